Context: an optimization exercise on an open-source flow, tuned for small area, a short achievable clock period and few clock cycles per item. The choices shown serve that exercise and are no tape-out recipe.
At most, simulation tests tie the RTL to the original design; equivalence was not proved.
The runs stand in the order in which they began. Some may have run side by side, so a run need not build on the results above it, and the first need not be the original design.
Not every run is shown, and edits may drop behaviour that the tests do not exercise.
No functional check of the RTL was part of runs 2, 5 to 9 and 11.

===== flow/config.mk =====
export PLATFORM = sky130hd
export DESIGN_NAME = aes128_ctr
export DESIGN_NICKNAME = aes128_ctr
export VERILOG_FILES = /design/flow/design.v
export SDC_FILE = /design/flow/constraint.sdc
export NUM_CORES = 8
export LEC_CHECK = 0
export CAP_MARGIN = 20
export CORE_MARGIN = 2
export CORE_UTILIZATION = 25
export PLACE_DENSITY = 0.4
export SLEW_MARGIN = 20

===== flow/constraint.sdc =====
create_clock -name core_clock -period 10.0 [get_ports {clk}]
set_input_delay 2.0000 -clock core_clock [delete_from_list [all_inputs] [get_ports {clk}]]
set_output_delay 2.0000 -clock core_clock [all_outputs]
set_load 0.01 [all_outputs]

===== flow/design.v =====
module aes_sbox (
    input  wire [7:0] a,
    output reg  [7:0] y
);
  always @(*) begin
    case (a)
      8'h00: y = 8'h63;
      8'h01: y = 8'h7c;
      8'h02: y = 8'h77;
      8'h03: y = 8'h7b;
      8'h04: y = 8'hf2;
      8'h05: y = 8'h6b;
      8'h06: y = 8'h6f;
      8'h07: y = 8'hc5;
      8'h08: y = 8'h30;
      8'h09: y = 8'h01;
      8'h0a: y = 8'h67;
      8'h0b: y = 8'h2b;
      8'h0c: y = 8'hfe;
      8'h0d: y = 8'hd7;
      8'h0e: y = 8'hab;
      8'h0f: y = 8'h76;
      8'h10: y = 8'hca;
      8'h11: y = 8'h82;
      8'h12: y = 8'hc9;
      8'h13: y = 8'h7d;
      8'h14: y = 8'hfa;
      8'h15: y = 8'h59;
      8'h16: y = 8'h47;
      8'h17: y = 8'hf0;
      8'h18: y = 8'had;
      8'h19: y = 8'hd4;
      8'h1a: y = 8'ha2;
      8'h1b: y = 8'haf;
      8'h1c: y = 8'h9c;
      8'h1d: y = 8'ha4;
      8'h1e: y = 8'h72;
      8'h1f: y = 8'hc0;
      8'h20: y = 8'hb7;
      8'h21: y = 8'hfd;
      8'h22: y = 8'h93;
      8'h23: y = 8'h26;
      8'h24: y = 8'h36;
      8'h25: y = 8'h3f;
      8'h26: y = 8'hf7;
      8'h27: y = 8'hcc;
      8'h28: y = 8'h34;
      8'h29: y = 8'ha5;
      8'h2a: y = 8'he5;
      8'h2b: y = 8'hf1;
      8'h2c: y = 8'h71;
      8'h2d: y = 8'hd8;
      8'h2e: y = 8'h31;
      8'h2f: y = 8'h15;
      8'h30: y = 8'h04;
      8'h31: y = 8'hc7;
      8'h32: y = 8'h23;
      8'h33: y = 8'hc3;
      8'h34: y = 8'h18;
      8'h35: y = 8'h96;
      8'h36: y = 8'h05;
      8'h37: y = 8'h9a;
      8'h38: y = 8'h07;
      8'h39: y = 8'h12;
      8'h3a: y = 8'h80;
      8'h3b: y = 8'he2;
      8'h3c: y = 8'heb;
      8'h3d: y = 8'h27;
      8'h3e: y = 8'hb2;
      8'h3f: y = 8'h75;
      8'h40: y = 8'h09;
      8'h41: y = 8'h83;
      8'h42: y = 8'h2c;
      8'h43: y = 8'h1a;
      8'h44: y = 8'h1b;
      8'h45: y = 8'h6e;
      8'h46: y = 8'h5a;
      8'h47: y = 8'ha0;
      8'h48: y = 8'h52;
      8'h49: y = 8'h3b;
      8'h4a: y = 8'hd6;
      8'h4b: y = 8'hb3;
      8'h4c: y = 8'h29;
      8'h4d: y = 8'he3;
      8'h4e: y = 8'h2f;
      8'h4f: y = 8'h84;
      8'h50: y = 8'h53;
      8'h51: y = 8'hd1;
      8'h52: y = 8'h00;
      8'h53: y = 8'hed;
      8'h54: y = 8'h20;
      8'h55: y = 8'hfc;
      8'h56: y = 8'hb1;
      8'h57: y = 8'h5b;
      8'h58: y = 8'h6a;
      8'h59: y = 8'hcb;
      8'h5a: y = 8'hbe;
      8'h5b: y = 8'h39;
      8'h5c: y = 8'h4a;
      8'h5d: y = 8'h4c;
      8'h5e: y = 8'h58;
      8'h5f: y = 8'hcf;
      8'h60: y = 8'hd0;
      8'h61: y = 8'hef;
      8'h62: y = 8'haa;
      8'h63: y = 8'hfb;
      8'h64: y = 8'h43;
      8'h65: y = 8'h4d;
      8'h66: y = 8'h33;
      8'h67: y = 8'h85;
      8'h68: y = 8'h45;
      8'h69: y = 8'hf9;
      8'h6a: y = 8'h02;
      8'h6b: y = 8'h7f;
      8'h6c: y = 8'h50;
      8'h6d: y = 8'h3c;
      8'h6e: y = 8'h9f;
      8'h6f: y = 8'ha8;
      8'h70: y = 8'h51;
      8'h71: y = 8'ha3;
      8'h72: y = 8'h40;
      8'h73: y = 8'h8f;
      8'h74: y = 8'h92;
      8'h75: y = 8'h9d;
      8'h76: y = 8'h38;
      8'h77: y = 8'hf5;
      8'h78: y = 8'hbc;
      8'h79: y = 8'hb6;
      8'h7a: y = 8'hda;
      8'h7b: y = 8'h21;
      8'h7c: y = 8'h10;
      8'h7d: y = 8'hff;
      8'h7e: y = 8'hf3;
      8'h7f: y = 8'hd2;
      8'h80: y = 8'hcd;
      8'h81: y = 8'h0c;
      8'h82: y = 8'h13;
      8'h83: y = 8'hec;
      8'h84: y = 8'h5f;
      8'h85: y = 8'h97;
      8'h86: y = 8'h44;
      8'h87: y = 8'h17;
      8'h88: y = 8'hc4;
      8'h89: y = 8'ha7;
      8'h8a: y = 8'h7e;
      8'h8b: y = 8'h3d;
      8'h8c: y = 8'h64;
      8'h8d: y = 8'h5d;
      8'h8e: y = 8'h19;
      8'h8f: y = 8'h73;
      8'h90: y = 8'h60;
      8'h91: y = 8'h81;
      8'h92: y = 8'h4f;
      8'h93: y = 8'hdc;
      8'h94: y = 8'h22;
      8'h95: y = 8'h2a;
      8'h96: y = 8'h90;
      8'h97: y = 8'h88;
      8'h98: y = 8'h46;
      8'h99: y = 8'hee;
      8'h9a: y = 8'hb8;
      8'h9b: y = 8'h14;
      8'h9c: y = 8'hde;
      8'h9d: y = 8'h5e;
      8'h9e: y = 8'h0b;
      8'h9f: y = 8'hdb;
      8'ha0: y = 8'he0;
      8'ha1: y = 8'h32;
      8'ha2: y = 8'h3a;
      8'ha3: y = 8'h0a;
      8'ha4: y = 8'h49;
      8'ha5: y = 8'h06;
      8'ha6: y = 8'h24;
      8'ha7: y = 8'h5c;
      8'ha8: y = 8'hc2;
      8'ha9: y = 8'hd3;
      8'haa: y = 8'hac;
      8'hab: y = 8'h62;
      8'hac: y = 8'h91;
      8'had: y = 8'h95;
      8'hae: y = 8'he4;
      8'haf: y = 8'h79;
      8'hb0: y = 8'he7;
      8'hb1: y = 8'hc8;
      8'hb2: y = 8'h37;
      8'hb3: y = 8'h6d;
      8'hb4: y = 8'h8d;
      8'hb5: y = 8'hd5;
      8'hb6: y = 8'h4e;
      8'hb7: y = 8'ha9;
      8'hb8: y = 8'h6c;
      8'hb9: y = 8'h56;
      8'hba: y = 8'hf4;
      8'hbb: y = 8'hea;
      8'hbc: y = 8'h65;
      8'hbd: y = 8'h7a;
      8'hbe: y = 8'hae;
      8'hbf: y = 8'h08;
      8'hc0: y = 8'hba;
      8'hc1: y = 8'h78;
      8'hc2: y = 8'h25;
      8'hc3: y = 8'h2e;
      8'hc4: y = 8'h1c;
      8'hc5: y = 8'ha6;
      8'hc6: y = 8'hb4;
      8'hc7: y = 8'hc6;
      8'hc8: y = 8'he8;
      8'hc9: y = 8'hdd;
      8'hca: y = 8'h74;
      8'hcb: y = 8'h1f;
      8'hcc: y = 8'h4b;
      8'hcd: y = 8'hbd;
      8'hce: y = 8'h8b;
      8'hcf: y = 8'h8a;
      8'hd0: y = 8'h70;
      8'hd1: y = 8'h3e;
      8'hd2: y = 8'hb5;
      8'hd3: y = 8'h66;
      8'hd4: y = 8'h48;
      8'hd5: y = 8'h03;
      8'hd6: y = 8'hf6;
      8'hd7: y = 8'h0e;
      8'hd8: y = 8'h61;
      8'hd9: y = 8'h35;
      8'hda: y = 8'h57;
      8'hdb: y = 8'hb9;
      8'hdc: y = 8'h86;
      8'hdd: y = 8'hc1;
      8'hde: y = 8'h1d;
      8'hdf: y = 8'h9e;
      8'he0: y = 8'he1;
      8'he1: y = 8'hf8;
      8'he2: y = 8'h98;
      8'he3: y = 8'h11;
      8'he4: y = 8'h69;
      8'he5: y = 8'hd9;
      8'he6: y = 8'h8e;
      8'he7: y = 8'h94;
      8'he8: y = 8'h9b;
      8'he9: y = 8'h1e;
      8'hea: y = 8'h87;
      8'heb: y = 8'he9;
      8'hec: y = 8'hce;
      8'hed: y = 8'h55;
      8'hee: y = 8'h28;
      8'hef: y = 8'hdf;
      8'hf0: y = 8'h8c;
      8'hf1: y = 8'ha1;
      8'hf2: y = 8'h89;
      8'hf3: y = 8'h0d;
      8'hf4: y = 8'hbf;
      8'hf5: y = 8'he6;
      8'hf6: y = 8'h42;
      8'hf7: y = 8'h68;
      8'hf8: y = 8'h41;
      8'hf9: y = 8'h99;
      8'hfa: y = 8'h2d;
      8'hfb: y = 8'h0f;
      8'hfc: y = 8'hb0;
      8'hfd: y = 8'h54;
      8'hfe: y = 8'hbb;
      8'hff: y = 8'h16;
      default: y = 8'h00;
    endcase
  end
endmodule
module aes128_ctr (
    input  wire         clk,
    input  wire         rst,
    input  wire         cmd_valid,
    output wire         cmd_ready,
    input  wire [2:0]   cmd_op,
    input  wire [4:0]   cmd_len,
    input  wire [127:0] cmd_data,
    output reg          res_valid,
    output reg          res_err,
    output reg  [127:0] res_data
);
  localparam OP_KEYEXP = 3'd0;
  localparam OP_ENCB   = 3'd1;
  localparam OP_SETCTR = 3'd2;
  localparam OP_CTRX   = 3'd3;
  localparam OP_CLR    = 3'd4;
  localparam MODE_KEY = 2'd0;
  localparam MODE_ENC = 2'd1;
  localparam MODE_CTR = 2'd2;
  reg [127:0] rk [0:10];    
  reg         kvalid;
  reg [127:0] ctr;
  reg         busy;
  reg [1:0]   mode;
  reg [3:0]   round;
  reg [127:0] st;           
  reg [127:0] data_q;       
  reg [4:0]   len_q;        
  assign cmd_ready = ~busy;
  wire accept = cmd_valid & ~busy;
  wire [127:0] rk_cur = rk[round];
  wire [127:0] sb;
  wire [127:0] sr;
  wire [127:0] mc;
  genvar i, c;
  generate
    for (i = 0; i < 16; i = i + 1) begin : g_sub
      aes_sbox u_sbox (.a(st[127-8*i -: 8]), .y(sb[127-8*i -: 8]));
    end
    for (i = 0; i < 16; i = i + 1) begin : g_shift
      assign sr[127-8*i -: 8] = sb[127-8*((i % 4) + 4*(((i / 4) + (i % 4)) % 4)) -: 8];
    end
    for (c = 0; c < 4; c = c + 1) begin : g_mix
      wire [7:0] a0 = sr[127-8*(4*c+0) -: 8];
      wire [7:0] a1 = sr[127-8*(4*c+1) -: 8];
      wire [7:0] a2 = sr[127-8*(4*c+2) -: 8];
      wire [7:0] a3 = sr[127-8*(4*c+3) -: 8];
      wire [7:0] d0 = {a0[6:0], 1'b0} ^ (a0[7] ? 8'h1b : 8'h00);
      wire [7:0] d1 = {a1[6:0], 1'b0} ^ (a1[7] ? 8'h1b : 8'h00);
      wire [7:0] d2 = {a2[6:0], 1'b0} ^ (a2[7] ? 8'h1b : 8'h00);
      wire [7:0] d3 = {a3[6:0], 1'b0} ^ (a3[7] ? 8'h1b : 8'h00);
      assign mc[127-8*(4*c+0) -: 8] = d0 ^ (d1 ^ a1) ^ a2 ^ a3;
      assign mc[127-8*(4*c+1) -: 8] = a0 ^ d1 ^ (d2 ^ a2) ^ a3;
      assign mc[127-8*(4*c+2) -: 8] = a0 ^ a1 ^ d2 ^ (d3 ^ a3);
      assign mc[127-8*(4*c+3) -: 8] = (d0 ^ a0) ^ a1 ^ a2 ^ d3;
    end
  endgenerate
  wire         last_round = (round == 4'd10);
  wire [127:0] round_out  = (last_round ? sr : mc) ^ rk_cur;
  wire [127:0] rk_prev = rk[round - 4'd1];
  wire [31:0]  w3 = rk_prev[31:0];
  wire [31:0]  rot = {w3[23:0], w3[31:24]};
  wire [31:0]  sub;
  reg  [7:0]   rcon;
  generate
    for (i = 0; i < 4; i = i + 1) begin : g_ksub
      aes_sbox u_sbox (.a(rot[31-8*i -: 8]), .y(sub[31-8*i -: 8]));
    end
  endgenerate
  always @(*) begin
    case (round)
      4'd1:    rcon = 8'h01;
      4'd2:    rcon = 8'h02;
      4'd3:    rcon = 8'h04;
      4'd4:    rcon = 8'h08;
      4'd5:    rcon = 8'h10;
      4'd6:    rcon = 8'h20;
      4'd7:    rcon = 8'h40;
      4'd8:    rcon = 8'h80;
      4'd9:    rcon = 8'h1b;
      4'd10:   rcon = 8'h36;
      default: rcon = 8'h00;
    endcase
  end
  wire [31:0]  t  = sub ^ {rcon, 24'h000000};
  wire [31:0]  n0 = rk_prev[127:96] ^ t;
  wire [31:0]  n1 = rk_prev[95:64]  ^ n0;
  wire [31:0]  n2 = rk_prev[63:32]  ^ n1;
  wire [31:0]  n3 = rk_prev[31:0]   ^ n2;
  wire [127:0] rk_next = {n0, n1, n2, n3};
  reg [127:0] len_mask;
  integer b;
  always @(*) begin
    for (b = 0; b < 16; b = b + 1)
      len_mask[127-8*b -: 8] = (b < len_q) ? 8'hff : 8'h00;
  end
  always @(posedge clk) begin
    if (rst) begin
      busy      <= 1'b0;
      kvalid    <= 1'b0;
      ctr       <= 128'd0;
      res_valid <= 1'b0;
      round     <= 4'd0;
      mode      <= MODE_KEY;
    end else begin
      res_valid <= 1'b0;
      if (accept) begin
        res_err  <= 1'b0;
        res_data <= 128'd0;
        case (cmd_op)
          OP_KEYEXP: begin
            rk[0] <= cmd_data;
            mode  <= MODE_KEY;
            round <= 4'd1;
            busy  <= 1'b1;
          end
          OP_ENCB: begin
            if (!kvalid) begin
              res_valid <= 1'b1;
              res_err   <= 1'b1;
            end else begin
              st    <= cmd_data ^ rk[0];
              mode  <= MODE_ENC;
              round <= 4'd1;
              busy  <= 1'b1;
            end
          end
          OP_SETCTR: begin
            ctr       <= cmd_data;
            res_valid <= 1'b1;
          end
          OP_CTRX: begin
            if (!kvalid || cmd_len > 5'd16) begin
              res_valid <= 1'b1;
              res_err   <= 1'b1;
            end else if (cmd_len == 5'd0) begin
              res_valid <= 1'b1;
            end else begin
              st     <= ctr ^ rk[0];
              data_q <= cmd_data;
              len_q  <= cmd_len;
              mode   <= MODE_CTR;
              round  <= 4'd1;
              busy   <= 1'b1;
            end
          end
          OP_CLR: begin
            kvalid    <= 1'b0;
            ctr       <= 128'd0;
            res_valid <= 1'b1;
          end
          default: begin
            res_valid <= 1'b1;
            res_err   <= 1'b1;
          end
        endcase
      end else if (busy) begin
        if (mode == MODE_KEY) begin
          rk[round] <= rk_next;
          if (last_round) begin
            kvalid    <= 1'b1;
            busy      <= 1'b0;
            res_valid <= 1'b1;
          end else begin
            round <= round + 4'd1;
          end
        end else begin
          st <= round_out;
          if (last_round) begin
            busy      <= 1'b0;
            res_valid <= 1'b1;
            if (mode == MODE_CTR) begin
              res_data <= (round_out ^ data_q) & len_mask;
              ctr      <= ctr + 128'd1;
            end else begin
              res_data <= round_out;
            end
          end else begin
            round <= round + 4'd1;
          end
        end
      end
    end
  end
endmodule

===== flow/run.sh =====
#!/bin/bash
# synth_recipe.tcl (not shown) runs the flow's synth.tcl, then flattens the netlist and writes it again
# the make line also repeats each setting of config.mk as NAME=value (left out here)
make -C /OpenROAD-flow-scripts/flow DESIGN_CONFIG=/design/flow/config.mk WORK_HOME=/design/flow/orfs CLKGATE_MAP_FILE= SYNTH_SCRIPT=/design/flow/synth_recipe.tcl finish

==> impl_metrics.json, run 1 <==
{
  "grt_max_degree": 108,
  "wl_um": 988500,
  "numPortBuffers": 269,
  "ys_warn_count": 2,
  "fin_cells": 28093,
  "worst-slew-pin-transition_ps": 1276,
  "end_kind": "flip-flop",
  "arrival_ps": 9400,
  "path_class": "flip-flop to flip-flop",
  "ff2ff_setup_slack_ps": 1160,
  "switching_share_pct": 52.01,
  "cts-root-buf": "clkbuf_16",
  "fin_crit_ps": 8842,
  "grt_overflow": 0,
  "power_mw": 55.59,
  "rsz0062_at_grt": "no",
  "cts.repair.resized": 0,
  "drive_above_1_share_pct": 12.77,
  "cts_tree": "built",
  "syn_nets": 19616,
  "post_cts_buffers": 0,
  "dr.pass1.iters": 7,
  "final_nets": 19202,
  "antenna_found_initial": 73,
  "critical_path_required_ps": 10560,
  "vias_per_cell": 6.220,
  "synth-main-ff-cell": "edfxtp_1",
  "clk_latency_ps": 1040,
  "power.leakage_nw": 63.42,
  "crit_path_start_kind": "flip-flop",
  "cp_max_fo": 36,
  "syn2layout_area_growth_pct": 13.61,
  "vias": 174727,
  "avgSynthCellArea_sq_um": 8.870,
  "min_period_over_period_pct": 88.42,
  "io_pins": 270,
  "dpl.cell_count": 27568,
  "clkPwrFrac_pct": 18.7,
  "final_max_slew_viol_count": 0,
  "final_hold_viol_count": 0,
  "htreeDepth": 5,
  "reg2reg_to": "rk[7][13]",
  "dp_hpwl_um": 698700,
  "relSlewSlack_pct": 14.23,
  "synth.most_common_cell": "nand2_1",
  "fin_util_pct": 28.50,
  "synth-seq-cells": 2075,
  "pwr_density_cell_mw_per_mm2": 286.5,
  "synth_edf_count": 1798,
  "power_switching_mw": 28.91,
  "syn-cell-area_sq_mm": 0.1708,
  "die_x_um": 830.6,
  "fin_worst_skew_ps": 120.1,
  "ys_seq_area_share_pct": 34.86,
  "syn_inst": 19256,
  "cts.sinks": 2075,
  "clock_path_buffers": 4,
  "wl_per_cell_um": 35.19,
  "start_util_pct": 25.08,
  "dr.first_iter.drc_count": 28134,
  "grt_pass1_vias": 162241,
  "clk_pin_slew_ps": 80,
  "ant_nets": 0,
  "grt_pass1_wl_um": 1361000,
  "r2r_start": "round[0]",
  "die-area_sq_mm": 0.6898,
  "synth_area_leader_cell": "edfxtp_1",
  "seq_power_share_pct": 20.8,
  "drc": 0,
  "setup_viol": 0,
  "place.gp.congestion": 0.9945,
  "rows": 303,
  "rr_worst_depth": 19,
  "postCtsHoldBufs": 0,
  "coreArea_sq_mm": 0.6809,
  "die_h_um": 830.6,
  "gr-usage-all-layers_pct": 27.11,
  "hp-class": "flip-flop to flip-flop",
  "p_int_mw": 26.67,
  "comb_power_share_pct": 60.5,
  "synthArstFlopShare_pct": 0,
  "critPathLaunch": "round[0]",
  "clock.fmax_mhz": 113.1,
  "status": "no timing/DRC/antenna violations",
  "cts_inserted_buffers": 267,
  "cap_violations": 0,
  "synthTopCellsByCount": "nand2_1 (2,405), nor2_1 (1,859), edfxtp_1 (1,798)",
  "crit_end": "rk[7][13]",
  "synth_top_cell_area_share_pct": 31.61,
  "ys_types": 132,
  "synth.area.top_cells": "edfxtp_1 (32%), mux4_2 (7.0%), nand2_1 (5.3%), a21oi_1 (5.2%), o21ai_0 (4.7%)",
  "irDropWorstVdd_mv": 0.1961
}
[cells in the final DEF (no fill, tap or decap), types with 111 or more instances in the layout]
master              n
o21ai_1           179
a2111oi_0         112
xnor3_1           111
o31ai_1           123
o211ai_1          395
a311oi_1          190
buf_4             881
edfxtp_1         1798
clkdlybuf4s50_1   268
o21ai_0          1507
a221oi_1          197
o221ai_1          149
nor2_1           1843
mux4_2            528
ha_1              220
o311ai_0          154
dfxtp_1           272
a21oi_1          1737
nand3_1           535
clkbuf_16         275
mux2_2            205
nor3_1            509
nand4_1           125
xnor2_1           504
a31oi_1           434
a211oi_1          361
xor2_1            280
o22ai_1           204
nand2_1          2403
mux2i_1           521
[cell families after synthesis]
kind of cell | Yosys count | share of synthesized area [%]
DFF | 2075 | 34.86
and+or+nand+nor | 6019 | 15.21
buffers and inverters | 2033 | 5.476
adders and majority gates | 221 | 1.619
xor gates and xnor gates | 949 | 6.130
muxes | 1308 | 11.73
AOI/OAI and AO/OA | 6651 | 24.98
[metal layers]
metal | part of all wire, % | track usage [%]
met3 | 9.3 | 5.097
met2 | 44 | 41.97
met1 | 41 | 36.78
met5 | 0.026 | 0
met4 | 5.4 | 11.99
[power groups by stage]
stage	Sequential, mW	Combinational (mW)	Clock (mW)
2_1_floorplan	11.1	17.2	0
6_report	11.6	33.6	10.4
5_1_grt	11.6	34.7	10.8
3_5_place_dp	11.8	33.0	0
3_3_place_gp	11.8	33.3	0
4_1_cts	11.6	33.1	10.6
[through the flow]
step           TNS (ps)  setup slack [ps]  cell area [sq um]  hold WS, ps
5_1_grt               0              1086             194000        537.8
3_3_place_gp          0              1065             184700        494.8
4_1_cts               0              1140             193900        509.5
3_5_place_dp          0              1210             184800        502.5
6_report              0              1158             194000        514.1
2_1_floorplan    -79880            -624.1             170900        469.4
[cell type report]
cell class	instances	area, sq um
Sequential cell	2075	59560
Clock inverter	138	1740
Fill cell	72422	486800
Timing Repair Buffer	1202	10290
Multi-Input combinational cell	15148	103200
Inverter	148	568.0
Clock buffer	348	7356
Tap cell	8997	11260
Antenna cell	37	92.59
[state kept, by name, indices dropped and copies added (netlist names), 2 cells and up, named ones only]
register / flops
g_mix.a0: 32
g_mix.a1: 32
g_mix.a3: 32
mode: 2
g_mix.a2: 32
rk: 1408
ctr: 128
data_q: 128
res_data: 128
rcon: 8
st: 128
len_q: 5
round: 4
[critical path, cell delays in order, from the launching register on]
cell	delay (ps)
dfxtp_4	780
inv_2	120
ha_4	440
inv_6	410
nand3_1	170
and4_1	340
a21boi_4	700
ha_1	830
o21ai_1	460
o21ai_1	310
a22oi_1	140
a22oi_1	180
o311ai_0	150
mux2i_1	930
buf_4	340
xor2_1	220
buf_4	190
xor3_1	620
xnor2_1	560
o21ai_1	370
[worst min-delay path by stage]
| stage | startpoint | to | slack (ps) | cells past startpoint |
|---|---|---|---|---|
| detailed placement | ctr[65] | ctr[65] | 500 | 2 |
| CTS | ctr[126] | ctr[126] | 510 | 2 |
| floorplan | ctr[126] | ctr[126] | 470 | 2 |
| finish | ctr[126] | ctr[126] | 510 | 2 |
| global route | ctr[127] | ctr[127] | 540 | 2 |
| global placement | ctr[126] | ctr[126] | 490 | 2 |
Testbench counts, summed over its fixed seeds: cycles 10,248, blocks 896.
==> run 2: changes to the inputs <==
==> flow/design.v (replaced) <==
module aes_sbox (input wire [7:0] a, output wire [7:0] y);
  wire U0, U1, U2, U3, U4, U5, U6, U7;
  assign U0 = a[7];
  assign U1 = a[6];
  assign U2 = a[5];
  assign U3 = a[4];
  assign U4 = a[3];
  assign U5 = a[2];
  assign U6 = a[1];
  assign U7 = a[0];
  wire T1, T2, T3, T4, T5, T6, T7, T8, T9, T10, T11, T12, T13, T14, T15, T16, T17, T18, T19, T20, T21, T22, T23, T24, T25, T26, T27, M1, M2, M3, M4, M5, M6, M7, M8, M9, M10, M11, M12, M13, M14, M15, M16, M17, M18, M19, M20, M21, M22, M23, M24, M25, M26, M27, M28, M29, M30, M31, M32, M33, M34, M35, M36, M37, M38, M39, M40, M41, M42, M43, M44, M45, M46, M47, M48, M49, M50, M51, M52, M53, M54, M55, M56, M57, M58, M59, M60, M61, M62, M63, L0, L1, L2, L3, L4, L5, L6, L7, L8, L9, L10, L11, L12, L13, L14, L15, L16, L17, L18, L19, L20, L21, L22, L23, L24, L25, L26, L27, L28, L29, S0, S1, S2, S3, S4, S5, S6, S7;
  sb_xor u_T1 (.a(U0), .b(U3), .y(T1));
  sb_xor u_T2 (.a(U0), .b(U5), .y(T2));
  sb_xor u_T3 (.a(U0), .b(U6), .y(T3));
  sb_xor u_T4 (.a(U3), .b(U5), .y(T4));
  sb_xor u_T5 (.a(U4), .b(U6), .y(T5));
  sb_xor u_T6 (.a(T1), .b(T5), .y(T6));
  sb_xor u_T7 (.a(U1), .b(U2), .y(T7));
  sb_xor u_T8 (.a(U7), .b(T6), .y(T8));
  sb_xor u_T9 (.a(U7), .b(T7), .y(T9));
  sb_xor u_T10 (.a(T6), .b(T7), .y(T10));
  sb_xor u_T11 (.a(U1), .b(U5), .y(T11));
  sb_xor u_T12 (.a(U2), .b(U5), .y(T12));
  sb_xor u_T13 (.a(T3), .b(T4), .y(T13));
  sb_xor u_T14 (.a(T6), .b(T11), .y(T14));
  sb_xor u_T15 (.a(T5), .b(T11), .y(T15));
  sb_xor u_T16 (.a(T5), .b(T12), .y(T16));
  sb_xor u_T17 (.a(T9), .b(T16), .y(T17));
  sb_xor u_T18 (.a(U3), .b(U7), .y(T18));
  sb_xor u_T19 (.a(T7), .b(T18), .y(T19));
  sb_xor u_T20 (.a(T1), .b(T19), .y(T20));
  sb_xor u_T21 (.a(U6), .b(U7), .y(T21));
  sb_xor u_T22 (.a(T7), .b(T21), .y(T22));
  sb_xor u_T23 (.a(T2), .b(T22), .y(T23));
  sb_xor u_T24 (.a(T2), .b(T10), .y(T24));
  sb_xor u_T25 (.a(T20), .b(T17), .y(T25));
  sb_xor u_T26 (.a(T3), .b(T16), .y(T26));
  sb_xor u_T27 (.a(T1), .b(T12), .y(T27));
  sb_nand u_M1 (.a(T13), .b(T6), .y(M1));
  sb_nand u_M2 (.a(T23), .b(T8), .y(M2));
  sb_xnor u_M3 (.a(T14), .b(M1), .y(M3));
  sb_nand u_M4 (.a(T19), .b(U7), .y(M4));
  sb_xor u_M5 (.a(M4), .b(M1), .y(M5));
  sb_nand u_M6 (.a(T3), .b(T16), .y(M6));
  sb_nand u_M7 (.a(T22), .b(T9), .y(M7));
  sb_xnor u_M8 (.a(T26), .b(M6), .y(M8));
  sb_nand u_M9 (.a(T20), .b(T17), .y(M9));
  sb_xor u_M10 (.a(M9), .b(M6), .y(M10));
  sb_nand u_M11 (.a(T1), .b(T15), .y(M11));
  sb_nand u_M12 (.a(T4), .b(T27), .y(M12));
  sb_xor u_M13 (.a(M12), .b(M11), .y(M13));
  sb_nand u_M14 (.a(T2), .b(T10), .y(M14));
  sb_xor u_M15 (.a(M14), .b(M11), .y(M15));
  sb_xnor u_M16 (.a(M3), .b(M2), .y(M16));
  sb_xor u_M17 (.a(M5), .b(T24), .y(M17));
  sb_xnor u_M18 (.a(M8), .b(M7), .y(M18));
  sb_xor u_M19 (.a(M10), .b(M15), .y(M19));
  sb_xor u_M20 (.a(M16), .b(M13), .y(M20));
  sb_xor u_M21 (.a(M17), .b(M15), .y(M21));
  sb_xor u_M22 (.a(M18), .b(M13), .y(M22));
  sb_xor u_M23 (.a(M19), .b(T25), .y(M23));
  sb_xor u_M24 (.a(M22), .b(M23), .y(M24));
  sb_nand u_M25 (.a(M22), .b(M20), .y(M25));
  sb_xnor u_M26 (.a(M21), .b(M25), .y(M26));
  sb_xor u_M27 (.a(M20), .b(M21), .y(M27));
  sb_xnor u_M28 (.a(M23), .b(M25), .y(M28));
  sb_nand u_M29 (.a(M28), .b(M27), .y(M29));
  sb_nand u_M30 (.a(M26), .b(M24), .y(M30));
  sb_nand u_M31 (.a(M20), .b(M23), .y(M31));
  sb_nor2b u_M32 (.a(M31), .b(M27), .y(M32));
  sb_xnor u_M33 (.a(M27), .b(M25), .y(M33));
  sb_nand u_M34 (.a(M21), .b(M22), .y(M34));
  sb_nor2b u_M35 (.a(M34), .b(M24), .y(M35));
  sb_xnor u_M36 (.a(M24), .b(M25), .y(M36));
  sb_xnor u_M37 (.a(M21), .b(M29), .y(M37));
  sb_xor u_M38 (.a(M32), .b(M33), .y(M38));
  sb_xnor u_M39 (.a(M23), .b(M30), .y(M39));
  sb_xor u_M40 (.a(M35), .b(M36), .y(M40));
  sb_xor u_M41 (.a(M38), .b(M40), .y(M41));
  sb_xor u_M42 (.a(M37), .b(M39), .y(M42));
  sb_xor u_M43 (.a(M37), .b(M38), .y(M43));
  sb_xor u_M44 (.a(M39), .b(M40), .y(M44));
  sb_xor u_M45 (.a(M42), .b(M41), .y(M45));
  sb_nand u_M46 (.a(M44), .b(T6), .y(M46));
  sb_nand u_M47 (.a(M40), .b(T8), .y(M47));
  sb_nand u_M48 (.a(M39), .b(U7), .y(M48));
  sb_nand u_M49 (.a(M43), .b(T16), .y(M49));
  sb_nand u_M50 (.a(M38), .b(T9), .y(M50));
  sb_nand u_M51 (.a(M37), .b(T17), .y(M51));
  sb_nand u_M52 (.a(M42), .b(T15), .y(M52));
  sb_nand u_M53 (.a(M45), .b(T27), .y(M53));
  sb_nand u_M54 (.a(M41), .b(T10), .y(M54));
  sb_nand u_M55 (.a(M44), .b(T13), .y(M55));
  sb_nand u_M56 (.a(M40), .b(T23), .y(M56));
  sb_nand u_M57 (.a(M39), .b(T19), .y(M57));
  sb_nand u_M58 (.a(M43), .b(T3), .y(M58));
  sb_nand u_M59 (.a(M38), .b(T22), .y(M59));
  sb_nand u_M60 (.a(M37), .b(T20), .y(M60));
  sb_nand u_M61 (.a(M42), .b(T1), .y(M61));
  sb_nand u_M62 (.a(M45), .b(T4), .y(M62));
  sb_nand u_M63 (.a(M41), .b(T2), .y(M63));
  sb_xor u_L0 (.a(M61), .b(M62), .y(L0));
  sb_xor u_L1 (.a(M50), .b(M56), .y(L1));
  sb_xor u_L2 (.a(M46), .b(M48), .y(L2));
  sb_xor u_L3 (.a(M47), .b(M55), .y(L3));
  sb_xor u_L4 (.a(M54), .b(M58), .y(L4));
  sb_xor u_L5 (.a(M49), .b(M61), .y(L5));
  sb_xnor u_L6 (.a(M62), .b(L5), .y(L6));
  sb_xnor u_L7 (.a(M46), .b(L3), .y(L7));
  sb_xor u_L8 (.a(M51), .b(M59), .y(L8));
  sb_xor u_L9 (.a(M52), .b(M53), .y(L9));
  sb_xnor u_L10 (.a(M53), .b(L4), .y(L10));
  sb_xnor u_L11 (.a(M60), .b(L2), .y(L11));
  sb_xor u_L12 (.a(M48), .b(M51), .y(L12));
  sb_xnor u_L13 (.a(M50), .b(L0), .y(L13));
  sb_xor u_L14 (.a(M52), .b(M61), .y(L14));
  sb_xnor u_L15 (.a(M55), .b(L1), .y(L15));
  sb_xnor u_L16 (.a(M56), .b(L0), .y(L16));
  sb_xnor u_L17 (.a(M57), .b(L1), .y(L17));
  sb_xnor u_L18 (.a(M58), .b(L8), .y(L18));
  sb_xnor u_L19 (.a(M63), .b(L4), .y(L19));
  sb_xor u_L20 (.a(L0), .b(L1), .y(L20));
  sb_xor u_L21 (.a(L1), .b(L7), .y(L21));
  sb_xor u_L22 (.a(L3), .b(L12), .y(L22));
  sb_xor u_L23 (.a(L18), .b(L2), .y(L23));
  sb_xor u_L24 (.a(L15), .b(L9), .y(L24));
  sb_xor u_L25 (.a(L6), .b(L10), .y(L25));
  sb_xor u_L26 (.a(L7), .b(L9), .y(L26));
  sb_xor u_L27 (.a(L8), .b(L10), .y(L27));
  sb_xor u_L28 (.a(L11), .b(L14), .y(L28));
  sb_xor u_L29 (.a(L11), .b(L17), .y(L29));
  sb_xor u_S0 (.a(L6), .b(L24), .y(S0));
  sb_xnor u_S1 (.a(L16), .b(L26), .y(S1));
  sb_xnor u_S2 (.a(L19), .b(L28), .y(S2));
  sb_xor u_S3 (.a(L6), .b(L21), .y(S3));
  sb_xor u_S4 (.a(L20), .b(L22), .y(S4));
  sb_xor u_S5 (.a(L25), .b(L29), .y(S5));
  sb_xnor u_S6 (.a(L13), .b(L27), .y(S6));
  sb_xnor u_S7 (.a(L6), .b(L23), .y(S7));
  assign y = {S0, S1, S2, S3, S4, S5, S6, S7};
endmodule
module sb_nand (input wire a, input wire b, output wire y);
  assign y = ~(a & b);
endmodule
module sb_nor2b (input wire a, input wire b, output wire y);
  assign y = ~a & b;
endmodule
module sb_xnor (input wire a, input wire b, output wire y);
  assign y = ~(a ^ b);
endmodule
module sb_xor (input wire a, input wire b, output wire y);
  assign y = a ^ b;
endmodule
module aes128_ctr (
    input  wire         clk,
    input  wire         rst,
    input  wire         cmd_valid,
    output wire         cmd_ready,
    input  wire [2:0]   cmd_op,
    input  wire [4:0]   cmd_len,
    input  wire [127:0] cmd_data,
    output reg          res_valid,
    output reg          res_err,
    output reg  [127:0] res_data
);
  localparam OP_KEYEXP = 3'd0;
  localparam OP_ENCB   = 3'd1;
  localparam OP_SETCTR = 3'd2;
  localparam OP_CTRX   = 3'd3;
  localparam OP_CLR    = 3'd4;
  reg [127:0] key;
  reg         kvalid;
  reg [127:0] ctr;
  reg         sk_v;
  reg [2:0]   sk_op;
  reg [4:0]   sk_len;
  reg [127:0] sk_data;
  reg [9:0]   kstep;        
  assign cmd_ready = ~sk_v;
  wire         in_v    = sk_v | cmd_valid;
  wire [2:0]   in_op   = sk_v ? sk_op   : cmd_op;
  wire [4:0]   in_len  = sk_v ? sk_len  : cmd_len;
  wire [127:0] in_data = sk_v ? sk_data : cmd_data;
  wire op_key   = (in_op == OP_KEYEXP);
  wire op_enc   = (in_op == OP_ENCB);
  wire op_set   = (in_op == OP_SETCTR);
  wire op_ctr   = (in_op == OP_CTRX);
  wire op_clr   = (in_op == OP_CLR);
  wire op_ill   = in_op[2] & (in_op[1] | in_op[0]);
  wire len_big  = in_len[4] & (|in_len[3:0]);
  wire len_zero = ~(|in_len);
  wire stall = op_key & (|kstep[8:0]);
  wire go    = in_v & ~stall & ~rst;    
  wire enc_go   = op_enc & kvalid;
  wire ctr_go   = op_ctr & kvalid & ~len_big & ~len_zero;
  wire cmd_err  = op_ill | (op_enc & ~kvalid) | (op_ctr & (~kvalid | len_big));
  wire [4:0] cmd_keep = enc_go ? 5'd16 : (ctr_go ? in_len : 5'd0);
  always @(posedge clk) begin
    sk_v <= in_v & stall & ~rst;
    if (!sk_v) begin
      sk_op   <= cmd_op;
      sk_len  <= cmd_len;
      sk_data <= cmd_data;
    end
  end
  always @(posedge clk) begin
    if (rst) begin
      kvalid <= 1'b0;
      ctr    <= 128'd0;
    end else if (go) begin
      if (op_key) kvalid <= 1'b1;
      if (op_clr) begin
        kvalid <= 1'b0;
        ctr    <= 128'd0;
      end
      if (op_set) ctr <= in_data;
      if (ctr_go) ctr <= ctr + 128'd1;
    end
  end
  wire         kstart = go & op_key;
  reg  [127:0] kc;
  wire [127:0] knext;
  reg  [7:0]   rcon;
  always @(*) begin
    rcon = 8'h00;
    if (kstep[0]) rcon = rcon | 8'h01;
    if (kstep[1]) rcon = rcon | 8'h02;
    if (kstep[2]) rcon = rcon | 8'h04;
    if (kstep[3]) rcon = rcon | 8'h08;
    if (kstep[4]) rcon = rcon | 8'h10;
    if (kstep[5]) rcon = rcon | 8'h20;
    if (kstep[6]) rcon = rcon | 8'h40;
    if (kstep[7]) rcon = rcon | 8'h80;
    if (kstep[8]) rcon = rcon | 8'h1b;
    if (kstep[9]) rcon = rcon | 8'h36;
  end
  aes_key_step u_kstep (.k(kc), .rcon(rcon), .n(knext));
  always @(posedge clk) begin
    if (kstart) begin
      key   <= in_data;
      kc    <= in_data;
      kstep <= 10'b1;
    end else begin
      kc    <= knext;
      kstep <= {kstep[8:0], 1'b0};
    end
  end
  reg [128*10-1:0] rk_all;
  integer kr;
  always @(posedge clk) begin
    for (kr = 1; kr <= 10; kr = kr + 1)
      if (kstep[kr-1]) rk_all[128*(kr-1) +: 128] <= knext;
  end
  reg [128*10-1:0] st_all;
  reg [128*10-1:0] dt_all;
  reg [10-1:0]     v_all;      
  reg [10-1:0]     e_all;      
  reg [10-1:0]     c_all;      
  reg [5*10-1:0]   k_all;      
  wire [128*9-1:0]  rnd_all;    
  genvar i;
  generate
    for (i = 1; i <= 9; i = i + 1) begin : g_round
      aes_round u_round (
          .s (st_all[128*(i-1) +: 128]),
          .rk(rk_all[128*(i-1) +: 128]),
          .y (rnd_all[128*(i-1) +: 128]));
    end
  endgenerate
  integer j;
  always @(posedge clk) begin
    st_all[0 +: 128] <= (op_enc ? in_data : ctr) ^ key;
    dt_all[0 +: 128] <= in_data;
    v_all[0]         <= go;
    e_all[0]         <= cmd_err;
    c_all[0]         <= op_ctr;
    k_all[0 +: 5]    <= cmd_keep;
    for (j = 1; j <= 9; j = j + 1) begin
      st_all[128*j +: 128] <= rnd_all[128*(j-1) +: 128];
      dt_all[128*j +: 128] <= dt_all[128*(j-1) +: 128];
      v_all[j]             <= v_all[j-1] & ~rst;
      e_all[j]             <= e_all[j-1];
      c_all[j]             <= c_all[j-1];
      k_all[5*j +: 5]      <= k_all[5*(j-1) +: 5];
    end
  end
  wire [127:0] last;
  aes_last_round u_last (
      .s (st_all[128*9 +: 128]),
      .rk(rk_all[128*9 +: 128]),
      .y (last));
  wire [4:0]   keep9 = k_all[5*9 +: 5];
  reg  [127:0] keep_mask;
  integer b;
  always @(*) begin
    for (b = 0; b < 16; b = b + 1)
      keep_mask[127-8*b -: 8] = (b < keep9) ? 8'hff : 8'h00;
  end
  always @(posedge clk) begin
    res_valid <= v_all[9] & ~rst;
    res_err   <= e_all[9];
    res_data  <= (last ^ (dt_all[128*9 +: 128] & {128{c_all[9]}})) & keep_mask;
  end
endmodule
module aes_round (
    input  wire [127:0] s,
    input  wire [127:0] rk,
    output wire [127:0] y
);
  wire [127:0] sb;
  wire [127:0] sr;
  wire [127:0] mc;
  genvar i, c;
  generate
    for (i = 0; i < 16; i = i + 1) begin : g_sub
      aes_sbox u_sbox (.a(s[127-8*i -: 8]), .y(sb[127-8*i -: 8]));
    end
    for (i = 0; i < 16; i = i + 1) begin : g_shift
      assign sr[127-8*i -: 8] = sb[127-8*((i % 4) + 4*(((i / 4) + (i % 4)) % 4)) -: 8];
    end
    for (c = 0; c < 4; c = c + 1) begin : g_mix
      wire [7:0] a0 = sr[127-8*(4*c+0) -: 8];
      wire [7:0] a1 = sr[127-8*(4*c+1) -: 8];
      wire [7:0] a2 = sr[127-8*(4*c+2) -: 8];
      wire [7:0] a3 = sr[127-8*(4*c+3) -: 8];
      wire [7:0] d0 = {a0[6:0], 1'b0} ^ (a0[7] ? 8'h1b : 8'h00);
      wire [7:0] d1 = {a1[6:0], 1'b0} ^ (a1[7] ? 8'h1b : 8'h00);
      wire [7:0] d2 = {a2[6:0], 1'b0} ^ (a2[7] ? 8'h1b : 8'h00);
      wire [7:0] d3 = {a3[6:0], 1'b0} ^ (a3[7] ? 8'h1b : 8'h00);
      assign mc[127-8*(4*c+0) -: 8] = d0 ^ (d1 ^ a1) ^ a2 ^ a3;
      assign mc[127-8*(4*c+1) -: 8] = a0 ^ d1 ^ (d2 ^ a2) ^ a3;
      assign mc[127-8*(4*c+2) -: 8] = a0 ^ a1 ^ d2 ^ (d3 ^ a3);
      assign mc[127-8*(4*c+3) -: 8] = (d0 ^ a0) ^ a1 ^ a2 ^ d3;
    end
  endgenerate
  assign y = mc ^ rk;
endmodule
module aes_last_round (
    input  wire [127:0] s,
    input  wire [127:0] rk,
    output wire [127:0] y
);
  wire [127:0] sb;
  wire [127:0] sr;
  genvar i;
  generate
    for (i = 0; i < 16; i = i + 1) begin : g_sub
      aes_sbox u_sbox (.a(s[127-8*i -: 8]), .y(sb[127-8*i -: 8]));
    end
    for (i = 0; i < 16; i = i + 1) begin : g_shift
      assign sr[127-8*i -: 8] = sb[127-8*((i % 4) + 4*(((i / 4) + (i % 4)) % 4)) -: 8];
    end
  endgenerate
  assign y = sr ^ rk;
endmodule
module aes_key_step (
    input  wire [127:0] k,
    input  wire [7:0]   rcon,
    output wire [127:0] n
);
  wire [31:0] w3  = k[31:0];
  wire [31:0] rot = {w3[23:0], w3[31:24]};
  wire [31:0] sub;
  genvar i;
  generate
    for (i = 0; i < 4; i = i + 1) begin : g_ksub
      aes_sbox u_sbox (.a(rot[31-8*i -: 8]), .y(sub[31-8*i -: 8]));
    end
  endgenerate
  wire [31:0] t  = sub ^ {rcon, 24'h000000};
  wire [31:0] n0 = k[127:96] ^ t;
  wire [31:0] n1 = k[95:64]  ^ n0;
  wire [31:0] n2 = k[63:32]  ^ n1;
  wire [31:0] n3 = k[31:0]   ^ n2;
  assign n = {n0, n1, n2, n3};
endmodule
--- a/flow/config.mk
+++ b/flow/config.mk
@@ -8,5 +8,6 @@
 export CAP_MARGIN = 20
 export CORE_MARGIN = 2
-export CORE_UTILIZATION = 25
-export PLACE_DENSITY = 0.4
+export CORE_UTILIZATION = 50
+export PLACE_DENSITY = 0.6
 export SLEW_MARGIN = 20
+export SYNTH_HIERARCHICAL = 1
==> impl_metrics.json, run 2 <==
{
  "status": "no timing/DRC/antenna violations",
  "end_kind": "flip-flop",
  "clk_latency_ps": 1180,
  "syn_inst": 34805,
  "grt_overflow": 0,
  "arrival_ps": 9270,
  "critical_path_buf_inv_count": 2,
  "grt_pass1_vias": 221108,
  "crit_path_start_kind": "flip-flop",
  "antenna_found_initial": 184,
  "die-area_sq_mm": 0.6775,
  "die_x_um": 823.1,
  "coreArea_sq_mm": 0.6681,
  "clock_path_buffers": 4,
  "synth.most_common_cell": "xor2_1",
  "start_util_pct": 50.21,
  "cts.repair.resized": 0,
  "die_h_um": 823.1,
  "grt_pass1_wl_um": 1685000,
  "ys_seq_area_share_pct": 30.78,
  "hp-class": "flip-flop to flip-flop",
  "cts_inserted_buffers": 481,
  "tns_ps": 0,
  "cts.sinks": 4454,
  "worst-slew-pin-transition_ps": 1302,
  "synthArstFlopShare_pct": 0,
  "ant_nets": 0,
  "worst_path_max_delay_cell": "xor2_4",
  "wl_um": 1235000,
  "cp_max_fo": 13,
  "fillers": 60819,
  "relSlewSlack_pct": 12.91,
  "largestRegisters": "rk_all x1280, st_all x1280, dt_all x1155",
  "drive_above_1_share_pct": 5.176,
  "wl_per_cell_um": 28.25,
  "cp_top_family": "XOR/XNOR gates",
  "final_common_cell": "xor2_1",
  "ys_warn_count": 7,
  "dr.pass1.iters": 6,
  "avgSynthCellArea_sq_um": 9.639,
  "fin_crit_ps": 8527,
  "min_period_over_period_pct": 85.27,
  "syn_nets": 34945,
  "dp_hpwl_um": 1020000,
  "met3_usage_pct": 6.749,
  "synth_edf_count": 1408,
  "ys_types": 81,
  "vias": 226245,
  "critical_path_required_ps": 10740,
  "gr-usage-all-layers_pct": 35.07,
  "rows": 300,
  "numPortBuffers": 269,
  "io_pins": 270,
  "synthTopCellsByCount": "xor2_1 (12,504), xnor2_1 (8,307), nand2_1 (5,655)",
  "clk_pin_slew_ps": 70,
  "path_cells": "xor2_1, xor2_1, xor2_1, nand2_1, xor2_1, xor2_1, xor2_1, xor2_1, nand2_1, xnor2_1, xor2_1, nand2_1, xor2_1, xnor2_1, xor2_1, xor2_1, xor2_4, buf_4, xnor2_2, buf_4, xor2_4",
  "place.gp.congestion": 1.022,
  "final_max_slew_viol_count": 0,
  "synth_area_leader_cell": "xor2_1",
  "final_nets": 34391,
  "rsz0062_at_grt": "no",
  "critPathMaxStageDelay_ps": 720,
  "post_cts_buffers": 0,
  "path_class": "flip-flop to flip-flop",
  "dr.first_iter.drc_count": 21771,
  "synth-seq-cells": 4454,
  "synth-main-ff-cell": "dfxtp_1",
  "fin_worst_skew_ps": 140.3,
  "final_hold_viol_count": 0,
  "clock.fmax_mhz": 117.3,
  "layout_common_cells": "xor2_1 (12,411), xnor2_1 (8,244), nand2_1 (5,655), dfxtp_1 (3,034), edfxtp_1 (1,408)",
  "syn2layout_area_growth_pct": 7.471,
  "syn-cell-area_sq_mm": 0.3355,
  "setup_viol": 0,
  "vias_per_cell": 5.176,
  "multi_input_area_sq_mm": 0.2230,
  "grt_max_degree": 186,
  "cap_violations": 0,
  "top_usage_layer": "met2",
  "hold_slack_ps": 288.0,
  "crit_top_cell": "xor2_1",
  "synth_top_cell_area_share_pct": 32.64,
  "postCtsHoldBufs": 0,
  "met1_usage_pct": 45.35,
  "htreeDepth": 5,
  "grtUsageMet2_pct": 53.64,
  "cts_tree": "built",
  "synth.area.top_cells": "xor2_1 (33%), xnor2_1 (22%), dfxtp_1 (18%), edfxtp_1 (13%), nand2_1 (6.3%)",
  "seqCellArea_sq_mm": 0.1033,
  "cts-root-buf": "clkbuf_16",
  "drc": 0
}
==> run 2: cell count changes in the layout (fill, tap and decap cells not counted), sizes merged, moves of 461 or more <==
cell / previous run / this run
buf: 933 / 307
xor2: 285 / 12531
mux4: 528 / 0
nand3: 538 / 77
dfxtp: 277 / 3046
nand2: 2410 / 5656
a21oi: 1769 / 219
nor2: 1874 / 417
o21ai: 1718 / 288
xnor2: 523 / 8308
==> run 2: final timing paths <==
kind                                   from           to  slack (ps)  depth (start not counted)
worst min register to register  dt_all[235]  dt_all[363]         290                          0
worst min-delay path            dt_all[235]  dt_all[363]         290                          0
worst max register to register        kc[7]  rk_all[394]        1470                         21
worst max-delay path                  kc[7]  rk_all[394]        1470                         21
==> run 2: final cells by class <==
cell class              instances  area share, %
clock buffers                 607          3.742
well taps                    8909          3.092
multi-input cells           28585          61.86
inverters                     154         0.1603
diodes                        126        0.08745
repair buffers                575          1.408
flip-flops and latches       4454          28.65
clock inverters               302         0.9946
==> run 2: metal layers <==
metal | wire, um | part of all wire, % | up-vias
met2 | 532900 | 43 | 8763
met4 | 94930 | 7.7 | 70
met3 | 98710 | 8.0 | 1977
li1 | - | - | 105815
met5 | 782 | 0.063 | -
met1 | 507600 | 41 | 109620
==> run 2: per-stage QoR <==
step	cells	setup WS, ps	cell area [sq um]	utilization, %
2_1_floorplan	34805	2167	335500	-
3_3_place_gp	42672	1714	342900	51.32
3_5_place_dp	42676	1921	343100	51.35
4_1_cts	43585	1743	360100	53.90
5_1_grt	43601	1234	360300	53.92
6_report	43712	1473	360500	53.96
==> run 2: modules after synthesis (local to each module, per instance), excerpt <==
module / times used / area (sq um)
aes_round: 9 / 5055
aes128_ctr: 1 / 118200
sb_xnor: 3936 / 8.758
sb_nand: 5248 / 3.754
sb_nor2b: 328 / 13.76
aes_last_round: 1 / 1121
sb_xor: 11480 / 8.758
aes_key_step: 1 / 1550
==> run 2: cell families after synthesis <==
family,synth area share [%]
xor+xnor,55.20
simple gates,8.966
flops,30.78
buf+inv,3.509
compound gates,1.114
mux,0.4267
fa+ha+maj,0.003729
Power of run 2 is not shown: default switching activity piles up to over one toggle a cycle in this logic, so the estimate is an artifact.
==> run 3: changes to the inputs <==
==> flow/design.v (replaced) <==
module aes_sbox_a (input wire [7:0] a, output wire [3:0] m);
  wire T1, T2, T3, T4, T5, T6, T7, T8, T9, T10, T11, T12, T13, T14, T15, T16, T17, T18, T19, T20, T21, T22, T23, T24, T25, T26, T27, M1, M2, M3, M4, M5, M6, M7, M8, M9, M10, M11, M12, M13, M14, M15, M16, M17, M18, M19, M20, M21, M22, M23, M24, M25, M26, M27, M28, M29, M30, M31, M32, M33, M34, M35, M36;
  sb_xor u_T1 (.a(a[7]), .b(a[4]), .y(T1));
  sb_xor u_T2 (.a(a[7]), .b(a[2]), .y(T2));
  sb_xor u_T3 (.a(a[7]), .b(a[1]), .y(T3));
  sb_xor u_T4 (.a(a[4]), .b(a[2]), .y(T4));
  sb_xor u_T5 (.a(a[3]), .b(a[1]), .y(T5));
  sb_xor u_T6 (.a(T1), .b(T5), .y(T6));
  sb_xor u_T7 (.a(a[6]), .b(a[5]), .y(T7));
  sb_xor u_T8 (.a(a[0]), .b(T6), .y(T8));
  sb_xor u_T9 (.a(a[0]), .b(T7), .y(T9));
  sb_xor u_T10 (.a(T6), .b(T7), .y(T10));
  sb_xor u_T11 (.a(a[6]), .b(a[2]), .y(T11));
  sb_xor u_T12 (.a(a[5]), .b(a[2]), .y(T12));
  sb_xor u_T13 (.a(T3), .b(T4), .y(T13));
  sb_xor u_T14 (.a(T6), .b(T11), .y(T14));
  sb_xor u_T15 (.a(T5), .b(T11), .y(T15));
  sb_xor u_T16 (.a(T5), .b(T12), .y(T16));
  sb_xor u_T17 (.a(T9), .b(T16), .y(T17));
  sb_xor u_T18 (.a(a[4]), .b(a[0]), .y(T18));
  sb_xor u_T19 (.a(T7), .b(T18), .y(T19));
  sb_xor u_T20 (.a(T1), .b(T19), .y(T20));
  sb_xor u_T21 (.a(a[1]), .b(a[0]), .y(T21));
  sb_xor u_T22 (.a(T7), .b(T21), .y(T22));
  sb_xor u_T23 (.a(T2), .b(T22), .y(T23));
  sb_xor u_T24 (.a(T2), .b(T10), .y(T24));
  sb_xor u_T25 (.a(T20), .b(T17), .y(T25));
  sb_xor u_T26 (.a(T3), .b(T16), .y(T26));
  sb_xor u_T27 (.a(T1), .b(T12), .y(T27));
  sb_nand u_M1 (.a(T13), .b(T6), .y(M1));
  sb_nand u_M2 (.a(T23), .b(T8), .y(M2));
  sb_xnor u_M3 (.a(T14), .b(M1), .y(M3));
  sb_nand u_M4 (.a(T19), .b(a[0]), .y(M4));
  sb_xor u_M5 (.a(M4), .b(M1), .y(M5));
  sb_nand u_M6 (.a(T3), .b(T16), .y(M6));
  sb_nand u_M7 (.a(T22), .b(T9), .y(M7));
  sb_xnor u_M8 (.a(T26), .b(M6), .y(M8));
  sb_nand u_M9 (.a(T20), .b(T17), .y(M9));
  sb_xor u_M10 (.a(M9), .b(M6), .y(M10));
  sb_nand u_M11 (.a(T1), .b(T15), .y(M11));
  sb_nand u_M12 (.a(T4), .b(T27), .y(M12));
  sb_xor u_M13 (.a(M12), .b(M11), .y(M13));
  sb_nand u_M14 (.a(T2), .b(T10), .y(M14));
  sb_xor u_M15 (.a(M14), .b(M11), .y(M15));
  sb_xnor u_M16 (.a(M3), .b(M2), .y(M16));
  sb_xor u_M17 (.a(M5), .b(T24), .y(M17));
  sb_xnor u_M18 (.a(M8), .b(M7), .y(M18));
  sb_xor u_M19 (.a(M10), .b(M15), .y(M19));
  sb_xor u_M20 (.a(M16), .b(M13), .y(M20));
  sb_xor u_M21 (.a(M17), .b(M15), .y(M21));
  sb_xor u_M22 (.a(M18), .b(M13), .y(M22));
  sb_xor u_M23 (.a(M19), .b(T25), .y(M23));
  sb_xnor u_M24 (.a(M22), .b(M23), .y(M24));
  sb_nand u_M25 (.a(M22), .b(M20), .y(M25));
  sb_xor u_M26 (.a(M21), .b(M25), .y(M26));
  sb_xnor u_M27 (.a(M20), .b(M21), .y(M27));
  sb_xor u_M28 (.a(M23), .b(M25), .y(M28));
  sb_nor u_M29 (.a(M28), .b(M27), .y(M29));
  sb_nor u_M30 (.a(M26), .b(M24), .y(M30));
  sb_nand u_M31 (.a(M20), .b(M23), .y(M31));
  sb_nor u_M32 (.a(M27), .b(M31), .y(M32));
  sb_xor u_M33 (.a(M27), .b(M25), .y(M33));
  sb_nand u_M34 (.a(M21), .b(M22), .y(M34));
  sb_nor u_M35 (.a(M24), .b(M34), .y(M35));
  sb_xor u_M36 (.a(M24), .b(M25), .y(M36));
  sb_xor u_M37 (.a(M21), .b(M29), .y(m[3]));
  sb_xor u_M38 (.a(M32), .b(M33), .y(m[2]));
  sb_xor u_M39 (.a(M23), .b(M30), .y(m[1]));
  sb_xor u_M40 (.a(M35), .b(M36), .y(m[0]));
endmodule
module aes_sbox_b (input wire [7:0] a, input wire [3:0] m, output wire [7:0] y);
  wire T1, T2, T3, T4, T5, T6, T7, T8, T9, T10, T11, T12, T13, T15, T16, T17, T18, T19, T20, T21, T22, T23, T27, M41, M42, M43, M44, M45, M46, M47, M48, M49, M50, M51, M52, M53, M54, M55, M56, M57, M58, M59, M60, M61, M62, M63, L0, L1, L2, L3, L4, L5, L6, L7, L8, L9, L10, L11, L12, L13, L14, L15, L16, L17, L18, L19, L20, L21, L22, L23, L24, L25, L26, L27, L28, L29;
  sb_xor u_T1 (.a(a[7]), .b(a[4]), .y(T1));
  sb_xor u_T2 (.a(a[7]), .b(a[2]), .y(T2));
  sb_xor u_T3 (.a(a[7]), .b(a[1]), .y(T3));
  sb_xor u_T4 (.a(a[4]), .b(a[2]), .y(T4));
  sb_xor u_T5 (.a(a[3]), .b(a[1]), .y(T5));
  sb_xor u_T6 (.a(T1), .b(T5), .y(T6));
  sb_xor u_T7 (.a(a[6]), .b(a[5]), .y(T7));
  sb_xor u_T8 (.a(a[0]), .b(T6), .y(T8));
  sb_xor u_T9 (.a(a[0]), .b(T7), .y(T9));
  sb_xor u_T10 (.a(T6), .b(T7), .y(T10));
  sb_xor u_T11 (.a(a[6]), .b(a[2]), .y(T11));
  sb_xor u_T12 (.a(a[5]), .b(a[2]), .y(T12));
  sb_xor u_T13 (.a(T3), .b(T4), .y(T13));
  sb_xor u_T15 (.a(T5), .b(T11), .y(T15));
  sb_xor u_T16 (.a(T5), .b(T12), .y(T16));
  sb_xor u_T17 (.a(T9), .b(T16), .y(T17));
  sb_xor u_T18 (.a(a[4]), .b(a[0]), .y(T18));
  sb_xor u_T19 (.a(T7), .b(T18), .y(T19));
  sb_xor u_T20 (.a(T1), .b(T19), .y(T20));
  sb_xor u_T21 (.a(a[1]), .b(a[0]), .y(T21));
  sb_xor u_T22 (.a(T7), .b(T21), .y(T22));
  sb_xor u_T23 (.a(T2), .b(T22), .y(T23));
  sb_xor u_T27 (.a(T1), .b(T12), .y(T27));
  sb_xor u_M41 (.a(m[2]), .b(m[0]), .y(M41));
  sb_xor u_M42 (.a(m[3]), .b(m[1]), .y(M42));
  sb_xor u_M43 (.a(m[3]), .b(m[2]), .y(M43));
  sb_xor u_M44 (.a(m[1]), .b(m[0]), .y(M44));
  sb_xor u_M45 (.a(M42), .b(M41), .y(M45));
  sb_nand u_M46 (.a(M44), .b(T6), .y(M46));
  sb_nand u_M47 (.a(m[0]), .b(T8), .y(M47));
  sb_nand u_M48 (.a(m[1]), .b(a[0]), .y(M48));
  sb_nand u_M49 (.a(M43), .b(T16), .y(M49));
  sb_nand u_M50 (.a(m[2]), .b(T9), .y(M50));
  sb_nand u_M51 (.a(m[3]), .b(T17), .y(M51));
  sb_nand u_M52 (.a(M42), .b(T15), .y(M52));
  sb_nand u_M53 (.a(M45), .b(T27), .y(M53));
  sb_nand u_M54 (.a(M41), .b(T10), .y(M54));
  sb_nand u_M55 (.a(M44), .b(T13), .y(M55));
  sb_nand u_M56 (.a(m[0]), .b(T23), .y(M56));
  sb_nand u_M57 (.a(m[1]), .b(T19), .y(M57));
  sb_nand u_M58 (.a(M43), .b(T3), .y(M58));
  sb_nand u_M59 (.a(m[2]), .b(T22), .y(M59));
  sb_nand u_M60 (.a(m[3]), .b(T20), .y(M60));
  sb_nand u_M61 (.a(M42), .b(T1), .y(M61));
  sb_nand u_M62 (.a(M45), .b(T4), .y(M62));
  sb_nand u_M63 (.a(M41), .b(T2), .y(M63));
  sb_xor u_L0 (.a(M61), .b(M62), .y(L0));
  sb_xor u_L1 (.a(M50), .b(M56), .y(L1));
  sb_xor u_L2 (.a(M46), .b(M48), .y(L2));
  sb_xor u_L3 (.a(M47), .b(M55), .y(L3));
  sb_xor u_L4 (.a(M54), .b(M58), .y(L4));
  sb_xor u_L5 (.a(M49), .b(M61), .y(L5));
  sb_xnor u_L6 (.a(M62), .b(L5), .y(L6));
  sb_xnor u_L7 (.a(M46), .b(L3), .y(L7));
  sb_xor u_L8 (.a(M51), .b(M59), .y(L8));
  sb_xor u_L9 (.a(M52), .b(M53), .y(L9));
  sb_xnor u_L10 (.a(M53), .b(L4), .y(L10));
  sb_xnor u_L11 (.a(M60), .b(L2), .y(L11));
  sb_xor u_L12 (.a(M48), .b(M51), .y(L12));
  sb_xnor u_L13 (.a(M50), .b(L0), .y(L13));
  sb_xor u_L14 (.a(M52), .b(M61), .y(L14));
  sb_xnor u_L15 (.a(M55), .b(L1), .y(L15));
  sb_xnor u_L16 (.a(M56), .b(L0), .y(L16));
  sb_xnor u_L17 (.a(M57), .b(L1), .y(L17));
  sb_xnor u_L18 (.a(M58), .b(L8), .y(L18));
  sb_xnor u_L19 (.a(M63), .b(L4), .y(L19));
  sb_xor u_L20 (.a(L0), .b(L1), .y(L20));
  sb_xor u_L21 (.a(L1), .b(L7), .y(L21));
  sb_xor u_L22 (.a(L3), .b(L12), .y(L22));
  sb_xor u_L23 (.a(L18), .b(L2), .y(L23));
  sb_xor u_L24 (.a(L15), .b(L9), .y(L24));
  sb_xor u_L25 (.a(L6), .b(L10), .y(L25));
  sb_xor u_L26 (.a(L7), .b(L9), .y(L26));
  sb_xor u_L27 (.a(L8), .b(L10), .y(L27));
  sb_xor u_L28 (.a(L11), .b(L14), .y(L28));
  sb_xor u_L29 (.a(L11), .b(L17), .y(L29));
  sb_xor u_S0 (.a(L6), .b(L24), .y(y[7]));
  sb_xnor u_S1 (.a(L16), .b(L26), .y(y[6]));
  sb_xnor u_S2 (.a(L19), .b(L28), .y(y[5]));
  sb_xor u_S3 (.a(L6), .b(L21), .y(y[4]));
  sb_xor u_S4 (.a(L20), .b(L22), .y(y[3]));
  sb_xor u_S5 (.a(L25), .b(L29), .y(y[2]));
  sb_xnor u_S6 (.a(L13), .b(L27), .y(y[1]));
  sb_xnor u_S7 (.a(L6), .b(L23), .y(y[0]));
endmodule
module sb_nand (input wire a, input wire b, output wire y);
  assign y = ~(a & b);
endmodule
module sb_nor (input wire a, input wire b, output wire y);
  assign y = ~(a | b);
endmodule
module sb_xnor (input wire a, input wire b, output wire y);
  assign y = ~(a ^ b);
endmodule
module sb_xor (input wire a, input wire b, output wire y);
  assign y = a ^ b;
endmodule
module aes128_ctr (
    input  wire         clk,
    input  wire         rst,
    input  wire         cmd_valid,
    output wire         cmd_ready,
    input  wire [2:0]   cmd_op,
    input  wire [4:0]   cmd_len,
    input  wire [127:0] cmd_data,
    output reg          res_valid,
    output reg          res_err,
    output reg  [127:0] res_data
);
  localparam OP_KEYEXP = 3'd0;
  localparam OP_ENCB   = 3'd1;
  localparam OP_SETCTR = 3'd2;
  localparam OP_CTRX   = 3'd3;
  localparam OP_CLR    = 3'd4;
  localparam NS = 20;           
  reg [127:0] key;
  reg         kvalid;
  reg [127:0] ctr;
  reg [128*NS-1:0] dt_all;      
  reg              s0_key;      
  reg              s0_set;      
  reg              s0_inc;      
  reg              s0_clr;      
  wire [127:0] ctr_now    = s0_clr ? 128'd0 :
                            s0_set ? dt_all[0 +: 128] :
                            s0_inc ? ctr + 128'd1 : ctr;
  wire         kvalid_now = s0_key | (kvalid & ~s0_clr);
  always @(posedge clk) begin
    ctr    <= ctr_now;
    kvalid <= kvalid_now;
    if (s0_key) key <= dt_all[0 +: 128];
  end
  reg         sk_v;
  reg         rdy;          
  reg [2:0]   sk_op;
  reg [4:0]   sk_len;
  reg [127:0] sk_data;
  reg [19:0]  kstep;        
  assign cmd_ready = rdy;
  wire         in_v    = sk_v | cmd_valid;
  wire [2:0]   in_op   = sk_v ? sk_op   : cmd_op;
  wire [4:0]   in_len  = sk_v ? sk_len  : cmd_len;
  wire [127:0] in_data = sk_v ? sk_data : cmd_data;
  wire op_key   = (in_op == OP_KEYEXP);
  wire op_enc   = (in_op == OP_ENCB);
  wire op_set   = (in_op == OP_SETCTR);
  wire op_ctr   = (in_op == OP_CTRX);
  wire op_clr   = (in_op == OP_CLR);
  wire op_ill   = in_op[2] & (in_op[1] | in_op[0]);
  wire len_big  = in_len[4] & (|in_len[3:0]);
  wire len_zero = ~(|in_len);
  wire kc_busy = |kstep[18:0];
  wire stall   = op_key & kc_busy;
  wire go    = in_v & ~stall & ~rst;    
  wire enc_go   = op_enc & kvalid_now;
  wire ctr_go   = op_ctr & kvalid_now & ~len_big & ~len_zero;
  wire cmd_err  = op_ill | (op_enc & ~kvalid_now) | (op_ctr & (~kvalid_now | len_big));
  wire [4:0] cmd_keep = enc_go ? 5'd16 : (ctr_go ? in_len : 5'd0);
  always @(posedge clk) begin
    sk_v <= in_v & stall & ~rst;
    rdy  <= ~(in_v & stall & ~rst);
    if (!sk_v) begin
      sk_op   <= cmd_op;
      sk_len  <= cmd_len;
      sk_data <= cmd_data;
    end
    s0_key <= go & op_key;
    s0_set <= go & op_set;
    s0_inc <= go & ctr_go;
    s0_clr <= rst | (go & op_clr);
  end
  reg  [127:0] kc;
  reg  [15:0]  kmid;
  wire [15:0]  kmid_d;
  wire [31:0]  ksub;
  reg  [7:0]   rcon;
  wire         kwr = kstep[1] | kstep[3] | kstep[5] | kstep[7] | kstep[9] |
                     kstep[11] | kstep[13] | kstep[15] | kstep[17] | kstep[19];
  always @(*) begin
    rcon = 8'h00;
    if (kstep[1])  rcon = rcon | 8'h01;
    if (kstep[3])  rcon = rcon | 8'h02;
    if (kstep[5])  rcon = rcon | 8'h04;
    if (kstep[7])  rcon = rcon | 8'h08;
    if (kstep[9])  rcon = rcon | 8'h10;
    if (kstep[11]) rcon = rcon | 8'h20;
    if (kstep[13]) rcon = rcon | 8'h40;
    if (kstep[15]) rcon = rcon | 8'h80;
    if (kstep[17]) rcon = rcon | 8'h1b;
    if (kstep[19]) rcon = rcon | 8'h36;
  end
  wire [31:0] krot = {kc[23:0], kc[31:24]};
  genvar i;
  generate
    for (i = 0; i < 4; i = i + 1) begin : g_ksub
      aes_sbox_a u_a (.a(krot[31-8*i -: 8]), .m(kmid_d[15-4*i -: 4]));
      aes_sbox_b u_b (.a(krot[31-8*i -: 8]), .m(kmid[15-4*i -: 4]), .y(ksub[31-8*i -: 8]));
    end
  endgenerate
  wire [31:0]  kt  = ksub ^ {rcon, 24'h000000};
  wire [31:0]  kp0 = kc[127:96];
  wire [31:0]  kp1 = kp0 ^ kc[95:64];
  wire [31:0]  kp2 = kp1 ^ kc[63:32];
  wire [31:0]  kp3 = kp2 ^ kc[31:0];
  wire [127:0] knext = {kp0 ^ kt, kp1 ^ kt, kp2 ^ kt, kp3 ^ kt};
  always @(posedge clk) begin
    kmid  <= kmid_d;
    kstep <= {kstep[18:0], go & op_key};
    if (!kc_busy)  kc <= in_data;
    else if (kwr)  kc <= knext;
  end
  reg [128*10-1:0] rk_all;
  integer kr;
  always @(posedge clk) begin
    for (kr = 1; kr <= 10; kr = kr + 1)
      if (kstep[2*kr-1]) rk_all[128*(kr-1) +: 128] <= knext;
  end
  reg [128*10-1:0] st_all;      
  reg [128*10-1:0] hu_all;      
  reg [64*10-1:0]  hm_all;      
  reg [NS-1:0]     v_all;       
  reg [NS-1:0]     e_all;       
  reg [NS-1:0]     c_all;       
  reg [5*NS-1:0]   k_all;       
  wire [128*10-1:0] ak_all;     
  wire [64*10-1:0]  ha_all;     
  wire [128*9-1:0]  rnd_all;    
  assign ak_all[0 +: 128] = st_all[0 +: 128] ^ key;
  generate
    for (i = 2; i <= 10; i = i + 1) begin : g_ark
      assign ak_all[128*(i-1) +: 128] = st_all[128*(i-1) +: 128] ^ rk_all[128*(i-2) +: 128];
    end
    for (i = 1; i <= 10; i = i + 1) begin : g_half_a
      aes_round_a u_ra (
          .s(ak_all[128*(i-1) +: 128]),
          .m(ha_all[64*(i-1) +: 64]));
    end
    for (i = 1; i <= 9; i = i + 1) begin : g_half_b
      aes_round_b u_rb (
          .s (hu_all[128*(i-1) +: 128]),
          .m (hm_all[64*(i-1) +: 64]),
          .y (rnd_all[128*(i-1) +: 128]));
    end
  endgenerate
  integer j;
  always @(posedge clk) begin
    st_all[0 +: 128] <= op_enc ? in_data : ctr_now;
    for (j = 1; j <= 9; j = j + 1)
      st_all[128*j +: 128] <= rnd_all[128*(j-1) +: 128];
    hu_all <= ak_all;
    hm_all <= ha_all;
    dt_all[0 +: 128] <= in_data;
    v_all[0]         <= go;
    e_all[0]         <= cmd_err;
    c_all[0]         <= op_ctr;
    k_all[0 +: 5]    <= cmd_keep;
    for (j = 1; j < NS; j = j + 1) begin
      dt_all[128*j +: 128] <= dt_all[128*(j-1) +: 128];
      v_all[j]             <= v_all[j-1] & ~rst;
      e_all[j]             <= e_all[j-1];
      c_all[j]             <= c_all[j-1];
      k_all[5*j +: 5]      <= k_all[5*(j-1) +: 5];
    end
  end
  wire [127:0] last;
  aes_last_round_b u_last (
      .s (hu_all[128*9 +: 128]),
      .m (hm_all[64*9 +: 64]),
      .rk(rk_all[128*9 +: 128]),
      .y (last));
  wire [4:0]   keep_l = k_all[5*(NS-1) +: 5];
  reg  [127:0] keep_mask;
  integer b;
  always @(*) begin
    for (b = 0; b < 16; b = b + 1)
      keep_mask[127-8*b -: 8] = (b < keep_l) ? 8'hff : 8'h00;
  end
  always @(posedge clk) begin
    res_valid <= v_all[NS-1] & ~rst;
    res_err   <= e_all[NS-1];
    res_data  <= (last ^ (dt_all[128*(NS-1) +: 128] & {128{c_all[NS-1]}})) & keep_mask;
  end
endmodule
module aes_round_a (
    input  wire [127:0] s,
    output wire [63:0]  m
);
  genvar i;
  generate
    for (i = 0; i < 16; i = i + 1) begin : g_sub
      aes_sbox_a u_sbox (.a(s[127-8*i -: 8]), .m(m[63-4*i -: 4]));
    end
  endgenerate
endmodule
module aes_round_b (
    input  wire [127:0] s,
    input  wire [63:0]  m,
    output wire [127:0] y
);
  wire [127:0] sb;
  wire [127:0] sr;
  wire [127:0] mc;
  genvar i, c;
  generate
    for (i = 0; i < 16; i = i + 1) begin : g_sub
      aes_sbox_b u_sbox (.a(s[127-8*i -: 8]), .m(m[63-4*i -: 4]), .y(sb[127-8*i -: 8]));
    end
    for (i = 0; i < 16; i = i + 1) begin : g_shift
      assign sr[127-8*i -: 8] = sb[127-8*((i % 4) + 4*(((i / 4) + (i % 4)) % 4)) -: 8];
    end
    for (c = 0; c < 4; c = c + 1) begin : g_mix
      wire [7:0] a0 = sr[127-8*(4*c+0) -: 8];
      wire [7:0] a1 = sr[127-8*(4*c+1) -: 8];
      wire [7:0] a2 = sr[127-8*(4*c+2) -: 8];
      wire [7:0] a3 = sr[127-8*(4*c+3) -: 8];
      wire [7:0] d0 = {a0[6:0], 1'b0} ^ (a0[7] ? 8'h1b : 8'h00);
      wire [7:0] d1 = {a1[6:0], 1'b0} ^ (a1[7] ? 8'h1b : 8'h00);
      wire [7:0] d2 = {a2[6:0], 1'b0} ^ (a2[7] ? 8'h1b : 8'h00);
      wire [7:0] d3 = {a3[6:0], 1'b0} ^ (a3[7] ? 8'h1b : 8'h00);
      assign mc[127-8*(4*c+0) -: 8] = d0 ^ (d1 ^ a1) ^ a2 ^ a3;
      assign mc[127-8*(4*c+1) -: 8] = a0 ^ d1 ^ (d2 ^ a2) ^ a3;
      assign mc[127-8*(4*c+2) -: 8] = a0 ^ a1 ^ d2 ^ (d3 ^ a3);
      assign mc[127-8*(4*c+3) -: 8] = (d0 ^ a0) ^ a1 ^ a2 ^ d3;
    end
  endgenerate
  assign y = mc;
endmodule
module aes_last_round_b (
    input  wire [127:0] s,
    input  wire [63:0]  m,
    input  wire [127:0] rk,
    output wire [127:0] y
);
  wire [127:0] sb;
  wire [127:0] sr;
  genvar i;
  generate
    for (i = 0; i < 16; i = i + 1) begin : g_sub
      aes_sbox_b u_sbox (.a(s[127-8*i -: 8]), .m(m[63-4*i -: 4]), .y(sb[127-8*i -: 8]));
    end
    for (i = 0; i < 16; i = i + 1) begin : g_shift
      assign sr[127-8*i -: 8] = sb[127-8*((i % 4) + 4*(((i / 4) + (i % 4)) % 4)) -: 8];
    end
  endgenerate
  assign y = sr ^ rk;
endmodule
==> flow/flow/run.sh (new file) <==
#!/bin/bash
set -euo pipefail
SETUP_MARGIN=6.2
bash standard.sh SETUP_SLACK_MARGIN=$SETUP_MARGIN finish > standard_flow.log 2>&1
==> flow/standard.sh (new file) <==
#!/bin/bash
# synth_recipe.tcl (not shown) runs the flow's synth.tcl, then flattens the netlist and writes it again
# the make line also repeats each setting of config.mk as NAME=value (left out here)
make -C /OpenROAD-flow-scripts/flow DESIGN_CONFIG=/design/flow/config.mk WORK_HOME=/design/flow/orfs CLKGATE_MAP_FILE= SYNTH_SCRIPT=/design/flow/synth_recipe.tcl "${@:-finish}"
--- a/flow/config.mk
+++ b/flow/config.mk
@@ -10,4 +10,5 @@
 export CORE_UTILIZATION = 50
 export PLACE_DENSITY = 0.6
+export SETUP_SLACK_MARGIN = 5
 export SLEW_MARGIN = 20
 export SYNTH_HIERARCHICAL = 1
removed: flow/run.sh
==> impl_metrics.json, run 3 <==
{
  "status": "no timing/DRC/antenna violations",
  "final_hold_viol_count": 0,
  "die_x_um": 936.2,
  "gr-usage-all-layers_pct": 31.59,
  "final_nets": 41182,
  "fillers": 72726,
  "ys_types": 67,
  "synth_top_cell_area_share_pct": 36.29,
  "cp_max_fo": 7,
  "drive_above_1_share_pct": 11.00,
  "cts.sinks": 7764,
  "clock_path_buffers": 4,
  "coreArea_sq_mm": 0.8665,
  "synth_edf_count": 1536,
  "critical_path_required_ps": 10840,
  "vias": 265597,
  "numPortBuffers": 269,
  "grt_overflow": 0,
  "wl_per_cell_um": 26.72,
  "worst-slew-pin-transition_ps": 1313,
  "cts_inserted_buffers": 819,
  "synthTopCellsByCount": "xor2_1 (18,004), dfxtp_1 (6,228), nand2_1 (5,241)",
  "ys_warn_count": 7,
  "syn2layout_area_growth_pct": 16.30,
  "largest_register": "dt_all",
  "synth.area.top_cells": "xor2_1 (36%), dfxtp_1 (29%), edfxtp_1 (11%), xnor2_1 (8.2%), xnor3_1 (5.9%)",
  "path_class": "flip-flop to flip-flop",
  "ant_nets": 0,
  "fin_crit_ps": 4045,
  "cap_violations": 0,
  "relSlewSlack_pct": 12.35,
  "vias_per_cell": 4.949,
  "largest_register_ffs": 2433,
  "setup_viol": 0,
  "start_util_pct": 50.15,
  "htreeDepth": 6,
  "ys_seq_area_share_pct": 39.31,
  "synth.most_common_cell": "xor2_1",
  "fin_util_pct": 58.32,
  "syn-cell-area_sq_mm": 0.4345,
  "die_h_um": 936.2,
  "dr.first_iter.drc_count": 19788,
  "die-area_sq_mm": 0.8765,
  "crit_path_start_kind": "flip-flop",
  "final_common_cell": "xor2_1",
  "rows": 342,
  "drc": 0,
  "synth-main-ff-cell": "dfxtp_1",
  "fin_worst_skew_ps": 152.2,
  "synthArstFlopShare_pct": 0,
  "rsz0062_at_grt": "yes",
  "syn_nets": 39601,
  "synth-seq-cells": 7764,
  "dp_hpwl_um": 1156000,
  "dr.pass1.iters": 6,
  "clk_pin_slew_ps": 70,
  "final_max_slew_viol_count": 0,
  "synth_area_leader_cell": "xor2_1",
  "cts_tree": "built",
  "hold_slack_ps": 241.4,
  "layout_common_cells": "xor2_1 (16,585), dfxtp_1 (6,129), nand2_1 (5,214), xnor2_1 (3,817), edfxtp_1 (1,536)",
  "cts-root-buf": "clkbuf_16",
  "tns_ps": 0,
  "clk_latency_ps": 1290,
  "syn_inst": 39461,
  "arrival_ps": 4890,
  "place.gp.congestion": 0.9974,
  "hp-class": "flip-flop to flip-flop",
  "min_period_over_period_pct": 40.45,
  "avgSynthCellArea_sq_um": 11.01,
  "io_pins": 270,
  "wl_um": 1434000,
  "end_kind": "flip-flop",
  "grt_max_degree": 158,
  "grt_pass1_vias": 266082,
  "antenna_found_initial": 201,
  "clock.fmax_mhz": 247.2,
  "grt_pass1_wl_um": 1966000
}
-- run 3: worst paths after layout --
check             cells after the start           to       from  slack [ps]
hold reg to reg                       0    k_all[95]  k_all[90]         240
setup reg to reg                     15  rk_all[516]     kc[26]        5960
setup / recovery                     15  rk_all[516]     kc[26]        5960
hold / removal                        0    k_all[95]  k_all[90]         240
-- run 3: repair_timing --
action	4_1_cts	5_1_grt
pin swaps	135	235
endpoints found under the setup margin	2079	1987
gates resized for setup	1441	1364
cloned	4	5
setup buffers	244	268
hold buffers	0	0
-- run 3: worst max-delay path, cell delays in order (launching register included) --
cell and delay [ps]:
edfxtp_1 510, buf_4 210, xor2_1 260, xor2_1 230, nand2_1 210, xor2_2 320
xnor2_2 170, buf_4 170, xor2_4 190, xor2_4 250, xor2_4 260, xnor2_4 180
xor2_4 240, xnor2_4 110, buf_6 140, buf_12 150
-- run 3: cell type report --
cell class	instances	area (sq um)	area share, %
Clock inverter	497	6504	1.287
Antenna cell	368	920.9	0.1822
Multi-Input combinational cell	31122	277800	54.97
Clock buffer	1057	22730	4.498
Inverter	152	676.9	0.1339
Tap cell	11524	14420	2.853
Timing Repair Buffer	1183	11290	2.234
Sequential cell	7764	171000	33.84
-- run 3: layer usage --
metal / share of wire (%) / wire [um] / GRT usage (%)
met5: 0.0047 / 68 / 0
met4: 8.5 / 122500 / 21.48
met3: 5.3 / 76630 / 3.736
met2: 45 / 648500 / 50.83
met1: 41 / 586400 / 40.01
-- run 3: per-stage QoR --
stage | instance area (sq um) | instances | setup slack (ps)
6_report | 505400 | 53667 | 5955
5_1_grt | 505100 | 53546 | 5824
4_1_cts | 491900 | 53026 | 5957
3_5_place_dp | 454600 | 51224 | 4607
3_3_place_gp | 454500 | 51223 | 4579
2_1_floorplan | 434700 | 39461 | 6068
-- run 3: logic make-up after synthesis --
family	count (synthesis)	share of synthesized area, %
flip-flops	7764	39.31
XOR/XNOR	23656	52.72
AND/OR/NAND/NOR	6892	6.295
adder cells (fa/ha/maj)	1	0.002879
multiplexers	230	0.5606
AO/OA/AOI/OAI	342	0.5316
buffers and inverters	576	0.5831
-- run 3: modules after synthesis (local to each module, per instance), excerpt --
| module | area [sq um] | times used | cells inside | flops+latches |
|---|---|---|---|---|
| aes128_ctr | 197000 | 1 | 11554 | 7764 |
| aes_round_b | 5264 | 9 | 335 | 0 |
| sb_xor | 8.758 | 15908 | 1 | 0 |
| sb_nand | 3.754 | 4920 | 1 | 0 |
| aes_last_round_b | 1121 | 1 | 128 | 0 |
| sb_xnor | 8.758 | 3280 | 1 | 0 |
| sb_nor | 3.754 | 656 | 1 | 0 |
Testbench counts for the RTL of run 3, summed over its fixed seeds: cycles 1,128, blocks 896.
Power of run 3 is left out for the same reason.
==> run 4: changes to the inputs <==
==> flow/run.sh (new file) <==
#!/bin/bash
# synth_recipe.tcl (not shown) runs the flow's synth.tcl, then flattens the netlist and writes it again
# the make line also repeats each setting of config.mk as NAME=value (left out here)
make -C /OpenROAD-flow-scripts/flow DESIGN_CONFIG=/design/flow/config.mk WORK_HOME=/design/flow/orfs CLKGATE_MAP_FILE= SYNTH_SCRIPT=/design/flow/synth_recipe.tcl finish
removed: flow/flow/run.sh
removed: flow/standard.sh
==> impl_metrics.json, run 4 <==
{
  "syn_nets": 39601,
  "clk_latency_ps": 1260,
  "synth_edf_count": 1536,
  "layout_common_cells": "xor2_1 (17,833), dfxtp_1 (6,211), nand2_1 (5,241), xnor2_1 (4,027), edfxtp_1 (1,536)",
  "syn_inst": 39461,
  "drive_above_1_share_pct": 5.608,
  "drc": 0,
  "ff2ff_setup_slack_ps": 5080,
  "largest_register_ffs": 2433,
  "synthTopCellsByCount": "xor2_1 (18,004), dfxtp_1 (6,228), nand2_1 (5,241)",
  "gr-usage-all-layers_pct": 30.95,
  "status": "no timing/DRC/antenna violations",
  "wl_um": 1403000,
  "tns_ps": 0,
  "cp_max_fo": 10,
  "syn2layout_area_growth_pct": 11.67,
  "io_pins": 270,
  "arrival_ps": 5610,
  "grt_overflow": 0,
  "die-area_sq_mm": 0.8765,
  "wl_per_cell_um": 26.49,
  "hp-class": "flip-flop to flip-flop",
  "coreArea_sq_mm": 0.8665,
  "synth.most_common_cell": "xor2_1",
  "synth.area.top_cells": "xor2_1 (36%), dfxtp_1 (29%), edfxtp_1 (11%), xnor2_1 (8.2%), xnor3_1 (5.9%)",
  "grt_pass1_vias": 261876,
  "vias": 261999,
  "start_util_pct": 50.15,
  "synth_area_leader_cell": "xor2_1",
  "rows": 342,
  "die_h_um": 936.2,
  "cap_violations": 0,
  "final_max_slew_viol_count": 0,
  "synthArstFlopShare_pct": 0,
  "clock_path_buffers": 4,
  "antenna_found_initial": 196,
  "die_x_um": 936.2,
  "final_nets": 40655,
  "fin_worst_skew_ps": 163.0,
  "fillers": 74466,
  "cts_inserted_buffers": 818,
  "cts_tree": "built",
  "rr_worst_depth": 11,
  "place.gp.congestion": 0.9817,
  "grt_max_degree": 145,
  "cts.sinks": 7764,
  "numPortBuffers": 269,
  "dp_hpwl_um": 1148000,
  "ant_nets": 0,
  "cts-root-buf": "clkbuf_16",
  "fin_crit_ps": 4924,
  "final_hold_viol_count": 0,
  "postCtsHoldBufs": 0,
  "ys_warn_count": 7,
  "crit_path_start_kind": "flip-flop",
  "synth-main-ff-cell": "dfxtp_1",
  "htreeDepth": 6,
  "avgSynthCellArea_sq_um": 11.01,
  "worst-slew-pin-transition_ps": 1293,
  "clk_pin_slew_ps": 60,
  "min_period_over_period_pct": 49.24,
  "ys_types": 67,
  "synth-seq-cells": 7764,
  "final_common_cell": "xor2_1",
  "critical_path_required_ps": 10680,
  "end_kind": "flip-flop",
  "relSlewSlack_pct": 11.32,
  "ys_seq_area_share_pct": 39.31,
  "vias_per_cell": 4.947,
  "synth_top_cell_area_share_pct": 36.29,
  "rsz0062_at_grt": "yes",
  "clock.fmax_mhz": 203.1,
  "dr.pass1.iters": 6,
  "dr.first_iter.drc_count": 19197,
  "syn-cell-area_sq_mm": 0.4345,
  "setup_viol": 0,
  "grt_pass1_wl_um": 1928000,
  "path_class": "flip-flop to flip-flop",
  "hold_depth": 0,
  "largest_register": "dt_all"
}
-- run 4: Yosys stat by module, one instance, submodules excluded, a selection --
| module | cells | flops+latches | area, sq um |
|---|---|---|---|
| sb_xnor | 1 | 0 | 8.758 |
| sb_xor | 1 | 0 | 8.758 |
| sb_nand | 1 | 0 | 3.754 |
| aes_last_round_b | 128 | 0 | 1121 |
| aes_round_b | 335 | 0 | 5264 |
| sb_nor | 1 | 0 | 3.754 |
| aes128_ctr | 11554 | 7764 | 197000 |
-- run 4: worst max-delay path, stage by stage (launching register included) --
cell and delay (ps):
edfxtp_1 610, xor2_1 440, xor2_1 370, nand2_1 180
xor2_1 210, xnor2_1 360, xor2_1 130, xnor2_1 400
xor2_4 130, xnor2_1 410, xor2_1 510, inv_1 600
-- run 4: cells by family after synthesis --
family / count (synthesis) / share of synthesized area, %
and+or+nand+nor: 6892 / 6.295
DFF: 7764 / 39.31
buffers and inverters: 576 / 0.5831
AOI/OAI and AO/OA: 342 / 0.5316
xor gates and xnor gates: 23656 / 52.72
adders and majority gates: 1 / 0.002879
muxes: 230 / 0.5606
-- run 4: metrics by stage --
step | util [%] | cells | hold WS [ps] | cell area [sq um] | worst slack [ps]
after floorplan | - | 39461 | 309.6 | 434500 | 5541
after global placement | 52.41 | 51162 | 309.8 | 454200 | 4342
after detailed placement | 52.42 | 51162 | 312.1 | 454200 | 4396
after CTS | 55.87 | 52730 | 237.8 | 484100 | 4923
after global routing | 55.97 | 52867 | 233.9 | 485000 | 4824
final | 56.00 | 52965 | 242.7 | 485200 | 5076
-- run 4: final timing paths --
kind / startpoint / to
max: kc[15] / rk_all[693]
min: dt_all[163] / dt_all[291]
max reg2reg: kc[15] / rk_all[693]
min reg2reg: dt_all[163] / dt_all[291]
-- run 4: cell type report --
class	instances	area, sq um	area share [%]
Antenna cell	200	500.5	0.1031
Clock buffer	1093	23160	4.773
Clock inverter	453	6392	1.317
Inverter	152	633.1	0.1305
Multi-Input combinational cell	31121	263400	54.29
Sequential cell	7764	170900	35.21
Tap cell	11524	14420	2.972
Timing Repair Buffer	658	5826	1.201
-- run 4: layer usage --
metal | part of all wire (%) | global-route usage, % | up-vias
met2 | 46 | 50.49 | 7003
met4 | 8.0 | 20.59 | 20
met5 | 0.011 | 0 | -
li1 | - | - | 126155
met3 | 4.8 | 3.724 | 2121
met1 | 41 | 38.74 | 126700
-- run 4: what timing repair did --
item                                    CTS  global route
setup buffers                            22            32
endpoints found under the setup margin  446           294
pin swaps                                17             3
gates resized for setup                  18            30
Power of run 4 is left out for the same reason.
==> run 5: changes to the inputs <==
--- a/flow/design.v
+++ b/flow/design.v
@@ -285,6 +285,7 @@
   integer kr;
   always @(posedge clk) begin
-    for (kr = 1; kr <= 10; kr = kr + 1)
-      if (kstep[2*kr-1]) rk_all[128*(kr-1) +: 128] <= knext;
+    for (kr = 1; kr <= 9; kr = kr + 1)
+      if (kstep[2*kr]) rk_all[128*(kr-1) +: 128] <= kc;
+    if (kstep[19]) rk_all[128*9 +: 128] <= knext;
   end
   reg [128*10-1:0] st_all;      
==> flow/flow/run.sh (new file) <==
#!/bin/bash
set -euo pipefail
SETUP_MARGIN=6.3
bash standard.sh SETUP_SLACK_MARGIN=$SETUP_MARGIN finish > standard_flow.log 2>&1
==> flow/standard.sh (new file) <==
#!/bin/bash
# synth_recipe.tcl (not shown) runs the flow's synth.tcl, then flattens the netlist and writes it again
# the make line also repeats each setting of config.mk as NAME=value (left out here)
make -C /OpenROAD-flow-scripts/flow DESIGN_CONFIG=/design/flow/config.mk WORK_HOME=/design/flow/orfs CLKGATE_MAP_FILE= SYNTH_SCRIPT=/design/flow/synth_recipe.tcl "${@:-finish}"
--- a/flow/config.mk
+++ b/flow/config.mk
@@ -8,6 +8,6 @@
 export CAP_MARGIN = 20
 export CORE_MARGIN = 2
-export CORE_UTILIZATION = 50
-export PLACE_DENSITY = 0.6
+export CORE_UTILIZATION = 60
+export PLACE_DENSITY = 0.7
 export SETUP_SLACK_MARGIN = 5
 export SLEW_MARGIN = 20
removed: flow/run.sh
==> impl_metrics.json, run 5 <==
{
  "ant_nets": 2,
  "syn_nets": 39601,
  "final_max_slew_viol_count": 0,
  "cp_max_fo": 10,
  "avgSynthCellArea_sq_um": 11.01,
  "start_util_pct": 60.20,
  "cap_violations": 0,
  "dr.pass1.iters": 8,
  "cts-root-buf": "clkbuf_16",
  "syn-cell-area_sq_mm": 0.4345,
  "grt_pass1_wl_um": 1887000,
  "cp_top_family": "simple AND/OR/NAND/NOR gates",
  "layout_common_cells": "xor2_1 (16,297), dfxtp_1 (6,138), nand2_1 (5,231), xnor2_1 (3,788), edfxtp_1 (1,536)",
  "relSlewSlack_pct": 11.01,
  "drive_above_1_share_pct": 10.97,
  "coreArea_sq_mm": 0.7218,
  "rsz0062_at_grt": "yes",
  "fin_crit_ps": 3947,
  "clk_pin_slew_ps": 70,
  "wl_per_cell_um": 26.46,
  "met3_wirelength_um": 132100,
  "setup_viol": 0,
  "final_common_cell": "xor2_1",
  "clk_latency_ps": 1260,
  "die_x_um": 855,
  "largest_register": "dt_all",
  "critical_path_buf_inv_count": 0,
  "final_hold_viol_count": 0,
  "die-area_sq_mm": 0.7310,
  "synth_edf_count": 1536,
  "synth.most_common_cell": "xor2_1",
  "crit_path_start_kind": "flip-flop",
  "seqCellArea_sq_mm": 0.1710,
  "grt_max_degree": 72,
  "synth_top_cell_area_share_pct": 36.29,
  "synth-seq-cells": 7764,
  "ys_warn_count": 7,
  "multi_input_area_sq_mm": 0.2792,
  "dr.first_iter.drc_count": 26499,
  "synthArstFlopShare_pct": 0,
  "crit_end": "ctr[41]",
  "io_pins": 270,
  "crit_cells": 6,
  "rr_worst_depth": 6,
  "grt_pass1_vias": 269940,
  "ys_types": 67,
  "ys_seq_area_share_pct": 39.31,
  "htreeDepth": 6,
  "r2r_start": "s0_inc",
  "die_h_um": 855,
  "critPathMaxStageDelay_ps": 710,
  "syn2layout_area_growth_pct": 15.30,
  "cts_tree": "built",
  "critical_path_required_ps": 10960,
  "wl_met2_um": 616200,
  "vias_per_cell": 5.350,
  "place.gp.congestion": 1.011,
  "drc": 0,
  "rows": 312,
  "path_cells": "nand4_2, nor3_1, nand4_1, o31a_1, nor3_1, nor3_1",
  "dp_hpwl_um": 1036000,
  "drt-met1-wl_um": 545300,
  "fillers": 52525,
  "synth_area_leader_cell": "xor2_1",
  "tns_ps": 0,
  "grt_overflow": 0,
  "largest_register_ffs": 2433,
  "fin_worst_skew_ps": 177.3,
  "gr-usage-all-layers_pct": 35.82,
  "arrival_ps": 4910,
  "synthTopCellsByCount": "xor2_1 (18,004), dfxtp_1 (6,228), nand2_1 (5,241)",
  "syn_inst": 39461,
  "final_nets": 40968,
  "ff2ff_setup_slack_ps": 6050,
  "so.violations": "antenna violations",
  "clock_path_buffers": 4,
  "min_period_over_period_pct": 39.47,
  "clock.fmax_mhz": 253.3,
  "routed.top_layer": "met5",
  "antenna_found_initial": 247,
  "end_kind": "flip-flop",
  "synth.area.top_cells": "xor2_1 (36%), dfxtp_1 (29%), edfxtp_1 (11%), xnor2_1 (8.2%), xnor3_1 (5.9%)",
  "numPortBuffers": 269,
  "vias": 276688,
  "crit_top_cell": "nor3_1",
  "worst-slew-pin-transition_ps": 1309,
  "synth-main-ff-cell": "dfxtp_1",
  "status": "complete, but fails checks",
  "wl_um": 1369000,
  "reg2reg_to": "ctr[41]",
  "cts_inserted_buffers": 790,
  "cts.sinks": 7764,
  "hp-class": "flip-flop to flip-flop",
  "critPathLaunch": "s0_inc",
  "worst_path_max_delay_cell": "dfxtp_1",
  "path_class": "flip-flop to flip-flop"
}
run 5: per-stage QoR:
step	area, sq um	hold slack (ps)	instances	setup slack [ps]	util, %
finish	501000	226.0	51722	6053	69.41
global route	500100	244.5	51342	6026	69.28
CTS	484400	234.5	50852	6150	67.11
detailed placement	450400	312.1	49246	4946	62.40
global placement	450300	309.5	49244	4880	62.38
floorplan	434600	309.6	39461	6316	-
run 5: repair_timing:
item                       in CTS  in global routing
setup buffers                 117                248
cloned                          2                  0
pin swaps                      64                184
setup endpoints to repair    1294               1588
resized for setup            1357               1678
hold buffers                    0                  0
run 5: Yosys stat by module (local to each module, per instance), excerpt:
module            cell area, sq um  flops+latches  copies in the design  cells
aes_round_b                   5264              0                     9    335
aes128_ctr                  197000           7764                     1  11554
aes_last_round_b              1121              0                     1    128
sb_nor                       3.754              0                   656      1
sb_nand                      3.754              0                  4920      1
sb_xor                       8.758              0                 15908      1
run 5: logic make-up after synthesis:
kind of cell | after synthesis | synth area share (%)
fa+ha+maj | 1 | 0.002879
simple gates | 6892 | 6.295
mux | 230 | 0.5606
flops | 7764 | 39.31
buf+inv | 576 | 0.5831
compound gates | 342 | 0.5316
xor+xnor | 23656 | 52.72
run 5: final cells by class:
class,count,area share [%]
diodes,622,0.3107
repair buffers,997,1.737
clock buffers,1087,4.541
clock inverters,400,1.044
well taps,9577,2.392
inverters,152,0.1144
flip-flops and latches,7764,34.13
multi-input cells,31123,55.74
run 5: worst min-delay path by stage:
stage | to | cells past startpoint | from
after floorplan | c_all[10] | 0 | c_all[9]
after global placement | k_all[48] | 0 | k_all[43]
after detailed placement | dt_all[531] | 0 | dt_all[403]
after CTS | dt_all[2526] | 0 | dt_all[2398]
after global routing | dt_all[1028] | 0 | dt_all[900]
final | dt_all[2526] | 0 | dt_all[2398]
run 5: per-layer routing:
metal	vias to the layer above	global-route usage [%]
met5	-	0
met4	76	19.70
met3	2708	8.191
met2	12425	55.06
met1	135458	46.93
li1	126021	-
Power of run 5 is left out for the same reason.
==> run 6: changes to the inputs <==
--- a/flow/design.v
+++ b/flow/design.v
@@ -203,15 +203,12 @@
     if (s0_key) key <= dt_all[0 +: 128];
   end
-  reg         sk_v;
+  reg         sk_v;         
   reg         rdy;          
-  reg [2:0]   sk_op;
-  reg [4:0]   sk_len;
-  reg [127:0] sk_data;
   reg [19:0]  kstep;        
   assign cmd_ready = rdy;
   wire         in_v    = sk_v | cmd_valid;
-  wire [2:0]   in_op   = sk_v ? sk_op   : cmd_op;
-  wire [4:0]   in_len  = sk_v ? sk_len  : cmd_len;
-  wire [127:0] in_data = sk_v ? sk_data : cmd_data;
+  wire [2:0]   in_op   = sk_v ? OP_KEYEXP : cmd_op;
+  wire [4:0]   in_len  = cmd_len;
+  wire [127:0] in_data = sk_v ? dt_all[0 +: 128] : cmd_data;
   wire op_key   = (in_op == OP_KEYEXP);
   wire op_enc   = (in_op == OP_ENCB);
@@ -232,9 +229,4 @@
     sk_v <= in_v & stall & ~rst;
     rdy  <= ~(in_v & stall & ~rst);
-    if (!sk_v) begin
-      sk_op   <= cmd_op;
-      sk_len  <= cmd_len;
-      sk_data <= cmd_data;
-    end
     s0_key <= go & op_key;
     s0_set <= go & op_set;
@@ -383,20 +375,34 @@
     end
     for (c = 0; c < 4; c = c + 1) begin : g_mix
-      wire [7:0] a0 = sr[127-8*(4*c+0) -: 8];
-      wire [7:0] a1 = sr[127-8*(4*c+1) -: 8];
-      wire [7:0] a2 = sr[127-8*(4*c+2) -: 8];
-      wire [7:0] a3 = sr[127-8*(4*c+3) -: 8];
-      wire [7:0] d0 = {a0[6:0], 1'b0} ^ (a0[7] ? 8'h1b : 8'h00);
-      wire [7:0] d1 = {a1[6:0], 1'b0} ^ (a1[7] ? 8'h1b : 8'h00);
-      wire [7:0] d2 = {a2[6:0], 1'b0} ^ (a2[7] ? 8'h1b : 8'h00);
-      wire [7:0] d3 = {a3[6:0], 1'b0} ^ (a3[7] ? 8'h1b : 8'h00);
-      assign mc[127-8*(4*c+0) -: 8] = d0 ^ (d1 ^ a1) ^ a2 ^ a3;
-      assign mc[127-8*(4*c+1) -: 8] = a0 ^ d1 ^ (d2 ^ a2) ^ a3;
-      assign mc[127-8*(4*c+2) -: 8] = a0 ^ a1 ^ d2 ^ (d3 ^ a3);
-      assign mc[127-8*(4*c+3) -: 8] = (d0 ^ a0) ^ a1 ^ a2 ^ d3;
+      aes_mix_column u_mix (.a(sr[127-32*c -: 32]), .b(mc[127-32*c -: 32]));
     end
   endgenerate
   assign y = mc;
 endmodule
+module aes_mix_column (
+    input  wire [31:0] a,
+    output wire [31:0] b
+);
+  wire [31:0] t;     
+  wire [31:0] xt;    
+  wire [31:0] u;     
+  genvar i, k;
+  generate
+    for (i = 0; i < 4; i = i + 1) begin : g_byte
+      for (k = 0; k < 8; k = k + 1) begin : g_bit
+        sb_xor u_t (.a(a[31-8*i-7+k]), .b(a[31-8*((i+1)%4)-7+k]), .y(t[31-8*i-7+k]));
+        sb_xor u_u (.a(a[31-8*((i+1)%4)-7+k]), .b(t[31-8*((i+2)%4)-7+k]), .y(u[31-8*i-7+k]));
+        sb_xor u_b (.a(xt[31-8*i-7+k]), .b(u[31-8*i-7+k]), .y(b[31-8*i-7+k]));
+        if (k == 1 || k == 3 || k == 4) begin : g_red
+          sb_xor u_x (.a(t[31-8*i-7+k-1]), .b(t[31-8*i]), .y(xt[31-8*i-7+k]));
+        end else if (k == 0) begin : g_lsb
+          assign xt[31-8*i-7] = t[31-8*i];
+        end else begin : g_shl
+          assign xt[31-8*i-7+k] = t[31-8*i-7+k-1];
+        end
+      end
+    end
+  endgenerate
+endmodule
 module aes_last_round_b (
     input  wire [127:0] s,
--- a/flow/config.mk
+++ b/flow/config.mk
@@ -8,6 +8,8 @@
 export CAP_MARGIN = 20
 export CORE_MARGIN = 2
-export CORE_UTILIZATION = 60
-export PLACE_DENSITY = 0.7
+export CORE_UTILIZATION = 50
+export CTS_CLUSTER_DIAMETER = 100
+export CTS_CLUSTER_SIZE = 22
+export PLACE_DENSITY = 0.6
 export SETUP_SLACK_MARGIN = 5
 export SLEW_MARGIN = 20
==> impl_metrics.json, run 6 <==
{
  "synth.most_common_cell": "xor2_1",
  "seqCellArea_sq_mm": 0.1708,
  "ant_nets": 2,
  "vias_per_cell": 4.946,
  "cts.sinks": 7756,
  "antenna_found_initial": 237,
  "htreeDepth": 5,
  "grt_pass1_vias": 260375,
  "start_util_pct": 50.19,
  "arrival_ps": 4600,
  "synth-main-ff-cell": "dfxtp_1",
  "critical_path_required_ps": 10780,
  "worst_path_max_delay_cell": "edfxtp_1",
  "synthTopCellsByCount": "xor2_1 (21,456), dfxtp_1 (6,220), nand2_1 (5,313)",
  "ys_seq_area_share_pct": 40.62,
  "die_h_um": 920.6,
  "crit_top_cell": "xor2_1",
  "final_hold_viol_count": 0,
  "syn-cell-area_sq_mm": 0.4201,
  "syn2layout_area_growth_pct": 13.62,
  "avgSynthCellArea_sq_um": 10.44,
  "ys_warn_count": 7,
  "syn_inst": 40245,
  "synth_area_leader_cell": "xor2_1",
  "tns_ps": 0,
  "path_class": "flip-flop to flip-flop",
  "grt_max_degree": 115,
  "synth_edf_count": 1536,
  "rows": 336,
  "layout_common_cells": "xor2_1 (19,406), dfxtp_1 (6,116), nand2_1 (5,307), xnor2_1 (3,092), xor2_2 (1,843)",
  "postCtsHoldBufs": 0,
  "fin_crit_ps": 3813,
  "drive_above_1_share_pct": 9.623,
  "dr.first_iter.drc_count": 22037,
  "io_pins": 270,
  "end_kind": "flip-flop",
  "cp_max_fo": 4,
  "synth_top_cell_area_share_pct": 44.74,
  "final_common_cell": "xor2_1",
  "so.violations": "antenna violations",
  "cap_violations": 0,
  "rsz0062_at_grt": "yes",
  "place.gp.congestion": 0.9639,
  "fin_worst_skew_ps": 177.0,
  "numPortBuffers": 269,
  "drc": 0,
  "clk_latency_ps": 1210,
  "syn_nets": 40385,
  "clk_pin_slew_ps": 90,
  "cts-root-buf": "clkbuf_16",
  "synth-seq-cells": 7756,
  "status": "complete, but fails checks",
  "fillers": 72488,
  "relSlewSlack_pct": 14.86,
  "grt_pass1_wl_um": 1887000,
  "coreArea_sq_mm": 0.8370,
  "dr.pass1.iters": 8,
  "min_period_over_period_pct": 38.13,
  "gr-usage-all-layers_pct": 30.93,
  "grt_overflow": 0,
  "die-area_sq_mm": 0.8475,
  "final_max_slew_viol_count": 0,
  "setup_viol": 0,
  "hp-class": "flip-flop to flip-flop",
  "path_cells": "buf_12, xor2_4, buf_6, xor2_2, xor2_1, nand2_2, xor2_4, buf_4, xnor2_2, xor2_1, xor2_1, xor2_1, xnor2_2, xnor2_2, xor2_2, xnor2_1, nand2_1, o21ai_1",
  "largest_register_ffs": 2560,
  "clock.fmax_mhz": 262.3,
  "wl_per_cell_um": 25.63,
  "cts_tree": "built",
  "synth.area.top_cells": "xor2_1 (45%), dfxtp_1 (30%), edfxtp_1 (11%), xnor2_1 (7.1%), nand2_1 (4.7%)",
  "wl_um": 1368000,
  "ys_types": 66,
  "synthArstFlopShare_pct": 0,
  "dp_hpwl_um": 1081000,
  "fin_util_pct": 57.02,
  "worst-slew-pin-transition_ps": 1242,
  "largest_register": "dt_all",
  "die_x_um": 920.6,
  "clock_path_buffers": 4,
  "vias": 264020,
  "multi_input_area_sq_mm": 0.2687,
  "critPathMaxStageDelay_ps": 440,
  "cts_inserted_buffers": 436,
  "crit_path_start_kind": "flip-flop",
  "final_nets": 41631
}
-- run 6: through the flow --
step	hold slack (ps)	cell area, sq um	setup WS [ps]	cells
floorplan	309.6	420100	6330	40245
global placement	309.5	438900	4598	51847
detailed placement	311.8	439100	4723	51849
CTS	267.4	460600	6038	52728
global route	270.1	476600	6044	53114
finish	273.3	477300	6187	53384
-- run 6: cell type report --
cell class | count | share of cell area [%]
flip-flops and latches | 7756 | 35.79
clock buffers | 608 | 2.492
repair buffers | 958 | 1.798
inverters | 133 | 0.1051
multi-input cells | 32206 | 56.30
diodes | 435 | 0.2281
well taps | 11154 | 2.924
clock inverters | 134 | 0.3610
-- run 6: path summary, 6_finish.rpt --
check / from / end / slack, ps / cells past startpoint
setup / recovery: kc[22] / kc[26] / 6190 / 18
hold reg to reg: dt_all[2123] / dt_all[2251] / 270 / 0
hold / removal: dt_all[2123] / dt_all[2251] / 270 / 0
setup reg to reg: kc[22] / kc[26] / 6190 / 18
-- run 6: Yosys stat by module, one instance, submodules excluded, a selection --
| module | flip-flops and latches | times used |
|---|---|---|
| aes128_ctr | 7756 | 1 |
| sb_nor | 0 | 656 |
| sb_xor | 0 | 19796 |
| sb_xnor | 0 | 3280 |
| aes_last_round_b | 0 | 1 |
| sb_nand | 0 | 4920 |
-- run 6: logic make-up after synthesis --
family	Yosys count	share of synthesized area, %
xor+xnor	24844	51.80
mux	186	0.4724
flops	7756	40.62
compound gates	283	0.4337
simple gates	6891	6.414
fa+ha+maj	1	0.002978
buf+inv	284	0.2556
-- run 6: per-layer routing --
layer	global-route usage, %	part of all wire, %
met1	42.00	43
met2	49.41	46
met3	4.025	6.1
met4	13.86	4.8
met5	0	0.026
-- run 6: timing repair --
action | CTS | global route
setup endpoints to repair | 1322 | 1609
pin swaps | 72 | 203
gates cloned | 1 | 0
resized for setup | 1559 | 1791
setup buffers | 136 | 221
-- run 6: worst max-delay path, delay by kind of cell, from the launching register on --
| family | cells | cell delay, ps |
|---|---|---|
| compound gates | 1 | 90 |
| simple gates | 2 | 220 |
| buf+inv | 3 | 450 |
| flops | 1 | 440 |
| xor+xnor | 12 | 2230 |
Power of run 6 is left out for the same reason.
==> run 7: changes to the inputs <==
--- a/flow/design.v
+++ b/flow/design.v
@@ -194,11 +194,13 @@
   reg              s0_inc;      
   reg              s0_clr;      
+  reg [127:0] ctr_inc;           
   wire [127:0] ctr_now    = s0_clr ? 128'd0 :
                             s0_set ? dt_all[0 +: 128] :
-                            s0_inc ? ctr + 128'd1 : ctr;
+                            s0_inc ? ctr_inc : ctr;
   wire         kvalid_now = s0_key | (kvalid & ~s0_clr);
   always @(posedge clk) begin
-    ctr    <= ctr_now;
-    kvalid <= kvalid_now;
+    ctr     <= ctr_now;
+    ctr_inc <= ctr_now + 128'd1;
+    kvalid  <= kvalid_now;
     if (s0_key) key <= dt_all[0 +: 128];
   end
==> impl_metrics.json, run 7 <==
{
  "hp-class": "flip-flop to flip-flop",
  "avgSynthCellArea_sq_um": 10.50,
  "setup_viol": 0,
  "synthMuxAreaShare_pct": 0.6804,
  "numPortBuffers": 269,
  "clk_latency_ps": 1190,
  "place.gp.congestion": 0.9970,
  "dr.pass1.iters": 9,
  "synth_edf_count": 1536,
  "synthTopCellsByCount": "xor2_1 (21,468), dfxtp_1 (6,348), nand2_1 (5,149)",
  "synth_xor_area_share_pct": 51.35,
  "ys_seq_area_share_pct": 40.83,
  "drc": 0,
  "dp_hpwl_um": 1076000,
  "clk_pin_slew_ps": 100,
  "wl_um": 1365000,
  "die_h_um": 925.1,
  "cts_inserted_buffers": 435,
  "r2r_start": "kc[17]",
  "synth-main-ff-cell": "dfxtp_1",
  "final_max_slew_viol_count": 0,
  "drive_above_1_share_pct": 10.26,
  "status": "complete, but fails checks",
  "so.violations": "antenna violations",
  "die_x_um": 925.1,
  "critical_path_required_ps": 10880,
  "synth_top_cell_area_share_pct": 44.32,
  "end_kind": "flip-flop",
  "synth_compound_area_share_pct": 0.5952,
  "tns_ps": 0,
  "vias_per_cell": 4.930,
  "crit_path_start_kind": "flip-flop",
  "syn_nets": 40543,
  "dr.first_iter.drc_count": 20432,
  "cap_violations": 0,
  "coreArea_sq_mm": 0.8462,
  "fin_worst_skew_ps": 157.3,
  "layout_common_cells": "xor2_1 (19,389), dfxtp_1 (6,254), nand2_1 (5,133), xnor2_1 (3,099), xor2_2 (1,813)",
  "hold_slack_ps": 208.8,
  "ys_types": 56,
  "min_period_over_period_pct": 37.76,
  "grt_overflow": 0,
  "placed_area_sq_mm": 0.4439,
  "ant_nets": 2,
  "final_nets": 41968,
  "critPathLaunch": "kc[17]",
  "ys_warn_count": 7,
  "synthAdderAreaFrac_pct": 0.002949,
  "arrival_ps": 4650,
  "clock.fmax_mhz": 264.9,
  "grt_max_degree": 175,
  "die-area_sq_mm": 0.8559,
  "io_pins": 270,
  "relSlewSlack_pct": 13.89,
  "synth_area_leader_cell": "xor2_1",
  "synth_comb_area_leader": "XOR/XNOR gates",
  "fin_crit_ps": 3776,
  "ff2ff_setup_slack_ps": 6220,
  "synth.most_common_cell": "xor2_1",
  "grt_pass1_vias": 262143,
  "cp_max_fo": 5,
  "largest_register": "dt_all",
  "rows": 338,
  "hold_start": "dt_all[2246]",
  "vias": 265925,
  "cts.sinks": 7884,
  "rsz0062_at_grt": "yes",
  "worst-slew-pin-transition_ps": 1267,
  "start_util_pct": 50.13,
  "cts-root-buf": "clkbuf_16",
  "clock_path_buffers": 4,
  "syn2layout_area_growth_pct": 14.29,
  "synth_simple_gate_area_share_pct": 6.162,
  "synthArstFlopShare_pct": 0,
  "wl_per_cell_um": 25.30,
  "syn_inst": 40403,
  "grt_pass1_wl_um": 1885000,
  "final_common_cell": "xor2_1",
  "largest_register_ffs": 2560,
  "final_hold_viol_count": 0,
  "antenna_found_initial": 213,
  "gr-usage-all-layers_pct": 30.47,
  "htreeDepth": 5,
  "postCtsHoldBufs": 0,
  "path_class": "flip-flop to flip-flop",
  "synth.area.top_cells": "xor2_1 (44%), dfxtp_1 (30%), edfxtp_1 (11%), xnor2_1 (7.0%), nand2_1 (4.6%)",
  "syn-cell-area_sq_mm": 0.4242,
  "cts_tree": "built",
  "fin_area_sq_mm": 0.4849,
  "synth-seq-cells": 7884
}
run 7: cell types whose count changed in the layout (fill, tap and decap cells not counted), moves of 59 or more:
cell / change
a211oi_2: +79
a21oi_1: +114
buf_4: +165
dfxtp_1: +138
diode_2: +174
inv_1: +93
mux2_2: -94
mux2i_1: +161
nand2_1: -174
nor2_1: -73
nor2b_1: +122
nor3_1: -77
xor2_4: +59
run 7: layout make-up:
type / count / area (sq um)
inverter: 225 / 849.6
sequential: 7884 / 173400
antenna: 609 / 1524
clock inverter: 131 / 1871
timing repair buffer: 1140 / 9955
tap: 11220 / 14040
clock buffer: 592 / 11780
fill: 72941 / 361400
multi-input combinational: 32142 / 271500
run 7: cell families (layout without fill, tap and decap cells):
logic type | Yosys count | after routing
muxes | 288 | 288
other | 0 | 609
adders and majority gates | 1 | 1
buffers and inverters | 378 | 2088
xor gates and xnor gates | 24875 | 24875
and+or+nand+nor | 6609 | 6610
DFF | 7884 | 7884
AOI/OAI and AO/OA | 368 | 368
run 7: worst paths after layout:
check / to / cells past startpoint
setup reg to reg: kc[24] / 17
setup / recovery: kc[24] / 17
hold reg to reg: dt_all[2374] / 0
hold / removal: dt_all[2374] / 0
run 7: routing by layer:
metal	routed length, um	global-route usage (%)	part of all wire (%)
met1	588400	40.78	43
met2	625300	48.79	46
met3	86190	4.627	6.3
met4	64330	13.89	4.7
met5	253	0	0.019
run 7: Yosys stat by module, one instance, submodules excluded, excerpt:
| module | cells | times used | flops+latches |
|---|---|---|---|
| aes_last_round_b | 128 | 1 | 0 |
| sb_nor | 1 | 656 | 0 |
| sb_xnor | 1 | 3280 | 0 |
| sb_nand | 1 | 4920 | 0 |
| aes128_ctr | 11623 | 1 | 7884 |
| sb_xor | 1 | 19796 | 0 |
run 7: per-stage QoR:
stage / std cells / util, % / setup slack [ps]
after floorplan: 40403 / - / 6330
after global placement: 52152 / 52.44 / 4624
after detailed placement: 52154 / 52.45 / 4735
after CTS: 53040 / 55.12 / 6168
after global routing: 53556 / 57.18 / 6074
final: 53943 / 57.30 / 6224
run 7: critical path, stage by stage (launching register included):
cell and delay (ps):
edfxtp_1 420, buf_12 170, xor2_4 270, buf_6 150, xor2_2 160, xor2_1 190
nand2_2 150, xor2_4 260, xnor2_2 140, xor2_1 200, xnor2_1 180, xnor2_1 150
xnor2_2 250, xor2_2 230, xor2_2 290, xnor2_2 120, nand2_1 80, o21ai_1 70
run 7: timing repair:
item	4_1_cts	5_1_grt
gates resized for setup	1623	1889
cloned	3	0
endpoints found under the setup margin	1405	1639
setup buffers	160	293
pin swaps	80	264
Power of run 7 is left out for the same reason.
==> run 8: changes to the inputs <==
--- a/flow/design.v
+++ b/flow/design.v
@@ -1,45 +1,45 @@
-module aes_sbox_a (input wire [7:0] a, output wire [3:0] m);
-  wire T1, T2, T3, T4, T5, T6, T7, T8, T9, T10, T11, T12, T13, T14, T15, T16, T17, T18, T19, T20, T21, T22, T23, T24, T25, T26, T27, M1, M2, M3, M4, M5, M6, M7, M8, M9, M10, M11, M12, M13, M14, M15, M16, M17, M18, M19, M20, M21, M22, M23, M24, M25, M26, M27, M28, M29, M30, M31, M32, M33, M34, M35, M36;
-  sb_xor u_T1 (.a(a[7]), .b(a[4]), .y(T1));
-  sb_xor u_T2 (.a(a[7]), .b(a[2]), .y(T2));
-  sb_xor u_T3 (.a(a[7]), .b(a[1]), .y(T3));
+module aes_sbox_a (input wire [7:0] a, output wire [3:0] m, output wire [7:0] t);
+  wire T4, T5, T7, T10, T11, T12, T13, T14, T15, T17, T18, T19, T21, T22, T23, T24, T25, T26, T27, M1, M2, M3, M4, M5, M6, M7, M8, M9, M10, M11, M12, M13, M14, M15, M16, M17, M18, M19, M20, M21, M22, M23, M24, M25, M26, M27, M28, M29, M30, M31, M32, M33, M34, M35, M36;
+  sb_xor u_T1 (.a(a[7]), .b(a[4]), .y(t[7]));
+  sb_xor u_T2 (.a(a[7]), .b(a[2]), .y(t[6]));
+  sb_xor u_T3 (.a(a[7]), .b(a[1]), .y(t[5]));
   sb_xor u_T4 (.a(a[4]), .b(a[2]), .y(T4));
   sb_xor u_T5 (.a(a[3]), .b(a[1]), .y(T5));
-  sb_xor u_T6 (.a(T1), .b(T5), .y(T6));
+  sb_xor u_T6 (.a(t[7]), .b(T5), .y(t[4]));
   sb_xor u_T7 (.a(a[6]), .b(a[5]), .y(T7));
-  sb_xor u_T8 (.a(a[0]), .b(T6), .y(T8));
-  sb_xor u_T9 (.a(a[0]), .b(T7), .y(T9));
-  sb_xor u_T10 (.a(T6), .b(T7), .y(T10));
+  sb_xor u_T8 (.a(a[0]), .b(t[4]), .y(t[3]));
+  sb_xor u_T9 (.a(a[0]), .b(T7), .y(t[2]));
+  sb_xor u_T10 (.a(t[4]), .b(T7), .y(T10));
   sb_xor u_T11 (.a(a[6]), .b(a[2]), .y(T11));
   sb_xor u_T12 (.a(a[5]), .b(a[2]), .y(T12));
-  sb_xor u_T13 (.a(T3), .b(T4), .y(T13));
-  sb_xor u_T14 (.a(T6), .b(T11), .y(T14));
+  sb_xor u_T13 (.a(t[5]), .b(T4), .y(T13));
+  sb_xor u_T14 (.a(t[4]), .b(T11), .y(T14));
   sb_xor u_T15 (.a(T5), .b(T11), .y(T15));
-  sb_xor u_T16 (.a(T5), .b(T12), .y(T16));
-  sb_xor u_T17 (.a(T9), .b(T16), .y(T17));
+  sb_xor u_T16 (.a(T5), .b(T12), .y(t[1]));
+  sb_xor u_T17 (.a(t[2]), .b(t[1]), .y(T17));
   sb_xor u_T18 (.a(a[4]), .b(a[0]), .y(T18));
   sb_xor u_T19 (.a(T7), .b(T18), .y(T19));
-  sb_xor u_T20 (.a(T1), .b(T19), .y(T20));
+  sb_xor u_T20 (.a(t[7]), .b(T19), .y(t[0]));
   sb_xor u_T21 (.a(a[1]), .b(a[0]), .y(T21));
   sb_xor u_T22 (.a(T7), .b(T21), .y(T22));
-  sb_xor u_T23 (.a(T2), .b(T22), .y(T23));
-  sb_xor u_T24 (.a(T2), .b(T10), .y(T24));
-  sb_xor u_T25 (.a(T20), .b(T17), .y(T25));
-  sb_xor u_T26 (.a(T3), .b(T16), .y(T26));
-  sb_xor u_T27 (.a(T1), .b(T12), .y(T27));
-  sb_nand u_M1 (.a(T13), .b(T6), .y(M1));
-  sb_nand u_M2 (.a(T23), .b(T8), .y(M2));
+  sb_xor u_T23 (.a(t[6]), .b(T22), .y(T23));
+  sb_xor u_T24 (.a(t[6]), .b(T10), .y(T24));
+  sb_xor u_T25 (.a(t[0]), .b(T17), .y(T25));
+  sb_xor u_T26 (.a(t[5]), .b(t[1]), .y(T26));
+  sb_xor u_T27 (.a(t[7]), .b(T12), .y(T27));
+  sb_nand u_M1 (.a(T13), .b(t[4]), .y(M1));
+  sb_nand u_M2 (.a(T23), .b(t[3]), .y(M2));
   sb_xnor u_M3 (.a(T14), .b(M1), .y(M3));
   sb_nand u_M4 (.a(T19), .b(a[0]), .y(M4));
   sb_xor u_M5 (.a(M4), .b(M1), .y(M5));
-  sb_nand u_M6 (.a(T3), .b(T16), .y(M6));
-  sb_nand u_M7 (.a(T22), .b(T9), .y(M7));
+  sb_nand u_M6 (.a(t[5]), .b(t[1]), .y(M6));
+  sb_nand u_M7 (.a(T22), .b(t[2]), .y(M7));
   sb_xnor u_M8 (.a(T26), .b(M6), .y(M8));
-  sb_nand u_M9 (.a(T20), .b(T17), .y(M9));
+  sb_nand u_M9 (.a(t[0]), .b(T17), .y(M9));
   sb_xor u_M10 (.a(M9), .b(M6), .y(M10));
-  sb_nand u_M11 (.a(T1), .b(T15), .y(M11));
+  sb_nand u_M11 (.a(t[7]), .b(T15), .y(M11));
   sb_nand u_M12 (.a(T4), .b(T27), .y(M12));
   sb_xor u_M13 (.a(M12), .b(M11), .y(M13));
-  sb_nand u_M14 (.a(T2), .b(T10), .y(M14));
+  sb_nand u_M14 (.a(t[6]), .b(T10), .y(M14));
   sb_xor u_M15 (.a(M14), .b(M11), .y(M15));
   sb_xnor u_M16 (.a(M3), .b(M2), .y(M16));
@@ -69,29 +69,16 @@
   sb_xor u_M40 (.a(M35), .b(M36), .y(m[0]));
 endmodule
-module aes_sbox_b (input wire [7:0] a, input wire [3:0] m, output wire [7:0] y);
-  wire T1, T2, T3, T4, T5, T6, T7, T8, T9, T10, T11, T12, T13, T15, T16, T17, T18, T19, T20, T21, T22, T23, T27, M41, M42, M43, M44, M45, M46, M47, M48, M49, M50, M51, M52, M53, M54, M55, M56, M57, M58, M59, M60, M61, M62, M63, L0, L1, L2, L3, L4, L5, L6, L7, L8, L9, L10, L11, L12, L13, L14, L15, L16, L17, L18, L19, L20, L21, L22, L23, L24, L25, L26, L27, L28, L29;
-  sb_xor u_T1 (.a(a[7]), .b(a[4]), .y(T1));
-  sb_xor u_T2 (.a(a[7]), .b(a[2]), .y(T2));
-  sb_xor u_T3 (.a(a[7]), .b(a[1]), .y(T3));
-  sb_xor u_T4 (.a(a[4]), .b(a[2]), .y(T4));
-  sb_xor u_T5 (.a(a[3]), .b(a[1]), .y(T5));
-  sb_xor u_T6 (.a(T1), .b(T5), .y(T6));
-  sb_xor u_T7 (.a(a[6]), .b(a[5]), .y(T7));
-  sb_xor u_T8 (.a(a[0]), .b(T6), .y(T8));
-  sb_xor u_T9 (.a(a[0]), .b(T7), .y(T9));
-  sb_xor u_T10 (.a(T6), .b(T7), .y(T10));
-  sb_xor u_T11 (.a(a[6]), .b(a[2]), .y(T11));
-  sb_xor u_T12 (.a(a[5]), .b(a[2]), .y(T12));
-  sb_xor u_T13 (.a(T3), .b(T4), .y(T13));
-  sb_xor u_T15 (.a(T5), .b(T11), .y(T15));
-  sb_xor u_T16 (.a(T5), .b(T12), .y(T16));
-  sb_xor u_T17 (.a(T9), .b(T16), .y(T17));
-  sb_xor u_T18 (.a(a[4]), .b(a[0]), .y(T18));
-  sb_xor u_T19 (.a(T7), .b(T18), .y(T19));
-  sb_xor u_T20 (.a(T1), .b(T19), .y(T20));
-  sb_xor u_T21 (.a(a[1]), .b(a[0]), .y(T21));
-  sb_xor u_T22 (.a(T7), .b(T21), .y(T22));
-  sb_xor u_T23 (.a(T2), .b(T22), .y(T23));
-  sb_xor u_T27 (.a(T1), .b(T12), .y(T27));
+module aes_sbox_b (input wire [7:0] t, input wire [3:0] m, output wire [7:0] y);
+  wire T4, T19, T22, T23, T13, U7, T27, T10, T17, T15, M41, M42, M43, M44, M45, M46, M47, M48, M49, M50, M51, M52, M53, M54, M55, M56, M57, M58, M59, M60, M61, M62, M63, L0, L1, L2, L3, L4, L5, L6, L7, L8, L9, L10, L11, L12, L13, L14, L15, L16, L17, L18, L19, L20, L21, L22, L23, L24, L25, L26, L27, L28, L29;
+  sb_xor u_T4 (.a(t[7]), .b(t[6]), .y(T4));
+  sb_xor u_T19 (.a(t[7]), .b(t[0]), .y(T19));
+  sb_xor u_T22 (.a(t[5]), .b(t[0]), .y(T22));
+  sb_xor u_T23 (.a(t[6]), .b(T22), .y(T23));
+  sb_xor u_T13 (.a(t[5]), .b(T4), .y(T13));
+  sb_xor u_U7 (.a(t[4]), .b(t[3]), .y(U7));
+  sb_xor u_T27 (.a(t[4]), .b(t[1]), .y(T27));
+  sb_xor u_T10 (.a(t[3]), .b(t[2]), .y(T10));
+  sb_xor u_T17 (.a(t[2]), .b(t[1]), .y(T17));
+  sb_xor u_T15 (.a(U7), .b(T17), .y(T15));
   sb_xor u_M41 (.a(m[2]), .b(m[0]), .y(M41));
   sb_xor u_M42 (.a(m[3]), .b(m[1]), .y(M42));
@@ -99,9 +86,9 @@
   sb_xor u_M44 (.a(m[1]), .b(m[0]), .y(M44));
   sb_xor u_M45 (.a(M42), .b(M41), .y(M45));
-  sb_nand u_M46 (.a(M44), .b(T6), .y(M46));
-  sb_nand u_M47 (.a(m[0]), .b(T8), .y(M47));
-  sb_nand u_M48 (.a(m[1]), .b(a[0]), .y(M48));
-  sb_nand u_M49 (.a(M43), .b(T16), .y(M49));
-  sb_nand u_M50 (.a(m[2]), .b(T9), .y(M50));
+  sb_nand u_M46 (.a(M44), .b(t[4]), .y(M46));
+  sb_nand u_M47 (.a(m[0]), .b(t[3]), .y(M47));
+  sb_nand u_M48 (.a(m[1]), .b(U7), .y(M48));
+  sb_nand u_M49 (.a(M43), .b(t[1]), .y(M49));
+  sb_nand u_M50 (.a(m[2]), .b(t[2]), .y(M50));
   sb_nand u_M51 (.a(m[3]), .b(T17), .y(M51));
   sb_nand u_M52 (.a(M42), .b(T15), .y(M52));
@@ -111,10 +98,10 @@
   sb_nand u_M56 (.a(m[0]), .b(T23), .y(M56));
   sb_nand u_M57 (.a(m[1]), .b(T19), .y(M57));
-  sb_nand u_M58 (.a(M43), .b(T3), .y(M58));
+  sb_nand u_M58 (.a(M43), .b(t[5]), .y(M58));
   sb_nand u_M59 (.a(m[2]), .b(T22), .y(M59));
-  sb_nand u_M60 (.a(m[3]), .b(T20), .y(M60));
-  sb_nand u_M61 (.a(M42), .b(T1), .y(M61));
+  sb_nand u_M60 (.a(m[3]), .b(t[0]), .y(M60));
+  sb_nand u_M61 (.a(M42), .b(t[7]), .y(M61));
   sb_nand u_M62 (.a(M45), .b(T4), .y(M62));
-  sb_nand u_M63 (.a(M41), .b(T2), .y(M63));
+  sb_nand u_M63 (.a(M41), .b(t[6]), .y(M63));
   sb_xor u_L0 (.a(M61), .b(M62), .y(L0));
   sb_xor u_L1 (.a(M50), .b(M56), .y(L1));
@@ -237,6 +224,8 @@
   end
   reg  [127:0] kc;
-  reg  [15:0]  kmid;
+  reg  [15:0]  kmid;         
+  reg  [31:0]  klin;         
   wire [15:0]  kmid_d;
+  wire [31:0]  klin_d;
   wire [31:0]  ksub;
   reg  [7:0]   rcon;
@@ -260,6 +249,6 @@
   generate
     for (i = 0; i < 4; i = i + 1) begin : g_ksub
-      aes_sbox_a u_a (.a(krot[31-8*i -: 8]), .m(kmid_d[15-4*i -: 4]));
-      aes_sbox_b u_b (.a(krot[31-8*i -: 8]), .m(kmid[15-4*i -: 4]), .y(ksub[31-8*i -: 8]));
+      aes_sbox_a u_a (.a(krot[31-8*i -: 8]), .m(kmid_d[15-4*i -: 4]), .t(klin_d[31-8*i -: 8]));
+      aes_sbox_b u_b (.t(klin[31-8*i -: 8]), .m(kmid[15-4*i -: 4]), .y(ksub[31-8*i -: 8]));
     end
   endgenerate
@@ -272,4 +261,5 @@
   always @(posedge clk) begin
     kmid  <= kmid_d;
+    klin  <= klin_d;
     kstep <= {kstep[18:0], go & op_key};
     if (!kc_busy)  kc <= in_data;
@@ -284,5 +274,5 @@
   end
   reg [128*10-1:0] st_all;      
-  reg [128*10-1:0] hu_all;      
+  reg [128*10-1:0] ht_all;      
   reg [64*10-1:0]  hm_all;      
   reg [NS-1:0]     v_all;       
@@ -292,4 +282,5 @@
   wire [128*10-1:0] ak_all;     
   wire [64*10-1:0]  ha_all;     
+  wire [128*10-1:0] hl_all;     
   wire [128*9-1:0]  rnd_all;    
   assign ak_all[0 +: 128] = st_all[0 +: 128] ^ key;
@@ -301,9 +292,10 @@
       aes_round_a u_ra (
           .s(ak_all[128*(i-1) +: 128]),
-          .m(ha_all[64*(i-1) +: 64]));
+          .m(ha_all[64*(i-1) +: 64]),
+          .t(hl_all[128*(i-1) +: 128]));
     end
     for (i = 1; i <= 9; i = i + 1) begin : g_half_b
       aes_round_b u_rb (
-          .s (hu_all[128*(i-1) +: 128]),
+          .t (ht_all[128*(i-1) +: 128]),
           .m (hm_all[64*(i-1) +: 64]),
           .y (rnd_all[128*(i-1) +: 128]));
@@ -315,5 +307,5 @@
     for (j = 1; j <= 9; j = j + 1)
       st_all[128*j +: 128] <= rnd_all[128*(j-1) +: 128];
-    hu_all <= ak_all;
+    ht_all <= hl_all;
     hm_all <= ha_all;
     dt_all[0 +: 128] <= in_data;
@@ -332,5 +324,5 @@
   wire [127:0] last;
   aes_last_round_b u_last (
-      .s (hu_all[128*9 +: 128]),
+      .t (ht_all[128*9 +: 128]),
       .m (hm_all[64*9 +: 64]),
       .rk(rk_all[128*9 +: 128]),
@@ -351,15 +343,16 @@
 module aes_round_a (
     input  wire [127:0] s,
-    output wire [63:0]  m
+    output wire [63:0]  m,
+    output wire [127:0] t
 );
   genvar i;
   generate
     for (i = 0; i < 16; i = i + 1) begin : g_sub
-      aes_sbox_a u_sbox (.a(s[127-8*i -: 8]), .m(m[63-4*i -: 4]));
+      aes_sbox_a u_sbox (.a(s[127-8*i -: 8]), .m(m[63-4*i -: 4]), .t(t[127-8*i -: 8]));
     end
   endgenerate
 endmodule
 module aes_round_b (
-    input  wire [127:0] s,
+    input  wire [127:0] t,
     input  wire [63:0]  m,
     output wire [127:0] y
@@ -371,5 +364,5 @@
   generate
     for (i = 0; i < 16; i = i + 1) begin : g_sub
-      aes_sbox_b u_sbox (.a(s[127-8*i -: 8]), .m(m[63-4*i -: 4]), .y(sb[127-8*i -: 8]));
+      aes_sbox_b u_sbox (.t(t[127-8*i -: 8]), .m(m[63-4*i -: 4]), .y(sb[127-8*i -: 8]));
     end
     for (i = 0; i < 16; i = i + 1) begin : g_shift
@@ -408,5 +401,5 @@
 endmodule
 module aes_last_round_b (
-    input  wire [127:0] s,
+    input  wire [127:0] t,
     input  wire [63:0]  m,
     input  wire [127:0] rk,
@@ -418,5 +411,5 @@
   generate
     for (i = 0; i < 16; i = i + 1) begin : g_sub
-      aes_sbox_b u_sbox (.a(s[127-8*i -: 8]), .m(m[63-4*i -: 4]), .y(sb[127-8*i -: 8]));
+      aes_sbox_b u_sbox (.t(t[127-8*i -: 8]), .m(m[63-4*i -: 4]), .y(sb[127-8*i -: 8]));
     end
     for (i = 0; i < 16; i = i + 1) begin : g_shift
==> impl_metrics.json, run 8 <==
{
  "path_cells": "buf_12, a211oi_2, nand4_1, buf_4, nor4_4, buf_12, nand4_2, nor3_1, xor2_1",
  "post-place-ws_ps": 5030,
  "hold_depth": 0,
  "synthArstFlopShare_pct": 0,
  "synth-seq-cells": 7916,
  "antenna_found_initial": 222,
  "setup_viol": 0,
  "min_period_over_period_pct": 39.31,
  "clk_latency_ps": 1170,
  "fillers": 71361,
  "final_common_cell": "xor2_1",
  "so.violations": "antenna violations",
  "drive_above_1_share_pct": 6.356,
  "hp-class": "flip-flop to flip-flop",
  "grt_overflow": 0,
  "synth_area_leader_cell": "xor2_1",
  "final_max_slew_viol_count": 0,
  "ys_warn_count": 7,
  "ant_nets": 1,
  "cts_inserted_buffers": 435,
  "layout_common_cells": "xor2_1 (18,254), dfxtp_1 (6,320), nand2_1 (5,149), xnor2_1 (3,353), edfxtp_1 (1,536)",
  "drc": 0,
  "cts_tree": "built",
  "end_kind": "flip-flop",
  "largest_register_ffs": 2560,
  "tns_ps": 0,
  "place.gp.congestion": 0.9667,
  "syn_inst": 38303,
  "avgSynthCellArea_sq_um": 10.61,
  "numPortBuffers": 269,
  "wl_per_cell_um": 25.18,
  "synth.most_common_cell": "xor2_1",
  "synth.area.top_cells": "xor2_1 (42%), dfxtp_1 (31%), edfxtp_1 (11%), xnor2_1 (7.3%), nand2_1 (4.8%)",
  "rsz0062_at_grt": "yes",
  "fin_ws_ps": 6069,
  "dr.first_iter.drc_count": 22181,
  "ys_seq_area_share_pct": 42.80,
  "synthAdderAreaFrac_pct": 0.003080,
  "start_util_pct": 50.09,
  "worst_path_max_delay_cell": "a211oi_2",
  "synth_comb_area_leader": "XOR/XNOR gates",
  "grt_max_degree": 107,
  "cts-root-buf": "clkbuf_16",
  "fin_util_pct": 55.52,
  "fin_crit_ps": 3931,
  "synth_simple_gate_area_share_pct": 6.436,
  "path_class": "flip-flop to flip-flop",
  "synth_compound_area_share_pct": 0.6216,
  "dr.pass1.iters": 6,
  "io_pins": 270,
  "fin_worst_skew_ps": 113.1,
  "vias_per_cell": 4.964,
  "largest_register": "dt_all",
  "syn2layout_area_growth_pct": 10.83,
  "status": "complete, but fails checks",
  "relSlewSlack_pct": 7.559,
  "rr_worst_depth": 9,
  "wl_met2_um": 590000,
  "synth-main-ff-cell": "dfxtp_1",
  "grt_pass1_wl_um": 1779000,
  "crit_path_start_kind": "flip-flop",
  "syn_nets": 38443,
  "met3_wirelength_um": 89450,
  "cts.sinks": 7916,
  "cp_max_fo": 106,
  "gr-usage-all-layers_pct": 30.05,
  "coreArea_sq_mm": 0.8109,
  "critical_path_required_ps": 11080,
  "worst-slew-pin-transition_ps": 1377,
  "cap_violations": 0,
  "drt-met1-wl_um": 554500,
  "dp_hpwl_um": 992300,
  "die_x_um": 905.3,
  "wl_um": 1286000,
  "critPathMaxStageDelay_ps": 700,
  "routed.top_layer": "met5",
  "clock_path_buffers": 4,
  "final_nets": 39416,
  "clk_pin_slew_ps": 100,
  "synth_xor_area_share_pct": 49.04,
  "rows": 331,
  "final_hold_viol_count": 0,
  "vias": 253574,
  "clock.fmax_mhz": 254.4,
  "syn-cell-area_sq_mm": 0.4062,
  "synth_edf_count": 1536,
  "postCtsHoldBufs": 0,
  "synth_top_cell_area_share_pct": 41.69,
  "crit_top_cell": "buf_12",
  "arrival_ps": 5010,
  "grt_pass1_vias": 246771,
  "die-area_sq_mm": 0.8196,
  "htreeDepth": 5,
  "die_h_um": 905.3,
  "hold_slack_ps": 300.0,
  "synthTopCellsByCount": "xor2_1 (19,336), dfxtp_1 (6,380), nand2_1 (5,149)",
  "ys_types": 56,
  "synthMuxAreaShare_pct": 0.7106
}
run 8: cell count changes in the layout (fill, tap and decap cells not counted), sizes merged, moves of 14 or more:
cell / change
xor2: -2132
buf: -439
diode: +65
clkbuf: +43
dfxtp: +32
clkinv: -27
clkdlybuf4s15: -14
run 8: final cells by class:
type	count	area (sq um)	area share [%]
Clock inverter	112	1600	0.3554
Antenna cell	674	1687	0.3746
Inverter	225	849.6	0.1887
Multi-Input combinational cell	30010	241000	53.53
Timing Repair Buffer	688	5743	1.276
Sequential cell	7916	174000	38.64
Tap cell	10822	13540	3.008
Clock buffer	632	11800	2.622
run 8: what timing repair did:
item	CTS	global route
cloned	3	0
gates resized for setup	991	962
hold endpoints to repair	0	0
setup buffers	37	47
setup endpoints to repair	676	910
pin swaps	24	27
run 8: path summary, 6_finish.rpt:
path,startpoint,endpoint,slack (ps)
max reg2reg,s0_clr,ctr_inc[98],6070
max,s0_clr,ctr_inc[98],6070
min,dt_all[207],dt_all[335],300
min reg2reg,dt_all[207],dt_all[335],300
run 8: critical path, delay by kind of cell, from the launching register on:
kind / cells / cell delay [ps]
simple gates: 4 / 1340
flops: 1 / 520
compound gates: 1 / 700
xor+xnor: 1 / 160
buf+inv: 3 / 690
run 8: logic make-up after synthesis:
kind of cell | count (synthesis)
buf+inv | 378
xor+xnor | 22743
mux | 288
compound gates | 368
simple gates | 6609
fa+ha+maj | 1
flops | 7916
run 8: Yosys stat by module, one instance, submodules excluded, excerpt:
module | flops+latches | cells inside | cell area (sq um)
aes128_ctr | 7916 | 11655 | 200700
aes_last_round_b | 0 | 128 | 1121
sb_nand | 0 | 1 | 3.754
sb_nor | 0 | 1 | 3.754
sb_xnor | 0 | 1 | 8.758
sb_xor | 0 | 1 | 8.758
run 8: per-stage QoR:
stage,std cells,instance area (sq um)
2_1_floorplan,38303,406300
3_3_place_gp,49570,424500
3_5_place_dp,49572,424600
4_1_cts,50356,440700
5_1_grt,50655,449200
6_report,51079,450200
run 8: layer usage:
metal | vias up | GRT usage, %
met5 | - | 0
met4 | 32 | 13.23
met3 | 1756 | 4.857
met2 | 8315 | 47.66
met1 | 123330 | 40.57
li1 | 120141 | -
Power of run 8 is left out for the same reason.
==> run 9: changes to the inputs <==
--- a/flow/design.v
+++ b/flow/design.v
@@ -181,4 +181,5 @@
   reg              s0_inc;      
   reg              s0_clr;      
+  reg              s0_enc;      
   reg [127:0] ctr_inc;           
   wire [127:0] ctr_now    = s0_clr ? 128'd0 :
@@ -222,4 +223,5 @@
     s0_inc <= go & ctr_go;
     s0_clr <= rst | (go & op_clr);
+    s0_enc <= op_enc;
   end
   reg  [127:0] kc;
@@ -273,5 +275,5 @@
     if (kstep[19]) rk_all[128*9 +: 128] <= knext;
   end
-  reg [128*10-1:0] st_all;      
+  reg [128*10-1:128] st_all;    
   reg [128*10-1:0] ht_all;      
   reg [64*10-1:0]  hm_all;      
@@ -284,5 +286,5 @@
   wire [128*10-1:0] hl_all;     
   wire [128*9-1:0]  rnd_all;    
-  assign ak_all[0 +: 128] = st_all[0 +: 128] ^ key;
+  assign ak_all[0 +: 128] = (s0_enc ? dt_all[0 +: 128] : ctr) ^ key;
   generate
     for (i = 2; i <= 10; i = i + 1) begin : g_ark
@@ -304,5 +306,4 @@
   integer j;
   always @(posedge clk) begin
-    st_all[0 +: 128] <= op_enc ? in_data : ctr_now;
     for (j = 1; j <= 9; j = j + 1)
       st_all[128*j +: 128] <= rnd_all[128*(j-1) +: 128];
--- a/flow/config.mk
+++ b/flow/config.mk
@@ -10,5 +10,5 @@
 export CORE_UTILIZATION = 50
 export CTS_CLUSTER_DIAMETER = 100
-export CTS_CLUSTER_SIZE = 22
+export CTS_CLUSTER_SIZE = 20
 export PLACE_DENSITY = 0.6
 export SETUP_SLACK_MARGIN = 5
==> impl_metrics.json, run 9 <==
{
  "cap_violations": 0,
  "ant_nets": 3,
  "htreeDepth": 5,
  "met1_usage_pct": 38.99,
  "cts_inserted_buffers": 451,
  "synthArstFlopShare_pct": 0,
  "postCtsHoldBufs": 0,
  "die-area_sq_mm": 0.8155,
  "final_nets": 39537,
  "io_pins": 270,
  "fin_worst_skew_ps": 155.3,
  "antenna_found_initial": 230,
  "path_class": "flip-flop to flip-flop",
  "fin_area_sq_mm": 0.4590,
  "dpl.cell_count": 49298,
  "cts.sinks": 7789,
  "end_kind": "flip-flop",
  "start_util_pct": 50.12,
  "setup_viol": 0,
  "clk_latency_ps": 1210,
  "tns_ps": 0,
  "cts_tree": "built",
  "largestRegisters": "dt_all x2560, ht_all x1280, rk_all x1280",
  "dp_hpwl_um": 1089000,
  "top_usage_layer": "met2",
  "layout_common_cells": "xor2_1 (17,668), dfxtp_1 (6,115), nand2_1 (5,195), xnor2_1 (3,277), edfxtp_1 (1,536)",
  "status": "complete, but fails checks",
  "place.gp.congestion": 0.9885,
  "dr.first_iter.drc_count": 20000,
  "synth_edf_count": 1536,
  "synth-seq-cells": 7789,
  "clock.fmax_mhz": 263.8,
  "cts-root-buf": "clkbuf_16",
  "die_x_um": 903.0,
  "final_hold_viol_count": 0,
  "syn2layout_area_growth_pct": 13.56,
  "syn_inst": 37951,
  "largest_register": "dt_all",
  "worst-slew-pin-transition_ps": 1245,
  "synth-main-ff-cell": "dfxtp_1",
  "largest_register_ffs": 2560,
  "synthTopCellsByCount": "xor2_1 (19,212), dfxtp_1 (6,253), nand2_1 (5,216)",
  "critPathMaxStageDelay_ps": 840,
  "fin_crit_ps": 3790,
  "final_max_slew_viol_count": 0,
  "wl_um": 1373000,
  "grt_overflow": 0,
  "ys_warn_count": 7,
  "numPortBuffers": 269,
  "wl_per_cell_um": 26.96,
  "clock_path_buffers": 4,
  "arrival_ps": 4690,
  "met3_usage_pct": 3.772,
  "placed_area_sq_mm": 0.4239,
  "crit_top_cell": "xor2_1",
  "rows": 330,
  "syn-cell-area_sq_mm": 0.4041,
  "clk_pin_slew_ps": 90,
  "synth_area_leader_cell": "xor2_1",
  "crit_path_start_kind": "flip-flop",
  "dr.pass1.iters": 6,
  "drive_above_1_share_pct": 9.956,
  "cp_max_fo": 4,
  "grt_pass1_wl_um": 1869000,
  "syn_nets": 38091,
  "fillers": 69662,
  "ys_types": 59,
  "min_period_over_period_pct": 37.90,
  "path_cells": "xor2_1, nand2_1, xor2_1, xnor2_4, xnor2_2, xor2_1, xor2_1, xor2_1",
  "grt_max_degree": 109,
  "final_common_cell": "xor2_1",
  "rsz0062_at_grt": "yes",
  "synth_top_cell_area_share_pct": 41.64,
  "fin_util_pct": 56.91,
  "vias_per_cell": 4.965,
  "grt_pass1_vias": 250397,
  "gr-usage-all-layers_pct": 32.36,
  "hp-class": "flip-flop to flip-flop",
  "avgSynthCellArea_sq_um": 10.65,
  "vias": 252924,
  "drc": 0,
  "so.violations": "antenna violations",
  "critical_path_required_ps": 10900,
  "synth.area.top_cells": "xor2_1 (42%), dfxtp_1 (31%), edfxtp_1 (11%), xnor2_1 (7.7%), nand2_1 (4.8%)",
  "fin_cells": 50943,
  "worst_path_max_delay_cell": "xnor2_2",
  "coreArea_sq_mm": 0.8064,
  "relSlewSlack_pct": 16.39,
  "ys_seq_area_share_pct": 42.39,
  "synth.most_common_cell": "xor2_1",
  "die_h_um": 903.0,
  "grtUsageMet2_pct": 53.63
}
[run 9: cell count changes after synthesis, moves of 20 or more]
cell,change
a211oi_1,-40
a211oi_2,+26
a21oi_1,-157
dfxtp_1,-127
inv_1,-131
mux2_2,+164
mux2i_1,-29
nand2_1,+67
nand3_1,+20
nor2_1,-154
xnor2_1,+124
xor2_1,-124
[run 9: final timing paths]
path | from | endpoint | slack, ps | cells after the start
max | hm_all[567] | st_all[1208] | 6210 | 8
min | dt_all[1774] | dt_all[1902] | 220 | 0
max reg2reg | hm_all[567] | st_all[1208] | 6210 | 8
min reg2reg | dt_all[1774] | dt_all[1902] | 220 | 0
[run 9: through the flow]
stage	hold WS (ps)	worst slack, ps
floorplan	309.6	6082
global placement	309.7	4566
detailed placement	312.1	4669
CTS	210.6	6032
global route	233.9	6069
finish	224.9	6210
[run 9: cells by family after synthesis]
group                      after synthesis  synth area share (%)
DFF                                   7789                 42.39
xor gates and xnor gates             22743                 49.29
muxes                                  423                 1.099
and+or+nand+nor                       6547                 6.451
buffers and inverters                  237                0.2768
AOI/OAI and AO/OA                      211                0.4944
adders and majority gates                1              0.003095
[run 9: Yosys stat by module (local to each module, per instance), excerpt]
module	area (sq um)	cells inside	copies in the design
aes128_ctr	198700	11303	1
aes_last_round_b	1121	128	1
sb_xnor	8.758	1	3280
sb_xor	8.758	1	17664
sb_nand	3.754	1	4920
sb_nor	3.754	1	656
[run 9: final cells by class]
type / count / area, sq um / share of cell area, %
Tap cell: 10790 / 13500 / 2.942
Clock buffer: 659 / 12450 / 2.713
Inverter: 97 / 376.6 / 0.08206
Antenna cell: 467 / 1169 / 0.2546
Clock inverter: 83 / 1115 / 0.2429
Timing Repair Buffer: 1133 / 10010 / 2.180
Multi-Input combinational cell: 29925 / 248800 / 54.21
Sequential cell: 7789 / 171500 / 37.38
[run 9: critical path, delay by kind of cell, from the launching register on]
family	cells	cell delay, ps
XOR/XNOR	7	2970
flip-flops	1	420
AND/OR/NAND/NOR	1	180
[run 9: timing repair]
item                                   4_1_cts  5_1_grt
setup buffers                              163      263
setup endpoints to repair                  844      953
pin swaps                                  104      212
gates resized for setup                   1510     1342
endpoints found under the hold margin        0        0
cloned                                       2        7
[run 9: metal layers]
metal,vias up,share of wire [%]
li1,119426,-
met1,123178,39
met2,7961,47
met3,2349,5.3
met4,10,8.7
met5,-,0.0055
Power of run 9 is left out for the same reason.
==> run 10: changes to the inputs <==
--- a/flow/design.v
+++ b/flow/design.v
@@ -181,5 +181,4 @@
   reg              s0_inc;      
   reg              s0_clr;      
-  reg              s0_enc;      
   reg [127:0] ctr_inc;           
   wire [127:0] ctr_now    = s0_clr ? 128'd0 :
@@ -189,5 +188,7 @@
   always @(posedge clk) begin
     ctr     <= ctr_now;
-    ctr_inc <= ctr_now + 128'd1;
+    ctr_inc <= s0_clr ? 128'd1 :
+               s0_set ? dt_all[0 +: 128] + 128'd1 :
+               s0_inc ? ctr_inc + 128'd1 : ctr_inc;
     kvalid  <= kvalid_now;
     if (s0_key) key <= dt_all[0 +: 128];
@@ -223,5 +224,4 @@
     s0_inc <= go & ctr_go;
     s0_clr <= rst | (go & op_clr);
-    s0_enc <= op_enc;
   end
   reg  [127:0] kc;
@@ -275,5 +275,5 @@
     if (kstep[19]) rk_all[128*9 +: 128] <= knext;
   end
-  reg [128*10-1:128] st_all;    
+  reg [128*10-1:0] st_all;      
   reg [128*10-1:0] ht_all;      
   reg [64*10-1:0]  hm_all;      
@@ -286,5 +286,5 @@
   wire [128*10-1:0] hl_all;     
   wire [128*9-1:0]  rnd_all;    
-  assign ak_all[0 +: 128] = (s0_enc ? dt_all[0 +: 128] : ctr) ^ key;
+  assign ak_all[0 +: 128] = st_all[0 +: 128] ^ key;
   generate
     for (i = 2; i <= 10; i = i + 1) begin : g_ark
@@ -306,4 +306,5 @@
   integer j;
   always @(posedge clk) begin
+    st_all[0 +: 128] <= op_enc ? in_data : ctr_now;
     for (j = 1; j <= 9; j = j + 1)
       st_all[128*j +: 128] <= rnd_all[128*(j-1) +: 128];
==> flow/flow/run.sh (replaced) <==
#!/bin/bash
set -euo pipefail
SETUP_MARGIN=6.5
bash standard.sh SETUP_SLACK_MARGIN=$SETUP_MARGIN finish > standard_flow.log 2>&1
==> impl_metrics.json, run 10 <==
{
  "status": "complete, but fails checks",
  "so.violations": "antenna violations",
  "cts_tree": "built",
  "clock_path_buffers": 4,
  "coreArea_sq_mm": 0.8212,
  "vias_per_cell": 5.027,
  "critPathMaxStageDelay_ps": 310,
  "die-area_sq_mm": 0.8303,
  "postCtsHoldBufs": 0,
  "arrival_ps": 1690,
  "synth.area.top_cells": "xor2_1 (41%), dfxtp_1 (31%), edfxtp_1 (11%), xnor2_1 (7.3%), nand2_1 (4.9%)",
  "synth_edf_count": 1536,
  "worst_path_max_delay_cell": "dfxtp_1",
  "numPortBuffers": 269,
  "crit_path_start_kind": "flip-flop",
  "worst-slew-pin-transition_ps": 1247,
  "grt_pass1_vias": 256785,
  "cts.sinks": 7916,
  "ys_types": 74,
  "ys_warn_count": 7,
  "htreeDepth": 5,
  "final_hold_viol_count": 0,
  "grt_max_degree": 136,
  "reg2reg_to": "res_data[15]",
  "syn2layout_area_growth_pct": 14.49,
  "setup_viol": 0,
  "final_nets": 40545,
  "dr.pass1.iters": 7,
  "vias": 262460,
  "layout_common_cells": "xor2_1 (17,298), dfxtp_1 (6,249), nand2_1 (5,326), xnor2_1 (3,289), xor2_2 (1,632)",
  "crit_end": "res_err",
  "syn-cell-area_sq_mm": 0.4115,
  "relSlewSlack_pct": 16.30,
  "synthAdderAreaFrac_pct": 0.003040,
  "fin_util_pct": 57.38,
  "dp_hpwl_um": 1044000,
  "cap_violations": 0,
  "wl_um": 1345000,
  "cts_inserted_buffers": 468,
  "grt_pass1_wl_um": 1855000,
  "dr.first_iter.drc_count": 23285,
  "hold_slack_ps": 242.3,
  "dpl.cell_count": 50504,
  "path_class": "flip-flop to output port",
  "largest_register_ffs": 2560,
  "r2r_start": "ht_all[1229]",
  "place.gp.congestion": 0.9700,
  "synth-main-ff-cell": "dfxtp_1",
  "ff2ff_setup_slack_ps": 6410,
  "final_max_slew_viol_count": 0,
  "avgSynthCellArea_sq_um": 10.50,
  "crit_cells": 1,
  "path_cells": "buf_2",
  "antenna_found_initial": 255,
  "synthMuxAreaShare_pct": 1.134,
  "synth_top_cell_area_share_pct": 41.22,
  "ys_seq_area_share_pct": 42.24,
  "cp_max_fo": 1,
  "end_kind": "output port",
  "wl_per_cell_um": 25.76,
  "syn_nets": 39352,
  "synth_xor_area_share_pct": 48.54,
  "min_period_over_period_pct": 36.86,
  "critical_path_required_ps": 8000,
  "cts-root-buf": "clkbuf_16",
  "rows": 333,
  "synth_compound_area_share_pct": 0.7935,
  "fin_crit_ps": 3686,
  "critical_path_buf_inv_count": 1,
  "clock.fmax_mhz": 271.3,
  "syn_inst": 39212,
  "synthTopCellsByCount": "xor2_1 (19,368), dfxtp_1 (6,380), nand2_1 (5,337)",
  "tns_ps": 0,
  "synth_comb_area_leader": "XOR/XNOR gates",
  "cp_top_family": "flip-flops",
  "rsz0062_at_grt": "yes",
  "clk_latency_ps": 1260,
  "final_common_cell": "xor2_1",
  "drc": 0,
  "synth-seq-cells": 7916,
  "critPathLaunch": "res_err",
  "largest_register": "dt_all",
  "hp-class": "flip-flop to flip-flop",
  "fin_worst_skew_ps": 186.9,
  "die_x_um": 911.2,
  "start_util_pct": 50.11,
  "fin_cells": 52205,
  "synth_area_leader_cell": "xor2_1",
  "grt_overflow": 0,
  "rr_worst_depth": 10,
  "gr-usage-all-layers_pct": 30.88,
  "synth.most_common_cell": "xor2_1",
  "ant_nets": 4,
  "die_h_um": 911.2,
  "io_pins": 270,
  "clk_pin_slew_ps": 80,
  "synthArstFlopShare_pct": 0,
  "drive_above_1_share_pct": 10.20,
  "synth_simple_gate_area_share_pct": 6.956
}
-- run 10: cell count changes after synthesis, moves of 67 or more --
cell	before	now
a211oi_2	92	0
a21oi_1	38	198
xnor2_1	3531	3440
xor2_1	19212	19368
nand2_1	5216	5337
clkbuf_1	82	188
mux2_2	167	283
dfxtp_1	6253	6380
nor2b_1	145	30
nand4_1	51	118
mux2i_1	256	148
nor2_1	877	1211
nand3_1	61	168
-- run 10: how the worst min path moves through the flow --
| stage | start | endpoint | slack [ps] | cells after the start |
|---|---|---|---|---|
| 2_1_floorplan | c_all[9] | c_all[10] | 310 | 0 |
| 3_3_place_gp | dt_all[2241] | dt_all[2369] | 310 | 0 |
| 3_5_place_dp | c_all[1] | c_all[2] | 310 | 0 |
| 4_1_cts | dt_all[802] | dt_all[930] | 220 | 0 |
| 5_1_grt | dt_all[1060] | dt_all[1188] | 230 | 0 |
| 6_report | dt_all[802] | dt_all[930] | 240 | 0 |
-- run 10: per-module statistics from Yosys (local to each module, per instance), excerpt --
| module | flip-flops and latches | area, sq um | cells inside |
|---|---|---|---|
| aes128_ctr | 7916 | 206000 | 12564 |
| sb_xor | 0 | 8.758 | 1 |
| sb_xnor | 0 | 8.758 | 1 |
| sb_nor | 0 | 3.754 | 1 |
| aes_last_round_b | 0 | 1121 | 128 |
| sb_nand | 0 | 3.754 | 1 |
-- run 10: cells by family after synthesis --
kind of cell	Yosys count
AO/OA/AOI/OAI	522
XOR/XNOR	22808
adder cells (fa/ha/maj)	1
buffers and inverters	340
flip-flops	7916
multiplexers	431
AND/OR/NAND/NOR	7194
-- run 10: final cells by class --
type	count	area [sq um]
clock buffers	690	12780
clock inverters	104	1525
flip-flops and latches	7916	174100
multi-input cells	30957	258600
well taps	10887	13620
repair buffers	966	8783
fillers	70325	350000
inverters	96	361.6
diodes	589	1474
-- run 10: metrics by stage --
| step | worst slack (ps) | instance area [sq um] |
|---|---|---|
| 2_1_floorplan | 5910 | 411800 |
| 3_3_place_gp | 4826 | 430200 |
| 3_5_place_dp | 4768 | 430200 |
| 4_1_cts | 6205 | 452800 |
| 5_1_grt | 6254 | 470200 |
| 6_report | 6314 | 471200 |
-- run 10: repair_timing --
item | 4_1_cts | 5_1_grt
cloned | 4 | 7
endpoints found under the setup margin | 1181 | 1381
resized for setup | 1692 | 1807
pin swaps | 37 | 251
setup buffers | 85 | 221
-- run 10: layer usage --
metal | share of wire, % | track usage [%]
met3 | 6.7 | 4.261
met2 | 46 | 49.58
met1 | 42 | 41.38
met4 | 4.6 | 14.39
met5 | 0.016 | 0
Testbench counts for the RTL of run 10, summed over its fixed seeds: cycles 1,128, blocks 896.
Power of run 10 is left out for the same reason.
==> run 11: changes to the inputs <==
--- a/flow/design.v
+++ b/flow/design.v
@@ -181,4 +181,5 @@
   reg              s0_inc;      
   reg              s0_clr;      
+  reg              s0_enc;      
   reg [127:0] ctr_inc;           
   wire [127:0] ctr_now    = s0_clr ? 128'd0 :
@@ -224,4 +225,5 @@
     s0_inc <= go & ctr_go;
     s0_clr <= rst | (go & op_clr);
+    s0_enc <= op_enc;
   end
   reg  [127:0] kc;
@@ -275,5 +277,5 @@
     if (kstep[19]) rk_all[128*9 +: 128] <= knext;
   end
-  reg [128*10-1:0] st_all;      
+  reg [128*10-1:128] st_all;    
   reg [128*10-1:0] ht_all;      
   reg [64*10-1:0]  hm_all;      
@@ -286,5 +288,5 @@
   wire [128*10-1:0] hl_all;     
   wire [128*9-1:0]  rnd_all;    
-  assign ak_all[0 +: 128] = st_all[0 +: 128] ^ key;
+  assign ak_all[0 +: 128] = (s0_enc ? dt_all[0 +: 128] : ctr) ^ key;
   generate
     for (i = 2; i <= 10; i = i + 1) begin : g_ark
@@ -306,5 +308,4 @@
   integer j;
   always @(posedge clk) begin
-    st_all[0 +: 128] <= op_enc ? in_data : ctr_now;
     for (j = 1; j <= 9; j = j + 1)
       st_all[128*j +: 128] <= rnd_all[128*(j-1) +: 128];
==> flow/flow/run.sh (replaced) <==
#!/bin/bash
set -euo pipefail
SETUP_MARGIN=6.4
bash standard.sh SETUP_SLACK_MARGIN=$SETUP_MARGIN finish > standard_flow.log 2>&1
==> impl_metrics.json, run 11 <==
{
  "status": "no timing/DRC/antenna violations",
  "largestRegisters": "dt_all x2560, ht_all x1280, rk_all x1280",
  "relSlewSlack_pct": 5.989,
  "final_common_cell": "xor2_1",
  "ant_nets": 0,
  "synth_edf_count": 1536,
  "grt_pass1_wl_um": 1939000,
  "gr-usage-all-layers_pct": 33.10,
  "final_max_slew_viol_count": 0,
  "reg2reg_to": "res_data[61]",
  "antenna_found_initial": 248,
  "layout_common_cells": "xor2_1 (17,226), dfxtp_1 (6,099), nand2_1 (5,315), xnor2_1 (3,225), xor2_2 (1,719)",
  "vias_per_cell": 5.070,
  "numPortBuffers": 269,
  "critPathLaunch": "ht_all[1211]",
  "hp-class": "flip-flop to flip-flop",
  "largest_register": "dt_all",
  "largest_register_ffs": 2560,
  "drc": 0,
  "path_class": "flip-flop to flip-flop",
  "postCtsHoldBufs": 0,
  "critical_path_required_ps": 11090,
  "rows": 332,
  "min_period_over_period_pct": 38.22,
  "cts-root-buf": "clkbuf_16",
  "crit_path_start_kind": "flip-flop",
  "rr_worst_depth": 9,
  "final_hold_viol_count": 0,
  "synth.most_common_cell": "xor2_1",
  "tns_ps": 0,
  "dp_hpwl_um": 1118000,
  "syn_inst": 38988,
  "wl_per_cell_um": 27.32,
  "worst-slew-pin-transition_ps": 1400,
  "final_nets": 40574,
  "synth.area.top_cells": "xor2_1 (41%), dfxtp_1 (31%), edfxtp_1 (11%), xnor2_1 (7.6%), nand2_1 (4.9%)",
  "hold_depth": 0,
  "fin_worst_skew_ps": 176.0,
  "grt_max_degree": 109,
  "crit_end": "res_data[61]",
  "synth-seq-cells": 7789,
  "synth_area_leader_cell": "xor2_1",
  "setup_viol": 0,
  "syn2layout_area_growth_pct": 15.14,
  "drive_above_1_share_pct": 11.29,
  "synthArstFlopShare_pct": 0,
  "ff2ff_setup_slack_ps": 6180,
  "vias": 264621,
  "syn_nets": 39128,
  "cts.sinks": 7789,
  "cap_violations": 0,
  "wl_um": 1426000,
  "clock_path_buffers": 4,
  "rsz0062_at_grt": "yes",
  "arrival_ps": 4910,
  "htreeDepth": 5,
  "io_pins": 270,
  "avgSynthCellArea_sq_um": 10.49,
  "clock.fmax_mhz": 261.7,
  "synth-main-ff-cell": "dfxtp_1",
  "fin_crit_ps": 3822,
  "die_x_um": 908.2,
  "fillers": 69841,
  "start_util_pct": 50.09,
  "dr.pass1.iters": 9,
  "die_h_um": 908.2,
  "grt_overflow": 0,
  "synthTopCellsByCount": "xor2_1 (19,244), dfxtp_1 (6,253), nand2_1 (5,355)",
  "end_kind": "flip-flop",
  "ys_seq_area_share_pct": 41.90,
  "die-area_sq_mm": 0.8249,
  "grt_pass1_vias": 259498,
  "cts_tree": "built",
  "clk_pin_slew_ps": 90,
  "place.gp.congestion": 1.017,
  "cp_max_fo": 3,
  "synth_top_cell_area_share_pct": 41.23,
  "ys_types": 79,
  "clk_latency_ps": 1240,
  "r2r_start": "ht_all[1211]",
  "ys_warn_count": 7,
  "syn-cell-area_sq_mm": 0.4088,
  "cts_inserted_buffers": 459,
  "coreArea_sq_mm": 0.8163,
  "dr.first_iter.drc_count": 23814
}
==> run 11: changes by cell type in the layout (fill, tap and decap cells not counted), sizes merged, moves of 86 or more <==
| cell | previous run | this run |
|---|---|---|
| mux2 | 283 | 197 |
| dfxtp | 6380 | 6253 |
| mux2i | 148 | 266 |
| xnor2 | 3440 | 3548 |
| nor2 | 1211 | 1109 |
| buf | 817 | 1078 |
| xor2 | 19368 | 19244 |
==> run 11: layout make-up <==
cell class	count	area [sq um]	share of cell area, %
antenna	608	1521	0.3232
tap	10855	13580	2.885
clock inverter	103	1429	0.3036
multi-input combinational	30866	258600	54.95
clock buffer	656	12520	2.659
sequential	7789	171600	36.45
inverter	85	321.6	0.06831
timing repair buffer	1233	11140	2.366
==> run 11: critical path, stage by stage, from the launching register on <==
cell,delay (ps)
dfxtp_1,400
xor2_1,260
nand2_1,150
xor2_1,300
xnor2_1,220
xor2_1,130
xnor2_1,1030
xor2_1,630
xor2_1,570
nor2_1,90
==> run 11: metal layers <==
metal | part of all wire, % | vias to the layer above | GRT usage, %
met5 | 0.046 | - | 0
met4 | 7.4 | 42 | 23.09
met3 | 6.9 | 2565 | 5.961
met2 | 47 | 9466 | 53.50
met1 | 39 | 129282 | 40.12
li1 | - | 123266 | -
==> run 11: cell families after synthesis <==
| family | Yosys count | synth area share [%] |
|---|---|---|
| buffers and inverters | 337 | 0.3333 |
| AOI/OAI and AO/OA | 522 | 0.8233 |
| and+or+nand+nor | 7084 | 6.917 |
| DFF | 7789 | 41.90 |
| xor gates and xnor gates | 22792 | 48.83 |
| adders and majority gates | 1 | 0.003060 |
| muxes | 463 | 1.194 |
==> run 11: how the worst min path moves through the flow <==
stage | from | to | slack, ps
after CTS | dt_all[1690] | dt_all[1818] | 190
after detailed placement | dt_all[2166] | dt_all[2294] | 310
after floorplan | c_all[9] | c_all[10] | 310
after global routing | dt_all[1194] | dt_all[1322] | 200
after global placement | dt_all[1082] | dt_all[1210] | 310
final | dt_all[1690] | dt_all[1818] | 170
==> run 11: repair_timing <==
item,4_1_cts,5_1_grt
setup buffers,200,279
endpoints found under the hold margin,0,0
endpoints found under the setup margin,1103,1335
gates cloned,15,10
pin swaps,127,333
resized for setup,1809,1821
==> run 11: stage by stage <==
step           worst slack, ps  cell area [sq um]  std cells  utilization (%)  hold WS [ps]
6_report                  6178             470700      52195            57.67         166.9
5_1_grt                   6129             469800      51835            57.56         197.0
4_1_cts                   6141             452900      51298            55.49         191.7
3_5_place_dp              5194             428700      50324            52.53         312.1
3_3_place_gp              5254             428500      50317            52.50         309.5
2_1_floorplan             6401             409300      38988                -         309.6
==> run 11: per-module statistics from Yosys, one instance, submodules excluded, a selection <==
module | flip-flops and latches | cells inside | cell area [sq um]
aes128_ctr | 7789 | 12340 | 203300
aes_last_round_b | 0 | 128 | 1121
sb_nand | 0 | 1 | 3.754
sb_nor | 0 | 1 | 3.754
sb_xnor | 0 | 1 | 8.758
sb_xor | 0 | 1 | 8.758
Power of run 11 is left out for the same reason.
==> run 12: changes to the inputs <==
--- a/flow/design.v
+++ b/flow/design.v
@@ -181,5 +181,4 @@
   reg              s0_inc;      
   reg              s0_clr;      
-  reg              s0_enc;      
   reg [127:0] ctr_inc;           
   wire [127:0] ctr_now    = s0_clr ? 128'd0 :
@@ -225,5 +224,4 @@
     s0_inc <= go & ctr_go;
     s0_clr <= rst | (go & op_clr);
-    s0_enc <= op_enc;
   end
   reg  [127:0] kc;
@@ -277,5 +275,5 @@
     if (kstep[19]) rk_all[128*9 +: 128] <= knext;
   end
-  reg [128*10-1:128] st_all;    
+  reg [128*10-1:0] st_all;      
   reg [128*10-1:0] ht_all;      
   reg [64*10-1:0]  hm_all;      
@@ -288,5 +286,5 @@
   wire [128*10-1:0] hl_all;     
   wire [128*9-1:0]  rnd_all;    
-  assign ak_all[0 +: 128] = (s0_enc ? dt_all[0 +: 128] : ctr) ^ key;
+  assign ak_all[0 +: 128] = st_all[0 +: 128] ^ key;
   generate
     for (i = 2; i <= 10; i = i + 1) begin : g_ark
@@ -308,4 +306,5 @@
   integer j;
   always @(posedge clk) begin
+    st_all[0 +: 128] <= op_enc ? in_data : ctr_now;
     for (j = 1; j <= 9; j = j + 1)
       st_all[128*j +: 128] <= rnd_all[128*(j-1) +: 128];
==> flow/flow/run.sh (replaced) <==
#!/bin/bash
set -euo pipefail
SETUP_MARGIN=6.5
bash standard.sh SETUP_SLACK_MARGIN=$SETUP_MARGIN MAX_REPAIR_ANTENNAS_ITER_DRT=15 finish > standard_flow.log 2>&1
==> impl_metrics.json, run 12 <==
{
  "status": "no timing/DRC/antenna violations",
  "clock_path_buffers": 4,
  "synthTopCellsByCount": "xor2_1 (19,368), dfxtp_1 (6,380), nand2_1 (5,337)",
  "final_nets": 40545,
  "grt_overflow": 0,
  "dr.pass1.iters": 7,
  "final_max_slew_viol_count": 0,
  "end_kind": "output port",
  "coreArea_sq_mm": 0.8212,
  "setup_viol": 0,
  "synth-main-ff-cell": "dfxtp_1",
  "htreeDepth": 5,
  "vias_per_cell": 5.028,
  "cts_tree": "built",
  "place.gp.congestion": 0.9700,
  "synthAdderAreaFrac_pct": 0.003040,
  "syn-cell-area_sq_mm": 0.4115,
  "cts-root-buf": "clkbuf_16",
  "io_pins": 270,
  "tns_ps": 0,
  "critical_path_required_ps": 8000,
  "wl_per_cell_um": 25.75,
  "wl_um": 1345000,
  "die_x_um": 911.2,
  "synth_compound_area_share_pct": 0.7935,
  "critical_path_buf_inv_count": 1,
  "grt_pass1_vias": 256785,
  "synth_comb_area_leader": "XOR/XNOR gates",
  "final_common_cell": "xor2_1",
  "fillers": 70329,
  "dr.first_iter.drc_count": 23285,
  "fin_worst_skew_ps": 186.8,
  "path_cells": "buf_2",
  "start_util_pct": 50.11,
  "clk_pin_slew_ps": 80,
  "drc": 0,
  "ant_nets": 0,
  "fin_crit_ps": 3686,
  "cap_violations": 0,
  "syn2layout_area_growth_pct": 14.50,
  "worst-slew-pin-transition_ps": 1247,
  "cp_max_fo": 1,
  "layout_common_cells": "xor2_1 (17,298), dfxtp_1 (6,249), nand2_1 (5,326), xnor2_1 (3,289), xor2_2 (1,632)",
  "synth_edf_count": 1536,
  "hp-class": "flip-flop to flip-flop",
  "path_class": "flip-flop to output port",
  "gr-usage-all-layers_pct": 30.88,
  "die_h_um": 911.2,
  "grt_pass1_wl_um": 1855000,
  "ys_warn_count": 7,
  "syn_nets": 39352,
  "multi_input_area_sq_mm": 0.2586,
  "drive_above_1_share_pct": 10.20,
  "cts_inserted_buffers": 468,
  "ys_types": 74,
  "cts.sinks": 7916,
  "grt_max_degree": 136,
  "worst_path_max_delay_cell": "dfxtp_1",
  "crit_path_start_kind": "flip-flop",
  "final_hold_viol_count": 0,
  "largest_register": "dt_all",
  "synth_xor_area_share_pct": 48.54,
  "min_period_over_period_pct": 36.86,
  "dp_hpwl_um": 1044000,
  "synth-seq-cells": 7916,
  "rsz0062_at_grt": "yes",
  "largest_register_ffs": 2560,
  "synth.most_common_cell": "xor2_1",
  "clock.fmax_mhz": 271.3,
  "critPathMaxStageDelay_ps": 310,
  "syn_inst": 39212,
  "seqCellArea_sq_mm": 0.1741,
  "synth_area_leader_cell": "xor2_1",
  "synthArstFlopShare_pct": 0,
  "vias": 262517,
  "cp_top_family": "flip-flops",
  "die-area_sq_mm": 0.8303,
  "postCtsHoldBufs": 0,
  "synthMuxAreaShare_pct": 1.134,
  "clk_latency_ps": 1260,
  "avgSynthCellArea_sq_um": 10.50,
  "antenna_found_initial": 255,
  "arrival_ps": 1690,
  "numPortBuffers": 269,
  "relSlewSlack_pct": 16.30,
  "synth_simple_gate_area_share_pct": 6.956,
  "synth_top_cell_area_share_pct": 41.22,
  "synth.area.top_cells": "xor2_1 (41%), dfxtp_1 (31%), edfxtp_1 (11%), xnor2_1 (7.3%), nand2_1 (4.9%)",
  "rows": 333,
  "ys_seq_area_share_pct": 42.24
}
## run 12: changes by cell type after synthesis, sizes merged, moves of 19 or more
cell / previous run / this run
dfxtp: 6253 / 6380
xor2: 19244 / 19368
mux2i: 266 / 148
xnor2: 3548 / 3440
nor2: 1108 / 1211
mux2: 197 / 283
nor4: 66 / 46
a211oi: 93 / 74
nor3: 61 / 80
## run 12: per-module statistics from Yosys, one instance, submodules excluded, excerpt
module,flops+latches,cell area [sq um],cells,times used
aes128_ctr,7916,206000,12564,1
sb_nor,0,3.754,1,656
sb_xnor,0,8.758,1,3280
sb_xor,0,8.758,1,17664
aes_last_round_b,0,1121,128,1
sb_nand,0,3.754,1,4920
## run 12: worst register-to-register path: cells and delay by family (launching register included)
family | cells | cell delay (ps)
simple gates | 2 | 180
xor+xnor | 8 | 2860
flops | 1 | 420
## run 12: cells by family (layout without fill, tap and decap cells)
| kind of cell | Yosys count | after routing |
|---|---|---|
| compound gates | 522 | 522 |
| xor+xnor | 22808 | 22808 |
| fa+ha+maj | 1 | 1 |
| buf+inv | 340 | 1856 |
| flops | 7916 | 7916 |
| mux | 431 | 431 |
| other cells | 0 | 599 |
| simple gates | 7194 | 7195 |
## run 12: area by class of cell
type,instances,area share [%]
repair buffers,966,1.864
inverters,96,0.07674
diodes,599,0.3181
well taps,10887,2.891
flip-flops and latches,7916,36.94
clock buffers,690,2.713
clock inverters,104,0.3237
multi-input cells,30957,54.88
## run 12: through the flow
step | hold slack, ps | std cells | instance area [sq um] | setup WS (ps) | util, %
after detailed placement | 312.1 | 50504 | 430200 | 4768 | 52.39
after global placement | 309.6 | 50502 | 430200 | 4826 | 52.38
after CTS | 223.0 | 51387 | 452800 | 6205 | 55.14
after floorplan | 309.6 | 39212 | 411800 | 5910 | -
final | 242.4 | 52215 | 471200 | 6314 | 57.38
after global routing | 225.4 | 51828 | 470200 | 6254 | 57.26
## run 12: metal layers
metal | vias up | track usage (%) | routed length, um
met4 | 30 | 14.39 | 61590
met2 | 8511 | 49.58 | 623200
met1 | 128780 | 41.38 | 569200
met5 | - | 0 | 220
li1 | 123332 | - | -
met3 | 1864 | 4.261 | 90440
## run 12: worst paths after layout
check | from | to | slack, ps | depth (start not counted)
setup / recovery | res_err | res_err | 6310 | 1
hold / removal | dt_all[802] | dt_all[930] | 240 | 0
setup reg to reg | ht_all[1229] | res_data[15] | 6410 | 10
hold reg to reg | dt_all[802] | dt_all[930] | 240 | 0
## run 12: timing repair
item / in CTS / in global routing
pin swaps: 37 / 251
setup buffers: 85 / 221
resized for setup: 1692 / 1807
cloned: 4 / 7
endpoints found under the setup margin: 1181 / 1381
Testbench counts for the RTL of run 12, summed over its fixed seeds: cycles 1,128, blocks 896.
Power of run 12 is left out for the same reason.
==> run 13: changes to the inputs <==
--- a/flow/config.mk
+++ b/flow/config.mk
@@ -8,8 +8,8 @@
 export CAP_MARGIN = 20
 export CORE_MARGIN = 2
-export CORE_UTILIZATION = 50
+export CORE_UTILIZATION = 55
 export CTS_CLUSTER_DIAMETER = 100
 export CTS_CLUSTER_SIZE = 20
-export PLACE_DENSITY = 0.6
+export PLACE_DENSITY = 0.65
 export SETUP_SLACK_MARGIN = 5
 export SLEW_MARGIN = 20
==> impl_metrics.json, run 13 <==
{
  "synth_area_leader_cell": "xor2_1",
  "hold_depth": 0,
  "cts_inserted_buffers": 455,
  "setup_viol": 0,
  "avgSynthCellArea_sq_um": 10.50,
  "die-area_sq_mm": 0.7552,
  "path_cells": "buf_6",
  "ys_seq_area_share_pct": 42.24,
  "ys_types": 74,
  "status": "complete, but fails checks",
  "vias": 265296,
  "relSlewSlack_pct": 7.278,
  "place.gp.congestion": 0.9925,
  "final_nets": 40513,
  "synth-main-ff-cell": "dfxtp_1",
  "fin_worst_skew_ps": 189.6,
  "reg2reg_to": "res_data[122]",
  "rsz0062_at_grt": "yes",
  "die_x_um": 869.0,
  "cts.sinks": 7916,
  "worst-slew-pin-transition_ps": 1381,
  "largest_register_ffs": 2560,
  "synth-seq-cells": 7916,
  "rows": 317,
  "dr.first_iter.drc_count": 23766,
  "ff2ff_setup_slack_ps": 6410,
  "cp_max_fo": 1,
  "dr.pass1.iters": 8,
  "coreArea_sq_mm": 0.7453,
  "rr_worst_depth": 9,
  "min_period_over_period_pct": 36.56,
  "start_util_pct": 55.22,
  "critical_path_buf_inv_count": 1,
  "clk_pin_slew_ps": 80,
  "cts_tree": "built",
  "clock.fmax_mhz": 273.5,
  "numPortBuffers": 269,
  "hp-class": "flip-flop to flip-flop",
  "synth_top_cell_area_share_pct": 41.22,
  "arrival_ps": 1660,
  "grt_overflow": 0,
  "htreeDepth": 5,
  "crit_cells": 1,
  "wl_um": 1324000,
  "synthTopCellsByCount": "xor2_1 (19,368), dfxtp_1 (6,380), nand2_1 (5,337)",
  "end_kind": "output port",
  "so.violations": "antenna violations",
  "vias_per_cell": 5.186,
  "tns_ps": 0,
  "syn-cell-area_sq_mm": 0.4115,
  "worst_path_max_delay_cell": "dfxtp_2",
  "syn2layout_area_growth_pct": 14.10,
  "clk_latency_ps": 1230,
  "synth_edf_count": 1536,
  "largest_register": "dt_all",
  "r2r_start": "hm_all[639]",
  "grt_pass1_vias": 255814,
  "cp_top_family": "flip-flops",
  "synth.most_common_cell": "xor2_1",
  "ys_warn_count": 7,
  "cap_violations": 0,
  "fin_crit_ps": 3656,
  "holdPathEnd": "dt_all[843]",
  "ant_nets": 1,
  "drc": 0,
  "final_common_cell": "xor2_1",
  "path_class": "flip-flop to output port",
  "final_max_slew_viol_count": 0,
  "syn_nets": 39352,
  "clock_path_buffers": 4,
  "critical_path_required_ps": 8000,
  "antenna_found_initial": 241,
  "cts-root-buf": "clkbuf_16",
  "io_pins": 270,
  "dp_hpwl_um": 1019000,
  "grt_max_degree": 136,
  "hold_start": "dt_all[715]",
  "drive_above_1_share_pct": 10.15,
  "postCtsHoldBufs": 0,
  "critPathMaxStageDelay_ps": 340,
  "final_hold_viol_count": 0,
  "gr-usage-all-layers_pct": 33.52,
  "synth.area.top_cells": "xor2_1 (41%), dfxtp_1 (31%), edfxtp_1 (11%), xnor2_1 (7.3%), nand2_1 (4.9%)",
  "crit_path_start_kind": "flip-flop",
  "syn_inst": 39212,
  "wl_per_cell_um": 25.88,
  "layout_common_cells": "xor2_1 (17,258), dfxtp_1 (6,240), nand2_1 (5,330), xnor2_1 (3,310), xor2_2 (1,643)",
  "grt_pass1_wl_um": 1822000,
  "die_h_um": 869.0,
  "synthArstFlopShare_pct": 0
}
run 13: per-module statistics from Yosys, one instance, submodules excluded, excerpt:
module / times used / cells / area (sq um) / flops+latches
aes128_ctr: 1 / 12564 / 206000 / 7916
aes_last_round_b: 1 / 128 / 1121 / 0
sb_xnor: 3280 / 1 / 8.758 / 0
sb_xor: 17664 / 1 / 8.758 / 0
sb_nand: 4920 / 1 / 3.754 / 0
sb_nor: 656 / 1 / 3.754 / 0
run 13: worst max-delay path by stage:
stage	startpoint	endpoint	slack, ps
global placement	s0_set	ctr_inc[70]	5050
CTS	res_data[27]	res_data[27]	6280
finish	res_data[61]	res_data[61]	6340
global route	res_data[13]	res_data[13]	6310
floorplan	s0_set	ctr_inc[74]	5910
detailed placement	s0_set	ctr_inc[103]	5190
run 13: per-layer routing:
| layer | routed length [um] | share of wire [%] | GRT usage, % |
|---|---|---|---|
| met5 | 225 | 0.017 | 0 |
| met4 | 76960 | 5.8 | 18.90 |
| met3 | 107000 | 8.1 | 6.427 |
| met2 | 597100 | 45 | 52.03 |
| met1 | 543000 | 41 | 43.97 |
run 13: what timing repair did:
| action | CTS | global route |
|---|---|---|
| endpoints found under the setup margin | 1154 | 1347 |
| gates resized for setup | 1743 | 1862 |
| cloned | 4 | 3 |
| endpoints found under the hold margin | 0 | 0 |
| setup buffers | 60 | 242 |
| pin swaps | 33 | 254 |
run 13: cells by family after synthesis:
family / share of synthesized area [%]
AND/OR/NAND/NOR: 6.956
AO/OA/AOI/OAI: 0.7935
adder cells (fa/ha/maj): 0.003040
multiplexers: 1.134
XOR/XNOR: 48.54
buffers and inverters: 0.3290
flip-flops: 42.24
run 13: stage by stage:
step                      hold WS (ps)  utilization [%]  instances  setup slack, ps  area [sq um]
after floorplan                  309.6                -      39212             5910        411800
after global placement           309.5            57.52      49490             5049        428700
after detailed placement         312.1            57.55      49495             5189        428900
after CTS                        202.5            60.48      50329             6284        450800
after global routing             214.6            62.88      50792             6314        468600
final                            187.7            63.01      51161             6344        469600
run 13: layout make-up:
cell class,count,area (sq um)
repair buffers,947,8680
clock buffers,691,12460
clock inverters,79,1086
diodes,586,1466
flip-flops and latches,7916,174100
multi-input cells,30957,259100
well taps,9889,12370
inverters,96,362.8
fillers,60615,275700
Power of run 13 is left out for the same reason.
==> run 14: changes to the inputs <==
--- a/flow/config.mk
+++ b/flow/config.mk
@@ -8,8 +8,8 @@
 export CAP_MARGIN = 20
 export CORE_MARGIN = 2
-export CORE_UTILIZATION = 55
+export CORE_UTILIZATION = 50
 export CTS_CLUSTER_DIAMETER = 100
 export CTS_CLUSTER_SIZE = 20
-export PLACE_DENSITY = 0.65
+export PLACE_DENSITY = 0.7
 export SETUP_SLACK_MARGIN = 5
 export SLEW_MARGIN = 20
==> impl_metrics.json, run 14 <==
{
  "path_class": "flip-flop to output port",
  "synthArstFlopShare_pct": 0,
  "synth_area_leader_cell": "xor2_1",
  "dr.pass1.iters": 7,
  "fin_worst_skew_ps": 135.1,
  "dpl.cell_count": 50469,
  "fin_crit_ps": 3735,
  "status": "no timing/DRC/antenna violations",
  "cp_top_family": "flip-flops",
  "place.gp.congestion": 0.9703,
  "critical_path_required_ps": 8000,
  "cap_violations": 0,
  "dr.first_iter.drc_count": 24851,
  "final_nets": 40466,
  "grt_max_degree": 133,
  "die_h_um": 911.2,
  "drc": 0,
  "largest_register": "dt_all",
  "met3_wirelength_um": 92550,
  "postCtsHoldBufs": 0,
  "multi_input_area_sq_mm": 0.2581,
  "path_cells": "buf_6",
  "ys_seq_area_share_pct": 42.24,
  "die_x_um": 911.2,
  "critPathLaunch": "res_data[122]",
  "rows": 333,
  "wl_per_cell_um": 25.21,
  "min_period_over_period_pct": 37.35,
  "hp-class": "flip-flop to flip-flop",
  "drt-met1-wl_um": 545500,
  "largest_register_ffs": 2560,
  "worst_path_max_delay_cell": "dfxtp_4",
  "worst-slew-pin-transition_ps": 1314,
  "synth.area.top_cells": "xor2_1 (41%), dfxtp_1 (31%), edfxtp_1 (11%), xnor2_1 (7.3%), nand2_1 (4.9%)",
  "final_hold_viol_count": 0,
  "crit_path_start_kind": "flip-flop",
  "clk_pin_slew_ps": 90,
  "avgSynthCellArea_sq_um": 10.50,
  "cts_inserted_buffers": 458,
  "arrival_ps": 1730,
  "final_max_slew_viol_count": 0,
  "vias": 264526,
  "cts-root-buf": "clkbuf_16",
  "clk_latency_ps": 1200,
  "cp_max_fo": 1,
  "grt_pass1_wl_um": 1815000,
  "clock.fmax_mhz": 267.8,
  "io_pins": 270,
  "critical_path_buf_inv_count": 1,
  "syn2layout_area_growth_pct": 14.15,
  "ys_types": 74,
  "drive_above_1_share_pct": 9.772,
  "cts_tree": "built",
  "die-area_sq_mm": 0.8303,
  "syn_nets": 39352,
  "synthTopCellsByCount": "xor2_1 (19,368), dfxtp_1 (6,380), nand2_1 (5,337)",
  "htreeDepth": 5,
  "final_common_cell": "xor2_1",
  "routed.top_layer": "met5",
  "ant_nets": 0,
  "vias_per_cell": 5.074,
  "critPathMaxStageDelay_ps": 480,
  "fin_cells": 52135,
  "setup_viol": 0,
  "wl_um": 1314000,
  "hold_start": "dt_all[2259]",
  "clock_path_buffers": 4,
  "syn_inst": 39212,
  "synth.most_common_cell": "xor2_1",
  "numPortBuffers": 269,
  "start_util_pct": 50.11,
  "wl_met2_um": 604900,
  "cts.sinks": 7916,
  "grt_pass1_vias": 257235,
  "ys_warn_count": 7,
  "syn-cell-area_sq_mm": 0.4115,
  "fillers": 69180,
  "grt_overflow": 0,
  "coreArea_sq_mm": 0.8212,
  "seqCellArea_sq_mm": 0.1741,
  "gr-usage-all-layers_pct": 30.00,
  "antenna_found_initial": 228,
  "synth-main-ff-cell": "dfxtp_1",
  "tns_ps": 0,
  "rsz0062_at_grt": "yes",
  "r2r_start": "hm_all[375]",
  "synth-seq-cells": 7916,
  "dp_hpwl_um": 1006000,
  "synth_top_cell_area_share_pct": 41.22,
  "end_kind": "output port",
  "layout_common_cells": "xor2_1 (17,361), dfxtp_1 (6,247), nand2_1 (5,329), xnor2_1 (3,315), xor2_2 (1,556)",
  "synth_edf_count": 1536,
  "relSlewSlack_pct": 11.77
}
[run 14: cell counts after synthesis]
No cell type changed its count.
[run 14: timing repair]
action / 4_1_cts / 5_1_grt
cloned: 3 / 7
resized for setup: 1676 / 1771
setup endpoints to repair: 1264 / 1426
setup buffers: 100 / 173
pin swaps: 45 / 236
[run 14: layer usage]
layer  vias up  track usage [%]
li1     123263                -
met2      9644            47.52
met3      2143            4.408
met1    129454            39.59
met4        22            16.44
met5         -                0
[run 14: kinds of logic (layout without fill, tap and decap cells)]
| group | count (synthesis) | count (layout) | share of synthesized area, % |
|---|---|---|---|
| AO/OA/AOI/OAI | 522 | 522 | 0.7935 |
| XOR/XNOR | 22808 | 22808 | 48.54 |
| adder cells (fa/ha/maj) | 1 | 1 | 0.003040 |
| buffers and inverters | 340 | 1774 | 0.3290 |
| flip-flops | 7916 | 7916 | 42.24 |
| multiplexers | 431 | 431 | 1.134 |
| other | 0 | 601 | 0 |
| AND/OR/NAND/NOR | 7194 | 7195 | 6.956 |
[run 14: final timing paths]
path                                       to  slack, ps  cells after the start
worst max register to register    st_all[811]       6420                      9
worst max-delay path            res_data[122]       6270                      1
worst min-delay path             dt_all[2387]        220                      0
worst min register to register   dt_all[2387]        220                      0
[run 14: cell type report]
| class | instances | area share [%] |
|---|---|---|
| Clock buffer | 700 | 2.718 |
| Tap cell | 10887 | 2.900 |
| Clock inverter | 81 | 0.2203 |
| Timing Repair Buffer | 897 | 1.776 |
| Inverter | 96 | 0.07670 |
| Sequential cell | 7916 | 37.05 |
| Antenna cell | 601 | 0.3201 |
| Multi-Input combinational cell | 30957 | 54.94 |
[run 14: modules after synthesis, one instance, submodules excluded, a selection]
module | times used | cell area [sq um]
aes128_ctr | 1 | 206000
sb_xor | 17664 | 8.758
sb_nor | 656 | 3.754
aes_last_round_b | 1 | 1121
sb_xnor | 3280 | 8.758
sb_nand | 4920 | 3.754
[run 14: stage by stage]
| step | utilization (%) | area [sq um] | hold slack [ps] | setup WS (ps) |
|---|---|---|---|---|
| 2_1_floorplan | - | 411800 | 309.6 | 5910 |
| 3_3_place_gp | 52.33 | 429700 | 309.6 | 4634 |
| 6_report | 57.21 | 469800 | 222.2 | 6265 |
| 5_1_grt | 57.10 | 469000 | 212.0 | 6200 |
| 3_5_place_dp | 52.34 | 429800 | 312.1 | 4634 |
| 4_1_cts | 55.06 | 452100 | 211.3 | 6159 |
Power of run 14 is left out for the same reason.
==> run 15: changes to the inputs <==
--- a/flow/config.mk
+++ b/flow/config.mk
@@ -10,6 +10,6 @@
 export CORE_UTILIZATION = 50
 export CTS_CLUSTER_DIAMETER = 100
-export CTS_CLUSTER_SIZE = 20
-export PLACE_DENSITY = 0.7
+export CTS_CLUSTER_SIZE = 25
+export PLACE_DENSITY = 0.6
 export SETUP_SLACK_MARGIN = 5
 export SLEW_MARGIN = 20
==> impl_metrics.json, run 15 <==
{
  "status": "no timing/DRC/antenna violations",
  "grt_max_degree": 136,
  "critPathLaunch": "res_data[0]",
  "syn2layout_area_growth_pct": 14.37,
  "min_period_over_period_pct": 36.58,
  "ant_nets": 0,
  "critPathMaxStageDelay_ps": 330,
  "path_class": "flip-flop to output port",
  "fin_crit_ps": 3658,
  "end_kind": "output port",
  "fillers": 70363,
  "cp_max_fo": 1,
  "fin_util_pct": 57.31,
  "synth.area.top_cells": "xor2_1 (41%), dfxtp_1 (31%), edfxtp_1 (11%), xnor2_1 (7.3%), nand2_1 (4.9%)",
  "htreeDepth": 5,
  "path_cells": "buf_2",
  "die_h_um": 911.2,
  "avgSynthCellArea_sq_um": 10.50,
  "cts.sinks": 7916,
  "hp-class": "flip-flop to flip-flop",
  "grt_overflow": 0,
  "die_x_um": 911.2,
  "syn_inst": 39212,
  "critical_path_buf_inv_count": 1,
  "worst-slew-pin-transition_ps": 1277,
  "relSlewSlack_pct": 14.26,
  "drc": 0,
  "multi_input_area_sq_mm": 0.2589,
  "io_pins": 270,
  "clk_pin_slew_ps": 100,
  "tns_ps": 0,
  "grt_pass1_wl_um": 1852000,
  "crit_cells": 1,
  "ys_seq_area_share_pct": 42.24,
  "dr.first_iter.drc_count": 23060,
  "largest_register_ffs": 2560,
  "worst_path_max_delay_cell": "dfxtp_1",
  "cp_top_family": "flip-flops",
  "place.gp.congestion": 0.9700,
  "final_max_slew_viol_count": 0,
  "syn_nets": 39352,
  "synth_area_leader_cell": "xor2_1",
  "cts-root-buf": "clkbuf_16",
  "hold_start": "dt_all[1020]",
  "synth-main-ff-cell": "dfxtp_1",
  "critical_path_required_ps": 8000,
  "synthTopCellsByCount": "xor2_1 (19,368), dfxtp_1 (6,380), nand2_1 (5,337)",
  "largest_register": "dt_all",
  "wl_per_cell_um": 25.76,
  "synth_top_cell_area_share_pct": 41.22,
  "synth_edf_count": 1536,
  "postCtsHoldBufs": 0,
  "grt_pass1_vias": 256149,
  "cts_tree": "built",
  "crit_path_start_kind": "flip-flop",
  "vias": 262895,
  "start_util_pct": 50.11,
  "synthArstFlopShare_pct": 0,
  "vias_per_cell": 5.041,
  "synth.most_common_cell": "xor2_1",
  "fin_ws_ps": 6342,
  "final_hold_viol_count": 0,
  "post-place-ws_ps": 4768,
  "synth-seq-cells": 7916,
  "drive_above_1_share_pct": 10.22,
  "dp_hpwl_um": 1044000,
  "clk_latency_ps": 1210,
  "antenna_found_initial": 267,
  "numPortBuffers": 269,
  "final_common_cell": "xor2_1",
  "layout_common_cells": "xor2_1 (17,299), dfxtp_1 (6,244), nand2_1 (5,328), xnor2_1 (3,290), xor2_2 (1,605)",
  "seqCellArea_sq_mm": 0.1741,
  "die-area_sq_mm": 0.8303,
  "arrival_ps": 1660,
  "r2r_start": "s0_set",
  "hold_depth": 0,
  "fin_worst_skew_ps": 159.0,
  "dr.pass1.iters": 8,
  "rr_worst_depth": 10,
  "cap_violations": 0,
  "rsz0062_at_grt": "yes",
  "wl_um": 1343000,
  "ys_types": 74,
  "syn-cell-area_sq_mm": 0.4115,
  "coreArea_sq_mm": 0.8212,
  "rows": 333,
  "ys_warn_count": 7,
  "clock_path_buffers": 4,
  "clock.fmax_mhz": 273.3,
  "cts_inserted_buffers": 408,
  "setup_viol": 0,
  "gr-usage-all-layers_pct": 30.83,
  "final_nets": 40489
}
## run 15: cell counts after synthesis
Identical to the previous run, type by type.
## run 15: layout make-up
| cell class | count | share of cell area, % |
|---|---|---|
| inverter | 96 | 0.07683 |
| clock inverter | 154 | 0.4655 |
| antenna | 621 | 0.3302 |
| multi-input combinational | 30957 | 55.01 |
| sequential | 7916 | 36.98 |
| timing repair buffer | 970 | 1.903 |
| tap | 10887 | 2.894 |
| clock buffer | 550 | 2.342 |
## run 15: cells by family after synthesis
logic type	synth area share, %
AOI/OAI and AO/OA	0.7935
xor gates and xnor gates	48.54
adders and majority gates	0.003040
buffers and inverters	0.3290
DFF	42.24
muxes	1.134
and+or+nand+nor	6.956
## run 15: per-module statistics from Yosys (local to each module, per instance), excerpt
| module | cell area (sq um) | cells | flip-flops and latches | times used |
|---|---|---|---|---|
| sb_xor | 8.758 | 1 | 0 | 17664 |
| sb_xnor | 8.758 | 1 | 0 | 3280 |
| sb_nand | 3.754 | 1 | 0 | 4920 |
| sb_nor | 3.754 | 1 | 0 | 656 |
| aes128_ctr | 206000 | 12564 | 7916 | 1 |
| aes_last_round_b | 1121 | 128 | 0 | 1 |
## run 15: path summary, 6_finish.rpt
kind / endpoint / slack (ps)
setup / recovery: res_data[0] / 6340
hold / removal: dt_all[1148] / 200
setup reg to reg: ctr_inc[127] / 6520
hold reg to reg: dt_all[1148] / 200
## run 15: layer usage
layer | global-route usage (%) | vias up | part of all wire, %
li1 | - | 123256 | -
met1 | 41.08 | 128814 | 42
met2 | 49.43 | 8759 | 46
met3 | 4.584 | 2004 | 6.7
met4 | 14.54 | 62 | 4.6
met5 | 0 | - | 0.031
## run 15: metrics by stage
step | instance area [sq um] | cells | hold WS [ps]
final | 470700 | 52151 | 199.5
after global placement | 430200 | 50502 | 309.6
after global routing | 469800 | 51784 | 236.5
after detailed placement | 430200 | 50504 | 312.1
after floorplan | 411800 | 39212 | 309.6
after CTS | 452000 | 51303 | 218.5
## run 15: what timing repair did
action | in CTS | in global routing
pin swaps | 38 | 237
cloned | 5 | 8
resized for setup | 1708 | 1834
setup buffers | 90 | 218
endpoints found under the setup margin | 1164 | 1442
Power of run 15 is left out for the same reason.

-- what the ideal ports hide --
The results above use ideal ports. As a check the final layouts listed here were re-extracted and re-timed, cells and wires unchanged.
Step 1 (the two cells are an assumption about what drives the block):
set clk [get_ports {clk}]
set_driving_cell -lib_cell sky130_fd_sc_hd__clkbuf_16 $clk
set_driving_cell -lib_cell sky130_fd_sc_hd__buf_2 [delete_from_list [all_inputs] $clk]
Step 2 times the ports against the registers' clock, not the clock port: input delays grow and output delays shrink by t, the midpoint of the rising clock arrivals with the driver on.
Slacks: ideal / step 1 / step 2; pairs: ideal / step 1.
run	t (ns)	setup slack, ns	worst setup path at the end	worst register clock-pin slew, ns	pins driven straight from the clock port
run 1	1.103	1.158 / 1.158 / 1.002	input to register	0.08 / 0.08	1
run 2	1.269	1.473 / 1.473 / 1.473	register to register	0.07 / 0.07	1
run 3	1.375	5.955 / 5.935 / 5.269	input to register	0.07 / 0.07	1
run 4	1.353	5.076 / 5.076 / 5.076	register to register	0.07 / 0.07	1
run 5	1.327	6.053 / 6.053 / 5.151	input to register	0.08 / 0.08	1
run 6	1.276	6.187 / 6.056 / 5.203	input to register	0.10 / 0.10	1
run 7	1.266	6.224 / 6.196 / 5.262	input to register	0.11 / 0.11	1
run 8	1.280	6.069 / 6.069 / 5.330	input to register	0.10 / 0.10	1
run 9	1.292	6.210 / 6.089 / 5.908	input to register	0.10 / 0.10	1
run 10	1.310	6.314 / 6.154 / 5.782	input to register	0.10 / 0.10	1
run 11	1.316	6.178 / 6.039 / 5.718	input to register	0.10 / 0.10	1
run 12	1.310	6.314 / 6.154 / 5.782	input to register	0.10 / 0.10	1
run 13	1.288	6.344 / 6.185 / 5.346	input to register	0.10 / 0.10	1
run 14	1.263	6.265 / 6.121 / 5.699	input to register	0.10 / 0.10	1
run 15	1.290	6.342 / 6.181 / 5.792	input to register	0.11 / 0.11	1
For run 13, which loses most, drivers alone change the setup slack by -0.159 ns; drivers and shift together by -0.998 ns.
